This is an optimization exercise on Yosys and OpenROAD, whose aim is small area, not a production implementation. RTL that was checked went through simulation tests only; none was proved equivalent to the original. Order is by start time. A run may have started before the one above it ended, and the first run may already hold edits. Some runs may be left out. An edit can pass the tests and still lose a function that they never use. The RTL of runs 2 to 4 was laid out without a check of its function. The clock cells of runs 9, 10 and 12 to 18 come from the design's own scripts or RTL, not from TritonCTS. No driver is modelled on the clock port, so clock power and skew are understated where the tree is cut down; a real chip needs a root buffer or a tree.

==> design.v <==
module mhz14a_decoder (
    input  wire        clk,
    input  wire [13:0] in_word,
    output wire [1:0]  st,
    output wire [3:0]  cnt,
    output wire [7:0]  buf0,
    output wire [7:0]  buf1,
    output wire [7:0]  buf2,
    output wire [7:0]  buf3,
    output wire [7:0]  buf4,
    output wire [7:0]  buf5,
    output wire [7:0]  buf6,
    output wire [7:0]  buf7,
    output wire [7:0]  buf8,
    output wire        pol,
    output wire [1:0]  err,
    output wire [7:0]  csa,
    output wire        ok,
    output wire        warn,
    output wire [15:0] conc,
    output wire        done,
    output wire        failed,
    output wire [7:0]  frame_csum,
    output wire        frame_ok,
    output wire [15:0] frame_conc,
    output wire        log_warn,
    output wire        log_err,
    output wire [7:0]  log_val
);
    localparam [1:0] ST_IDLE   = 2'b00;
    localparam [1:0] ST_AWAIT  = 2'b01;
    localparam [1:0] ST_DONE   = 2'b10;
    localparam [1:0] ST_FAILED = 2'b11;
    localparam [1:0] ERR_NONE      = 2'b00;
    localparam [1:0] ERR_TRANSPORT = 2'b01;
    localparam [1:0] ERR_CSUM      = 2'b10;
    wire [7:0] w_d   = in_word[7:0];
    wire       w_v   = in_word[8];
    wire       w_e   = in_word[9];
    wire       w_s   = in_word[10];
    wire       w_b   = in_word[11];
    wire       w_i   = in_word[12];
    wire       w_r   = in_word[13];
    wire op_reset = w_r;
    wire op_begin = !w_r && w_b;
    wire op_xerr  = !w_r && !w_b && w_e;
    wire op_sent  = !w_r && !w_b && !w_e && w_s;
    wire op_byte  = !w_r && !w_b && !w_e && !w_s && w_v;
    reg [1:0]  st_q;
    reg [3:0]  cnt_q;
    reg [7:0]  buf_q [0:8];
    reg        pol_q;
    reg [1:0]  err_q;
    reg [7:0]  csa_q;
    reg        ok_q;
    reg        warn_q;
    reg [15:0] conc_q;
    wire [7:0] sum6 = buf_q[1] + buf_q[2] + buf_q[3] + buf_q[4] + buf_q[5] + buf_q[6];
    wire [7:0] checksum = 8'd0 - sum6;
    assign frame_csum = checksum;
    assign frame_ok   = (buf_q[8] == checksum);
    assign frame_conc = {buf_q[2], buf_q[3]};
    wire accept   = op_byte && (st_q == ST_AWAIT);
    wire complete = accept && (cnt_q == 4'd8);
    wire cmp_ok   = (w_d == checksum);
    assign log_warn = complete && !cmp_ok && pol_q;
    assign log_err  = complete && !cmp_ok && !pol_q;
    assign log_val  = (log_warn || log_err) ? checksum : 8'h00;
    integer i;
    always @(posedge clk) begin
        if (op_reset || op_begin) begin
            st_q   <= ST_IDLE;
            cnt_q  <= 4'd0;
            for (i = 0; i < 9; i = i + 1)
                buf_q[i] <= 8'h00;
            pol_q  <= op_begin ? w_i : 1'b0;
            err_q  <= ERR_NONE;
            csa_q  <= 8'h00;
            ok_q   <= 1'b0;
            warn_q <= 1'b0;
            conc_q <= 16'h0000;
        end else if (op_xerr) begin
            if (st_q == ST_IDLE || st_q == ST_AWAIT) begin
                st_q  <= ST_FAILED;
                err_q <= ERR_TRANSPORT;
            end
        end else if (op_sent) begin
            if (st_q == ST_IDLE)
                st_q <= ST_AWAIT;
        end else if (accept) begin
            buf_q[cnt_q] <= w_d;
            cnt_q        <= cnt_q + 4'd1;
            if (complete) begin
                csa_q <= checksum;
                ok_q  <= cmp_ok;
                if (cmp_ok || pol_q) begin
                    st_q   <= ST_DONE;
                    err_q  <= ERR_NONE;
                    warn_q <= !cmp_ok;
                    conc_q <= {buf_q[2], buf_q[3]};
                end else begin
                    st_q   <= ST_FAILED;
                    err_q  <= ERR_CSUM;
                    warn_q <= 1'b0;
                end
            end
        end
    end
    assign st     = st_q;
    assign cnt    = cnt_q;
    assign buf0   = buf_q[0];
    assign buf1   = buf_q[1];
    assign buf2   = buf_q[2];
    assign buf3   = buf_q[3];
    assign buf4   = buf_q[4];
    assign buf5   = buf_q[5];
    assign buf6   = buf_q[6];
    assign buf7   = buf_q[7];
    assign buf8   = buf_q[8];
    assign pol    = pol_q;
    assign err    = err_q;
    assign csa    = csa_q;
    assign ok     = ok_q;
    assign warn   = warn_q;
    assign conc   = conc_q;
    assign done   = (st_q == ST_DONE);
    assign failed = (st_q == ST_FAILED);
endmodule
==> run.sh <==
#!/bin/bash
# synth_recipe.tcl (not shown) runs the flow's synth.tcl, then flattens the netlist and writes it again
# the make line also repeats each setting of config.mk as NAME=value (left out here)
make -C /OpenROAD-flow-scripts/flow DESIGN_CONFIG=/design/flow/config.mk WORK_HOME=/design/flow/orfs CLKGATE_MAP_FILE= SYNTH_SCRIPT=/design/flow/synth_recipe.tcl finish
==> config.mk <==
export PLATFORM = sky130hd
export DESIGN_NAME = mhz14a_decoder
export DESIGN_NICKNAME = mhz14a_decoder
export VERILOG_FILES = /design/flow/design.v
export SDC_FILE = /design/flow/constraint.sdc
export NUM_CORES = 4
export LEC_CHECK = 0
export CAP_MARGIN = 20
export CORE_MARGIN = 2
export CORE_UTILIZATION = 40
export SLEW_MARGIN = 20
==> constraint.sdc <==
create_clock -name core_clock -period 10.0 [get_ports {clk}]
set_input_delay 2.0000 -clock core_clock [delete_from_list [all_inputs] [get_ports {clk}]]
set_output_delay 2.0000 -clock core_clock [all_outputs]
set_load 0.01 [all_outputs]
==> qor.csv, run 1 <==
stage,metric,value,unit
critical_path,Crit path required time,8000,ps
clock_tree,# clock sinks,107,
clock_tree,cts hold-fix bufs,0,
sta,achievable frequency,0.132,GHz
routing,drt total wl,15.0,mm
grt,grt met2 use,33.3,%
sta,Slew HR,50.9,%
critical_path,worst setup path category,flip-flop to output port,
floorplanning,Die ar.,15500,µm²
grt,Most Crowded Layer GR,met2,
place,I/O Buffers,158,
yosys,Yosys cell types,42,
sta,RSZ-0062 raised after global routing,false,
flow_run,max cap viols,0,
yosys,Post-Syn Area,5820,µm²
floorplanning,Die Y,125,µm
floorplanning,standard-cell rows,44,
sta,Worst-Margin Slew,737,ps
critical_path,crit-path cells,inv_1 -> fa_1 -> fa_1 -> inv_1 -> fa_1 -> fa_1 -> inv_1 -> ha_1 -> inv_1 -> fa_1 -> xor2_1 -> nand4_1 -> nor4_4 -> nand2_1 -> nand2_1 -> nor2_1 -> clkdlybuf4s50_1,
grt,first-pass GRT wire length,23.4,mm
yosys,register area share after synthesis,49.4,%
critical_path,most common cell type on the critical path,fa_1,
routing,initial DRC count,257,
sta,fin. max-slew vios,0,
yosys,Synth Flop Type,edfxtp_1,
grt,GRT overflow,0,
critical_path,crit start category,flip-flop,
critical_path,worst-path maximum fanout,8,
sta,setup TNS,0,ps
grt,vias in the first global route,4181,
routing,drt via density,4.85,
yosys,"area leader, netlist",edfxtp_1,
floorplanning,Initial Utilization,40.5,%
floorplanning,I/O pins,159,
clock_tree,CTS H-Tree Depth,3,
routing,routed len/inst,17.8,µm
critical_path,r2r setup slk,4730,ps
min_path,hold path depth,2,
clock_tree,Max clock buf depth,2,
yosys,Post-Syn Instances,526,
yosys,Yosys warning total,1,
sta,Final period util,75.7,%
routing,Initial DRT Pass Iterations,4,
grt,met3 usage,2.75,%
min_path,HP Start,csa_q[5]$_SDFFE_PP0P_,
floorplanning,core area,14400,µm²
yosys,Yosys reg bits,107,
critical_path,CP max stage delay,700,ps
yosys,area fraction of the dominant cell type after synthesis,37.7,%
critical_path,worst reg2reg endpoint,conc_q[15]$_SDFFE_PP0P_,
sta,Max Clock Skew,11.5,ps
grt,initial antenna violation count,0,
clock_tree,Resized cells post-CTS,0,
routing,ANT nets after route,0,
clock_tree,CTS tree,built,
critical_path,reg-to-reg startpoint,buf_q[4][2]$_SDFFCE_PN0P_,
sta,Final Hold Vio Count,0,
grt,met1 GRT Util,25.3,%
critical_path,crit path capture type,output port,
clock_tree,number of setup buffers added after CTS,0,
routing,Vias,4076,
layout,ANT cells,0,
layout,fin nets,710,
grt,Total GRT Usage,19.7,%
critical_path,Worst EP arrival,5570,ps
status,status,finished clean,
layout,synthesis-to-finish area growth,32.6,%
yosys,Mean Syn Cell Area,11.1,µm²
critical_path,path depth of the worst reg2reg path,16,
place,hpwl dp,11.1,mm
clock_tree,clock latency on the worst-skew pair,350,ps
yosys,"top cells by area, synth","edfxtp_1, dfxtp_1, fa_1",
place,gp weighted congestion,0.805,
critical_path,"CP delay by family, top",adder cells,
yosys,Post-synth EDFFs,73,
grt,largest net degree at the start of global routing,37,
sta,final setup fails,0,
sta,Final min period,7570,ps
min_path,Worst Hold Endpoint,csa_q[5]$_SDFFE_PP0P_,
clock_tree,"Reg clk slew, reported paths",70,ps
yosys,Syn Nets,584,
yosys,asr flop ratio synth,0,%
min_path,Worst Hold Class,flip-flop to flip-flop,
floorplanning,Die X,125,µm
clock_tree,CTS root buf,clkbuf_16,
routing,residual DRC count,0,
critical_path,WP buf/inv,5,
layout,share of cells above drive strength 1,6.85,%
critical_path,slowest CP cell,fa_1,
clock_tree,Num CTS Buffers,9,
sequential cells by signal (all words and copies together), names as in the netlist:
name,flops
buf_q,72
pol_q,1
warn_q,1
err_q,2
ok_q,1
cnt_q,4
st_q,2
csa_q,8
conc_q,16
tightest hold or removal path: stages (launching register included):
cell	delay, ps
dfxtp_1	310
nand2_1	50
a21oi_1	50
cells by family after synthesis:
group | share of synthesized area (%)
xor gates and xnor gates | 5.96
AOI/OAI and AO/OA | 5.79
buffers and inverters | 9.42
muxes | 0.172
DFF | 49.4
adders and majority gates | 12.6
and+or+nand+nor | 16.7
metal layers:
metal / routed length [µm] / up-vias
li1: - / 1949
met1: 6350 / 1984
met2: 7590 / 120
met3: 633 / 23
met4: 413 / 0
met5: 0 / -
metrics by stage:
stage	worst slack [ps]	utilization, %	area, µm²	hold WS [ps]	cells
after global routing	2160	53.7	7710	488	841
after detailed placement	2820	51.5	7390	453	825
after global placement	2880	51.5	7390	444	825
after CTS	2400	53.7	7710	462	841
after floorplan	3610	-	5820	481	526
final	2430	53.7	7710	462	841
cell usage after synthesis, types with 17 or more instances:
cell / n
a21oi_1: 19
xnor2_1: 18
clkbuf_1: 22
nor2_1: 18
nand2_1: 28
and2_1: 41
edfxtp_1: 73
o21ai_0: 19
dfxtp_1: 34
and3_1: 41
ha_1: 17
buf_4: 17
inv_1: 76
fa_1: 26
area by class of cell:
class	instances	area, µm²
fillers	1275	6660
repair buffers	162	1610
multi-input cells	296	2390
well taps	184	230
inverters	76	285
clock buffers	13	303
flip-flops and latches	107	2870
clock inverters	3	16.3
cell usage in the layout (no fill, tap or decap), drive strengths merged:
cell type,synthesis,routed
nor2b,2,2
a21o,2,2
nor2,18,18
buf,25,4
and4b,1,1
xnor3,3,3
o21ai,19,19
ha,17,17
a211oi,2,2
and3,41,41
nor4,2,2
a21oi,29,29
mux2i,1,1
fa,26,26
nor3,2,2
o2bb2ai,1,1
xnor2,19,19
a31oi,1,1
and2,41,41
xor2,11,11
clkbuf,22,13
nand3,19,19
dfxtp,34,34
nand2,28,28
nand2b,6,6
edfxtp,73,73
inv,76,79
nand4b,1,1
clkdlybuf4s50,0,158
nor3b,1,1
nand4,3,3
worst max-delay path by stage:
stage | slack, ps | start | end | cells past startpoint
global placement | 2880 | buf_q[5][2]$_SDFFCE_PN0P_ | log_val[7] | 17
finish | 2430 | buf_q[4][2]$_SDFFCE_PN0P_ | log_val[7] | 17
global route | 2160 | buf_q[3][2]$_SDFFCE_PN0P_ | log_val[7] | 17
floorplan | 3610 | buf_q[5][2]$_SDFFCE_PN0P_ | log_val[0] | 15
detailed placement | 2820 | buf_q[4][2]$_SDFFCE_PN0P_ | log_val[7] | 17
CTS | 2400 | buf_q[4][2]$_SDFFCE_PN0P_ | log_val[7] | 17
Power of run 1 is not shown: the default activity estimate is doubtful for this run.
==> run 2: changes to the inputs <==
==> design.v (replaced) <==
module mhz14a_decoder (
    input  wire        clk,
    input  wire [13:0] in_word,
    output wire [1:0]  st,
    output wire [3:0]  cnt,
    output wire [7:0]  buf0,
    output wire [7:0]  buf1,
    output wire [7:0]  buf2,
    output wire [7:0]  buf3,
    output wire [7:0]  buf4,
    output wire [7:0]  buf5,
    output wire [7:0]  buf6,
    output wire [7:0]  buf7,
    output wire [7:0]  buf8,
    output wire        pol,
    output wire [1:0]  err,
    output wire [7:0]  csa,
    output wire        ok,
    output wire        warn,
    output wire [15:0] conc,
    output wire        done,
    output wire        failed,
    output wire [7:0]  frame_csum,
    output wire        frame_ok,
    output wire [15:0] frame_conc,
    output wire        log_warn,
    output wire        log_err,
    output wire [7:0]  log_val
);
    wire [7:0] w_d = in_word[7:0];
    wire       w_v = in_word[8];
    wire       w_e = in_word[9];
    wire       w_s = in_word[10];
    wire       w_b = in_word[11];
    wire       w_i = in_word[12];
    wire       w_r = in_word[13];
    wire clr     = w_r | w_b;
    wire op_xerr = !clr && w_e;
    wire op_sent = !clr && !w_e && w_s;
    wire op_byte = !clr && !w_e && !w_s && w_v;
    reg [1:0] st_q;
    reg [3:0] cnt_q;
    reg [7:0] b0, b1, b2, b3, b4, b5, b6, b7, b8;
    reg       pol_q;
    reg [7:0] nsum_q;
    wire idle  = !st_q[1] && !st_q[0];
    wire await = !st_q[1] &&  st_q[0];
    wire cnt9  = cnt_q[3] && cnt_q[0];
    wire accept = op_byte && await;
    wire [7:0] we;
    assign we[0] = accept && !cnt_q[3] && cnt_q[2:0] == 3'd0;
    assign we[1] = accept && !cnt_q[3] && cnt_q[2:0] == 3'd1;
    assign we[2] = accept && !cnt_q[3] && cnt_q[2:0] == 3'd2;
    assign we[3] = accept && !cnt_q[3] && cnt_q[2:0] == 3'd3;
    assign we[4] = accept && !cnt_q[3] && cnt_q[2:0] == 3'd4;
    assign we[5] = accept && !cnt_q[3] && cnt_q[2:0] == 3'd5;
    assign we[6] = accept && !cnt_q[3] && cnt_q[2:0] == 3'd6;
    assign we[7] = accept && !cnt_q[3] && cnt_q[2:0] == 3'd7;
    wire complete = accept && cnt_q[3];
    wire [7:0] checksum = nsum_q;
    wire cmp_ok = (w_d == checksum);
    assign frame_csum = checksum;
    assign frame_ok   = (b8 == checksum);
    assign frame_conc = {b2, b3};
    assign log_warn = complete && !cmp_ok &&  pol_q;
    assign log_err  = complete && !cmp_ok && !pol_q;
    assign log_val  = {8{complete && !cmp_ok}} & checksum;
    wire sum_en = we[1] | we[2] | we[3] | we[4] | we[5] | we[6];
    wire [7:0] nsum_nx = nsum_q - ({8{sum_en}} & w_d);
    always @(posedge clk) begin
        b0 <= ({8{!clr}} & b0) | ({8{we[0]}} & w_d);
        b1 <= ({8{!clr}} & b1) | ({8{we[1]}} & w_d);
        b2 <= ({8{!clr}} & b2) | ({8{we[2]}} & w_d);
        b3 <= ({8{!clr}} & b3) | ({8{we[3]}} & w_d);
        b4 <= ({8{!clr}} & b4) | ({8{we[4]}} & w_d);
        b5 <= ({8{!clr}} & b5) | ({8{we[5]}} & w_d);
        b6 <= ({8{!clr}} & b6) | ({8{we[6]}} & w_d);
        b7 <= ({8{!clr}} & b7) | ({8{we[7]}} & w_d);
        b8 <= ({8{!clr}} & b8) | ({8{complete}} & w_d);
        nsum_q <= {8{!clr}} & nsum_nx;
        pol_q  <= clr ? (!w_r && w_i) : pol_q;
        if (clr)
            cnt_q <= 4'd0;
        else if (accept)
            cnt_q <= cnt_q + 4'd1;
        if (clr)
            st_q <= 2'b00;
        else if (op_xerr) begin
            if (!st_q[1])
                st_q <= 2'b11;
        end else if (op_sent) begin
            if (idle)
                st_q <= 2'b01;
        end else if (complete)
            st_q <= {1'b1, !(cmp_ok || pol_q)};
    end
    wire is_done   =  st_q[1] && !st_q[0];
    wire is_failed =  st_q[1] &&  st_q[0];
    assign st     = st_q;
    assign cnt    = cnt_q;
    assign buf0   = b0;
    assign buf1   = b1;
    assign buf2   = b2;
    assign buf3   = b3;
    assign buf4   = b4;
    assign buf5   = b5;
    assign buf6   = b6;
    assign buf7   = b7;
    assign buf8   = b8;
    assign pol    = pol_q;
    assign err    = {is_failed && cnt9, is_failed && !cnt9};
    assign csa    = {8{cnt9}} & checksum;
    assign ok     = cnt9 && frame_ok;
    assign warn   = is_done && !frame_ok;
    assign conc   = {16{is_done}} & {b2, b3};
    assign done   = is_done;
    assign failed = is_failed;
endmodule
--- a/config.mk
+++ b/config.mk
@@ -5,6 +5,7 @@
 export SDC_FILE = /design/flow/constraint.sdc
 export NUM_CORES = 4
 export LEC_CHECK = 0
+export ABC_AREA = 1
 export CAP_MARGIN = 20
 export CORE_MARGIN = 2
 export CORE_UTILIZATION = 40
==> run 2 against run 1 <==
  * Critical path depth decreased by 7
  * Final cell count shrank 12%
  * Critical path type is now input pin to output port
  * Fmax up 11%
  * Register-to-register slack better by 2100 ps
  * Final area is 29% lower
  * Still clean
  * Area after synthesis down 35%
  * Wire length decreased by 23%
  * First-iteration DRC count decreased by 33%
==> qor.csv, run 2 <==
stage,metric,value,unit,change
yosys,simple-gate share of the synthesized area,20.5,%,was 16.7%
clock_tree,CTS H-Tree Depth,3,,unchanged
clock_tree,# clock sinks,87,,was 107
layout,Multi-input gate area,1610,µm²,was 2390 µm²
sta,RSZ-0062 raised after global routing,false,,unchanged
clock_tree,clock latency on the worst-skew pair,360,ps,was 350 ps
yosys,Compound-Gate Fraction of Synth Area,14.7,%,was 5.79%
floorplanning,standard-cell rows,35,,was 44
sta,fin. max-slew vios,0,,unchanged
routing,residual DRC count,0,,unchanged
critical_path,worst-path maximum fanout,65,,was 8
layout,most frequent cells in the layout,"clkdlybuf4s50_1, nand2_1, dfxtp_1, inv_1, nor2_1",,"was clkdlybuf4s50_1, inv_1, edfxtp_1, and3_1, and2_1"
sta,Slew HR,45.5,%,was 50.9%
sta,Final min period,6800,ps,was 7570 ps
sta,Worst-Margin Slew,813,ps,was 737 ps
grt,Total GRT Usage,22.6,%,was 19.7%
grt,largest net degree at the start of global routing,66,,was 37
yosys,Post-synth EDFFs,1,,was 73
status,status,finished clean,,unchanged
critical_path,Crit path required time,8000,ps,about the same
clock_tree,cts hold-fix bufs,0,,unchanged
routing,routed len/inst,15.5,µm,was 17.8 µm
yosys,Syn Nets,516,,was 584
critical_path,crit path capture type,output port,,unchanged
floorplanning,core area,9200,µm²,was 14400 µm²
yosys,mux share of post-synthesis cell area,0,%,was 0.172%
grt,vias in the first global route,3356,,was 4181
clock_tree,CTS tree,built,,unchanged
yosys,Yosys reg bits,87,,was 107
clock_tree,Max clock buf depth,2,,unchanged
clock_tree,Num CTS Buffers,9,,unchanged
min_path,HP Start,b7[6]$_DFF_P_,,was csa_q[5]$_SDFFE_PP0P_
sta,Final period util,68.0,%,was 75.7%
yosys,Mean Syn Cell Area,7.74,µm²,was 11.1 µm²
routing,drt via density,4.92,,was 4.85
floorplanning,Die ar.,10200,µm²,was 15500 µm²
sta,achievable frequency,0.147,GHz,was 0.132 GHz
layout,share of cells above drive strength 1,4.90,%,was 6.85%
layout,FF+latch area,1750,µm²,was 2870 µm²
yosys,most frequent cells after synthesis,"nand2_1, dfxtp_1, inv_1, nor2_1, o21ai_1",,"was inv_1, edfxtp_1, and2_1, and3_1, dfxtp_1"
clock_tree,"Reg clk slew, reported paths",80,ps,was 70 ps
yosys,most common cell in the synthesized netlist,nand2_1,,was inv_1
clock_tree,CTS root buf,clkbuf_8,,was clkbuf_16
sta,final setup fails,0,,unchanged
floorplanning,Die X,101,µm,was 125 µm
yosys,xor/xnor share of the synthesized area,2.09,%,was 5.96%
yosys,Yosys cell types,36,,was 42
routing,ANT nets after route,0,,unchanged
yosys,Synth Flop Type,dfxtp_1,,was edfxtp_1
yosys,area fraction of the dominant cell type after synthesis,45.7,%,was 37.7%
yosys,register area share after synthesis,46.5,%,was 49.4%
yosys,Post-Syn Instances,486,,was 526
routing,Initial DRT Pass Iterations,4,,unchanged
flow_run,max cap viols,0,,unchanged
sta,Max Clock Skew,10.9,ps,was 11.5 ps
sta,setup TNS,0,ps,unchanged
yosys,"area leader, netlist",dfxtp_1,,was edfxtp_1
place,gp weighted congestion,0.875,,was 0.805
yosys,Adder-Cell Fraction of Synth Area,5.19,%,was 12.6%
yosys,Post-Syn Area,3760,µm²,was 5820 µm²
yosys,asr flop ratio synth,0,%,unchanged
grt,first-pass GRT wire length,17.7,mm,was 23.4 mm
yosys,largest family of logic cells by synthesized area,simple AND/OR/NAND/NOR gates,,unchanged
critical_path,reg-to-reg startpoint,cnt_q[1]$_SDFFE_PP0N_,,was buf_q[4][2]$_SDFFCE_PN0P_
layout,"most common cell after layout, fill and taps aside",clkdlybuf4s50_1,,unchanged
yosys,"top cells by area, synth","dfxtp_1, nand2_1, inv_1",,"was edfxtp_1, dfxtp_1, fa_1"
critical_path,CP startpoint,in_word[13],,was buf_q[4][2]$_SDFFCE_PN0P_
grt,GRT overflow,0,,unchanged
routing,drt total wl,11.5,mm,was 15.0 mm
place,I/O Buffers,158,,unchanged
min_path,Worst Hold Class,flip-flop to flip-flop,,unchanged
clock_tree,number of setup buffers added after CTS,0,,unchanged
layout,ANT cells,0,,unchanged
clock_tree,Resized cells post-CTS,0,,unchanged
critical_path,Worst EP arrival,4800,ps,was 5570 ps
critical_path,crit start category,input pin,,was flip-flop
floorplanning,Die Y,101,µm,was 125 µm
sta,Final Hold Vio Count,0,,unchanged
floorplanning,Initial Utilization,40.9,%,was 40.5%
floorplanning,I/O pins,159,,unchanged
place,hpwl dp,8.44,mm,was 11.1 mm
routing,Vias,3658,,was 4076
layout,fill count,854,,was 1275
critical_path,worst setup path category,input pin to output port,,was flip-flop to output port
layout,fin nets,658,,was 710
grt,initial antenna violation count,0,,unchanged
routing,initial DRC count,172,,was 257
yosys,Yosys warning total,1,,unchanged
layout,synthesis-to-finish area growth,46.4,%,was 32.6%
-- run 2: changes by cell type after synthesis, sizes merged, moves of 20 or more --
cell	previous run	this run
edfxtp	73	1
dfxtp	34	86
o22ai	0	20
and2	41	0
nor2	18	61
fa	26	1
o21ai	19	61
nand2	28	101
and3	41	1
-- run 2: critical path, stage by stage --
cell and delay (ps):
clkdlybuf4s50_1 460, nor2_4 90, buf_4 500, nand2_1 260
nor2_8 220, nand2_2 160, inv_1 110, nand2_1 230
nor2_1 180, clkdlybuf4s50_1 560
-- run 2: logic make-up after synthesis --
family	Yosys count
buffers and inverters	93
AND/OR/NAND/NOR	180
XOR/XNOR	9
adder cells (fa/ha/maj)	15
flip-flops	87
AO/OA/AOI/OAI	102
-- run 2: through the flow --
step / instances / hold WS (ps) / utilization, % / setup WS (ps) / instance area [µm²]
after floorplan: 486 / 482 / - / 5050 / 3760
after global placement: 728 / 439 / 57.9 / 3300 / 5330
after detailed placement: 728 / 448 / 57.9 / 3200 / 5330
after CTS: 744 / 463 / 59.9 / 3180 / 5510
after global routing: 744 / 486 / 59.9 / 3000 / 5510
final: 744 / 462 / 59.9 / 3200 / 5510
-- run 2: routing by layer --
layer | wire, µm | vias to the layer above | share of wire (%) | GRT usage, %
met2 | 5670 | 120 | 49 | 38.2
met1 | 5190 | 1686 | 45 | 29.2
li1 | - | 1842 | - | -
met3 | 553 | 10 | 4.8 | 3.26
met5 | 0 | - | 0 | 0
met4 | 130 | 0 | 1.1 | 8.42
-- run 2: final timing paths --
path,to,slack (ps),depth (start not counted)
max reg2reg,nsum_q[6]$_DFF_P_,6800,20
min reg2reg,b7[6]$_DFF_P_,460,2
max,log_warn,3200,10
min,b7[6]$_DFF_P_,460,2
-- run 2: final cells by class --
cell class,instances,area share [%]
clock inverters,6,0.976
inverters,65,4.43
repair buffers,159,28.8
flip-flops and latches,87,31.8
multi-input cells,306,29.1
well taps,111,2.52
clock buffers,10,2.32
Power of run 2 is not shown: the default activity estimate is doubtful for this run.
==> run 3: changes to the inputs <==
--- a/config.mk
+++ b/config.mk
@@ -5,7 +5,6 @@
 export SDC_FILE = /design/flow/constraint.sdc
 export NUM_CORES = 4
 export LEC_CHECK = 0
-export ABC_AREA = 1
 export CAP_MARGIN = 20
 export CORE_MARGIN = 2
 export CORE_UTILIZATION = 40
==> run 3 against run 2 <==
  * Still clean on timing, DRC and antenna
  * Critical path depth down 3
  * Utilization up 0.055 points
  * Clock skew up 4.2 ps
  * Largest cell class is now multi-input gates
  * Highest routed layer unchanged
==> qor.csv, run 3 <==
stage,metric,value,unit,change
status,status,finished clean,,unchanged
yosys,"area leader, netlist",dfxtp_1,,unchanged
layout,share of cells above drive strength 1,6.22,%,was 4.90%
sta,achievable frequency,0.154,GHz,was 0.147 GHz
sta,final setup fails,0,,unchanged
yosys,Post-synth EDFFs,1,,unchanged
critical_path,Crit path required time,8000,ps,about the same
critical_path,crit start category,input pin,,unchanged
place,I/O Buffers,158,,unchanged
routing,drt via density,5.17,,was 4.92
clock_tree,CTS H-Tree Depth,3,,unchanged
floorplanning,Initial Utilization,41.5,%,was 40.9%
sta,Worst-Margin Slew,895,ps,was 813 ps
routing,Vias,3244,,was 3658
routing,Initial DRT Pass Iterations,4,,unchanged
yosys,"top cells by area, synth","dfxtp_1, a22o_1, ha_1",,"was dfxtp_1, nand2_1, inv_1"
routing,initial DRC count,128,,was 172
layout,Multi-input gate area,1830,µm²,was 1610 µm²
clock_tree,"Reg clk slew, reported paths",90,ps,was 80 ps
clock_tree,number of setup buffers added after CTS,0,,unchanged
critical_path,worst reg2reg endpoint,nsum_q[6]$_DFF_P_,,unchanged
critical_path,reg-to-reg startpoint,cnt_q[0]$_SDFFE_PP0N_,,was cnt_q[1]$_SDFFE_PP0N_
floorplanning,I/O pins,159,,unchanged
yosys,most common cell in the synthesized netlist,dfxtp_1,,was nand2_1
critical_path,CP startpoint,in_word[13],,unchanged
yosys,asr flop ratio synth,0,%,unchanged
layout,FF+latch area,1750,µm²,unchanged
layout,"most common cell after layout, fill and taps aside",clkdlybuf4s50_1,,unchanged
yosys,Yosys cell types,45,,was 36
sta,setup TNS,0,ps,unchanged
floorplanning,Die X,102,µm,was 101 µm
yosys,area fraction of the dominant cell type after synthesis,44.7,%,was 45.7%
yosys,Mean Syn Cell Area,10.6,µm²,was 7.74 µm²
grt,initial antenna violation count,0,,unchanged
sta,fin. max-slew vios,0,,unchanged
sta,Final min period,6500,ps,was 6800 ps
clock_tree,Num CTS Buffers,9,,unchanged
clock_tree,# clock sinks,87,,unchanged
floorplanning,Die ar.,10400,µm²,was 10200 µm²
yosys,Synth Flop Type,dfxtp_1,,unchanged
routing,drt total wl,11.1,mm,was 11.5 mm
yosys,Yosys warning total,1,,unchanged
sta,Final period util,65.0,%,was 68.0%
min_path,hold path depth,1,,was 2
layout,fill count,803,,was 854
critical_path,worst-path maximum fanout,11,,was 65
yosys,register area share after synthesis,45.5,%,was 46.5%
clock_tree,CTS root buf,clkbuf_8,,unchanged
clock_tree,cts hold-fix bufs,0,,unchanged
clock_tree,CTS tree,built,,unchanged
clock_tree,Max clock buf depth,2,,unchanged
clock_tree,clock latency on the worst-skew pair,350,ps,was 360 ps
yosys,Syn Nets,393,,was 516
grt,vias in the first global route,3001,,was 3356
floorplanning,Die Y,102,µm,was 101 µm
critical_path,worst setup path category,input pin to output port,,unchanged
yosys,Post-Syn Area,3850,µm²,was 3760 µm²
critical_path,crit path capture type,output port,,unchanged
layout,most frequent cells in the layout,"clkdlybuf4s50_1, dfxtp_1, a22o_1, and2_1, xnor2_1",,"was clkdlybuf4s50_1, nand2_1, dfxtp_1, inv_1, nor2_1"
min_path,Worst Hold Class,flip-flop to flip-flop,,unchanged
critical_path,Worst EP arrival,4500,ps,was 4800 ps
grt,largest net degree at the start of global routing,81,,was 66
layout,synthesis-to-finish area growth,44.6,%,was 46.4%
routing,routed len/inst,17.7,µm,was 15.5 µm
grt,first-pass GRT wire length,16.9,mm,was 17.7 mm
layout,fin nets,523,,was 658
sta,Final Hold Vio Count,0,,unchanged
place,hpwl dp,7.87,mm,was 8.44 mm
sta,RSZ-0062 raised after global routing,false,,unchanged
flow_run,max cap viols,0,,unchanged
routing,residual DRC count,0,,unchanged
place,gp weighted congestion,0.765,,was 0.875
routing,ANT nets after route,0,,unchanged
sta,Slew HR,40.2,%,was 45.5%
layout,ANT cells,0,,unchanged
grt,Total GRT Usage,21.3,%,was 22.6%
yosys,Post-Syn Instances,363,,was 486
critical_path,Worst setup endpoint,log_val[5],,was log_warn
floorplanning,core area,9280,µm²,was 9200 µm²
grt,GRT overflow,0,,unchanged
critical_path,path depth of the worst reg2reg path,13,,was 20
sta,Max Clock Skew,15.1,ps,was 10.9 ps
yosys,most frequent cells after synthesis,"dfxtp_1, a22o_1, and2_1, clkbuf_1, xnor2_1",,"was nand2_1, dfxtp_1, inv_1, nor2_1, o21ai_1"
floorplanning,standard-cell rows,35,,unchanged
yosys,Yosys reg bits,87,,unchanged
critical_path,r2r setup slk,6730,ps,was 6800 ps
clock_tree,Resized cells post-CTS,0,,unchanged
==> run 3: area by class of cell <==
class | count | share of cell area (%)
clock buffer | 10 | 2.29
timing repair buffer | 160 | 28.7
tap | 129 | 2.90
multi-input combinational | 223 | 32.9
sequential | 87 | 31.5
clock inverter | 6 | 0.944
inverter | 12 | 0.809
==> run 3: per-layer routing <==
metal / GRT usage, % / up-vias / part of all wire, % / wire (µm)
met1: 29.2 / 1567 / 46 / 5150
li1: - / 1561 / - / -
met4: 6.26 / 0 / 1.3 / 139
met5: 0 / - / 0 / 0
met2: 34.7 / 104 / 47 / 5260
met3: 3.35 / 12 / 4.8 / 531
==> run 3: worst min-delay path by stage <==
stage / start / endpoint / slack [ps]
CTS: b0[5]$_DFF_P_ / b0[5]$_DFF_P_ / 490
floorplan: b4[7]$_DFF_P_ / b4[7]$_DFF_P_ / 520
finish: b0[2]$_DFF_P_ / b0[2]$_DFF_P_ / 480
global route: b5[6]$_DFF_P_ / b5[6]$_DFF_P_ / 500
global placement: b0[6]$_DFF_P_ / b0[6]$_DFF_P_ / 460
detailed placement: b1[7]$_DFF_P_ / b1[7]$_DFF_P_ / 460
==> run 3: per-stage QoR <==
step | hold WS, ps | utilization, % | worst slack, ps | cells | cell area, µm²
2_1_floorplan | 522 | - | 4810 | 363 | 3850
3_3_place_gp | 462 | 58.0 | 3570 | 611 | 5390
3_5_place_dp | 464 | 58.0 | 3500 | 611 | 5390
4_1_cts | 488 | 60.0 | 3490 | 627 | 5570
5_1_grt | 502 | 60.0 | 3340 | 627 | 5570
6_report | 483 | 60.0 | 3500 | 627 | 5570
==> run 3: cell families (layout without fill, tap and decap cells) <==
group	Yosys count	count (layout)	share of synthesized area (%)
compound gates	93	93	20.4
xor+xnor	21	21	4.78
fa+ha+maj	15	15	5.07
buf+inv	53	188	7.08
flops	87	87	45.5
simple gates	94	94	17.2
==> run 3: critical path: stages <==
cell	delay [ps]
clkdlybuf4s50_1	510
nor4_4	440
and3_1	370
and2_4	270
and2b_2	230
and2_1	140
clkdlybuf4s50_1	540
Power of run 3 is not shown: the default activity estimate is doubtful for this run.
==> run 4: changes to the inputs <==
==> flow/run.sh (new file) <==
#!/bin/bash
# Standard ORFS layout, except that the port buffers are the smallest
# buffer cell (buf_1) rather than the one buffer_ports picks by default.
set -euo pipefail
bash standard.sh "BUFFER_PORTS_ARGS=-buffer_cell sky130_fd_sc_hd__buf_1" finish > flow_make.log 2>&1
==> standard.sh (new file) <==
#!/bin/bash
# synth_recipe.tcl (not shown) runs the flow's synth.tcl, then flattens the netlist and writes it again
# the make line also repeats each setting of config.mk as NAME=value (left out here)
make -C /OpenROAD-flow-scripts/flow DESIGN_CONFIG=/design/flow/config.mk WORK_HOME=/design/flow/orfs CLKGATE_MAP_FILE= SYNTH_SCRIPT=/design/flow/synth_recipe.tcl "${@:-finish}"
--- a/config.mk
+++ b/config.mk
@@ -5,6 +5,7 @@
 export SDC_FILE = /design/flow/constraint.sdc
 export NUM_CORES = 4
 export LEC_CHECK = 0
+export ABC_AREA = 1
 export CAP_MARGIN = 20
 export CORE_MARGIN = 2
 export CORE_UTILIZATION = 40
removed: run.sh
==> run 4 against run 3 <==
  * Largest cell class is now registers
  * Register-to-register slack gained 110 ps
  * Still clean
  * Setup slack better by 500 ps
  * Wire length down 3.6%
  * Critical endpoint is now log_val[4]
  * Non-clock buffer count fell by 1
  * Worst hold slack worse by 22 ps
  * Critical path depth grew 3
  * Die area shrank 2.2%
  * Highest routed layer unchanged
  * Via count is 12% higher
  * Count of clock-buffer cells in the layout stayed put
  * Fmax increased by 8.2%
  * Global-route usage shrank 0.29 points
==> qor.csv, run 4 <==
stage,metric,value,unit,change
status,status,finished clean,,unchanged
routing,Vias,3640,,was 3244
clock_tree,CTS root buf,clkbuf_8,,unchanged
routing,ANT nets after route,0,,unchanged
floorplanning,Die X,101,µm,was 102 µm
yosys,"top cells by area, synth","dfxtp_1, nand2_1, inv_1",,"was dfxtp_1, a22o_1, ha_1"
critical_path,reg-to-reg startpoint,cnt_q[0]$_SDFFE_PP0N_,,unchanged
yosys,Mean Syn Cell Area,7.74,µm²,was 10.6 µm²
yosys,asr flop ratio synth,0,%,unchanged
clock_tree,CTS H-Tree Depth,3,,unchanged
sta,final setup fails,0,,unchanged
routing,drt via density,4.89,,was 5.17
floorplanning,Die ar.,10200,µm²,was 10400 µm²
layout,"most common cell after layout, fill and taps aside",buf_1,,was clkdlybuf4s50_1
yosys,register area share after synthesis,46.5,%,was 45.5%
layout,most frequent cells in the layout,"buf_1, nand2_1, dfxtp_1, inv_1, nor2_1",,"was clkdlybuf4s50_1, dfxtp_1, a22o_1, and2_1, xnor2_1"
critical_path,Worst EP arrival,4010,ps,was 4500 ps
yosys,Post-synth EDFFs,1,,unchanged
critical_path,CP startpoint,in_word[11],,was in_word[13]
routing,initial DRC count,135,,was 128
layout,synthesis-to-finish area growth,20.2,%,was 44.6%
grt,first-pass GRT wire length,16.4,mm,was 16.9 mm
yosys,Syn Nets,516,,was 393
yosys,most frequent cells after synthesis,"nand2_1, dfxtp_1, inv_1, nor2_1, o21ai_1",,"was dfxtp_1, a22o_1, and2_1, clkbuf_1, xnor2_1"
clock_tree,Resized cells post-CTS,0,,unchanged
clock_tree,Num CTS Buffers,9,,unchanged
clock_tree,# clock sinks,87,,unchanged
grt,initial antenna violation count,0,,unchanged
routing,residual DRC count,0,,unchanged
yosys,Yosys warning total,1,,unchanged
critical_path,WP buf/inv,4,,was 2
place,hpwl dp,7.80,mm,was 7.87 mm
grt,GRT overflow,0,,unchanged
layout,ANT cells,0,,unchanged
yosys,Yosys reg bits,87,,unchanged
sta,achievable frequency,0.166,GHz,was 0.154 GHz
critical_path,crit path capture type,output port,,unchanged
yosys,Yosys cell types,36,,was 45
grt,largest net degree at the start of global routing,66,,was 81
sta,RSZ-0062 raised after global routing,false,,unchanged
sta,fin. max-slew vios,0,,unchanged
clock_tree,CTS tree,built,,unchanged
sta,Final min period,6010,ps,was 6500 ps
clock_tree,cts hold-fix bufs,0,,unchanged
place,gp weighted congestion,0.850,,was 0.765
sta,Slew HR,48.7,%,was 40.2%
critical_path,Crit path required time,8000,ps,about the same
critical_path,slowest CP cell,buf_4,,was clkdlybuf4s50_1
floorplanning,standard-cell rows,35,,unchanged
yosys,Post-Syn Instances,486,,was 363
sta,Max Clock Skew,18.4,ps,was 15.1 ps
sta,Final Hold Vio Count,0,,unchanged
min_path,Worst Hold Class,flip-flop to flip-flop,,unchanged
sta,setup TNS,0,ps,unchanged
clock_tree,Max clock buf depth,2,,unchanged
place,I/O Buffers,158,,unchanged
critical_path,worst-path maximum fanout,65,,was 11
flow_run,max cap viols,0,,unchanged
critical_path,crit start category,input pin,,unchanged
yosys,Post-Syn Area,3760,µm²,was 3850 µm²
floorplanning,core area,9200,µm²,was 9280 µm²
routing,drt total wl,10.7,mm,was 11.1 mm
clock_tree,clock latency on the worst-skew pair,360,ps,was 350 ps
floorplanning,Initial Utilization,40.9,%,was 41.5%
grt,Total GRT Usage,21.0,%,was 21.3%
critical_path,"CP delay by family, top",simple AND/OR/NAND/NOR gates,,unchanged
critical_path,worst setup path category,input pin to output port,,unchanged
layout,fin nets,658,,was 523
yosys,area fraction of the dominant cell type after synthesis,45.7,%,was 44.7%
yosys,Synth Flop Type,dfxtp_1,,unchanged
sta,Final period util,60.1,%,was 65.0%
floorplanning,I/O pins,159,,unchanged
routing,routed len/inst,14.4,µm,was 17.7 µm
clock_tree,number of setup buffers added after CTS,0,,unchanged
floorplanning,Die Y,101,µm,was 102 µm
min_path,HP Start,b1[4]$_DFF_P_,,was b0[2]$_DFF_P_
critical_path,crit-path cells,buf_1 -> nor2_4 -> buf_4 -> nand2_1 -> nor2_8 -> nand2_2 -> inv_1 -> nand2_1 -> nor2_1 -> buf_1,,was clkdlybuf4s50_1 -> nor4_4 -> and3_1 -> and2_4 -> and2b_2 -> and2_1 -> clkdlybuf4s50_1
clock_tree,"Reg clk slew, reported paths",90,ps,about the same
critical_path,CP max stage delay,500,ps,was 540 ps
routing,Initial DRT Pass Iterations,5,,was 4
grt,vias in the first global route,3224,,was 3001
yosys,"area leader, netlist",dfxtp_1,,unchanged
yosys,most common cell in the synthesized netlist,nand2_1,,was dfxtp_1
sta,Worst-Margin Slew,765,ps,was 895 ps
layout,share of cells above drive strength 1,4.90,%,was 6.22%
[run 4: area by class of cell]
class,count,area (µm²)
timing repair buffer,159,601
clock inverter,6,57.6
clock buffer,10,128
inverter,65,244
multi-input combinational,306,1610
sequential,87,1750
tap,111,139
fill,954,4670
[run 4: kinds of logic (layout without fill, tap and decap cells)]
group	Yosys count	in the layout	synth area share, %
AO/OA/AOI/OAI	102	102	14.7
buffers and inverters	93	240	10.9
adder cells (fa/ha/maj)	15	15	5.19
XOR/XNOR	9	9	2.09
flip-flops	87	87	46.5
AND/OR/NAND/NOR	180	180	20.5
[run 4: metrics by stage]
stage / utilization (%) / hold WS, ps / std cells / instance area (µm²) / worst slack [ps]
2_1_floorplan: - / 482 / 486 / 3760 / 5050
3_3_place_gp: 47.2 / 441 / 728 / 4340 / 4040
3_5_place_dp: 47.2 / 451 / 728 / 4340 / 4000
4_1_cts: 49.2 / 467 / 744 / 4530 / 3990
5_1_grt: 49.2 / 483 / 744 / 4530 / 3760
6_report: 49.2 / 461 / 744 / 4530 / 3990
[run 4: tightest hold or removal path, delay by kind of cell (launching register included)]
kind               cells  cell delay, ps
AOI/OAI and AO/OA      1              50
DFF                    1             320
and+or+nand+nor        1              50
[run 4: final timing paths]
kind         slack (ps)           endpoint  cells past startpoint
min reg2reg         460      b1[4]$_DFF_P_                      2
max reg2reg        6840  nsum_q[6]$_DFF_P_                     19
max                3990         log_val[4]                     10
min                 460      b1[4]$_DFF_P_                      2
[run 4: metal layers]
layer	global-route usage, %	vias up	share of wire [%]
li1	-	1837	-
met1	25.8	1665	44
met2	36.9	125	49
met3	3.68	13	5.2
met4	7.28	0	1.5
met5	0	-	0
Power of run 4 is not shown: the default activity estimate is doubtful for this run.
==> run 5: changes to the inputs <==
--- a/design.v
+++ b/design.v
@@ -43,6 +43,7 @@
     reg [7:0] b0, b1, b2, b3, b4, b5, b6, b7, b8;
     reg       pol_q;
     reg [7:0] nsum_q;
+    reg       ok_q;
     wire idle  = !st_q[1] && !st_q[0];
     wire await = !st_q[1] &&  st_q[0];
     wire cnt9  = cnt_q[3] && cnt_q[0];
@@ -60,7 +61,7 @@
     wire [7:0] checksum = nsum_q;
     wire cmp_ok = (w_d == checksum);
     assign frame_csum = checksum;
-    assign frame_ok   = (b8 == checksum);
+    assign frame_ok   = cnt9 ? ok_q : (checksum == 8'd0);
     assign frame_conc = {b2, b3};
     assign log_warn = complete && !cmp_ok &&  pol_q;
     assign log_err  = complete && !cmp_ok && !pol_q;
@@ -79,6 +80,7 @@
         b8 <= ({8{!clr}} & b8) | ({8{complete}} & w_d);
         nsum_q <= {8{!clr}} & nsum_nx;
         pol_q  <= clr ? (!w_r && w_i) : pol_q;
+        ok_q   <= cnt9 ? ok_q : cmp_ok;
         if (clr)
             cnt_q <= 4'd0;
         else if (accept)
@@ -110,8 +112,8 @@
     assign pol    = pol_q;
     assign err    = {is_failed && cnt9, is_failed && !cnt9};
     assign csa    = {8{cnt9}} & checksum;
-    assign ok     = cnt9 && frame_ok;
-    assign warn   = is_done && !frame_ok;
+    assign ok     = cnt9 && ok_q;
+    assign warn   = is_done && !ok_q;
     assign conc   = {16{is_done}} & {b2, b3};
     assign done   = is_done;
     assign failed = is_failed;
==> run 5 against run 4 <==
  * First-iteration DRC count up 32%
  * Setup slack better by 38 ps
  * Still clean on timing, DRC and antenna
  * Area after synthesis down 2.0%
  * Critical path type unchanged
  * Sequential cell count up 1
  * Worst hold slack better by 5.0 ps
  * Non-clock buffer count unchanged
  * Final area down 1.6%
  * Global-route usage down 0.13 points
  * Largest cell class unchanged
  * Fmax up 0.64%
  * Clock skew down 8.0 ps
  * Sequential share of layout area up 1.3 points
  * Critical path depth down 2
==> qor.csv, run 5 <==
stage,metric,value,unit,change
floorplanning,Die X,100,µm,was 101 µm
min_path,Worst Hold Class,flip-flop to flip-flop,,unchanged
routing,ANT nets after route,0,,unchanged
sta,Final period util,59.7,%,was 60.1%
clock_tree,CTS tree,built,,unchanged
sta,Final min period,5970,ps,was 6010 ps
clock_tree,cts hold-fix bufs,0,,unchanged
layout,FF+latch area,1780,µm²,was 1750 µm²
yosys,Post-Syn Instances,473,,was 486
critical_path,r2r setup slk,6940,ps,was 6840 ps
floorplanning,I/O pins,159,,unchanged
grt,initial antenna violation count,0,,unchanged
critical_path,crit start category,input pin,,unchanged
place,I/O Buffers,158,,unchanged
clock_tree,Num CTS Buffers,9,,unchanged
sta,fin. max-slew vios,0,,unchanged
floorplanning,core area,9110,µm²,was 9200 µm²
yosys,most frequent cells after synthesis,"nand2_1, dfxtp_1, nor2_1, inv_1, o21ai_1",,"was nand2_1, dfxtp_1, inv_1, nor2_1, o21ai_1"
grt,Total GRT Usage,20.8,%,was 21.0%
clock_tree,# clock sinks,88,,was 87
layout,synthesis-to-finish area growth,20.8,%,was 20.2%
routing,Initial DRT Pass Iterations,4,,was 5
clock_tree,CTS root buf,clkbuf_8,,unchanged
min_path,Worst Hold Endpoint,b5[7]$_DFF_P_,,was b1[4]$_DFF_P_
sta,Worst-Margin Slew,768,ps,was 765 ps
flow_run,max cap viols,0,,unchanged
clock_tree,Resized cells post-CTS,0,,unchanged
floorplanning,Die Y,100,µm,was 101 µm
layout,fill count,956,,was 954
layout,fin nets,644,,was 658
clock_tree,"Reg clk slew, reported paths",100,ps,was 90 ps
sta,Slew HR,48.8,%,was 48.7%
layout,"most common cell after layout, fill and taps aside",buf_1,,unchanged
yosys,"top cells by area, synth","dfxtp_1, nand2_1, nor2_1",,"was dfxtp_1, nand2_1, inv_1"
yosys,Post-synth EDFFs,2,,was 1
floorplanning,Initial Utilization,40.5,%,was 40.9%
yosys,asr flop ratio synth,0,%,unchanged
min_path,HP Start,b5[7]$_DFF_P_,,was b1[4]$_DFF_P_
routing,DRT met1 WL,4.83,mm,was 4.75 mm
grt,vias in the first global route,3241,,was 3224
layout,Multi-input gate area,1510,µm²,was 1610 µm²
sta,Final Hold Vio Count,0,,unchanged
critical_path,worst setup path category,input pin to output port,,unchanged
routing,WL met3,662,µm,was 556 µm
clock_tree,clock latency on the worst-skew pair,360,ps,about the same
place,hpwl dp,7.48,mm,was 7.80 mm
min_path,hold path depth,2,,unchanged
yosys,Post-Syn Area,3690,µm²,was 3760 µm²
yosys,Syn Nets,503,,was 516
critical_path,worst reg2reg endpoint,nsum_q[6]$_DFF_P_,,unchanged
routing,drt via density,4.88,,was 4.89
routing,initial DRC count,178,,was 135
clock_tree,CTS H-Tree Depth,3,,unchanged
routing,met2 WL,4.79,mm,was 5.22 mm
routing,Vias,3565,,was 3640
sta,Max Clock Skew,10.4,ps,was 18.4 ps
critical_path,crit path capture type,output port,,unchanged
yosys,Yosys cell types,33,,was 36
yosys,Synth Flop Type,dfxtp_1,,unchanged
layout,most frequent cells in the layout,"buf_1, nand2_1, dfxtp_1, nor2_1, inv_1",,"was buf_1, nand2_1, dfxtp_1, inv_1, nor2_1"
critical_path,worst-path maximum fanout,68,,was 65
sta,setup TNS,0,ps,unchanged
grt,largest net degree at the start of global routing,69,,was 66
clock_tree,number of setup buffers added after CTS,0,,unchanged
yosys,Mean Syn Cell Area,7.80,µm²,was 7.74 µm²
yosys,area fraction of the dominant cell type after synthesis,46.7,%,was 45.7%
yosys,"area leader, netlist",dfxtp_1,,unchanged
place,gp weighted congestion,0.841,,was 0.850
routing,drt total wl,10.4,mm,was 10.7 mm
sta,achievable frequency,0.168,GHz,was 0.166 GHz
yosys,Yosys warning total,1,,unchanged
sta,final setup fails,0,,unchanged
yosys,register area share after synthesis,48.3,%,was 46.5%
yosys,Yosys reg bits,88,,was 87
floorplanning,standard-cell rows,35,,unchanged
routing,residual DRC count,0,,unchanged
critical_path,Crit path required time,8000,ps,about the same
layout,share of cells above drive strength 1,4.20,%,was 4.90%
routing,Max Used Layer,met4,,unchanged
critical_path,Worst EP arrival,3970,ps,was 4010 ps
layout,ANT cells,0,,unchanged
routing,routed len/inst,14.2,µm,was 14.4 µm
grt,first-pass GRT wire length,16.4,mm,about the same
sta,RSZ-0062 raised after global routing,false,,unchanged
yosys,most common cell in the synthesized netlist,nand2_1,,unchanged
floorplanning,Die ar.,10000,µm²,was 10200 µm²
grt,GRT overflow,0,,unchanged
critical_path,reg-to-reg startpoint,cnt_q[0]$_SDFFE_PP0N_,,unchanged
critical_path,path depth of the worst reg2reg path,20,,was 19
clock_tree,Max clock buf depth,2,,unchanged
status,status,finished clean,,unchanged
-- run 5: how the worst max path moves through the flow --
stage | startpoint | end
2_1_floorplan | in_word[11] | log_err
3_3_place_gp | in_word[11] | log_err
3_5_place_dp | in_word[11] | log_val[3]
4_1_cts | in_word[11] | log_val[3]
5_1_grt | in_word[13] | log_val[6]
6_report | in_word[11] | log_val[3]
-- run 5: layout make-up --
class	instances	area share [%]
clock buffers	10	3.09
multi-input cells	296	34.0
repair buffers	159	13.5
well taps	111	3.12
flip-flops and latches	88	40.0
clock inverters	6	1.26
inverters	60	5.06
-- run 5: metal layers --
| metal | vias to the layer above | global-route usage (%) |
|---|---|---|
| li1 | 1797 | - |
| met1 | 1634 | 28.1 |
| met2 | 123 | 33.8 |
| met3 | 11 | 3.83 |
| met4 | 0 | 6.95 |
| met5 | - | 0 |
-- run 5: metrics by stage --
stage	area, µm²	util (%)	worst slack, ps	std cells	hold WS [ps]
floorplan	3690	-	5090	473	483
global placement	4260	46.8	4090	714	444
detailed placement	4260	46.8	4020	714	447
CTS	4450	48.9	4020	730	468
global route	4450	48.9	3730	730	484
finish	4450	48.9	4030	730	466
-- run 5: critical path, stage by stage --
cell	delay [ps]
buf_1	100
nor2_4	100
buf_4	530
nand2_1	190
nor2_4	250
nand3_1	390
nor2_1	220
buf_1	180
-- run 5: kinds of logic after synthesis --
| kind of cell | Yosys count | synth area share [%] |
|---|---|---|
| buffers and inverters | 89 | 10.8 |
| AOI/OAI and AO/OA | 105 | 15.4 |
| and+or+nand+nor | 172 | 19.2 |
| xor gates and xnor gates | 4 | 0.950 |
| adders and majority gates | 15 | 5.29 |
| DFF | 88 | 48.3 |
Power of run 5 is not shown: the default activity estimate is doubtful for this run.
==> run 6: changes to the inputs <==
==> flow/run.sh (replaced) <==
#!/bin/bash
# Standard ORFS layout with two changes:
#  - synthesis is synth_recipe.tcl unchanged except that Yosys's abc call uses
#    flow/abc_area.script (a stronger area-recovery script, no buffering/upsizing)
#    and full adders are not extracted before abc (ADDER_MAP_FILE empty), so abc
#    sees the whole combinational logic. Registers are untouched (abc runs
#    without -dff, after dfflibmap), so their names and cells are the standard ones.
#  - the port buffers are the smallest buffer cell (buf_1).
set -euo pipefail
here=$(pwd)
{
  cat <<'TCL'
proc abc {args} {
  set i [lsearch $args -script]
  if {$i >= 0} { lset args [expr {$i + 1}] $::env(FLOW_ABC_SCRIPT) }
  set j [lsearch $args -D]
  if {$j >= 0} { set args [lreplace $args $j [expr {$j + 1}]] }
  puts "flow abc: $args"
  yosys abc {*}$args
}
TCL
  cat synth_recipe.tcl
} > flow_synth.tcl
export FLOW_ABC_SCRIPT=$here/flow/abc_area.script
bash standard.sh SYNTH_SCRIPT=$here/flow_synth.tcl ADDER_MAP_FILE= \
  "BUFFER_PORTS_ARGS=-buffer_cell sky130_fd_sc_hd__buf_1" \
  "CTS_ARGS=-sink_clustering_enable -repair_clock_nets -dont_use_dummy_load -buf_list sky130_fd_sc_hd__clkbuf_16 -root_buf sky130_fd_sc_hd__clkbuf_16 -sink_clustering_size 100 -sink_clustering_max_diameter 500" finish > flow_make.log 2>&1
==> flow/abc_area.script (new file) <==
strash
ifraig
dc2
dch -f
map -a
mfs2
strash
dc2
dch -f
map -a
mfs2
strash
dch -f
map -a
topo
--- a/config.mk
+++ b/config.mk
@@ -8,5 +8,5 @@
 export ABC_AREA = 1
 export CAP_MARGIN = 20
 export CORE_MARGIN = 2
-export CORE_UTILIZATION = 40
+export CORE_UTILIZATION = 60
 export SLEW_MARGIN = 20
==> run 6 against run 5 <==
  * Global-route usage rose by 7.8 points
  * Die area fell by 38%
  * Clock skew rose by 8.2 ps
  * Largest cell class unchanged
  * Fmax fell by 6.6%
  * Via count fell by 4.1%
  * Setup slack got worse by 420 ps
  * Synthesized cell count fell by 8.7%
  * First-iteration DRC count rose by 12%
  * Count of clock-buffer cells in the layout fell by 1
  * Sequential share of layout area rose by 3.0 points
  * Sequential cell count did not move
==> qor.csv, run 6 <==
stage,metric,value,unit,change
yosys,Post-Syn Area,3340,µm²,was 3690 µm²
layout,synthesis-to-finish area growth,24.1,%,was 20.8%
sta,final setup fails,0,,unchanged
floorplanning,Initial Utilization,61.4,%,was 40.5%
clock_tree,CTS root buf,clkbuf_16,,was clkbuf_8
yosys,asr flop ratio synth,0,%,unchanged
critical_path,reg-to-reg startpoint,st_q[0]$_SDFFE_PP0P_,,was cnt_q[0]$_SDFFE_PP0N_
yosys,Yosys reg bits,88,,unchanged
yosys,area fraction of the dominant cell type after synthesis,51.6,%,was 46.7%
critical_path,Worst EP arrival,4390,ps,was 3970 ps
routing,drt total wl,8.92,mm,was 10.4 mm
sta,Final min period,6390,ps,was 5970 ps
critical_path,worst reg2reg endpoint,nsum_q[7]$_DFF_P_,,was nsum_q[6]$_DFF_P_
routing,Initial DRT Pass Iterations,5,,was 4
sta,Worst-Margin Slew,653,ps,was 768 ps
place,hpwl dp,6.16,mm,was 7.48 mm
critical_path,"CP delay by family, top",simple AND/OR/NAND/NOR gates,,unchanged
yosys,most common cell in the synthesized netlist,dfxtp_1,,was nand2_1
layout,ANT cells,0,,unchanged
critical_path,CP Depth,9,,was 8
flow_run,max cap viols,0,,unchanged
sta,fin. max-slew vios,0,,unchanged
floorplanning,Die ar.,6180,µm²,was 10000 µm²
floorplanning,I/O pins,159,,unchanged
critical_path,crit-path cells,buf_1 -> nor2_4 -> buf_4 -> nand3_1 -> nor4_1 -> nand2_1 -> or2_2 -> nor2_1 -> buf_1,,was buf_1 -> nor2_4 -> buf_4 -> nand2_1 -> nor2_4 -> nand3_1 -> nor2_1 -> buf_1
sta,Slew HR,56.5,%,was 48.8%
clock_tree,number of setup buffers added after CTS,0,,unchanged
layout,"most common cell after layout, fill and taps aside",buf_1,,unchanged
routing,Vias,3420,,was 3565
layout,most frequent cells in the layout,"buf_1, dfxtp_1, nand2_1, o21ai_0, nor2_1",,"was buf_1, nand2_1, dfxtp_1, nor2_1, inv_1"
critical_path,WP buf/inv,3,,unchanged
critical_path,CP max stage delay,520,ps,was 530 ps
routing,initial DRC count,199,,was 178
routing,ANT nets after route,0,,unchanged
routing,routed len/inst,13.6,µm,was 14.2 µm
grt,GRT overflow,0,,unchanged
yosys,Post-synth EDFFs,2,,unchanged
clock_tree,cts hold-fix bufs,0,,unchanged
sta,Final period util,63.9,%,was 59.7%
yosys,Post-Syn Instances,432,,was 473
critical_path,path depth of the worst reg2reg path,28,,was 20
yosys,Syn Nets,447,,was 503
floorplanning,core area,5440,µm²,was 9110 µm²
clock_tree,clock latency on the worst-skew pair,330,ps,was 360 ps
critical_path,worst-path maximum fanout,68,,unchanged
sta,Max Clock Skew,18.7,ps,was 10.4 ps
critical_path,CP startpoint,in_word[13],,was in_word[11]
floorplanning,standard-cell rows,27,,was 35
sta,Final Hold Vio Count,0,,unchanged
place,gp weighted congestion,0.887,,was 0.841
critical_path,r2r setup slk,6010,ps,was 6940 ps
clock_tree,"Reg clk slew, reported paths",50,ps,was 100 ps
floorplanning,Die X,78.6,µm,was 100 µm
grt,vias in the first global route,2849,,was 3241
clock_tree,Max clock buf depth,2,,unchanged
yosys,Synth Flop Type,dfxtp_1,,unchanged
yosys,Yosys cell types,19,,was 33
critical_path,worst setup path category,input pin to output port,,unchanged
grt,Total GRT Usage,28.6,%,was 20.8%
yosys,"top cells by area, synth","dfxtp_1, o21ai_0, nand2_1",,"was dfxtp_1, nand2_1, nor2_1"
clock_tree,CTS tree,built,,unchanged
min_path,HP Start,b4[1]$_DFF_P_,,was b5[7]$_DFF_P_
critical_path,crit start category,input pin,,unchanged
grt,largest net degree at the start of global routing,69,,unchanged
clock_tree,Resized cells post-CTS,0,,unchanged
place,I/O Buffers,158,,unchanged
clock_tree,CTS H-Tree Depth,3,,unchanged
critical_path,Crit path required time,8000,ps,about the same
yosys,"area leader, netlist",dfxtp_1,,unchanged
routing,residual DRC count,0,,unchanged
critical_path,most common cell type on the critical path,buf_1,,
status,status,finished clean,,unchanged
critical_path,slowest CP cell,buf_4,,unchanged
layout,fin nets,601,,was 644
place,placed cell count,647,,was 714
yosys,Mean Syn Cell Area,7.73,µm²,was 7.80 µm²
sta,achievable frequency,0.156,GHz,was 0.168 GHz
yosys,Yosys warning total,1,,unchanged
layout,fill count,443,,was 956
layout,share of cells above drive strength 1,2.23,%,was 4.20%
sta,setup TNS,0,ps,unchanged
layout,Non-Filler Instances,656,,was 730
yosys,most frequent cells after synthesis,"dfxtp_1, nand2_1, o21ai_0, nor2_1, clkinv_1",,"was nand2_1, dfxtp_1, nor2_1, inv_1, o21ai_1"
floorplanning,Die Y,78.6,µm,was 100 µm
grt,initial antenna violation count,0,,unchanged
clock_tree,Num CTS Buffers,9,,unchanged
critical_path,Worst setup endpoint,log_val[0],,was log_val[3]
grt,first-pass GRT wire length,13.8,mm,was 16.4 mm
yosys,register area share after synthesis,53.4,%,was 48.3%
sta,RSZ-0062 raised after global routing,false,,unchanged
layout,FF+latch area,1780,µm²,unchanged
layout,Multi-input gate area,1230,µm²,was 1510 µm²
routing,drt via density,5.21,,was 4.88
critical_path,crit path capture type,output port,,unchanged
min_path,Worst Hold Class,flip-flop to flip-flop,,unchanged
clock_tree,# clock sinks,88,,unchanged
==> run 6: changes by cell type after synthesis, moves of 3 or more <==
cell	previous run	this run
nor2_1	58	66
o21ai_0	28	70
clkinv_1	5	57
xor2_1	4	0
nand3_1	4	7
ha_1	14	0
inv_1	54	0
nor3_1	2	8
a21oi_1	15	19
nand3_2	4	0
o21ai_1	37	0
clkbuf_1	11	0
nand2_1	96	75
==> run 6: how the worst min path moves through the flow <==
stage	to	cells past startpoint
after floorplan	b0[0]$_DFF_P_	2
after global placement	b0[1]$_DFF_P_	2
after detailed placement	b1[3]$_DFF_P_	2
after CTS	b4[1]$_DFF_P_	2
after global routing	b7[7]$_DFF_P_	2
final	b4[1]$_DFF_P_	2
==> run 6: stage by stage <==
stage | hold WS [ps] | cell area, µm² | utilization, % | setup WS [ps]
finish | 452 | 4140 | 76.1 | 3610
global route | 482 | 4140 | 76.1 | 3320
CTS | 459 | 4140 | 76.1 | 3600
detailed placement | 445 | 3920 | 72.0 | 3620
global placement | 439 | 3920 | 72.0 | 3670
floorplan | 496 | 3340 | - | 2630
==> run 6: worst register-to-register path, delay by kind of cell (launching register included) <==
family          cells  cell delay, ps
simple gates       17            2410
buf+inv             8             770
flops               1             410
compound gates      3             330
==> run 6: layer usage <==
layer	GRT usage (%)	up-vias	share of wire, %
li1	-	1713	-
met1	37.8	1551	44
met2	47.7	144	48
met3	4.14	12	6.7
met4	10.7	0	1.2
met5	0	-	0
==> run 6: cell type report <==
cell class	count	share of cell area, %
tap	72	2.18
clock buffer	9	5.44
multi-input combinational	271	29.7
sequential	88	43.0
inverter	57	5.17
timing repair buffer	159	14.5
==> run 6: kinds of logic after synthesis <==
kind of cell / after synthesis / share of synthesized area [%]
simple gates: 161 / 19.0
buf+inv: 73 / 10.0
compound gates: 109 / 17.3
xor+xnor: 1 / 0.262
flops: 88 / 53.4
Power of run 6 is not shown: the default activity estimate is doubtful for this run.
==> run 7: changes to the inputs <==
--- a/flow/run.sh
+++ b/flow/run.sh
@@ -6,6 +6,7 @@
 #    sees the whole combinational logic. Registers are untouched (abc runs
 #    without -dff, after dfflibmap), so their names and cells are the standard ones.
 #  - the port buffers are the smallest buffer cell (buf_1).
+#  - the clock tree is one clkbuf_16 (flow/cts_hook.tcl).
 set -euo pipefail
 here=$(pwd)
 {
@@ -24,4 +25,4 @@
 export FLOW_ABC_SCRIPT=$here/flow/abc_area.script
 bash standard.sh SYNTH_SCRIPT=$here/flow_synth.tcl ADDER_MAP_FILE= \
   "BUFFER_PORTS_ARGS=-buffer_cell sky130_fd_sc_hd__buf_1" \
-  "CTS_ARGS=-sink_clustering_enable -repair_clock_nets -dont_use_dummy_load -buf_list sky130_fd_sc_hd__clkbuf_16 -root_buf sky130_fd_sc_hd__clkbuf_16 -sink_clustering_size 100 -sink_clustering_max_diameter 500" finish > flow_make.log 2>&1
+  PRE_CTS_TCL=$here/flow/cts_hook.tcl finish > flow_make.log 2>&1
==> flow/cts_hook.tcl (new file) <==
# PRE_CTS hook: the clock gets a single clock buffer (clkbuf_16) placed at the
# centroid of the registers, which drives every register's clock pin; this
# replaces TritonCTS's H-tree (8 leaf buffers plus a root and dummy loads) for
# this small design. cts.tcl then legalises it and continues as usual.
rename clock_tree_synthesis orfs_clock_tree_synthesis_unused
proc clock_tree_synthesis {args} {
  set block [ord::get_db_block]
  set net [$block findNet clk]
  set sx 0
  set sy 0
  set n 0
  foreach it [$net getITerms] {
    set bb [[$it getInst] getBBox]
    set sx [expr {$sx + [$bb xCenter]}]
    set sy [expr {$sy + [$bb yCenter]}]
    incr n
  }
  set dbu [$block getDbUnitsPerMicron]
  set x [expr {double($sx) / $n / $dbu}]
  set y [expr {double($sy) / $n / $dbu}]
  puts "single clock buffer for $n sinks at ($x, $y)"
  insert_buffer -buffer_cell sky130_fd_sc_hd__clkbuf_16 -net clk \
    -location [list $x $y] -buffer_name clkbuf_root -net_name clk_root
  [$block findNet clk_root] setSigType CLOCK
}
==> run 7 against run 6 <==
  * The run now fails in clock tree synthesis (4_1_cts)
  * Area after synthesis did not move
  * Synthesized cell count unchanged
==> qor.csv, run 7 <==
stage,metric,value,unit,change
place,hpwl dp,6.16,mm,unchanged
status,Fail Step,clock tree synthesis (4_1_cts),,
yosys,Syn Nets,447,,unchanged
yosys,Post-Syn Area,3340,µm²,unchanged
floorplanning,Die Y,78.6,µm,unchanged
yosys,Post-synth EDFFs,2,,unchanged
status,Error,"Error: cts.tcl, 36 Invalid method. Must be one of: configure cget -acquire -disown -delete xMin yMin xMax yMax isVia getTechVia getBlockVia getViaXY getViaBoxes getVia...",,
floorplanning,Initial Utilization,61.4,%,unchanged
yosys,most common cell in the synthesized netlist,dfxtp_1,,unchanged
place,pre-CTS setup slack,3620,ps,unchanged
floorplanning,standard-cell rows,27,,unchanged
place,placed cell area,3920,µm²,unchanged
yosys,asr flop ratio synth,0,%,unchanged
yosys,most frequent cells after synthesis,"dfxtp_1, nand2_1, o21ai_0, nor2_1, clkinv_1",,unchanged
yosys,Yosys cell types,19,,unchanged
place,gp weighted congestion,0.887,,unchanged
yosys,"area leader, netlist",dfxtp_1,,unchanged
yosys,Yosys reg bits,88,,unchanged
yosys,Synth Flop Type,dfxtp_1,,unchanged
yosys,register area share after synthesis,53.4,%,unchanged
floorplanning,I/O pins,159,,unchanged
yosys,Mean Syn Cell Area,7.73,µm²,unchanged
floorplanning,Die X,78.6,µm,unchanged
yosys,Yosys warning total,1,,unchanged
yosys,area fraction of the dominant cell type after synthesis,51.6,%,unchanged
yosys,"top cells by area, synth","dfxtp_1, o21ai_0, nand2_1",,unchanged
status,status,did not finish,,was finished clean
yosys,Post-Syn Instances,432,,unchanged
place,I/O Buffers,158,,unchanged
[run 7: per-stage QoR]
| stage | instances | utilization [%] |
|---|---|---|
| after floorplan | 432 | - |
| after detailed placement | 647 | 72.0 |
| after global placement | 647 | 72.0 |
[run 7: kinds of logic after synthesis]
kind of cell / synth area share [%]
AOI/OAI and AO/OA: 17.3
DFF: 53.4
buffers and inverters: 10.0
xor gates and xnor gates: 0.262
and+or+nand+nor: 19.0
[run 7: worst max path at each step]
| stage | end | cells past startpoint | slack [ps] | start |
|---|---|---|---|---|
| floorplan | log_err | 6 | 2630 | in_word[11] |
| global placement | log_val[4] | 9 | 3670 | in_word[13] |
| detailed placement | log_val[0] | 9 | 3620 | in_word[13] |
==> run 8: changes to the inputs <==
--- a/flow/run.sh
+++ b/flow/run.sh
@@ -6,7 +6,6 @@
 #    sees the whole combinational logic. Registers are untouched (abc runs
 #    without -dff, after dfflibmap), so their names and cells are the standard ones.
 #  - the port buffers are the smallest buffer cell (buf_1).
-#  - the clock tree is one clkbuf_16 (flow/cts_hook.tcl).
 set -euo pipefail
 here=$(pwd)
 {
@@ -24,5 +23,4 @@
 } > flow_synth.tcl
 export FLOW_ABC_SCRIPT=$here/flow/abc_area.script
 bash standard.sh SYNTH_SCRIPT=$here/flow_synth.tcl ADDER_MAP_FILE= \
-  "BUFFER_PORTS_ARGS=-buffer_cell sky130_fd_sc_hd__buf_1" \
-  PRE_CTS_TCL=$here/flow/cts_hook.tcl finish > flow_make.log 2>&1
+  "BUFFER_PORTS_ARGS=-buffer_cell sky130_fd_sc_hd__buf_1" finish > flow_make.log 2>&1
removed: flow/cts_hook.tcl
==> run 8 against run 7 <==
  * Area after synthesis unchanged
  * Synthesized cell count unchanged
  * Now clean on timing, DRC and antenna
==> qor.csv, run 8 <==
stage,metric,value,unit,change
clock_tree,Resized cells post-CTS,0,,
clock_tree,CTS root buf,clkbuf_8,,
clock_tree,clock latency on the worst-skew pair,360,ps,
critical_path,"CP delay by family, top",simple AND/OR/NAND/NOR gates,,
routing,drt total wl,8.73,mm,
place,gp weighted congestion,0.887,,unchanged
place,I/O Buffers,158,,unchanged
floorplanning,Initial Utilization,61.4,%,unchanged
layout,"most common cell after layout, fill and taps aside",buf_1,,
layout,final instance area,4100,µm²,
critical_path,r2r setup slk,6030,ps,
yosys,Mean Syn Cell Area,7.73,µm²,unchanged
layout,fin nets,601,,
yosys,area fraction of the dominant cell type after synthesis,51.6,%,unchanged
clock_tree,CTS H-Tree Depth,3,,
yosys,Post-Syn Area,3340,µm²,unchanged
layout,FF+latch area,1780,µm²,
grt,GRT overflow,0,,
clock_tree,Max clock buf depth,2,,
grt,Total GRT Usage,28.5,%,
sta,Final min period,6390,ps,
floorplanning,I/O pins,159,,unchanged
grt,met1 GRT Util,37.9,%,
routing,routed len/inst,13.2,µm,
layout,synthesis-to-finish area growth,22.7,%,
clock_tree,CTS tree,built,,
yosys,register area share after synthesis,53.4,%,unchanged
critical_path,CP Depth,9,,
critical_path,Crit path required time,8000,ps,
floorplanning,standard-cell rows,27,,unchanged
critical_path,crit-path cells,buf_1 -> nor2_4 -> buf_4 -> nand3_1 -> nor4_1 -> nand2_1 -> or2_2 -> nor2_1 -> buf_1,,
grt,Most Crowded Layer GR,met2,,
critical_path,CP max stage delay,520,ps,
floorplanning,Die ar.,6180,µm²,
sta,Slew HR,57.2,%,
critical_path,path depth of the worst reg2reg path,28,,
sta,hold slack,457,ps,
floorplanning,Die X,78.6,µm,unchanged
critical_path,worst setup path category,input pin to output port,,
clock_tree,Num CTS Buffers,9,,
routing,initial DRC count,193,,
critical_path,most common cell type on the critical path,buf_1,,
yosys,Yosys reg bits,88,,unchanged
sta,setup TNS,0,ps,
critical_path,WP buf/inv,3,,
yosys,Yosys warning total,1,,unchanged
layout,share of cells above drive strength 1,3.21,%,
yosys,asr flop ratio synth,0,%,unchanged
grt,vias in the first global route,2825,,
yosys,Post-synth EDFFs,2,,unchanged
place,placed cell area,3920,µm²,unchanged
layout,most frequent cells in the layout,"buf_1, dfxtp_1, nand2_1, o21ai_0, nor2_1",,
critical_path,worst reg2reg endpoint,nsum_q[7]$_DFF_P_,,
clock_tree,# clock sinks,88,,
floorplanning,core area,5440,µm²,
grt,largest net degree at the start of global routing,69,,
sta,RSZ-0062 raised after global routing,false,,
sta,Final Hold Vio Count,0,,
routing,Vias,3410,,
sta,Final period util,63.9,%,
min_path,Worst Hold Class,flip-flop to flip-flop,,
yosys,"area leader, netlist",dfxtp_1,,unchanged
routing,residual DRC count,0,,
layout,Multi-input gate area,1230,µm²,
routing,Initial DRT Pass Iterations,4,,
yosys,most common cell in the synthesized netlist,dfxtp_1,,unchanged
grt,initial antenna violation count,0,,
clock_tree,number of setup buffers added after CTS,0,,
sta,fin. max-slew vios,0,,
routing,ANT nets after route,0,,
critical_path,slowest CP cell,buf_4,,
critical_path,crit path capture type,output port,,
clock_tree,"Reg clk slew, reported paths",80,ps,
sta,Worst-Margin Slew,642,ps,
yosys,Synth Flop Type,dfxtp_1,,unchanged
yosys,Post-Syn Instances,432,,unchanged
min_path,HP Start,b4[1]$_DFF_P_,,
critical_path,crit start category,input pin,,
yosys,most frequent cells after synthesis,"dfxtp_1, nand2_1, o21ai_0, nor2_1, clkinv_1",,unchanged
yosys,Yosys cell types,19,,unchanged
sta,achievable frequency,0.157,GHz,
clock_tree,cts hold-fix bufs,0,,
layout,ANT cells,0,,
min_path,Worst Hold Endpoint,b4[1]$_DFF_P_,,
sta,final setup fails,0,,
routing,drt via density,5.14,,
grt,first-pass GRT wire length,13.7,mm,
yosys,"top cells by area, synth","dfxtp_1, o21ai_0, nand2_1",,unchanged
min_path,hold path depth,2,,
floorplanning,Die Y,78.6,µm,unchanged
critical_path,reg-to-reg startpoint,st_q[0]$_SDFFE_PP0P_,,
status,status,finished clean,,was did not finish
grt,grt met2 use,46.8,%,
grt,met3 usage,6.44,%,
sta,Max Clock Skew,13.5,ps,
critical_path,Worst EP arrival,4390,ps,
yosys,Syn Nets,447,,unchanged
layout,fill count,461,,
critical_path,worst-path maximum fanout,68,,
place,hpwl dp,6.16,mm,unchanged
flow_run,max cap viols,0,,
## run 8: tightest hold or removal path, cell delays in order (launching register included)
cell and delay (ps):
dfxtp_1 330, nand2_1 50, o21ai_0 50
## run 8: worst max path at each step
stage	slack, ps	end	startpoint
floorplan	2630	log_err	in_word[11]
global placement	3670	log_val[4]	in_word[13]
detailed placement	3620	log_val[0]	in_word[13]
CTS	3600	log_val[0]	in_word[13]
global route	3320	log_val[0]	in_word[13]
finish	3610	log_val[0]	in_word[13]
## run 8: kinds of logic (layout without fill, tap and decap cells)
logic type	after synthesis	in the layout	share of synthesized area, %
and+or+nand+nor	161	161	19.0
AOI/OAI and AO/OA	109	109	17.3
DFF	88	88	53.4
buffers and inverters	73	232	10.0
xor gates and xnor gates	1	1	0.262
## run 8: stage by stage
step                utilization, %  cells  worst slack [ps]
finish                        75.3    663              3610
global route                  75.3    663              3320
CTS                           75.3    663              3600
detailed placement            72.0    647              3620
global placement              72.0    647              3670
floorplan                        -    432              2630
## run 8: area by class of cell
type                    instances  area share, %
clock buffers                  10           3.12
flip-flops and latches         88           43.5
clock inverters                 6           1.28
well taps                      72           2.20
multi-input cells             271           30.0
repair buffers                159           14.7
inverters                      57           5.22
## run 8: metal layers
layer	wire length [µm]	vias up	share of wire [%]
li1	-	1719	-
met1	3790	1542	43
met2	4130	139	47
met3	698	10	8.0
met4	100	0	1.1
met5	0	-	0
Power of run 8 is not shown: the default activity estimate is doubtful for this run.
==> run 9: changes to the inputs <==
--- a/flow/run.sh
+++ b/flow/run.sh
@@ -6,6 +6,7 @@
 #    sees the whole combinational logic. Registers are untouched (abc runs
 #    without -dff, after dfflibmap), so their names and cells are the standard ones.
 #  - the port buffers are the smallest buffer cell (buf_1).
+#  - the clock tree is built by flow/cts_hook.tcl: FLOW_CTS_K leaf buffers and one root.
 set -euo pipefail
 here=$(pwd)
 {
@@ -21,6 +22,9 @@
 TCL
   cat synth_recipe.tcl
 } > flow_synth.tcl
+FLOW_CTS_K=4 FLOW_CTS_LEAF=sky130_fd_sc_hd__clkbuf_16 FLOW_CTS_ROOT=sky130_fd_sc_hd__clkbuf_4
+export FLOW_CTS_K FLOW_CTS_LEAF FLOW_CTS_ROOT
 export FLOW_ABC_SCRIPT=$here/flow/abc_area.script
 bash standard.sh SYNTH_SCRIPT=$here/flow_synth.tcl ADDER_MAP_FILE= \
-  "BUFFER_PORTS_ARGS=-buffer_cell sky130_fd_sc_hd__buf_1" finish > flow_make.log 2>&1
+  "BUFFER_PORTS_ARGS=-buffer_cell sky130_fd_sc_hd__buf_1" \
+  PRE_CTS_TCL=$here/flow/cts_hook.tcl finish > flow_make.log 2>&1
==> flow/cts_hook.tcl (new file) <==
# PRE_CTS hook: a small hand-built clock tree replaces TritonCTS's H-tree
# (root, 8 clkbuf_8 leaves and dummy loads) for this ~90-register design.
# The register clock pins are split into CTS_K groups by k-means on their
# placed locations; each group gets one leaf buffer at its centroid, and one
# root buffer at the centroid of the leaves drives them. cts.tcl then
# legalises the buffers and continues as usual.
rename clock_tree_synthesis orfs_clock_tree_synthesis_unused
proc clock_tree_synthesis {args} {
  set K 4
  set leaf_cell sky130_fd_sc_hd__clkbuf_8
  set root_cell sky130_fd_sc_hd__clkbuf_8
  if {[info exists ::env(FLOW_CTS_K)]} { set K $::env(FLOW_CTS_K) }
  if {[info exists ::env(FLOW_CTS_LEAF)]} { set leaf_cell $::env(FLOW_CTS_LEAF) }
  if {[info exists ::env(FLOW_CTS_ROOT)]} { set root_cell $::env(FLOW_CTS_ROOT) }
  set block [ord::get_db_block]
  set dbu [$block getDbUnitsPerMicron]
  set net [$block findNet clk]
  set pins {}
  foreach it [$net getITerms] {
    set bb [[$it getInst] getBBox]
    lappend pins [list [$it getInst] [$it getMTerm] \
      [expr {([$bb xMin] + [$bb xMax]) / 2.0 / $dbu}] \
      [expr {([$bb yMin] + [$bb yMax]) / 2.0 / $dbu}]]
  }
  set n [llength $pins]
  # k-means, seeded with pins spread along the sorted x+y order
  set sorted [lsort -real -index 2 $pins]
  set cx {}
  set cy {}
  for {set k 0} {$k < $K} {incr k} {
    set p [lindex $sorted [expr {int(($k + 0.5) * $n / $K)}]]
    lappend cx [lindex $p 2]
    lappend cy [lindex $p 3]
  }
  for {set iter 0} {$iter < 50} {incr iter} {
    set assign {}
    foreach p $pins {
      set best 0
      set bd 1e30
      for {set k 0} {$k < $K} {incr k} {
        set d [expr {pow([lindex $p 2] - [lindex $cx $k], 2) + pow([lindex $p 3] - [lindex $cy $k], 2)}]
        if {$d < $bd} { set bd $d; set best $k }
      }
      lappend assign $best
    }
    set nx {}
    set ny {}
    for {set k 0} {$k < $K} {incr k} {
      set sx 0.0; set sy 0.0; set c 0
      foreach p $pins a $assign {
        if {$a == $k} { set sx [expr {$sx + [lindex $p 2]}]; set sy [expr {$sy + [lindex $p 3]}]; incr c }
      }
      if {$c > 0} { lappend nx [expr {$sx / $c}]; lappend ny [expr {$sy / $c}] } else { lappend nx [lindex $cx $k]; lappend ny [lindex $cy $k] }
    }
    set cx $nx
    set cy $ny
  }
  set lx 0.0
  set ly 0.0
  set used 0
  for {set k 0} {$k < $K} {incr k} {
    set loads {}
    foreach p $pins a $assign {
      if {$a == $k} { lappend loads [get_pins [[lindex $p 0] getName]/[[lindex $p 1] getName]] }
    }
    if {[llength $loads] == 0} { continue }
    puts "clock leaf $k: [llength $loads] sinks at ([lindex $cx $k], [lindex $cy $k])"
    insert_buffer -buffer_cell $leaf_cell -net clk -load_pins $loads \
      -location [list [lindex $cx $k] [lindex $cy $k]] -buffer_name clkleaf_$k -net_name clkleaf_net_$k
    set lx [expr {$lx + [lindex $cx $k]}]
    set ly [expr {$ly + [lindex $cy $k]}]
    incr used
  }
  insert_buffer -buffer_cell $root_cell -net clk \
    -location [list [expr {$lx / $used}] [expr {$ly / $used}]] -buffer_name clkroot -net_name clkroot_net
  foreach i [$block getInsts] {
    if {[string match clkleaf_* [$i getName]] || [string match clkroot* [$i getName]]} {
      foreach it [$i getITerms] {
        set nn [$it getNet]
        if {$nn != "NULL" && [$it isOutputSignal]} { $nn setSigType CLOCK }
      }
    }
  }
  [$block findNet clk] setSigType CLOCK
}
==> run 9 against run 8 <==
  * Still clean on timing, DRC and antenna
  * Die area is the same
  * Wire length rose by 0.30%
  * Critical path depth did not move
  * Register-to-register slack worse by 40 ps
  * Sequential cell count stayed put
  * Clock skew up 16 ps
  * Final area shrank 1.8%
  * Critical path type unchanged
  * Critical endpoint unchanged
==> qor.csv, run 9 <==
stage,metric,value,unit,change
critical_path,most common cell type on the critical path,buf_1,,unchanged
place,gp weighted congestion,0.887,,unchanged
sta,Slew HR,57.4,%,was 57.2%
sta,Final min period,6390,ps,about the same
grt,GRT overflow,0,,unchanged
critical_path,worst reg2reg endpoint,nsum_q[7]$_DFF_P_,,unchanged
clock_tree,clock latency on the worst-skew pair,420,ps,was 360 ps
critical_path,reg-to-reg startpoint,st_q[0]$_SDFFE_PP0P_,,unchanged
sta,Max Clock Skew,29.0,ps,was 13.5 ps
min_path,Worst Hold Class,flip-flop to flip-flop,,unchanged
layout,fin nets,597,,was 601
critical_path,worst-path maximum fanout,68,,unchanged
routing,ANT nets after route,0,,unchanged
floorplanning,core area,5440,µm²,unchanged
grt,first-pass GRT wire length,13.6,mm,was 13.7 mm
place,hpwl dp,6.16,mm,unchanged
yosys,Yosys reg bits,88,,unchanged
routing,drt via density,5.18,,was 5.14
yosys,register area share after synthesis,53.4,%,unchanged
grt,largest net degree at the start of global routing,69,,unchanged
yosys,Mean Syn Cell Area,7.73,µm²,unchanged
yosys,most common cell in the synthesized netlist,dfxtp_1,,unchanged
yosys,Yosys cell types,19,,unchanged
min_path,Worst Hold Endpoint,b1[4]$_DFF_P_,,was b4[1]$_DFF_P_
grt,Total GRT Usage,26.9,%,was 28.5%
sta,Worst-Margin Slew,640,ps,was 642 ps
flow_run,max cap viols,0,,unchanged
grt,vias in the first global route,2837,,was 2825
layout,most frequent cells in the layout,"buf_1, dfxtp_1, nand2_1, o21ai_0, nor2_1",,unchanged
yosys,Syn Nets,447,,unchanged
sta,RSZ-0062 raised after global routing,false,,unchanged
yosys,most frequent cells after synthesis,"dfxtp_1, nand2_1, o21ai_0, nor2_1, clkinv_1",,unchanged
critical_path,path depth of the worst reg2reg path,28,,unchanged
status,status,finished clean,,unchanged
yosys,asr flop ratio synth,0,%,unchanged
yosys,Yosys warning total,1,,unchanged
floorplanning,Die X,78.6,µm,unchanged
yosys,"area leader, netlist",dfxtp_1,,unchanged
floorplanning,I/O pins,159,,unchanged
critical_path,crit start category,input pin,,unchanged
sta,fin. max-slew vios,0,,unchanged
sta,achievable frequency,0.157,GHz,about the same
yosys,Post-Syn Instances,432,,unchanged
yosys,Post-Syn Area,3340,µm²,unchanged
yosys,"top cells by area, synth","dfxtp_1, o21ai_0, nand2_1",,unchanged
critical_path,crit path capture type,output port,,unchanged
layout,share of cells above drive strength 1,1.55,%,was 3.21%
floorplanning,Die ar.,6180,µm²,unchanged
floorplanning,standard-cell rows,27,,unchanged
place,I/O Buffers,158,,unchanged
critical_path,slowest CP cell,buf_4,,unchanged
routing,initial DRC count,167,,was 193
floorplanning,Initial Utilization,61.4,%,unchanged
critical_path,r2r setup slk,5990,ps,was 6030 ps
clock_tree,Resized cells post-CTS,0,,unchanged
sta,final setup fails,0,,unchanged
yosys,Synth Flop Type,dfxtp_1,,unchanged
sta,Final period util,63.9,%,about the same
routing,Vias,3377,,was 3410
routing,routed len/inst,13.4,µm,was 13.2 µm
routing,drt total wl,8.75,mm,was 8.73 mm
floorplanning,Die Y,78.6,µm,unchanged
sta,Final Hold Vio Count,0,,unchanged
critical_path,CP max stage delay,510,ps,was 520 ps
min_path,hold path depth,2,,unchanged
clock_tree,cts hold-fix bufs,0,,unchanged
clock_tree,number of setup buffers added after CTS,0,,unchanged
yosys,area fraction of the dominant cell type after synthesis,51.6,%,unchanged
min_path,HP Start,b1[4]$_DFF_P_,,was b4[1]$_DFF_P_
critical_path,worst setup path category,input pin to output port,,unchanged
critical_path,Worst EP arrival,4390,ps,about the same
grt,initial antenna violation count,0,,unchanged
routing,Initial DRT Pass Iterations,4,,unchanged
critical_path,crit-path cells,buf_1 -> nor2_4 -> buf_4 -> nand3_1 -> nor4_1 -> nand2_1 -> or2_2 -> nor2_1 -> buf_1,,unchanged
sta,setup TNS,0,ps,unchanged
routing,residual DRC count,0,,unchanged
layout,"most common cell after layout, fill and taps aside",buf_1,,unchanged
yosys,Post-synth EDFFs,2,,unchanged
layout,ANT cells,0,,unchanged
layout,synthesis-to-finish area growth,20.5,%,was 22.7%
critical_path,Crit path required time,8000,ps,about the same
clock_tree,"Reg clk slew, reported paths",90,ps,was 80 ps
==> run 9: layout make-up, without the clock buffers <==
type                       instances  area [µm²]
sequential                        88        1780
fill                             469        1420
multi-input combinational        271        1230
timing repair buffer             159         601
inverter                          57         214
tap                               72        90.1
==> run 9: worst max-delay path by stage <==
stage	cells past startpoint	from	slack, ps	end
after global routing	9	in_word[13]	3320	log_val[0]
final	9	in_word[13]	3610	log_val[0]
after detailed placement	9	in_word[13]	3620	log_val[0]
after floorplan	6	in_word[11]	2630	log_err
after global placement	9	in_word[13]	3670	log_val[4]
after CTS	9	in_word[13]	3600	log_val[0]
==> run 9: logic make-up after synthesis <==
family,Yosys count,share of synthesized area (%)
and+or+nand+nor,161,19.0
AOI/OAI and AO/OA,109,17.3
buffers and inverters,73,10.0
xor gates and xnor gates,1,0.262
DFF,88,53.4
==> run 9: metal layers <==
| metal | wire (µm) | GRT usage, % | up-vias | share of wire, % |
|---|---|---|---|---|
| met3 | 532 | 2.18 | 16 | 6.1 |
| met1 | 3920 | 36.6 | 1530 | 45 |
| met2 | 4130 | 47.2 | 126 | 47 |
| li1 | - | - | 1705 | - |
| met4 | 172 | 4.91 | 0 | 2.0 |
| met5 | 0 | 0 | - | 0 |
==> run 9: critical path, delay by kind of cell <==
family        cells  cell delay (ps)
buf+inv           3              790
simple gates      6             1570
==> run 9: through the flow <==
stage               hold slack, ps  area [µm²]  util (%)  worst slack, ps  instances
floorplan                      496        3340         -             2630        432
detailed placement             445        3920      72.0             3620        647
finish                         464        4020      74.0             3610        652
CTS                            445        4020      74.0             3600        652
global route                   490        4020      74.0             3320        652
global placement               439        3920      72.0             3670        647
Power of run 9 is not shown: the default activity estimate is doubtful for this run.
==> run 10: changes to the inputs <==
--- a/flow/run.sh
+++ b/flow/run.sh
@@ -22,7 +22,7 @@
 TCL
   cat synth_recipe.tcl
 } > flow_synth.tcl
-FLOW_CTS_K=4 FLOW_CTS_LEAF=sky130_fd_sc_hd__clkbuf_16 FLOW_CTS_ROOT=sky130_fd_sc_hd__clkbuf_4
+FLOW_CTS_K=5 FLOW_CTS_LEAF=sky130_fd_sc_hd__clkbuf_8 FLOW_CTS_ROOT=sky130_fd_sc_hd__clkbuf_4
 export FLOW_CTS_K FLOW_CTS_LEAF FLOW_CTS_ROOT
 export FLOW_ABC_SCRIPT=$here/flow/abc_area.script
 bash standard.sh SYNTH_SCRIPT=$here/flow_synth.tcl ADDER_MAP_FILE= \
==> run 10 against run 9 <==
  * Worst hold slack better by 4.5 ps
  * Still clean on timing, DRC and antenna
  * Wire length is 0.67% lower
  * Sequential share of layout area is 0.35 points higher
  * First-iteration DRC count is 11% higher
  * Critical path type unchanged
  * Die area stayed put
  * Synthesized cell count stayed put
  * Final area is 0.78% lower
==> qor.csv, run 10 <==
stage,metric,value,unit,change
status,status,finished clean,,unchanged
sta,RSZ-0062 raised after global routing,false,,unchanged
sta,fin. max-slew vios,0,,unchanged
sta,setup TNS,0,ps,unchanged
place,pre-CTS setup slack,3620,ps,unchanged
yosys,Synth Flop Type,dfxtp_1,,unchanged
yosys,Post-Syn Area,3340,µm²,unchanged
floorplanning,core area,5440,µm²,unchanged
sta,Final min period,6390,ps,about the same
yosys,Post-Syn Instances,432,,unchanged
flow_run,max cap viols,0,,unchanged
yosys,"top cells by area, synth","dfxtp_1, o21ai_0, nand2_1",,unchanged
yosys,Syn Nets,447,,unchanged
routing,drt via density,5.12,,was 5.18
layout,"most common cell after layout, fill and taps aside",buf_1,,unchanged
yosys,most frequent cells after synthesis,"dfxtp_1, nand2_1, o21ai_0, nor2_1, clkinv_1",,unchanged
yosys,Post-synth EDFFs,2,,unchanged
routing,drt total wl,8.69,mm,was 8.75 mm
routing,Vias,3346,,was 3377
critical_path,Worst EP arrival,4390,ps,about the same
clock_tree,Resized cells post-CTS,0,,unchanged
yosys,Mean Syn Cell Area,7.73,µm²,unchanged
yosys,area fraction of the dominant cell type after synthesis,51.6,%,unchanged
layout,fin nets,598,,was 597
floorplanning,Die ar.,6180,µm²,unchanged
sta,Max Clock Skew,29.4,ps,was 29.0 ps
routing,residual DRC count,0,,unchanged
sta,Worst-Margin Slew,641,ps,was 640 ps
clock_tree,"Reg clk slew, reported paths",110,ps,was 90 ps
place,hpwl dp,6.16,mm,unchanged
yosys,register area share after synthesis,53.4,%,unchanged
sta,Final period util,63.9,%,about the same
critical_path,Crit path required time,8000,ps,about the same
floorplanning,Initial Utilization,61.4,%,unchanged
routing,initial DRC count,186,,was 167
yosys,xor/xnor share of the synthesized area,0.262,%,unchanged
routing,routed len/inst,13.3,µm,was 13.4 µm
grt,vias in the first global route,2809,,was 2837
sta,Final Hold Vio Count,0,,unchanged
critical_path,worst-path maximum fanout,68,,unchanged
clock_tree,clock latency on the worst-skew pair,400,ps,was 420 ps
yosys,mux share of post-synthesis cell area,0,%,unchanged
layout,most frequent cells in the layout,"buf_1, dfxtp_1, nand2_1, o21ai_0, nor2_1",,unchanged
yosys,Yosys reg bits,88,,unchanged
min_path,Worst Hold Class,flip-flop to flip-flop,,unchanged
yosys,largest family of logic cells by synthesized area,simple AND/OR/NAND/NOR gates,,unchanged
yosys,simple-gate share of the synthesized area,19.0,%,unchanged
critical_path,crit path capture type,output port,,unchanged
floorplanning,I/O pins,159,,unchanged
clock_tree,number of setup buffers added after CTS,0,,unchanged
layout,final instance area,3990,µm²,was 4020 µm²
place,placed cell area,3920,µm²,unchanged
floorplanning,Die X,78.6,µm,unchanged
sta,final worst slack,3610,ps,about the same
yosys,"area leader, netlist",dfxtp_1,,unchanged
grt,largest net degree at the start of global routing,69,,unchanged
layout,synthesis-to-finish area growth,19.6,%,was 20.5%
floorplanning,Die Y,78.6,µm,unchanged
yosys,asr flop ratio synth,0,%,unchanged
place,gp weighted congestion,0.887,,unchanged
sta,achievable frequency,0.156,GHz,was 0.157 GHz
place,I/O Buffers,158,,unchanged
grt,GRT overflow,0,,unchanged
sta,final setup fails,0,,unchanged
clock_tree,cts hold-fix bufs,0,,unchanged
yosys,Yosys warning total,1,,unchanged
yosys,Yosys cell types,19,,unchanged
layout,ANT cells,0,,unchanged
layout,fill count,474,,was 469
yosys,Compound-Gate Fraction of Synth Area,17.3,%,unchanged
critical_path,crit start category,input pin,,unchanged
grt,first-pass GRT wire length,13.6,mm,about the same
sta,Slew HR,57.3,%,was 57.4%
layout,share of cells above drive strength 1,1.72,%,was 1.55%
yosys,most common cell in the synthesized netlist,dfxtp_1,,unchanged
grt,initial antenna violation count,0,,unchanged
floorplanning,standard-cell rows,27,,unchanged
critical_path,worst setup path category,input pin to output port,,unchanged
yosys,Adder-Cell Fraction of Synth Area,0,%,unchanged
routing,ANT nets after route,0,,unchanged
grt,Total GRT Usage,26.8,%,was 26.9%
routing,Initial DRT Pass Iterations,4,,unchanged
## run 10: cell counts after synthesis
Identical to the previous run, type by type.
## run 10: routing by layer
layer  track usage, %  wire (µm)
met1             37.8       3790
met2             45.7       4200
met3             2.18        576
met4             4.56        134
met5                0          0
## run 10: worst paths after layout
kind                                      startpoint                 to  slack (ps)  depth (start not counted)
worst max register to register  st_q[0]$_SDFFE_PP0P_  nsum_q[7]$_DFF_P_        5950                         28
worst min-delay path                   b1[5]$_DFF_P_      b1[5]$_DFF_P_         470                          2
worst max-delay path                     in_word[13]         log_val[0]        3610                          9
worst min register to register         b1[5]$_DFF_P_      b1[5]$_DFF_P_         470                          2
## run 10: cell families after synthesis
group                  after synthesis
AO/OA/AOI/OAI                      109
XOR/XNOR                             1
buffers and inverters               73
AND/OR/NAND/NOR                    161
flip-flops                          88
## run 10: through the flow
| step | instances | hold slack, ps | utilization (%) |
|---|---|---|---|
| 2_1_floorplan | 432 | 496 | - |
| 3_3_place_gp | 647 | 439 | 72.0 |
| 3_5_place_dp | 647 | 445 | 72.0 |
| 4_1_cts | 653 | 445 | 73.4 |
| 5_1_grt | 653 | 495 | 73.4 |
| 6_report | 653 | 468 | 73.4 |
## run 10: worst max-delay path: stages
cell and delay (ps):
buf_1 110, nor2_4 100, buf_4 520, nand3_1 150, nor4_1 400, nand2_1 320, or2_2 470, nor2_1 130
buf_1 170
## run 10: area by class of cell, without the clock buffers
cell class / instances / area [µm²] / area share (%)
Multi-Input combinational cell: 271 / 1230 / 30.8
Timing Repair Buffer: 159 / 601 / 15.0
Tap cell: 72 / 90.1 / 2.26
Inverter: 57 / 214 / 5.36
Sequential cell: 88 / 1780 / 44.6
Power of run 10 is not shown: the default activity estimate is doubtful for this run.
==> run 11: changes to the inputs <==
--- a/flow/run.sh
+++ b/flow/run.sh
@@ -22,7 +22,7 @@
 TCL
   cat synth_recipe.tcl
 } > flow_synth.tcl
-FLOW_CTS_K=5 FLOW_CTS_LEAF=sky130_fd_sc_hd__clkbuf_8 FLOW_CTS_ROOT=sky130_fd_sc_hd__clkbuf_4
+FLOW_CTS_K=4 FLOW_CTS_LEAF=sky130_fd_sc_hd__clkbuf_8 FLOW_CTS_ROOT=sky130_fd_sc_hd__clkbuf_4
 export FLOW_CTS_K FLOW_CTS_LEAF FLOW_CTS_ROOT
 export FLOW_ABC_SCRIPT=$here/flow/abc_area.script
 bash standard.sh SYNTH_SCRIPT=$here/flow_synth.tcl ADDER_MAP_FILE= \
--- a/config.mk
+++ b/config.mk
@@ -8,5 +8,6 @@
 export ABC_AREA = 1
 export CAP_MARGIN = 20
 export CORE_MARGIN = 2
-export CORE_UTILIZATION = 60
+export CORE_UTILIZATION = 80
+export PLACE_DENSITY = 0.85
 export SLEW_MARGIN = 20
==> run 11 against run 10 <==
  * The flow now stops in global placement (3_3_place_gp)
  * Area after synthesis unchanged
  * Synthesized cell count is the same
==> qor.csv, run 11 <==
stage,metric,value,unit,change
status,status,did not finish,,was finished clean
status,Fail Step,global placement (3_3_place_gp),,
status,Error,[ERROR GPL-0301] Utilization 105.836 % exceeds 100%.,,
yosys,most common cell in the synthesized netlist,dfxtp_1,,unchanged
yosys,Post-Syn Area,3340,µm²,unchanged
floorplanning,standard-cell rows,23,,was 27
yosys,Post-synth EDFFs,2,,unchanged
floorplanning,Die Y,68.6,µm,was 78.6 µm
yosys,area fraction of the dominant cell type after synthesis,51.6,%,unchanged
floorplanning,I/O pins,159,,unchanged
yosys,asr flop ratio synth,0,%,unchanged
yosys,Synth Flop Type,dfxtp_1,,unchanged
floorplanning,Die X,68.6,µm,was 78.6 µm
yosys,Yosys reg bits,88,,unchanged
yosys,"top cells by area, synth","dfxtp_1, o21ai_0, nand2_1",,unchanged
yosys,Post-Syn Instances,432,,unchanged
yosys,most frequent cells after synthesis,"dfxtp_1, nand2_1, o21ai_0, nor2_1, clkinv_1",,unchanged
yosys,Mean Syn Cell Area,7.73,µm²,unchanged
yosys,Yosys warning total,1,,unchanged
yosys,"area leader, netlist",dfxtp_1,,unchanged
yosys,Syn Nets,447,,unchanged
yosys,Yosys cell types,19,,unchanged
yosys,register area share after synthesis,53.4,%,unchanged
place,I/O Buffers,158,,unchanged
floorplanning,Initial Utilization,83.5,%,was 61.4%
[run 11: cell counts after synthesis]
No cell type changed its count.
[run 11: logic make-up after synthesis]
family | count (synthesis) | synth area share, %
buffers and inverters | 73 | 10.0
XOR/XNOR | 1 | 0.262
flip-flops | 88 | 53.4
AND/OR/NAND/NOR | 161 | 19.0
AO/OA/AOI/OAI | 109 | 17.3
==> run 12: changes to the inputs <==
==> flow/run.sh (replaced) <==
#!/bin/bash
# Standard ORFS layout with three changes:
#  - synthesis is synth_recipe.tcl unchanged except that Yosys's abc call uses
#    flow/abc_area.script (area-oriented, no buffering/upsizing) and full adders
#    are not extracted before abc (ADDER_MAP_FILE empty), so abc sees the whole
#    combinational logic. Registers are untouched (abc runs without -dff, after
#    dfflibmap), so their names and cells are the standard synthesis's.
#  - the port buffers are the smallest buffer cell (buf_1).
#  - the clock tree is built by flow/cts_hook.tcl (a PRE_CTS hook): one root
#    buffer and a few leaf buffers, sized to keep register clock-pin slew low.
# make's output goes to flow_make.log; each ORFS step logs to orfs/logs/.
set -euo pipefail
here=$(pwd)
{
  cat <<'TCL'
proc abc {args} {
  set i [lsearch $args -script]
  if {$i >= 0} { lset args [expr {$i + 1}] $::env(FLOW_ABC_SCRIPT) }
  set j [lsearch $args -D]
  if {$j >= 0} { set args [lreplace $args $j [expr {$j + 1}]] }
  puts "flow abc: $args"
  yosys abc {*}$args
}
TCL
  cat synth_recipe.tcl
} > flow_synth.tcl
export FLOW_ABC_SCRIPT=$here/flow/abc_area.script
export FLOW_CTS_HOOK=$here/flow/cts_hook.tcl
bash standard.sh SYNTH_SCRIPT=$here/flow_synth.tcl ADDER_MAP_FILE= \
  "BUFFER_PORTS_ARGS=-buffer_cell sky130_fd_sc_hd__buf_1" \
  PRE_CTS_TCL=$here/flow/cts_hook.tcl finish > flow_make.log 2>&1
==> flow/abc_area.script (replaced) <==
strash
&get -n
&deepsyn -T 60
&put
dch -f
map -a
mfs2
strash
&get -n
&deepsyn -T 60
&put
dch -f
map -a
topo
==> flow/cts_eval.tcl (new file) <==
# Evaluate one clock tree candidate (FLOW_CTS_EVAL = "K leaf_cell") on the
# placed design: build it and print the worst register clock-pin slew.
read_liberty $::env(PLATFORM_DIR)/lib/sky130_fd_sc_hd__tt_025C_1v80.lib
read_db $::env(RESULTS_DIR)/3_place.odb
read_sdc $::env(RESULTS_DIR)/3_place.sdc
source $::env(PLATFORM_DIR)/setRC.tcl
source $::env(FLOW_CTS_HOOK)
set_propagated_clock [all_clocks]
lassign $::env(FLOW_CTS_EVAL) K leaf
flow_cts_apply $K $leaf
puts "FLOW_CTS_SLEW_RESULT [flow_cts_max_slew]"
==> flow/cts_hook.tcl (replaced) <==
# PRE_CTS hook: a small hand-built clock tree replaces TritonCTS's H-tree
# (a root, 8 clkbuf_8 leaves and dummy loads) for this ~90-register design.
# The register clock pins are split into K groups by k-means on their placed
# locations; each group gets one leaf buffer at its centroid, and one root
# buffer at the centroid of the leaves drives the leaves. Candidate trees
# (K, leaf cell) are tried from the smallest total buffer area up, and the
# first whose worst register clock-pin slew (placement parasitics) is at most
# FLOW_CTS_SLEW ns is kept. cts.tcl then legalises the buffers and continues.
set ::flow_cts_dir [file dirname [file normalize [info script]]]
if {[info commands orfs_clock_tree_synthesis_unused] == ""} {
  rename clock_tree_synthesis orfs_clock_tree_synthesis_unused
}

proc flow_cts_kmeans {pins K} {
  set n [llength $pins]
  set sorted [lsort -real -index 2 $pins]
  set cx {}
  set cy {}
  for {set k 0} {$k < $K} {incr k} {
    set p [lindex $sorted [expr {int(($k + 0.5) * $n / $K)}]]
    lappend cx [lindex $p 2]
    lappend cy [lindex $p 3]
  }
  set assign {}
  for {set iter 0} {$iter < 50} {incr iter} {
    # balanced assignment: nearest centre first, at most cap pins per group
    set cap [expr {int(ceil(1.1 * $n / $K))}]
    set pairs {}
    set i 0
    foreach p $pins {
      for {set k 0} {$k < $K} {incr k} {
        lappend pairs [list [expr {pow([lindex $p 2] - [lindex $cx $k], 2) + pow([lindex $p 3] - [lindex $cy $k], 2)}] $i $k]
      }
      incr i
    }
    set assign [lrepeat $n -1]
    set fill [lrepeat $K 0]
    foreach pr [lsort -real -index 0 $pairs] {
      lassign $pr d i k
      if {[lindex $assign $i] >= 0 || [lindex $fill $k] >= $cap} { continue }
      lset assign $i $k
      lset fill $k [expr {[lindex $fill $k] + 1}]
    }
    set nx {}
    set ny {}
    for {set k 0} {$k < $K} {incr k} {
      set sx 0.0; set sy 0.0; set c 0
      foreach p $pins a $assign {
        if {$a == $k} { set sx [expr {$sx + [lindex $p 2]}]; set sy [expr {$sy + [lindex $p 3]}]; incr c }
      }
      if {$c > 0} {
        lappend nx [expr {$sx / $c}]; lappend ny [expr {$sy / $c}]
      } else {
        lappend nx [lindex $cx $k]; lappend ny [lindex $cy $k]
      }
    }
    set cx $nx
    set cy $ny
  }
  return [list $assign $cx $cy]
}

proc flow_cts_max_slew {} {
  estimate_parasitics -placement
  set mx 0.0
  foreach p [get_pins */CLK] {
    foreach k {slew_max_rise slew_max_fall} {
      set s [get_property $p $k]
      if {$s > $mx} { set mx $s }
    }
  }
  return $mx
}

# Build a tree; returns the list of buffer instances it made.
proc flow_cts_build {pins K leaf_cell root_cell tag} {
  set block [ord::get_db_block]
  lassign [flow_cts_kmeans $pins $K] assign cx cy
  set lx 0.0
  set ly 0.0
  set used 0
  for {set k 0} {$k < $K} {incr k} {
    set loads {}
    foreach p $pins a $assign {
      if {$a == $k} { lappend loads [get_pins [[lindex $p 0] getName]/[[lindex $p 1] getName]] }
    }
    if {[llength $loads] == 0} { continue }
    insert_buffer -buffer_cell $leaf_cell -net clk -load_pins $loads \
      -location [list [lindex $cx $k] [lindex $cy $k]] \
      -buffer_name clkleaf${tag}_$k -net_name clkleaf${tag}_net_$k
    set lx [expr {$lx + [lindex $cx $k]}]
    set ly [expr {$ly + [lindex $cy $k]}]
    incr used
  }
  insert_buffer -buffer_cell $root_cell -net clk \
    -location [list [expr {$lx / $used}] [expr {$ly / $used}]] \
    -buffer_name clkroot$tag -net_name clkroot${tag}_net
  set made {}
  foreach i [$block getInsts] {
    if {[string match clkleaf${tag}_* [$i getName]] || [string match clkroot${tag}* [$i getName]]} {
      lappend made $i
    }
  }
  return $made
}

proc flow_cts_pins {} {
  set block [ord::get_db_block]
  set dbu [$block getDbUnitsPerMicron]
  set pins {}
  foreach it [[$block findNet clk] getITerms] {
    set bb [[$it getInst] getBBox]
    lappend pins [list [$it getInst] [$it getMTerm] \
      [expr {([$bb xMin] + [$bb xMax]) / 2.0 / $dbu}] \
      [expr {([$bb yMin] + [$bb yMax]) / 2.0 / $dbu}]]
  }
  return $pins
}

proc flow_cts_apply {K leaf} {
  set made [flow_cts_build [flow_cts_pins] $K $leaf sky130_fd_sc_hd__clkbuf_4 ""]
  foreach i $made {
    foreach it [$i getITerms] {
      set nn [$it getNet]
      if {$nn != "NULL" && [$it isOutputSignal]} { $nn setSigType CLOCK }
    }
  }
  [[ord::get_db_block] findNet clk] setSigType CLOCK
}

# Each candidate is tried in a separate OpenROAD run on the placed design
# (flow/cts_eval.tcl); the first within the slew target is applied here.
proc clock_tree_synthesis {args} {
  set target 0.110
  if {[info exists ::env(FLOW_CTS_SLEW)]} { set target $::env(FLOW_CTS_SLEW) }
  set cands {}
  foreach leaf {sky130_fd_sc_hd__clkbuf_8 sky130_fd_sc_hd__clkbuf_16} {
    set a [[[ord::get_db] findMaster $leaf] getWidth]
    for {set K 2} {$K <= 12} {incr K} { lappend cands [list [expr {$K * $a}] $K $leaf] }
  }
  set cands [lsort -integer -index 0 $cands]
  foreach c $cands {
    lassign $c cost K leaf
    set ::env(FLOW_CTS_EVAL) "$K $leaf"
    set out [exec openroad -no_init -exit $::flow_cts_dir/cts_eval.tcl 2>@1]
    set s 1e9
    regexp {FLOW_CTS_SLEW_RESULT ([0-9.eE+-]+)} $out -> s
    puts "clock tree candidate: $K x $leaf, worst clock-pin slew $s ns"
    if {$s <= $target} {
      flow_cts_apply $K $leaf
      puts "clock tree: kept $K x $leaf"
      return
    }
  }
  error "no clock tree candidate met the slew target"
}
--- a/config.mk
+++ b/config.mk
@@ -8,6 +8,5 @@
 export ABC_AREA = 1
 export CAP_MARGIN = 20
 export CORE_MARGIN = 2
-export CORE_UTILIZATION = 80
-export PLACE_DENSITY = 0.85
+export CORE_UTILIZATION = 60
 export SLEW_MARGIN = 20
==> run 12 against run 11 <==
  * The run now finishes clean
  * Synthesized cell count shrank 6.5%
  * Area after synthesis shrank 1.6%
==> qor.csv, run 12 <==
stage,metric,value,unit,change
min_path,Worst Hold Class,flip-flop to flip-flop,,
yosys,Yosys warning total,1,,unchanged
critical_path,r2r setup slk,7210,ps,
yosys,"top cells by area, synth","dfxtp_1, o21ai_0, nand2_1",,unchanged
critical_path,Worst setup endpoint,log_err,,
place,hpwl dp,6.28,mm,
critical_path,crit path capture type,output port,,
yosys,most common cell in the synthesized netlist,dfxtp_1,,unchanged
floorplanning,core area,5200,µm²,
yosys,Post-synth EDFFs,2,,unchanged
critical_path,path depth of the worst reg2reg path,12,,
clock_tree,clock latency on the worst-skew pair,420,ps,
yosys,asr flop ratio synth,0,%,unchanged
routing,routed len/inst,14.2,µm,
critical_path,Crit path required time,8000,ps,
grt,largest net degree at the start of global routing,60,,
yosys,"area leader, netlist",dfxtp_1,,unchanged
status,status,finished clean,,was did not finish
critical_path,CP startpoint,in_word[13],,
yosys,Syn Nets,419,,was 447
place,I/O Buffers,158,,unchanged
critical_path,crit start category,input pin,,
yosys,area fraction of the dominant cell type after synthesis,52.4,%,was 51.6%
floorplanning,standard-cell rows,26,,was 23
layout,synthesis-to-finish area growth,20.3,%,
critical_path,worst-path maximum fanout,59,,
yosys,Synth Flop Type,dfxtp_1,,unchanged
routing,Vias,3267,,
clock_tree,cts hold-fix bufs,0,,
clock_tree,Resized cells post-CTS,0,,
yosys,Yosys reg bits,88,,unchanged
yosys,register area share after synthesis,54.3,%,was 53.4%
min_path,hold path depth,2,,
grt,initial antenna violation count,0,,
yosys,Mean Syn Cell Area,8.13,µm²,was 7.73 µm²
critical_path,worst reg2reg endpoint,nsum_q[7]$_DFF_P_,,
sta,Worst-Margin Slew,570,ps,
critical_path,worst setup path category,input pin to output port,,
layout,fin nets,571,,
floorplanning,Initial Utilization,63.1,%,was 83.5%
critical_path,reg-to-reg startpoint,st_q[0]$_SDFFE_PP0P_,,
floorplanning,Die Y,78.0,µm,was 68.6 µm
sta,achievable frequency,0.138,GHz,
grt,Total GRT Usage,27.6,%,
sta,Final period util,72.4,%,
sta,Slew HR,62.0,%,
layout,"most common cell after layout, fill and taps aside",buf_1,,
yosys,Post-Syn Area,3280,µm²,was 3340 µm²
routing,drt via density,5.24,,
sta,Max Clock Skew,22.9,ps,
sta,final setup fails,0,,
yosys,Yosys cell types,19,,unchanged
critical_path,Worst EP arrival,5240,ps,
floorplanning,Die ar.,6080,µm²,
clock_tree,"Reg clk slew, reported paths",80,ps,
yosys,Post-Syn Instances,404,,was 432
grt,vias in the first global route,2856,,
sta,Final Hold Vio Count,0,,
yosys,most frequent cells after synthesis,"dfxtp_1, nand2_1, o21ai_0, nor2_1, clkinv_1",,unchanged
flow_run,max cap viols,0,,
routing,drt total wl,8.87,mm,
floorplanning,I/O pins,159,,unchanged
layout,ANT cells,0,,
floorplanning,Die X,78.0,µm,was 68.6 µm
layout,fill count,432,,
routing,ANT nets after route,0,,
grt,GRT overflow,0,,
routing,Initial DRT Pass Iterations,5,,
routing,residual DRC count,0,,
sta,Final min period,7240,ps,
routing,initial DRC count,196,,
sta,fin. max-slew vios,0,,
sta,setup TNS,0,ps,
layout,most frequent cells in the layout,"buf_1, dfxtp_1, nand2_1, o21ai_0, nor2_1",,
sta,RSZ-0062 raised after global routing,false,,
layout,share of cells above drive strength 1,2.17,%,
clock_tree,number of setup buffers added after CTS,0,,
place,gp weighted congestion,0.845,,
grt,first-pass GRT wire length,13.8,mm,
run 12: cell count changes after synthesis, moves of 4 or more:
| cell | delta |
|---|---|
| o21ai_0 | -4 |
| a21oi_1 | -16 |
| nand2_1 | -4 |
| clkinv_1 | -5 |
| xnor2_1 | +7 |
| nand4_1 | +4 |
| nor3_1 | -5 |
| xor2_1 | +5 |
| nor2_1 | -11 |
| nand3_1 | -6 |
| o22ai_1 | +7 |
run 12: cells by family (layout without fill, tap and decap cells):
logic type / Yosys count / count (layout) / share of synthesized area [%]
buffers and inverters: 68 / 218 / 9.60
and+or+nand+nor: 139 / 139 / 16.8
DFF: 88 / 88 / 54.3
xor gates and xnor gates: 13 / 13 / 3.47
AOI/OAI and AO/OA: 96 / 96 / 15.9
run 12: worst min path at each step:
| stage | slack (ps) | start | end |
|---|---|---|---|
| floorplan | 500 | b8[0]$_DFF_P_ | b8[0]$_DFF_P_ |
| global placement | 440 | b7[6]$_DFF_P_ | b7[6]$_DFF_P_ |
| detailed placement | 450 | b6[1]$_DFF_P_ | b6[1]$_DFF_P_ |
| CTS | 450 | b6[1]$_DFF_P_ | b6[1]$_DFF_P_ |
| global route | 490 | b7[6]$_DFF_P_ | b7[6]$_DFF_P_ |
| finish | 470 | b1[2]$_DFF_P_ | b1[2]$_DFF_P_ |
run 12: metrics by stage:
stage | std cells | hold slack [ps] | area (µm²) | utilization (%) | worst slack, ps
floorplan | 404 | 496 | 3280 | - | 1770
global placement | 617 | 438 | 3860 | 74.1 | 2970
detailed placement | 617 | 447 | 3860 | 74.1 | 2870
CTS | 624 | 447 | 3950 | 75.9 | 2840
global route | 624 | 495 | 3950 | 75.9 | 2440
finish | 624 | 466 | 3950 | 75.9 | 2760
run 12: cell type report, without the clock buffers:
| type | count | area, µm² | share of cell area (%) |
|---|---|---|---|
| Multi-Input combinational cell | 248 | 1190 | 30.2 |
| Sequential cell | 88 | 1780 | 45.1 |
| Tap cell | 70 | 87.6 | 2.22 |
| Inverter | 52 | 195 | 4.94 |
| Timing Repair Buffer | 159 | 601 | 15.2 |
run 12: critical path, stage by stage:
cell,delay [ps]
buf_1,110
nor2_4,100
buf_4,470
clkinv_1,630
a211oi_1,450
nand2_1,190
nor2_1,130
clkinv_1,240
nor2_1,180
clkinv_1,280
nor2_1,260
buf_1,170
run 12: routing by layer:
layer,global-route usage [%],wire (µm)
met2,49.9,4340
met3,3.02,798
met5,0,0
met1,36.4,3610
met4,3.86,125
Power of run 12 is not shown: the default activity estimate is doubtful for this run.
==> run 13: changes to the inputs <==
--- a/flow/cts_hook.tcl
+++ b/flow/cts_hook.tcl
@@ -142,7 +142,11 @@
   foreach c $cands {
     lassign $c cost K leaf
     set ::env(FLOW_CTS_EVAL) "$K $leaf"
-    set out [exec openroad -no_init -exit $::flow_cts_dir/cts_eval.tcl 2>@1]
+    set log $::env(LOG_DIR)/4_0_cts_eval_${K}_$leaf.log
+    exec openroad -no_init -exit $::flow_cts_dir/cts_eval.tcl >& $log
+    set f [open $log]
+    set out [read $f]
+    close $f
     set s 1e9
     regexp {FLOW_CTS_SLEW_RESULT ([0-9.eE+-]+)} $out -> s
     puts "clock tree candidate: $K x $leaf, worst clock-pin slew $s ns"
==> run 13 against run 12 <==
  * Clock skew unchanged
  * Wire length unchanged
  * Still clean on timing, DRC and antenna
  * Fmax unchanged
==> qor.csv, run 13 <==
stage,metric,value,unit,change
sta,Final period util,72.4,%,unchanged
yosys,Mean Syn Cell Area,8.13,µm²,unchanged
critical_path,CP max stage delay,630,ps,about the same
critical_path,Worst EP arrival,5240,ps,about the same
min_path,Worst Hold Class,flip-flop to flip-flop,,unchanged
yosys,register area share after synthesis,54.3,%,unchanged
sta,final setup fails,0,,unchanged
critical_path,crit start category,input pin,,unchanged
critical_path,crit-path cells,buf_1 -> nor2_4 -> buf_4 -> clkinv_1 -> a211oi_1 -> nand2_1 -> nor2_1 -> clkinv_1 -> nor2_1 -> clkinv_1 -> nor2_1 -> buf_1,,unchanged
layout,FF+latch area,1780,µm²,unchanged
floorplanning,standard-cell rows,26,,unchanged
layout,fin nets,571,,unchanged
place,hpwl dp,6.28,mm,unchanged
layout,fill count,432,,unchanged
critical_path,worst setup path category,input pin to output port,,unchanged
yosys,largest family of logic cells by synthesized area,simple AND/OR/NAND/NOR gates,,unchanged
floorplanning,I/O pins,159,,unchanged
routing,Initial DRT Pass Iterations,5,,unchanged
yosys,Yosys reg bits,88,,unchanged
flow_run,max cap viols,0,,unchanged
yosys,Syn Nets,419,,unchanged
routing,routed len/inst,14.2,µm,unchanged
yosys,Synth Flop Type,dfxtp_1,,unchanged
yosys,"top cells by area, synth","dfxtp_1, o21ai_0, nand2_1",,unchanged
sta,achievable frequency,0.138,GHz,unchanged
grt,initial antenna violation count,0,,unchanged
grt,Total GRT Usage,27.6,%,unchanged
yosys,Yosys cell types,19,,unchanged
yosys,Post-Syn Instances,404,,unchanged
layout,share of cells above drive strength 1,2.17,%,unchanged
floorplanning,Initial Utilization,63.1,%,unchanged
yosys,Adder-Cell Fraction of Synth Area,0,%,unchanged
grt,GRT overflow,0,,unchanged
grt,first-pass GRT wire length,13.8,mm,unchanged
clock_tree,"Reg clk slew, reported paths",80,ps,about the same
yosys,most frequent cells after synthesis,"dfxtp_1, nand2_1, o21ai_0, nor2_1, clkinv_1",,unchanged
critical_path,Crit path required time,8000,ps,about the same
yosys,simple-gate share of the synthesized area,16.8,%,unchanged
routing,drt total wl,8.87,mm,unchanged
sta,Final min period,7240,ps,unchanged
place,I/O Buffers,158,,unchanged
grt,vias in the first global route,2856,,unchanged
yosys,area fraction of the dominant cell type after synthesis,52.4,%,unchanged
layout,"most common cell after layout, fill and taps aside",buf_1,,unchanged
layout,most frequent cells in the layout,"buf_1, dfxtp_1, nand2_1, o21ai_0, nor2_1",,unchanged
layout,final instance area,3950,µm²,unchanged
floorplanning,Die X,78.0,µm,unchanged
floorplanning,Die Y,78.0,µm,unchanged
yosys,"area leader, netlist",dfxtp_1,,unchanged
layout,Multi-input gate area,1190,µm²,unchanged
clock_tree,Resized cells post-CTS,0,,unchanged
yosys,Post-synth EDFFs,2,,unchanged
clock_tree,clock latency on the worst-skew pair,420,ps,about the same
sta,hold slack,466,ps,unchanged
critical_path,crit path capture type,output port,,unchanged
critical_path,worst-path maximum fanout,59,,unchanged
routing,residual DRC count,0,,unchanged
place,placed cell area,3860,µm²,unchanged
place,gp weighted congestion,0.845,,unchanged
layout,synthesis-to-finish area growth,20.3,%,unchanged
sta,RSZ-0062 raised after global routing,false,,unchanged
routing,Vias,3267,,unchanged
routing,initial DRC count,196,,unchanged
critical_path,slowest CP cell,clkinv_1,,unchanged
sta,Max Clock Skew,22.9,ps,unchanged
sta,final worst slack,2760,ps,unchanged
status,status,finished clean,,unchanged
yosys,most common cell in the synthesized netlist,dfxtp_1,,unchanged
sta,Slew HR,62.0,%,unchanged
yosys,Compound-Gate Fraction of Synth Area,15.9,%,unchanged
yosys,xor/xnor share of the synthesized area,3.47,%,unchanged
sta,Worst-Margin Slew,570,ps,unchanged
sta,Final Hold Vio Count,0,,unchanged
clock_tree,number of setup buffers added after CTS,0,,unchanged
routing,drt via density,5.24,,unchanged
routing,ANT nets after route,0,,unchanged
sta,setup TNS,0,ps,unchanged
sta,fin. max-slew vios,0,,unchanged
floorplanning,core area,5200,µm²,unchanged
layout,ANT cells,0,,unchanged
floorplanning,Die ar.,6080,µm²,unchanged
place,pre-CTS setup slack,2870,ps,unchanged
yosys,Post-Syn Area,3280,µm²,unchanged
clock_tree,cts hold-fix bufs,0,,unchanged
yosys,Yosys warning total,1,,unchanged
grt,largest net degree at the start of global routing,60,,unchanged
yosys,mux share of post-synthesis cell area,0,%,unchanged
yosys,asr flop ratio synth,0,%,unchanged
-- run 13: cell counts after synthesis --
Identical to the previous run, type by type.
-- run 13: routing by layer --
layer | part of all wire, % | up-vias | wire [µm] | global-route usage (%)
met3 | 9.0 | 10 | 798 | 3.02
li1 | - | 1606 | - | -
met4 | 1.4 | 0 | 125 | 3.86
met2 | 49 | 165 | 4340 | 49.9
met1 | 41 | 1486 | 3610 | 36.4
met5 | 0 | - | 0 | 0
-- run 13: stage by stage --
stage | utilization (%) | instances
floorplan | - | 404
global placement | 74.1 | 617
detailed placement | 74.1 | 617
CTS | 75.9 | 624
global route | 75.9 | 624
finish | 75.9 | 624
-- run 13: area by class of cell, without the clock buffers --
type	instances	share of cell area (%)
Inverter	52	4.94
Multi-Input combinational cell	248	30.2
Sequential cell	88	45.1
Tap cell	70	2.22
Timing Repair Buffer	159	15.2
-- run 13: worst paths after layout --
kind                                      startpoint                 to  slack, ps  cells after the start
worst min-delay path                   b1[2]$_DFF_P_      b1[2]$_DFF_P_        470                      2
worst max register to register  st_q[0]$_SDFFE_PP0P_  nsum_q[7]$_DFF_P_       7210                     12
worst max-delay path                     in_word[13]            log_err       2760                     12
worst min register to register         b1[2]$_DFF_P_      b1[2]$_DFF_P_        470                      2
-- run 13: critical path: cells and delay by family --
family / cells / cell delay (ps)
buffers and inverters: 6 / 1900
AND/OR/NAND/NOR: 5 / 860
AO/OA/AOI/OAI: 1 / 450
-- run 13: kinds of logic (layout without fill, tap and decap cells) --
group                  count (synthesis)  after routing
AO/OA/AOI/OAI                         96             96
AND/OR/NAND/NOR                      139            139
buffers and inverters                 68            218
XOR/XNOR                              13             13
flip-flops                            88             88
Power of run 13 is not shown: the default activity estimate is doubtful for this run.
==> run 14: changes to the inputs <==
--- a/flow/cts_hook.tcl
+++ b/flow/cts_hook.tcl
@@ -134,7 +134,7 @@
   set target 0.110
   if {[info exists ::env(FLOW_CTS_SLEW)]} { set target $::env(FLOW_CTS_SLEW) }
   set cands {}
-  foreach leaf {sky130_fd_sc_hd__clkbuf_8 sky130_fd_sc_hd__clkbuf_16} {
+  foreach leaf {sky130_fd_sc_hd__clkbuf_8 sky130_fd_sc_hd__clkbuf_16 sky130_fd_sc_hd__buf_6 sky130_fd_sc_hd__buf_8 sky130_fd_sc_hd__buf_12} {
     set a [[[ord::get_db] findMaster $leaf] getWidth]
     for {set K 2} {$K <= 12} {incr K} { lappend cands [list [expr {$K * $a}] $K $leaf] }
   }
==> run 14 against run 13 <==
  * Clock skew up 4.0 ps
  * Sequential share of layout area up 0.17 points
  * Area after synthesis unchanged
  * Fmax down 0.11%
  * Worst hold slack about the same
  * Via count up 0.80%
  * Wire length about the same
  * Largest cell class unchanged
  * Synthesized cell count unchanged
  * Global-route usage about the same
==> qor.csv, run 14 <==
stage,metric,value,unit,change
status,status,finished clean,,unchanged
critical_path,Crit path required time,8000,ps,about the same
critical_path,path depth of the worst reg2reg path,12,,unchanged
yosys,"area leader, netlist",dfxtp_1,,unchanged
critical_path,r2r setup slk,7180,ps,was 7210 ps
grt,largest net degree at the start of global routing,60,,unchanged
floorplanning,Die X,78.0,µm,unchanged
grt,Total GRT Usage,27.6,%,about the same
layout,"most common cell after layout, fill and taps aside",buf_1,,unchanged
floorplanning,Die Y,78.0,µm,unchanged
floorplanning,Initial Utilization,63.1,%,unchanged
floorplanning,standard-cell rows,26,,unchanged
sta,Final min period,7250,ps,was 7240 ps
critical_path,CP max stage delay,640,ps,was 630 ps
place,placed cell count,617,,unchanged
yosys,Post-Syn Instances,404,,unchanged
clock_tree,Resized cells post-CTS,0,,unchanged
layout,synthesis-to-finish area growth,19.8,%,was 20.3%
critical_path,slowest CP cell,clkinv_1,,unchanged
sta,Worst-Margin Slew,580,ps,was 570 ps
grt,GRT overflow,0,,unchanged
critical_path,Worst EP arrival,5250,ps,was 5240 ps
critical_path,reg-to-reg startpoint,st_q[0]$_SDFFE_PP0P_,,unchanged
yosys,Synth Flop Type,dfxtp_1,,unchanged
floorplanning,core area,5200,µm²,unchanged
yosys,most common cell in the synthesized netlist,dfxtp_1,,unchanged
yosys,asr flop ratio synth,0,%,unchanged
grt,vias in the first global route,2861,,was 2856
critical_path,Worst setup endpoint,log_err,,unchanged
critical_path,worst-path maximum fanout,59,,unchanged
clock_tree,number of setup buffers added after CTS,0,,unchanged
layout,ANT cells,0,,unchanged
sta,setup TNS,0,ps,unchanged
layout,Non-Filler Instances,624,,unchanged
critical_path,crit start category,input pin,,unchanged
yosys,area fraction of the dominant cell type after synthesis,52.4,%,unchanged
yosys,"top cells by area, synth","dfxtp_1, o21ai_0, nand2_1",,unchanged
floorplanning,I/O pins,159,,unchanged
sta,Slew HR,61.3,%,was 62.0%
min_path,Worst Hold Class,flip-flop to flip-flop,,unchanged
yosys,Yosys cell types,19,,unchanged
sta,Final period util,72.5,%,was 72.4%
yosys,Syn Nets,419,,unchanged
yosys,Post-Syn Area,3280,µm²,unchanged
routing,routed len/inst,14.2,µm,about the same
place,gp weighted congestion,0.845,,unchanged
routing,residual DRC count,0,,unchanged
routing,Initial DRT Pass Iterations,6,,was 5
clock_tree,"Reg clk slew, reported paths",90,ps,was 80 ps
sta,fin. max-slew vios,0,,unchanged
critical_path,worst reg2reg endpoint,nsum_q[7]$_DFF_P_,,unchanged
critical_path,crit path capture type,output port,,unchanged
critical_path,crit-path cells,buf_1 -> nor2_4 -> buf_4 -> clkinv_1 -> a211oi_1 -> nand2_1 -> nor2_1 -> clkinv_1 -> nor2_1 -> clkinv_1 -> nor2_1 -> buf_1,,unchanged
place,hpwl dp,6.28,mm,unchanged
yosys,Post-synth EDFFs,2,,unchanged
yosys,Yosys warning total,1,,unchanged
routing,drt via density,5.28,,was 5.24
clock_tree,cts hold-fix bufs,0,,unchanged
sta,hold slack,466,ps,about the same
yosys,most frequent cells after synthesis,"dfxtp_1, nand2_1, o21ai_0, nor2_1, clkinv_1",,unchanged
sta,achievable frequency,0.138,GHz,about the same
place,placed cell area,3860,µm²,unchanged
routing,Vias,3293,,was 3267
floorplanning,Die ar.,6080,µm²,unchanged
flow_run,max cap viols,0,,unchanged
clock_tree,clock latency on the worst-skew pair,390,ps,was 420 ps
grt,initial antenna violation count,0,,unchanged
yosys,Mean Syn Cell Area,8.13,µm²,unchanged
routing,ANT nets after route,0,,unchanged
grt,first-pass GRT wire length,13.8,mm,about the same
sta,RSZ-0062 raised after global routing,false,,unchanged
yosys,Yosys reg bits,88,,unchanged
sta,final setup fails,0,,unchanged
yosys,register area share after synthesis,54.3,%,unchanged
layout,fin nets,571,,unchanged
critical_path,worst setup path category,input pin to output port,,unchanged
routing,drt total wl,8.88,mm,was 8.87 mm
layout,most frequent cells in the layout,"buf_1, dfxtp_1, nand2_1, o21ai_0, nor2_1",,unchanged
place,I/O Buffers,158,,unchanged
sta,Final Hold Vio Count,0,,unchanged
layout,final instance area,3930,µm²,was 3950 µm²
critical_path,CP startpoint,in_word[13],,unchanged
sta,Max Clock Skew,26.9,ps,was 22.9 ps
routing,initial DRC count,223,,was 196
layout,share of cells above drive strength 1,2.17,%,unchanged
-- run 14: worst min path at each step --
stage | startpoint | endpoint | slack, ps | depth (start not counted)
final | b6[1]$_DFF_P_ | b6[1]$_DFF_P_ | 470 | 2
after global routing | b7[6]$_DFF_P_ | b7[6]$_DFF_P_ | 500 | 2
after CTS | b6[1]$_DFF_P_ | b6[1]$_DFF_P_ | 450 | 2
after detailed placement | b6[1]$_DFF_P_ | b6[1]$_DFF_P_ | 450 | 2
after global placement | b7[6]$_DFF_P_ | b7[6]$_DFF_P_ | 440 | 2
after floorplan | b8[0]$_DFF_P_ | b8[0]$_DFF_P_ | 500 | 2
-- run 14: layout make-up, without the clock buffers --
| cell class | count | area [µm²] |
|---|---|---|
| Sequential cell | 88 | 1780 |
| Timing Repair Buffer | 159 | 601 |
| Fill cell | 435 | 1270 |
| Tap cell | 70 | 87.6 |
| Multi-Input combinational cell | 248 | 1190 |
| Inverter | 52 | 195 |
-- run 14: cell families (layout without fill, tap and decap cells) --
kind of cell / count (synthesis) / after routing / synth area share [%]
and+or+nand+nor: 139 / 139 / 16.8
AOI/OAI and AO/OA: 96 / 96 / 15.9
DFF: 88 / 88 / 54.3
buffers and inverters: 68 / 218 / 9.60
xor gates and xnor gates: 13 / 13 / 3.47
-- run 14: routing by layer --
metal | global-route usage [%] | routed length [µm] | vias to the layer above
met3 | 2.91 | 755 | 15
met5 | 0 | 0 | -
met4 | 3.86 | 143 | 0
li1 | - | - | 1610
met2 | 49.9 | 4360 | 176
met1 | 36.4 | 3620 | 1492
-- run 14: metrics by stage --
stage	setup WS [ps]	utilization, %
after global placement	2970	74.1
final	2750	75.6
after floorplan	1770	-
after detailed placement	2870	74.1
after CTS	2840	75.6
after global routing	2440	75.6
-- run 14: critical path, delay by kind of cell --
kind	cells	cell delay (ps)
buffers and inverters	6	1920
AOI/OAI and AO/OA	1	450
and+or+nand+nor	5	850
Power of run 14 is not shown: the default activity estimate is doubtful for this run.
==> run 15: changes to the inputs <==
--- a/design.v
+++ b/design.v
@@ -38,14 +38,13 @@
     wire op_xerr = !clr && w_e;
     wire op_sent = !clr && !w_e && w_s;
     wire op_byte = !clr && !w_e && !w_s && w_v;
-    reg [1:0] st_q;
+    reg [1:0] s_q;
     reg [3:0] cnt_q;
     reg [7:0] b0, b1, b2, b3, b4, b5, b6, b7, b8;
     reg       pol_q;
     reg [7:0] nsum_q;
-    reg       ok_q;
-    wire idle  = !st_q[1] && !st_q[0];
-    wire await = !st_q[1] &&  st_q[0];
+    wire idle  = !s_q[1] && !s_q[0];
+    wire await = !s_q[1] &&  s_q[0];
     wire cnt9  = cnt_q[3] && cnt_q[0];
     wire accept = op_byte && await;
     wire [7:0] we;
@@ -61,7 +60,7 @@
     wire [7:0] checksum = nsum_q;
     wire cmp_ok = (w_d == checksum);
     assign frame_csum = checksum;
-    assign frame_ok   = cnt9 ? ok_q : (checksum == 8'd0);
+    assign frame_ok   = cnt9 ? s_q[0] : (checksum == 8'd0);
     assign frame_conc = {b2, b3};
     assign log_warn = complete && !cmp_ok &&  pol_q;
     assign log_err  = complete && !cmp_ok && !pol_q;
@@ -80,25 +79,26 @@
         b8 <= ({8{!clr}} & b8) | ({8{complete}} & w_d);
         nsum_q <= {8{!clr}} & nsum_nx;
         pol_q  <= clr ? (!w_r && w_i) : pol_q;
-        ok_q   <= cnt9 ? ok_q : cmp_ok;
         if (clr)
             cnt_q <= 4'd0;
         else if (accept)
             cnt_q <= cnt_q + 4'd1;
         if (clr)
-            st_q <= 2'b00;
+            s_q <= 2'b00;
         else if (op_xerr) begin
-            if (!st_q[1])
-                st_q <= 2'b11;
+            if (!s_q[1])
+                s_q <= 2'b11;
         end else if (op_sent) begin
             if (idle)
-                st_q <= 2'b01;
+                s_q <= 2'b01;
         end else if (complete)
-            st_q <= {1'b1, !(cmp_ok || pol_q)};
+            s_q <= {1'b1, cmp_ok};
     end
-    wire is_done   =  st_q[1] && !st_q[0];
-    wire is_failed =  st_q[1] &&  st_q[0];
-    assign st     = st_q;
+    wire ok_c      = cnt9 && s_q[0];
+    wire [1:0] st_c = {s_q[1], cnt9 ? !(s_q[0] || pol_q) : s_q[0]};
+    wire is_done   =  st_c[1] && !st_c[0];
+    wire is_failed =  st_c[1] &&  st_c[0];
+    assign st     = st_c;
     assign cnt    = cnt_q;
     assign buf0   = b0;
     assign buf1   = b1;
@@ -112,8 +112,8 @@
     assign pol    = pol_q;
     assign err    = {is_failed && cnt9, is_failed && !cnt9};
     assign csa    = {8{cnt9}} & checksum;
-    assign ok     = cnt9 && ok_q;
-    assign warn   = is_done && !ok_q;
+    assign ok     = ok_c;
+    assign warn   = cnt9 && pol_q && !s_q[0];
     assign conc   = {16{is_done}} & {b2, b3};
     assign done   = is_done;
     assign failed = is_failed;
==> run 15 against run 14 <==
  * Still clean on timing, DRC and antenna
  * Final cell count rose by 1.1%
  * Via count is 0.46% higher
  * Critical path depth shrank 2
  * Fmax up 13%
  * Critical path type unchanged
  * Critical endpoint is now log_val[6]
==> qor.csv, run 15 <==
stage,metric,value,unit,change
yosys,Post-Syn Instances,412,,was 404
sta,final setup fails,0,,unchanged
clock_tree,"Reg clk slew, reported paths",90,ps,about the same
sta,Worst-Margin Slew,848,ps,was 580 ps
critical_path,crit start category,input pin,,unchanged
grt,vias in the first global route,2911,,was 2861
layout,share of cells above drive strength 1,1.78,%,was 2.17%
critical_path,crit path capture type,output port,,unchanged
floorplanning,standard-cell rows,26,,unchanged
yosys,mux share of post-synthesis cell area,0,%,unchanged
critical_path,CP max stage delay,490,ps,was 640 ps
sta,Final Hold Vio Count,0,,unchanged
critical_path,worst-path maximum fanout,63,,was 59
routing,ANT nets after route,0,,unchanged
routing,initial DRC count,188,,was 223
routing,routed len/inst,13.8,µm,was 14.2 µm
sta,achievable frequency,0.156,GHz,was 0.138 GHz
yosys,most frequent cells after synthesis,"dfxtp_1, nand2_1, o21ai_0, nor2_1, clkinv_1",,unchanged
clock_tree,Resized cells post-CTS,0,,unchanged
routing,residual DRC count,0,,unchanged
critical_path,worst reg2reg endpoint,nsum_q[7]$_DFF_P_,,unchanged
grt,first-pass GRT wire length,13.8,mm,about the same
yosys,Post-Syn Area,3280,µm²,about the same
routing,drt total wl,8.73,mm,was 8.88 mm
grt,GRT overflow,0,,unchanged
critical_path,WP buf/inv,4,,was 6
sta,Slew HR,43.1,%,was 61.3%
sta,Final period util,63.9,%,was 72.5%
layout,synthesis-to-finish area growth,19.6,%,was 19.8%
floorplanning,Die Y,77.9,µm,was 78.0 µm
yosys,most common cell in the synthesized netlist,dfxtp_1,,unchanged
layout,"most common cell after layout, fill and taps aside",buf_1,,unchanged
yosys,Post-synth EDFFs,1,,was 2
yosys,asr flop ratio synth,0,%,unchanged
flow_run,max cap viols,0,,unchanged
yosys,simple-gate share of the synthesized area,17.6,%,was 16.8%
floorplanning,core area,5170,µm²,was 5200 µm²
yosys,xor/xnor share of the synthesized area,3.21,%,was 3.47%
floorplanning,Die X,77.9,µm,was 78.0 µm
yosys,Mean Syn Cell Area,7.95,µm²,was 8.13 µm²
layout,ANT cells,0,,unchanged
min_path,Worst Hold Class,flip-flop to flip-flop,,unchanged
critical_path,Crit path required time,8000,ps,about the same
place,I/O Buffers,158,,unchanged
yosys,Yosys warning total,1,,unchanged
yosys,Yosys reg bits,87,,was 88
critical_path,Worst EP arrival,4390,ps,was 5250 ps
min_path,Worst Hold Endpoint,b6[7]$_DFF_P_,,was b6[1]$_DFF_P_
layout,fin nets,578,,was 571
min_path,HP Start,b6[7]$_DFF_P_,,was b6[1]$_DFF_P_
yosys,Syn Nets,427,,was 419
critical_path,"CP delay by family, top",simple AND/OR/NAND/NOR gates,,was buffers and inverters
critical_path,path depth of the worst reg2reg path,12,,unchanged
yosys,Yosys cell types,19,,unchanged
sta,fin. max-slew vios,0,,unchanged
yosys,"area leader, netlist",dfxtp_1,,unchanged
sta,RSZ-0062 raised after global routing,false,,unchanged
status,status,finished clean,,unchanged
critical_path,slowest CP cell,buf_4,,was clkinv_1
routing,drt via density,5.24,,was 5.28
critical_path,worst setup path category,input pin to output port,,unchanged
critical_path,r2r setup slk,6900,ps,was 7180 ps
routing,Vias,3308,,was 3293
clock_tree,clock latency on the worst-skew pair,400,ps,was 390 ps
yosys,"top cells by area, synth","dfxtp_1, o21ai_0, nand2_1",,unchanged
grt,Total GRT Usage,27.8,%,was 27.6%
yosys,area fraction of the dominant cell type after synthesis,52.6,%,was 52.4%
sta,Final min period,6390,ps,was 7250 ps
clock_tree,cts hold-fix bufs,0,,unchanged
place,gp weighted congestion,0.862,,was 0.845
grt,initial antenna violation count,0,,unchanged
yosys,Synth Flop Type,dfxtp_1,,unchanged
grt,largest net degree at the start of global routing,64,,was 60
sta,Max Clock Skew,25.3,ps,was 26.9 ps
place,hpwl dp,6.25,mm,was 6.28 mm
min_path,hold path depth,2,,unchanged
yosys,Adder-Cell Fraction of Synth Area,0,%,unchanged
yosys,register area share after synthesis,53.5,%,was 54.3%
clock_tree,number of setup buffers added after CTS,0,,unchanged
routing,Initial DRT Pass Iterations,5,,was 6
critical_path,reg-to-reg startpoint,s_q[0]$_SDFFE_PP0P_,,was st_q[0]$_SDFFE_PP0P_
critical_path,crit-path cells,buf_1 -> nor2_4 -> buf_4 -> nand2_1 -> nor4_1 -> clkinv_1 -> nor2_1 -> o21ai_1 -> nor2_1 -> buf_1,,was buf_1 -> nor2_4 -> buf_4 -> clkinv_1 -> a211oi_1 -> nand2_1 -> nor2_1 -> clkinv_1 -> nor2_1 -> clkinv_1 -> nor2_1 -> buf_1
yosys,largest family of logic cells by synthesized area,simple AND/OR/NAND/NOR gates,,unchanged
floorplanning,Die ar.,6070,µm²,was 6080 µm²
yosys,Compound-Gate Fraction of Synth Area,15.5,%,was 15.9%
floorplanning,I/O pins,159,,unchanged
sta,setup TNS,0,ps,unchanged
layout,most frequent cells in the layout,"buf_1, dfxtp_1, nand2_1, o21ai_0, nor2_1",,unchanged
floorplanning,Initial Utilization,63.3,%,was 63.1%
## run 15: final cells by class, without the clock buffers
cell class | count | area [µm²]
Sequential cell | 87 | 1750
Inverter | 55 | 206
Fill cell | 442 | 1250
Timing Repair Buffer | 159 | 601
Multi-Input combinational cell | 253 | 1200
Tap cell | 70 | 87.6
## run 15: cell families after synthesis
logic type	after synthesis
and+or+nand+nor	147
AOI/OAI and AO/OA	94
DFF	87
buffers and inverters	72
xor gates and xnor gates	12
## run 15: worst min-delay path, delay by kind of cell, from the launching register on
family             cells  cell delay [ps]
AOI/OAI and AO/OA      1               50
DFF                    1              340
and+or+nand+nor        1               50
## run 15: layer usage
layer  track usage (%)  part of all wire [%]  up-vias
met2              49.2                    49      147
met3              4.07                   8.2       18
met1              35.8                    41     1516
li1                  -                     -     1627
met4              6.07                   1.6        0
met5                 0                     0        -
## run 15: worst max path at each step
stage,start,end,slack [ps],cells past startpoint
after CTS,in_word[13],log_err,3450,10
after global placement,in_word[13],log_val[7],3670,10
after detailed placement,in_word[13],log_err,3440,10
after floorplan,in_word[11],log_err,2760,7
final,in_word[13],log_val[6],3610,10
after global routing,in_word[13],log_err,3390,10
## run 15: per-stage QoR
step	instances	worst slack, ps	util, %	hold slack (ps)	cell area [µm²]
floorplan	412	2760	-	494	3280
global placement	624	3670	74.3	440	3840
detailed placement	624	3440	74.3	448	3840
CTS	631	3450	75.8	448	3920
global route	631	3390	75.8	497	3920
finish	631	3610	75.8	466	3920
Power of run 15 is not shown: the default activity estimate is doubtful for this run.
==> run 16: changes to the inputs <==
--- a/design.v
+++ b/design.v
@@ -82,7 +82,8 @@
         if (clr)
             cnt_q <= 4'd0;
         else if (accept)
-            cnt_q <= cnt_q + 4'd1;
+            cnt_q <= {cnt_q[3] | (&cnt_q[2:0]), cnt_q[2] ^ (&cnt_q[1:0]),
+                      cnt_q[1] ^ cnt_q[0], !cnt_q[0]};
         if (clr)
             s_q <= 2'b00;
         else if (op_xerr) begin
@@ -95,9 +96,10 @@
             s_q <= {1'b1, cmp_ok};
     end
     wire ok_c      = cnt9 && s_q[0];
+    wire csum_bad  = cnt9 && !(s_q[0] || pol_q);
     wire [1:0] st_c = {s_q[1], cnt9 ? !(s_q[0] || pol_q) : s_q[0]};
-    wire is_done   =  st_c[1] && !st_c[0];
-    wire is_failed =  st_c[1] &&  st_c[0];
+    wire is_done   = cnt9 && (s_q[0] || pol_q);
+    wire is_failed = csum_bad || (!cnt9 && s_q[1]);
     assign st     = st_c;
     assign cnt    = cnt_q;
     assign buf0   = b0;
@@ -110,7 +112,7 @@
     assign buf7   = b7;
     assign buf8   = b8;
     assign pol    = pol_q;
-    assign err    = {is_failed && cnt9, is_failed && !cnt9};
+    assign err    = {csum_bad, !cnt9 && s_q[1]};
     assign csa    = {8{cnt9}} & checksum;
     assign ok     = ok_c;
     assign warn   = cnt9 && pol_q && !s_q[0];
--- a/config.mk
+++ b/config.mk
@@ -8,5 +8,5 @@
 export ABC_AREA = 1
 export CAP_MARGIN = 20
 export CORE_MARGIN = 2
-export CORE_UTILIZATION = 60
+export CORE_UTILIZATION = 70
 export SLEW_MARGIN = 20
==> run 16 against run 15 <==
  * Area after synthesis grew 0.95%
  * Utilization grew 9.0 points
  * Still clean
  * Worst hold slack gained 0.90 ps
  * First-iteration DRC count grew 5.9%
  * Setup slack lost 350 ps
==> qor.csv, run 16 <==
stage,metric,value,unit,change
floorplanning,core area,4630,µm²,was 5170 µm²
yosys,"area leader, netlist",dfxtp_1,,unchanged
layout,FF+latch area,1750,µm²,unchanged
floorplanning,Die Y,72.7,µm,was 77.9 µm
critical_path,CP max stage delay,670,ps,was 490 ps
layout,final instance area,3920,µm²,about the same
yosys,Yosys cell types,25,,was 19
floorplanning,standard-cell rows,25,,was 26
yosys,"top cells by area, synth","dfxtp_1, o21ai_0, nand2_1",,unchanged
sta,Final period util,67.4,%,was 63.9%
place,hpwl dp,6.18,mm,was 6.25 mm
yosys,Adder-Cell Fraction of Synth Area,0,%,unchanged
yosys,xor/xnor share of the synthesized area,1.59,%,was 3.21%
grt,Total GRT Usage,30.5,%,was 27.8%
layout,fin nets,584,,was 578
clock_tree,clock latency on the worst-skew pair,390,ps,was 400 ps
floorplanning,Initial Utilization,71.4,%,was 63.3%
routing,residual DRC count,0,,unchanged
layout,share of cells above drive strength 1,2.29,%,was 1.78%
yosys,most common cell in the synthesized netlist,dfxtp_1,,unchanged
clock_tree,Resized cells post-CTS,0,,unchanged
yosys,Synth Flop Type,dfxtp_1,,unchanged
sta,Max Clock Skew,17.5,ps,was 25.3 ps
sta,RSZ-0062 raised after global routing,false,,unchanged
sta,Final min period,6740,ps,was 6390 ps
sta,setup TNS,0,ps,unchanged
sta,Slew HR,52.3,%,was 43.1%
sta,final setup fails,0,,unchanged
critical_path,crit-path cells,buf_1 -> nor2_4 -> buf_4 -> clkinv_1 -> a21oi_1 -> nand3_1 -> nor2_1 -> nand2_1 -> nor2_1 -> buf_1,,was buf_1 -> nor2_4 -> buf_4 -> nand2_1 -> nor4_1 -> clkinv_1 -> nor2_1 -> o21ai_1 -> nor2_1 -> buf_1
routing,drt via density,5.45,,was 5.24
yosys,Yosys reg bits,87,,unchanged
clock_tree,cts hold-fix bufs,0,,unchanged
place,gp weighted congestion,0.891,,was 0.862
floorplanning,Die X,72.7,µm,was 77.9 µm
sta,achievable frequency,0.148,GHz,was 0.156 GHz
critical_path,r2r setup slk,7210,ps,was 6900 ps
yosys,Post-Syn Instances,419,,was 412
routing,Initial DRT Pass Iterations,5,,unchanged
grt,GRT overflow,0,,unchanged
yosys,register area share after synthesis,53.0,%,was 53.5%
yosys,Syn Nets,434,,was 427
layout,most frequent cells in the layout,"buf_1, dfxtp_1, nand2_1, o21ai_0, nor2_1",,unchanged
status,status,finished clean,,unchanged
critical_path,reg-to-reg startpoint,nsum_q[1]$_DFF_P_,,was s_q[0]$_SDFFE_PP0P_
critical_path,worst setup path category,input pin to output port,,unchanged
place,I/O Buffers,158,,unchanged
clock_tree,"Reg clk slew, reported paths",100,ps,was 90 ps
flow_run,max cap viols,0,,unchanged
routing,Vias,3383,,was 3308
critical_path,crit path capture type,output port,,unchanged
yosys,most frequent cells after synthesis,"dfxtp_1, nand2_1, nor2_1, o21ai_0, clkinv_1",,"was dfxtp_1, nand2_1, o21ai_0, nor2_1, clkinv_1"
critical_path,CP startpoint,in_word[11],,was in_word[13]
routing,ANT nets after route,0,,unchanged
critical_path,Worst setup endpoint,log_val[5],,was log_val[6]
min_path,Worst Hold Class,flip-flop to flip-flop,,unchanged
yosys,Post-synth EDFFs,1,,unchanged
sta,fin. max-slew vios,0,,unchanged
grt,largest net degree at the start of global routing,62,,was 64
sta,hold slack,467,ps,was 466 ps
yosys,area fraction of the dominant cell type after synthesis,52.1,%,was 52.6%
grt,first-pass GRT wire length,13.0,mm,was 13.8 mm
routing,initial DRC count,199,,was 188
yosys,Post-Syn Area,3310,µm²,was 3280 µm²
layout,Multi-input gate area,1200,µm²,about the same
grt,initial antenna violation count,0,,unchanged
grt,vias in the first global route,2860,,was 2911
routing,routed len/inst,13.9,µm,was 13.8 µm
sta,Worst-Margin Slew,711,ps,was 848 ps
layout,"most common cell after layout, fill and taps aside",buf_1,,unchanged
layout,fill count,329,,was 442
yosys,Mean Syn Cell Area,7.89,µm²,was 7.95 µm²
yosys,mux share of post-synthesis cell area,0,%,unchanged
place,placed cell area,3850,µm²,was 3840 µm²
layout,Final Util,84.7,%,was 75.8%
yosys,largest family of logic cells by synthesized area,simple AND/OR/NAND/NOR gates,,unchanged
layout,ANT cells,0,,unchanged
sta,Final Hold Vio Count,0,,unchanged
yosys,simple-gate share of the synthesized area,18.0,%,was 17.6%
layout,synthesis-to-finish area growth,18.6,%,was 19.6%
yosys,Yosys warning total,1,,unchanged
yosys,Compound-Gate Fraction of Synth Area,16.4,%,was 15.5%
yosys,asr flop ratio synth,0,%,unchanged
critical_path,worst reg2reg endpoint,nsum_q[7]$_DFF_P_,,unchanged
floorplanning,Die ar.,5290,µm²,was 6070 µm²
critical_path,worst-path maximum fanout,61,,was 63
clock_tree,number of setup buffers added after CTS,0,,unchanged
critical_path,Crit path required time,8000,ps,about the same
critical_path,slowest CP cell,clkinv_1,,was buf_4
routing,drt total wl,8.64,mm,was 8.73 mm
critical_path,path depth of the worst reg2reg path,19,,was 12
critical_path,crit start category,input pin,,unchanged
floorplanning,I/O pins,159,,unchanged
critical_path,Worst EP arrival,4740,ps,was 4390 ps
==> run 16: per-stage QoR <==
stage | instances | setup WS (ps)
floorplan | 419 | 1980
global placement | 614 | 3470
detailed placement | 614 | 3280
CTS | 621 | 3270
global route | 621 | 2920
finish | 621 | 3260
==> run 16: logic make-up after synthesis <==
kind of cell / Yosys count
compound gates: 99
buf+inv: 79
flops: 87
simple gates: 148
xor+xnor: 6
==> run 16: layer usage <==
metal / wire length, µm / GRT usage [%]
met1: 3520 / 38.0
met4: 155 / 9.05
met5: 0 / 0
met2: 4270 / 54.8
met3: 699 / 4.01
==> run 16: final cells by class, without the clock buffers <==
class	instances	area share [%]
sequential	87	44.7
multi-input combinational	253	30.6
timing repair buffer	159	15.3
inverter	61	5.84
tap	54	1.72
==> run 16: how the worst min path moves through the flow <==
stage | start | to | slack, ps | cells after the start
floorplan | b0[0]$_DFF_P_ | b0[0]$_DFF_P_ | 490 | 2
global placement | b6[7]$_DFF_P_ | b6[7]$_DFF_P_ | 440 | 2
detailed placement | b7[7]$_DFF_P_ | b7[7]$_DFF_P_ | 440 | 2
CTS | b7[7]$_DFF_P_ | b7[7]$_DFF_P_ | 450 | 2
global route | b8[1]$_DFF_P_ | b8[1]$_DFF_P_ | 500 | 2
finish | b7[7]$_DFF_P_ | b7[7]$_DFF_P_ | 470 | 2
==> run 16: critical path, delay by kind of cell <==
family                 cells  cell delay, ps
buffers and inverters      4            1410
AO/OA/AOI/OAI              1             360
AND/OR/NAND/NOR            5             940
Power of run 16 is not shown: the default activity estimate is doubtful for this run.
==> run 17: changes to the inputs <==
--- a/config.mk
+++ b/config.mk
@@ -8,5 +8,5 @@
 export ABC_AREA = 1
 export CAP_MARGIN = 20
 export CORE_MARGIN = 2
-export CORE_UTILIZATION = 70
+export CORE_UTILIZATION = 60
 export SLEW_MARGIN = 20
==> run 17 against run 16 <==
  * Sequential share of layout area down 0.25 points
  * Wire length up 2.2%
  * Final area up 0.57%
  * Die area up 16%
  * Via count down 2.8%
  * Still clean
  * Global-route usage down 2.6 points
  * Sequential cell count unchanged
  * Final cell count up 2.9%
==> qor.csv, run 17 <==
stage,metric,value,unit,change
yosys,Syn Nets,434,,unchanged
routing,ANT nets after route,0,,unchanged
floorplanning,Die Y,78.2,µm,was 72.7 µm
sta,Slew HR,51.3,%,was 52.3%
sta,final setup fails,0,,unchanged
layout,synthesis-to-finish area growth,19.3,%,was 18.6%
sta,achievable frequency,0.149,GHz,was 0.148 GHz
clock_tree,"Reg clk slew, reported paths",80,ps,was 100 ps
critical_path,slowest CP cell,clkinv_1,,unchanged
grt,met1 GRT Util,39.7,%,was 38.0%
grt,initial antenna violation count,0,,unchanged
grt,grt met2 use,46.4,%,was 54.8%
sta,fin. max-slew vios,0,,unchanged
min_path,HP Start,b7[0]$_DFF_P_,,was b7[7]$_DFF_P_
critical_path,r2r setup slk,7200,ps,was 7210 ps
yosys,Post-Syn Area,3310,µm²,unchanged
yosys,"top cells by area, synth","dfxtp_1, o21ai_0, nand2_1",,unchanged
sta,Final min period,6730,ps,was 6740 ps
min_path,Worst Hold Endpoint,b7[0]$_DFF_P_,,was b7[7]$_DFF_P_
floorplanning,I/O pins,159,,unchanged
critical_path,worst setup path category,input pin to output port,,unchanged
flow_run,max cap viols,0,,unchanged
critical_path,worst-path maximum fanout,61,,unchanged
routing,residual DRC count,0,,unchanged
routing,Vias,3287,,was 3383
routing,routed len/inst,13.8,µm,was 13.9 µm
grt,first-pass GRT wire length,14.0,mm,was 13.0 mm
critical_path,crit start category,input pin,,unchanged
sta,Worst-Margin Slew,725,ps,was 711 ps
yosys,area fraction of the dominant cell type after synthesis,52.1,%,unchanged
critical_path,Crit path required time,8000,ps,about the same
grt,Most Crowded Layer GR,met2,,unchanged
yosys,Yosys cell types,25,,unchanged
sta,Max Clock Skew,18.2,ps,was 17.5 ps
grt,met3 usage,3.10,%,was 4.01%
grt,vias in the first global route,2812,,was 2860
place,I/O Buffers,158,,unchanged
routing,drt total wl,8.84,mm,was 8.64 mm
layout,ANT cells,0,,unchanged
layout,share of cells above drive strength 1,2.29,%,unchanged
grt,GRT overflow,0,,unchanged
yosys,"area leader, netlist",dfxtp_1,,unchanged
layout,"most common cell after layout, fill and taps aside",buf_1,,unchanged
sta,RSZ-0062 raised after global routing,false,,unchanged
critical_path,CP max stage delay,660,ps,was 670 ps
sta,Final Hold Vio Count,0,,unchanged
sta,setup TNS,0,ps,unchanged
yosys,most common cell in the synthesized netlist,dfxtp_1,,unchanged
yosys,Synth Flop Type,dfxtp_1,,unchanged
floorplanning,Die ar.,6120,µm²,was 5290 µm²
grt,Total GRT Usage,27.9,%,was 30.5%
routing,drt via density,5.14,,was 5.45
routing,initial DRC count,175,,was 199
status,status,finished clean,,unchanged
yosys,Post-Syn Instances,419,,unchanged
floorplanning,core area,5410,µm²,was 4630 µm²
critical_path,WP buf/inv,4,,unchanged
place,gp weighted congestion,0.832,,was 0.891
floorplanning,Initial Utilization,61.2,%,was 71.4%
yosys,Yosys reg bits,87,,unchanged
yosys,Mean Syn Cell Area,7.89,µm²,unchanged
floorplanning,Die X,78.2,µm,was 72.7 µm
grt,largest net degree at the start of global routing,62,,unchanged
yosys,Post-synth EDFFs,1,,unchanged
layout,fin nets,584,,unchanged
critical_path,Worst EP arrival,4730,ps,was 4740 ps
floorplanning,standard-cell rows,27,,was 25
critical_path,worst reg2reg endpoint,nsum_q[0]$_DFF_P_,,was nsum_q[7]$_DFF_P_
critical_path,"CP delay by family, top",buffers and inverters,,unchanged
layout,Final Util,73.0,%,was 84.7%
min_path,Worst Hold Class,flip-flop to flip-flop,,unchanged
critical_path,crit path capture type,output port,,unchanged
critical_path,reg-to-reg startpoint,s_q[1]$_SDFFE_PP0P_,,was nsum_q[1]$_DFF_P_
critical_path,crit-path cells,buf_1 -> nor2_4 -> buf_4 -> clkinv_1 -> a21oi_1 -> nand3_1 -> nor2_1 -> nand2_1 -> nor2_1 -> buf_1,,unchanged
sta,Final period util,67.3,%,was 67.4%
yosys,Yosys warning total,1,,unchanged
clock_tree,cts hold-fix bufs,0,,unchanged
sta,hold slack,463,ps,was 467 ps
yosys,asr flop ratio synth,0,%,unchanged
critical_path,path depth of the worst reg2reg path,15,,was 19
layout,most frequent cells in the layout,"buf_1, dfxtp_1, nand2_1, o21ai_0, nor2_1",,unchanged
place,hpwl dp,6.24,mm,was 6.18 mm
min_path,hold path depth,2,,unchanged
clock_tree,number of setup buffers added after CTS,0,,unchanged
clock_tree,Resized cells post-CTS,0,,unchanged
clock_tree,clock latency on the worst-skew pair,400,ps,was 390 ps
yosys,most frequent cells after synthesis,"dfxtp_1, nand2_1, nor2_1, o21ai_0, clkinv_1",,unchanged
routing,Initial DRT Pass Iterations,4,,was 5
yosys,register area share after synthesis,53.0,%,unchanged
[run 17: cell counts in the layout (fill, tap and decap cells not counted)]
No cell type changed its count.
[run 17: worst max-delay path by stage]
| stage | start | end | slack, ps | depth (start not counted) |
|---|---|---|---|---|
| 2_1_floorplan | in_word[13] | log_err | 1980 | 7 |
| 3_3_place_gp | in_word[11] | log_warn | 3420 | 10 |
| 3_5_place_dp | in_word[11] | log_val[4] | 3330 | 10 |
| 4_1_cts | in_word[11] | log_val[1] | 3310 | 10 |
| 5_1_grt | in_word[13] | log_val[0] | 2960 | 10 |
| 6_report | in_word[13] | log_val[0] | 3270 | 10 |
[run 17: layout make-up, without the clock buffers]
cell class / count / area [µm²]
Sequential cell: 87 / 1750
Fill cell: 466 / 1460
Multi-Input combinational cell: 253 / 1200
Timing Repair Buffer: 159 / 601
Inverter: 61 / 229
Tap cell: 72 / 90.1
[run 17: logic make-up after synthesis]
| group | count (synthesis) | synth area share [%] |
|---|---|---|
| compound gates | 99 | 16.4 |
| xor+xnor | 6 | 1.59 |
| flops | 87 | 53.0 |
| simple gates | 148 | 18.0 |
| buf+inv | 79 | 11.0 |
[run 17: stage by stage]
step                instance area, µm²  std cells  setup slack [ps]
global route                      3950        639              2960
detailed placement                3870        632              3330
CTS                               3950        639              3310
finish                            3950        639              3270
floorplan                         3310        419              1980
global placement                  3870        632              3420
[run 17: per-layer routing]
layer | part of all wire [%] | vias up
li1 | - | 1642
met1 | 43 | 1496
met2 | 48 | 133
met3 | 6.9 | 16
met4 | 2.0 | 0
met5 | 0 | -
[run 17: tightest hold or removal path, delay by kind of cell, from the launching register on]
family | cells | cell delay, ps
flip-flops | 1 | 330
AND/OR/NAND/NOR | 1 | 50
AO/OA/AOI/OAI | 1 | 60
Power of run 17 is not shown: the default activity estimate is doubtful for this run.
==> run 18: changes to the inputs <==
==> flow/run.sh (replaced) <==
#!/bin/bash
# Standard ORFS layout with three changes:
#  - synthesis is synth_recipe.tcl unchanged except for Yosys's abc call: it is
#    run once per seed in FLOW_ABC_SEEDS with flow/abc_area.script.in (an
#    area-oriented script, no buffering/upsizing, &deepsyn with that seed), each
#    from the same saved design, and the mapping with the smallest cell area is
#    kept. Full adders are not extracted before abc (ADDER_MAP_FILE empty), so
#    abc sees the whole combinational logic. Registers are untouched (abc runs
#    without -dff, after dfflibmap), so their names and cells are the standard
#    synthesis's.
#  - the port buffers are the smallest buffer cell (buf_1).
#  - the clock tree is built by flow/cts_hook.tcl (a PRE_CTS hook): one root
#    buffer and a few leaf buffers, sized to keep register clock-pin slew low.
# make's output goes to flow_make.log; each ORFS step logs to orfs/logs/ (the
# clock tree candidates to orfs/logs/.../4_0_cts_eval_*.log).
set -euo pipefail
here=$(pwd)
{
  cat <<'TCL'
proc abc {args} {
  set i [lsearch $args -script]
  set j [lsearch $args -D]
  if {$j >= 0} { set args [lreplace $args $j [expr {$j + 1}]] }
  set libs {}
  foreach k [lsearch -all $args -liberty] { lappend libs -liberty [lindex $args [expr {$k + 1}]] }
  set f [open $::env(FLOW_ABC_TEMPLATE)]
  set template [read $f]
  close $f
  yosys design -save flow_pre_abc
  set best 1e18
  foreach seed $::env(FLOW_ABC_SEEDS) {
    set script $::env(OBJECTS_DIR)/flow_abc_$seed.script
    set f [open $script w]
    puts -nonewline $f [string map [list @SEED1@ $seed @SEED2@ [expr {$seed + 10}]] $template]
    close $f
    yosys design -load flow_pre_abc
    if {$i >= 0} { lset args [expr {$i + 1}] $script }
    puts "flow abc: $args"
    yosys abc {*}$args
    set statf $::env(OBJECTS_DIR)/flow_abc_stat_$seed.txt
    yosys tee -q -o $statf stat {*}$libs
    set f [open $statf]
    set text [read $f]
    close $f
    set area 1e18
    foreach {m a} [regexp -all -inline {Chip area for module[^:]*:\s*([0-9.]+)} $text] { set area $a }
    puts "flow abc seed $seed: cell area $area"
    if {$area < $best} {
      set best $area
      yosys design -save flow_best_abc
    }
  }
  puts "flow abc: kept cell area $best"
  yosys design -load flow_best_abc
}
TCL
  cat synth_recipe.tcl
} > flow_synth.tcl
export FLOW_ABC_TEMPLATE=$here/flow/abc_area.script.in
export FLOW_ABC_SEEDS="1 2 3 5"
export FLOW_CTS_HOOK=$here/flow/cts_hook.tcl
bash standard.sh SYNTH_SCRIPT=$here/flow_synth.tcl ADDER_MAP_FILE= \
  "BUFFER_PORTS_ARGS=-buffer_cell sky130_fd_sc_hd__buf_1" \
  PRE_CTS_TCL=$here/flow/cts_hook.tcl finish > flow_make.log 2>&1
==> flow/abc_area.script.in (new file) <==
strash
&get -n
&deepsyn -T 60 -S @SEED1@
&put
dch -f
map -a
mfs2
strash
&get -n
&deepsyn -T 60 -S @SEED2@
&put
dch -f
map -a
topo
removed: flow/abc_area.script
==> run 18 against run 17 <==
  * Still clean on timing, DRC and antenna
  * Register-to-register slack improved by 50 ps
  * Setup slack got worse by 18 ps
  * Sequential cell count did not move
  * Clock skew rose by 2.4 ps
  * Final area fell by 0.76%
  * Wire length fell by 1.3%
  * Utilization rose by 2.2 points
  * Critical path depth did not move
  * Highest routed layer unchanged
==> qor.csv, run 18 <==
stage,metric,value,unit,change
yosys,Yosys warning total,1,,unchanged
routing,drt via density,5.18,,was 5.14
place,hpwl dp,6.13,mm,was 6.24 mm
yosys,Post-synth EDFFs,1,,unchanged
grt,first-pass GRT wire length,13.8,mm,was 14.0 mm
sta,setup TNS,0,ps,unchanged
yosys,register area share after synthesis,53.4,%,was 53.0%
layout,final instance area,3920,µm²,was 3950 µm²
grt,GRT overflow,0,,unchanged
routing,residual DRC count,0,,unchanged
yosys,most frequent cells after synthesis,"dfxtp_1, nor2_1, nand2_1, o21ai_0, clkinv_1",,"was dfxtp_1, nand2_1, nor2_1, o21ai_0, clkinv_1"
yosys,Syn Nets,433,,was 434
floorplanning,Die ar.,6070,µm²,was 6120 µm²
critical_path,crit start category,input pin,,unchanged
clock_tree,number of setup buffers added after CTS,0,,unchanged
sta,Final Hold Vio Count,0,,unchanged
sta,Final period util,67.4,%,was 67.3%
floorplanning,Die X,77.9,µm,was 78.2 µm
layout,most frequent cells in the layout,"buf_1, dfxtp_1, nor2_1, nand2_1, o21ai_0",,"was buf_1, dfxtp_1, nand2_1, o21ai_0, nor2_1"
critical_path,crit path capture type,output port,,unchanged
sta,Worst-Margin Slew,1010,ps,was 725 ps
routing,routed len/inst,13.7,µm,was 13.8 µm
floorplanning,Initial Utilization,63.0,%,was 61.2%
layout,share of cells above drive strength 1,1.94,%,was 2.29%
clock_tree,cts hold-fix bufs,0,,unchanged
place,pre-CTS setup slack,3300,ps,was 3330 ps
routing,ANT nets after route,0,,unchanged
yosys,asr flop ratio synth,0,%,unchanged
yosys,"top cells by area, synth","dfxtp_1, o21ai_0, nor2_1",,"was dfxtp_1, o21ai_0, nand2_1"
yosys,Mean Syn Cell Area,7.85,µm²,was 7.89 µm²
yosys,most common cell in the synthesized netlist,dfxtp_1,,unchanged
floorplanning,standard-cell rows,26,,was 27
sta,Slew HR,32.3,%,was 51.3%
critical_path,path depth of the worst reg2reg path,13,,was 15
floorplanning,Die Y,77.9,µm,was 78.2 µm
routing,drt total wl,8.72,mm,was 8.84 mm
layout,fin nets,583,,was 584
floorplanning,core area,5200,µm²,was 5410 µm²
floorplanning,I/O pins,159,,unchanged
layout,ANT cells,0,,unchanged
yosys,Yosys reg bits,87,,unchanged
routing,initial DRC count,145,,was 175
yosys,Post-Syn Area,3280,µm²,was 3310 µm²
place,I/O Buffers,158,,unchanged
flow_run,max cap viols,0,,unchanged
sta,RSZ-0062 raised after global routing,false,,unchanged
grt,vias in the first global route,2835,,was 2812
yosys,"area leader, netlist",dfxtp_1,,unchanged
routing,Vias,3296,,was 3287
layout,"most common cell after layout, fill and taps aside",buf_1,,unchanged
critical_path,worst setup path category,input pin to output port,,unchanged
critical_path,r2r setup slk,7250,ps,was 7200 ps
grt,initial antenna violation count,0,,unchanged
sta,fin. max-slew vios,0,,unchanged
yosys,area fraction of the dominant cell type after synthesis,52.5,%,was 52.1%
layout,Final Util,75.2,%,was 73.0%
place,gp weighted congestion,0.864,,was 0.832
status,status,finished clean,,unchanged
sta,achievable frequency,0.148,GHz,was 0.149 GHz
place,placed cell area,3840,µm²,was 3870 µm²
sta,final worst slack,3260,ps,was 3270 ps
critical_path,reg-to-reg startpoint,s_q[1]$_SDFFE_PP0P_,,unchanged
grt,largest net degree at the start of global routing,61,,was 62
yosys,Yosys cell types,18,,was 25
yosys,Synth Flop Type,dfxtp_1,,unchanged
critical_path,Crit path required time,8000,ps,about the same
sta,Max Clock Skew,20.6,ps,was 18.2 ps
min_path,HP Start,b5[7]$_DFF_P_,,was b7[0]$_DFF_P_
min_path,Worst Hold Endpoint,b5[7]$_DFF_P_,,was b7[0]$_DFF_P_
min_path,Worst Hold Class,flip-flop to flip-flop,,unchanged
clock_tree,clock latency on the worst-skew pair,400,ps,about the same
layout,fill count,453,,was 466
clock_tree,"Reg clk slew, reported paths",80,ps,about the same
sta,final setup fails,0,,unchanged
layout,synthesis-to-finish area growth,19.4,%,was 19.3%
min_path,hold path depth,2,,unchanged
yosys,Post-Syn Instances,418,,was 419
grt,Total GRT Usage,27.3,%,was 27.9%
clock_tree,Resized cells post-CTS,0,,unchanged
sta,Final min period,6740,ps,was 6730 ps
critical_path,worst reg2reg endpoint,nsum_q[5]$_DFF_P_,,was nsum_q[0]$_DFF_P_
critical_path,Worst EP arrival,4740,ps,was 4730 ps
routing,Initial DRT Pass Iterations,5,,was 4
critical_path,worst-path maximum fanout,60,,was 61
## run 18: cell count changes after synthesis, sizes merged, moves of 2 or more
cell    change
nand3b      -2
clkinv      -8
nor2        +9
nor3        -2
nand2       +6
o32ai       -2
a21oi       -4
o22ai       +4
## run 18: cell type report, without the clock buffers
class                   count  area, µm²  share of cell area, %
inverters                  53        199                   5.08
multi-input cells         260       1200                   30.7
well taps                  70       87.6                   2.24
flip-flops and latches     87       1750                   44.7
repair buffers            159        601                   15.3
## run 18: critical path: stages
cell and delay [ps]:
buf_1 110, nor2_4 80, buf_4 480, clkinv_1 640, a21oi_1 340, nand4_1 200, nor2_1 200, o21ai_1 310
nor2_1 190, buf_1 180
## run 18: how the worst max path moves through the flow
stage                      startpoint    endpoint  cells past startpoint
after floorplan           in_word[13]     log_err                      7
after global placement    in_word[11]  log_val[2]                     10
after detailed placement  in_word[11]  log_val[5]                     10
after CTS                 in_word[11]  log_val[5]                     10
after global routing      in_word[11]  log_val[7]                     10
final                     in_word[13]  log_val[5]                     10
## run 18: cells by family after synthesis
family	count (synthesis)	share of synthesized area, %
xor gates and xnor gates	8	2.14
AOI/OAI and AO/OA	94	15.4
buffers and inverters	71	10.2
DFF	87	53.4
and+or+nand+nor	158	18.9
## run 18: routing by layer
metal	track usage [%]	up-vias	share of wire, %
met2	48.9	131	49
met5	0	-	0
met3	2.44	11	7.1
met4	3.16	0	1.1
met1	37.2	1517	43
li1	-	1637	-
## run 18: stage by stage
step                cells  hold slack [ps]
floorplan             418              494
global route          636              491
CTS                   636              446
finish                636              460
detailed placement    629              445
global placement      629              438
Power of run 18 is not shown: the default activity estimate is doubtful for this run.

-- port drivers added, routing unchanged --
The results above use ideal ports. As a check the final layouts listed here were re-extracted and re-timed, cells and wires unchanged. Step 1: set_driving_cell puts a clkbuf_16 on clk and a buf_2 on each other input, an assumption about the parent block. Step 2 also shifts input and output timing later by t, the mid clock arrival at the registers, as if the neighbouring blocks saw the same clock. Three values: no drivers, after step 1, after step 2; two values: the first two.
run	t, ns	setup WS [ns]	clock arrival spread, ns	pins driven straight from the clock port
run 1	0.391	2.426 / 2.381 / 2.772	0.012 / 0.012	1
run 2	0.391	3.203 / 3.179 / 3.179	0.012 / 0.012	1
run 3	0.379	3.498 / 3.473 / 3.473	0.015 / 0.015	1
run 4	0.387	3.993 / 3.971 / 3.971	0.019 / 0.020	1
run 5	0.382	4.031 / 4.011 / 4.011	0.011 / 0.012	1
run 6	0.353	3.607 / 3.581 / 3.581	0.019 / 0.018	1
run 8	0.376	3.611 / 3.584 / 3.584	0.014 / 0.013	1
run 9	0.432	3.614 / 3.589 / 3.589	0.029 / 0.030	1
run 10	0.411	3.605 / 3.578 / 3.578	0.029 / 0.029	1
run 12	0.435	2.763 / 2.737 / 2.737	0.024 / 0.025	1
run 13	0.435	2.763 / 2.737 / 2.737	0.024 / 0.025	1
run 14	0.408	2.755 / 2.729 / 2.729	0.029 / 0.029	1
run 15	0.412	3.606 / 3.583 / 3.583	0.026 / 0.027	1
run 16	0.406	3.258 / 3.239 / 3.239	0.018 / 0.017	1
run 17	0.413	3.274 / 3.245 / 3.245	0.019 / 0.019	1
run 18	0.417	3.256 / 3.236 / 3.236	0.021 / 0.021	1
After both steps every run listed still meets setup and hold. For run 17, which loses most, drivers alone change the setup slack by -0.029 ns; drivers and shift together by -0.029 ns.
